From an optimization exercise on the open Yosys and OpenROAD flow, aimed at small area and few clock cycles; shortcuts taken in it are not production practice. The RTL was checked by simulation tests, not by an equivalence proof against the original design. Order is by start time. A run may have started before the one above it ended, and the first run may already hold edits. Not every run is shown, and edits may drop behaviour that the tests do not exercise. No activity file was given, so power comes from the tool's default toggle rates.

==> flow/design.v <==
module mmu_walk_engine (
    input  wire        clk,
    input  wire        rst,
    input  wire        cmd_valid,
    output wire        cmd_ready,
    input  wire [31:0] cmd_word,
    input  wire [63:0] cmd_a0,
    input  wire [63:0] cmd_a1,
    input  wire [63:0] cmd_a2,
    output wire        mem_req_valid,
    output wire [47:0] mem_req_addr,
    input  wire        mem_rsp_valid,
    input  wire        mem_rsp_fail,
    input  wire [63:0] mem_rsp_data,
    output wire        reg_req_valid,
    output wire [2:0]  reg_req_sel,
    input  wire        reg_rsp_valid,
    input  wire        reg_rsp_fail,
    input  wire [63:0] reg_rsp_data,
    output wire        rec_valid,
    input  wire        rec_ready,
    output wire [3:0]  rec_type,
    output wire [1:0]  rec_level,
    output wire [8:0]  rec_index,
    output wire [47:0] rec_base,
    output wire [47:0] rec_ea,
    output wire [63:0] rec_raw,
    output wire [63:0] rec_desc,
    output wire [63:0] rec_prefix,
    output wire [11:0] rec_info
);
    localparam [3:0] OP_DECOMPOSE = 4'd1, OP_SELROOT = 4'd2, OP_DECODE = 4'd3,
                     OP_WALK = 4'd4, OP_WALKR = 4'd5, OP_WALKPC = 4'd6,
                     OP_ENUM = 4'd7, OP_ENUMT = 4'd8, OP_DESCRIBE = 4'd9;
    localparam [3:0] R_ILLEGAL = 4'd0, W_ENTRY = 4'd1, E_ENTRY = 4'd2,
                     E_UNREAD = 4'd3, E_TABLE_END = 4'd4, R_DECOMP = 4'd8,
                     R_ROOT = 4'd9, R_DESC = 4'd10, R_PERM = 4'd11,
                     R_MAPPED = 4'd12, R_FAULT = 4'd13, R_ABORT = 4'd14,
                     R_ENUM_DONE = 4'd15;
    localparam [1:0] K_INVALID = 2'd0, K_TABLE = 2'd1, K_BLOCK = 2'd2, K_PAGE = 2'd3;
    localparam [1:0] RSN_INVALID = 2'd1, RSN_UNREADABLE = 2'd2, RSN_REGUNAVAIL = 2'd3;
    localparam [2:0] SEL_TTBR0 = 3'd0, SEL_TTBR1 = 3'd1, SEL_PC = 3'd4;
    localparam [3:0] S_IDLE     = 4'd0,
                     S_DISPATCH = 4'd1,
                     S_REC      = 4'd2,    
                     S_REG_REQ  = 4'd3,
                     S_REG_WAIT = 4'd4,
                     S_W_SETUP  = 4'd5,
                     S_W_REQ    = 4'd6,
                     S_W_WAIT   = 4'd7,
                     S_W_FAULT  = 4'd8,
                     S_W_MAP    = 4'd9,
                     S_E_CHECK  = 4'd10,
                     S_E_REQ    = 4'd11,
                     S_E_WAIT   = 4'd12,
                     S_E_DONE   = 4'd13;
    function [5:0] level_shift(input [1:0] l);
        case (l)
            2'd0:    level_shift = 6'd39;
            2'd1:    level_shift = 6'd30;
            2'd2:    level_shift = 6'd21;
            default: level_shift = 6'd12;
        endcase
    endfunction
    function [8:0] va_index(input [63:0] va, input [1:0] l);
        case (l)
            2'd0:    va_index = va[47:39];
            2'd1:    va_index = va[38:30];
            2'd2:    va_index = va[29:21];
            default: va_index = va[20:12];
        endcase
    endfunction
    function [1:0] desc_kind(input [63:0] raw, input [1:0] l);
        if (!raw[0])
            desc_kind = K_INVALID;
        else if (l == 2'd0)
            desc_kind = K_TABLE;
        else if (l == 2'd3)
            desc_kind = K_PAGE;
        else if (raw[1])
            desc_kind = K_TABLE;
        else
            desc_kind = K_BLOCK;
    endfunction
    function [47:0] desc_oa(input [63:0] raw, input [1:0] l);
        if (desc_kind(raw, l) == K_BLOCK && l == 2'd1)
            desc_oa = {raw[47:30], 30'b0};
        else if (desc_kind(raw, l) == K_BLOCK)
            desc_oa = {raw[47:21], 21'b0};
        else
            desc_oa = {raw[47:12], 12'b0};
    endfunction
    function [63:0] desc_pack(input [63:0] raw, input [1:0] l);
        reg [1:0] k;
        begin
            k = desc_kind(raw, l);
            if (k == K_INVALID)
                desc_pack = 64'd0;
            else
                desc_pack = (raw & 64'h00600000000007DD)
                          | {16'b0, desc_oa(raw, l)}
                          | ({62'b0, k} << 55)
                          | ({63'b0, (l == 2'd0) && !raw[1]} << 57);
        end
    endfunction
    function [11:0] describe(input [63:0] dd);
        describe = {dd[4:2], 1'b0, dd[9:8], dd[10], dd[53], dd[54], 1'b0, dd[7:6]};
    endfunction
    function cmd_legal(input [31:0] w);
        case (w[3:0])
            OP_DECOMPOSE, OP_SELROOT, OP_WALK, OP_WALKR, OP_WALKPC, OP_DESCRIBE:
                cmd_legal = (w[31:4] == 28'd0);
            OP_DECODE:
                cmd_legal = (w[31:6] == 26'd0);
            OP_ENUM, OP_ENUMT:
                cmd_legal = (w[31:18] == 14'd0) && (w[7:6] == 2'd0);
            default:
                cmd_legal = 1'b0;
        endcase
    endfunction
    reg [3:0]  state;
    reg [3:0]  rec_next;        
    reg [31:0] cmdw;
    reg [63:0] va;              
    reg [63:0] ttbr0;           
    reg [63:0] ttbr1;           
    reg [1:0]  lvl;             
    reg [47:0] base;            
    reg [63:0] raw;             
    reg [2:0]  regsel;          
    reg [47:0] fr_base [0:3];
    reg [9:0]  fr_idx  [0:3];   
    reg [9:0]  fr_emit [0:3];
    reg [63:0] fr_pref [0:3];
    reg [3:0]  r_type;
    reg [1:0]  r_level;
    reg [8:0]  r_index;
    reg [47:0] r_base;
    reg [47:0] r_ea;
    reg [63:0] r_raw;
    reg [63:0] r_desc;
    reg [63:0] r_prefix;
    reg [11:0] r_info;
    wire [3:0] op     = cmdw[3:0];
    wire [1:0] cmd_lv = cmdw[5:4];
    wire [9:0] cap    = cmdw[17:8];
    wire       filt   = (op == OP_ENUMT);
    wire [8:0]  w_idx = va_index(va, lvl);
    wire [47:0] w_ea  = {base[47:12], w_idx, 3'b000};
    wire [47:0] e_base = fr_base[lvl];
    wire [9:0]  e_idx  = fr_idx[lvl];
    wire [9:0]  e_emit = fr_emit[lvl];
    wire [63:0] e_pref = fr_pref[lvl];
    wire [47:0] e_ea   = {e_base[47:12], e_idx[8:0], 3'b000};
    wire [9:0]  e_next = filt ? 10'd512 : e_idx + 10'd1;
    wire [63:0] e_cp   = e_pref | ({55'd0, e_idx[8:0]} << level_shift(lvl));
    wire [63:0] e_rec  = e_cp[47] ? (e_cp | 64'hFFFF000000000000) : e_cp;
    wire [1:0]  rsp_kind = desc_kind(mem_rsp_data, lvl);
    assign cmd_ready     = (state == S_IDLE);
    assign mem_req_valid = (state == S_W_REQ) || (state == S_E_REQ);
    assign mem_req_addr  = (state == S_E_REQ) ? e_ea : w_ea;
    assign reg_req_valid = (state == S_REG_REQ);
    assign reg_req_sel   = regsel;
    assign rec_valid     = (state == S_REC);
    assign rec_type      = r_type;
    assign rec_level     = r_level;
    assign rec_index     = r_index;
    assign rec_base      = r_base;
    assign rec_ea        = r_ea;
    assign rec_raw       = r_raw;
    assign rec_desc      = r_desc;
    assign rec_prefix    = r_prefix;
    assign rec_info      = r_info;
    task put_rec(input [3:0] t, input [3:0] nxt);
        begin
            r_type   <= t;
            rec_next <= nxt;
            state    <= S_REC;
        end
    endtask
    always @(posedge clk) begin
        if (rst) begin
            state <= S_IDLE;
        end else begin
            case (state)
                S_IDLE: begin
                    if (cmd_valid) begin
                        cmdw  <= cmd_word;
                        va    <= cmd_a0;
                        ttbr0 <= cmd_a1;
                        ttbr1 <= cmd_a2;
                        state <= S_DISPATCH;
                    end
                end
                S_DISPATCH: begin
                    if (!cmd_legal(cmdw)) begin
                        r_raw <= {32'd0, cmdw};
                        put_rec(R_ILLEGAL, S_IDLE);
                    end else begin
                        case (op)
                            OP_DECOMPOSE: begin
                                r_raw <= {15'd0, va[55], va[47:0]};
                                put_rec(R_DECOMP, S_IDLE);
                            end
                            OP_SELROOT: begin
                                r_base <= va[55] ? {ttbr1[47:12], 12'd0} : {ttbr0[47:12], 12'd0};
                                put_rec(R_ROOT, S_IDLE);
                            end
                            OP_DECODE: begin
                                r_desc <= desc_pack(va, cmd_lv);
                                put_rec(R_DESC, S_IDLE);
                            end
                            OP_DESCRIBE: begin
                                r_info <= describe(va);
                                put_rec(R_PERM, S_IDLE);
                            end
                            OP_WALK: begin
                                state <= S_W_SETUP;
                            end
                            OP_WALKR: begin
                                regsel <= SEL_TTBR0;
                                state  <= S_REG_REQ;
                            end
                            OP_WALKPC: begin
                                regsel <= SEL_PC;
                                state  <= S_REG_REQ;
                            end
                            default: begin  
                                lvl              <= cmd_lv;
                                fr_base[cmd_lv]  <= {va[47:12], 12'd0};
                                fr_idx[cmd_lv]   <= filt ? {1'b0, va_index(ttbr1, cmd_lv)} : 10'd0;
                                fr_emit[cmd_lv]  <= 10'd0;
                                fr_pref[cmd_lv]  <= ttbr0;
                                state            <= S_E_CHECK;
                            end
                        endcase
                    end
                end
                S_REC: begin
                    if (rec_ready)
                        state <= rec_next;
                end
                S_REG_REQ: begin
                    state <= S_REG_WAIT;
                end
                S_REG_WAIT: begin
                    if (reg_rsp_valid) begin
                        if (reg_rsp_fail) begin
                            r_info <= {7'd0, regsel, RSN_REGUNAVAIL};
                            put_rec(R_ABORT, S_IDLE);
                        end else begin
                            case (regsel)
                                SEL_PC: begin
                                    va     <= reg_rsp_data;
                                    regsel <= SEL_TTBR0;
                                    state  <= S_REG_REQ;
                                end
                                SEL_TTBR0: begin
                                    ttbr0  <= reg_rsp_data;
                                    regsel <= SEL_TTBR1;
                                    state  <= S_REG_REQ;
                                end
                                default: begin
                                    ttbr1  <= reg_rsp_data;
                                    state  <= S_W_SETUP;
                                end
                            endcase
                        end
                    end
                end
                S_W_SETUP: begin
                    base  <= va[55] ? {ttbr1[47:12], 12'd0} : {ttbr0[47:12], 12'd0};
                    lvl   <= 2'd0;
                    state <= S_W_REQ;
                end
                S_W_REQ: begin
                    state <= S_W_WAIT;
                end
                S_W_WAIT: begin
                    if (mem_rsp_valid) begin
                        if (mem_rsp_fail) begin
                            r_level <= lvl;
                            r_info  <= {10'd0, RSN_UNREADABLE};
                            r_ea    <= w_ea;
                            put_rec(R_FAULT, S_IDLE);
                        end else begin
                            raw      <= mem_rsp_data;
                            r_level  <= lvl;
                            r_index  <= w_idx;
                            r_base   <= base;
                            r_ea     <= w_ea;
                            r_raw    <= mem_rsp_data;
                            r_desc   <= desc_pack(mem_rsp_data, lvl);
                            case (rsp_kind)
                                K_INVALID: put_rec(W_ENTRY, S_W_FAULT);
                                K_TABLE: begin
                                    base <= desc_oa(mem_rsp_data, lvl);
                                    lvl  <= lvl + 2'd1;
                                    put_rec(W_ENTRY, S_W_REQ);
                                end
                                default:   put_rec(W_ENTRY, S_W_MAP);
                            endcase
                        end
                    end
                end
                S_W_FAULT: begin
                    r_level <= lvl;
                    r_info  <= {10'd0, RSN_INVALID};
                    r_ea    <= w_ea;
                    put_rec(R_FAULT, S_IDLE);
                end
                S_W_MAP: begin
                    if (desc_kind(raw, lvl) == K_BLOCK && lvl == 2'd1)
                        r_base <= desc_oa(raw, lvl) | {18'd0, va[29:0]};
                    else if (desc_kind(raw, lvl) == K_BLOCK)
                        r_base <= desc_oa(raw, lvl) | {27'd0, va[20:0]};
                    else
                        r_base <= desc_oa(raw, lvl) | {36'd0, va[11:0]};
                    r_level <= lvl;
                    r_info  <= {10'd0, desc_kind(raw, lvl)};
                    put_rec(R_MAPPED, S_IDLE);
                end
                S_E_CHECK: begin
                    if (e_idx[9] || (!filt && e_emit >= cap)) begin
                        r_level <= lvl;
                        r_base  <= e_base;
                        r_info  <= {1'b0, !e_idx[9], e_emit};
                        if (lvl == cmd_lv) begin
                            put_rec(E_TABLE_END, S_E_DONE);
                        end else begin
                            lvl <= lvl - 2'd1;
                            put_rec(E_TABLE_END, S_E_CHECK);
                        end
                    end else begin
                        state <= S_E_REQ;
                    end
                end
                S_E_REQ: begin
                    state <= S_E_WAIT;
                end
                S_E_WAIT: begin
                    if (mem_rsp_valid) begin
                        fr_idx[lvl] <= e_next;
                        if (mem_rsp_fail) begin
                            r_level <= lvl;
                            r_index <= e_idx[8:0];
                            r_base  <= e_base;
                            r_ea    <= e_ea;
                            put_rec(E_UNREAD, S_E_CHECK);
                        end else if (rsp_kind == K_INVALID) begin
                            state <= S_E_CHECK;
                        end else begin
                            r_level  <= lvl;
                            r_index  <= e_idx[8:0];
                            r_base   <= e_base;
                            r_ea     <= e_ea;
                            r_raw    <= mem_rsp_data;
                            r_desc   <= desc_pack(mem_rsp_data, lvl);
                            r_prefix <= e_rec;
                            fr_emit[lvl] <= e_emit + 10'd1;
                            if (rsp_kind == K_TABLE) begin
                                fr_base[lvl + 2'd1] <= desc_oa(mem_rsp_data, lvl);
                                fr_idx[lvl + 2'd1]  <= filt ? {1'b0, va_index(ttbr1, lvl + 2'd1)} : 10'd0;
                                fr_emit[lvl + 2'd1] <= 10'd0;
                                fr_pref[lvl + 2'd1] <= e_cp;
                                lvl                 <= lvl + 2'd1;
                            end
                            put_rec(E_ENTRY, S_E_CHECK);
                        end
                    end
                end
                S_E_DONE: begin
                    put_rec(R_ENUM_DONE, S_IDLE);
                end
                default: state <= S_IDLE;
            endcase
        end
    end
endmodule
==> flow/run.sh <==
#!/bin/bash
# synth_recipe.tcl (not shown) runs the flow's synth.tcl, then flattens the netlist and writes it again
# the make line also repeats each setting of config.mk as NAME=value (left out here)
make -C /OpenROAD-flow-scripts/flow DESIGN_CONFIG=/design/flow/config.mk WORK_HOME=/design/flow/orfs CLKGATE_MAP_FILE= SYNTH_SCRIPT=/design/flow/synth_recipe.tcl finish
==> flow/config.mk <==
export PLATFORM = sky130hd
export DESIGN_NAME = mmu_walk_engine
export DESIGN_NICKNAME = mmu_walk_engine
export VERILOG_FILES = /design/flow/design.v
export SDC_FILE = /design/flow/constraint.sdc
export NUM_CORES = 4
export LEC_CHECK = 0
export CAP_MARGIN = 20
export CORE_MARGIN = 2
export CORE_UTILIZATION = 40
export PLACE_DENSITY = 0.6
export SLEW_MARGIN = 20
==> flow/constraint.sdc <==
create_clock -name core_clock -period 10.0 [get_ports {clk}]
set_input_delay 2.0000 -clock core_clock [delete_from_list [all_inputs] [get_ports {clk}]]
set_output_delay 2.0000 -clock core_clock [all_outputs]
set_load 0.01 [all_outputs]
==> run summary, run 1 <==
RSZ-0062 raised after global routing no; power per cell area 218 mW/mm²; CTS Hold Bufs 0; area of the multi-input gates 0.0144 mm²; Routed Antenna Nets 0; CTS tree built; Seq/Total Area, Yosys 67.0%; crit path DAT 4.72 ns; vias per cell 5.77; Worst setup SP type register; Setup-failing EPs final 0; Layout area overhead 26.3%; mapped cell area 0.0463 mm²; fmax 149 MHz; gr ovfl total 0; share of cells above drive strength 1 11.9%; worst-margin pin slew 1.14 ns; Setup Buffers After CTS 0; Row Count 124; final number of max-transition violations 0; kind of end point of the critical path primary output; CORE AREA 0.115 mm²; Mapped Cells 3456; clk root buf clkbuf_16; P_leak 0.0208 µW; Num CTS Buffers 111; die width 344 µm; CTS Sinks 1049; Unique masters post-synth 80; pre-CTS WS 2.89 ns; VDD IR max 136 µV; DRC 0; cts repair resizes 0; Cells after DPL 5486; first-pass GRT wire length 233000 µm; Initial Utilization 40.4%; drt total wl 170000 µm; initial antenna violation count 17; Max Cap Violations 0; starting DRC count in detailed routing 4255; Fillers 9939; main flop type after synthesis edfxtp_1; Die ar. 0.118 mm²; largest net degree at the start of global routing 82; GRT Total Usage 28.0%; Setup CP Type reg -> out; Pre-antenna DRT Iters 6; vias in the first global route 31063; gpl congestion 0.892; final hold violations 0; sequential cell area 0.0310 mm²; status finished clean; Finished Layout Cells 5698; drt wl/cell 29.8 µm; Syn. warnings 1; Clock Latency Late Sink 0.72 ns; crit share post-route 67.2%; Post-synth EDFFs 999; Tightest Hold Check Type reg -> reg; port buffer count 667; final core occ 51.0%; Boundary Pins 730; H-tree level count 3; clock slew at reported path FFs 0.07 ns; flops & latches, synth 1049; maximum clock path buffer count 3; PnR worst setup slack 3.28 ns; Max FO, Critical Path 27; Crit path required time 8.00 ns; FFs w/ async S/R, synth 0%; Die Y 344 µm; Nets 4470; detailed placement HPWL 121000 µm; clock skew 0.0527 ns; Max-slew headroom 23.9%; detailed-route via count 32895; Tmin final 6.72 ns; mean post-synth cell area 13.4 µm²
layer usage:
layer | vias up | track usage, % | wire [µm]
met4 | 20 | 9.31 | 6250
met3 | 291 | 6.42 | 16900
li1 | 14221 | - | -
met1 | 16546 | 37.3 | 66200
met2 | 1817 | 45.3 | 80500
met5 | - | 0 | 149
cell usage in the layout, fill, tap and decap left out, types with 28 or more instances in the layout:
cell / netlist / layout
mux2_2: 75 / 75
a21oi_1: 154 / 150
nor2_1: 168 / 164
mux2i_1: 112 / 112
mux4_2: 128 / 128
a22o_1: 43 / 43
and2_1: 32 / 31
nand3_1: 58 / 57
o21ai_0: 111 / 111
clkbuf_16: 0 / 112
dfxtp_1: 50 / 48
a222oi_1: 36 / 36
o21ai_1: 43 / 40
buf_4: 26 / 71
nand2_1: 838 / 836
o31ai_1: 42 / 40
clkdlybuf4s50_1: 0 / 667
a21o_1: 39 / 39
edfxtp_1: 999 / 999
a22oi_1: 28 / 28
stage by stage:
step	hold slack (ns)	setup TNS, ns	total power [µW]	cell area (µm²)
after CTS	0.452	0	12800	58400
after global placement	0.444	0	8590	54700
final	0.456	0	12700	58400
after floorplan	0.425	-408.43	7130	46300
after global routing	0.479	0	13200	58400
after detailed placement	0.444	0	8610	54700
cell families after synthesis:
| group | count (synthesis) | synth area share (%) |
|---|---|---|
| adders and majority gates | 20 | 0.541 |
| and+or+nand+nor | 1206 | 10.7 |
| DFF | 1049 | 67.0 |
| buffers and inverters | 269 | 2.52 |
| xor gates and xnor gates | 19 | 0.360 |
| AOI/OAI and AO/OA | 572 | 8.14 |
| muxes | 320 | 10.7 |
| other | 1 | 0.00811 |
sequential cells by signal, summed over array words and instances (netlist names), 38 cells and up, named ones only:
name,count
r_prefix,64
raw,38
fr_emit,40
r_ea,45
r_desc,50
fr_base,144
r_base,48
ttbr0,64
va,51
r_raw,64
fr_pref,256
fr_idx,40
critical path, cell delays in order (launching register included):
cell	delay, ns
edfxtp_1	0.70
inv_1	0.45
ha_1	0.48
buf_4	0.48
a222oi_1	0.24
nand2_1	0.13
o21ai_0	0.11
o21ai_0	0.71
clkdlybuf4s50_1	0.69
area by class of cell:
class,count,share of cell area (%)
flip-flops and latches,1049,53.1
multi-input cells,2158,24.7
repair buffers,743,12.5
clock inverters,74,1.39
clock buffers,132,4.92
inverters,27,0.176
well taps,1512,3.24
diodes,3,0.0128
path summary, 6_finish.rpt:
path / endpoint / slack [ns] / start / cells after the start
worst max-delay path: mem_req_addr[6] / 3.28 / lvl[0] / 8
worst min-delay path: fr_emit[0][5] / 0.46 / fr_emit[0][5] / 2
worst max register to register: fr_pref[2][27] / 4.31 / cmdw[0] / 9
worst min register to register: fr_emit[0][5] / 0.46 / fr_emit[0][5] / 2
cell usage after synthesis, drive strengths merged (32+ instances only):
cell type,count,share of area (%)
o31ai,42,0.68
dfxtp,50,2.2
a21oi,155,1.7
edfxtp,999,65
nand2,838,6.8
clkbuf,160,1.3
a21o,39,0.63
buf,82,1.0
o21ai,154,1.7
mux2,78,1.9
and2,32,0.43
a22o,43,0.81
nand3,58,0.63
mux2i,112,2.4
a222oi,36,0.78
mux4,130,6.3
nor2,168,1.4
where the power goes:
group | switching [µW] | internal, µW | total, µW
combinational | 1830 | 994 | 2830
clock | 1790 | 2400 | 4200
sequential | 342 | 5380 | 5720
Testbench counts, summed over its fixed seeds: cycles 342,172.
==> run 2, diff against run 1 <==
==> flow/design.v (replaced) <==
module mmu_walk_engine (
    input  wire        clk,
    input  wire        rst,
    input  wire        cmd_valid,
    output wire        cmd_ready,
    input  wire [31:0] cmd_word,
    input  wire [63:0] cmd_a0,
    input  wire [63:0] cmd_a1,
    input  wire [63:0] cmd_a2,
    output wire        mem_req_valid,
    output wire [47:0] mem_req_addr,
    input  wire        mem_rsp_valid,
    input  wire        mem_rsp_fail,
    input  wire [63:0] mem_rsp_data,
    output wire        reg_req_valid,
    output wire [2:0]  reg_req_sel,
    input  wire        reg_rsp_valid,
    input  wire        reg_rsp_fail,
    input  wire [63:0] reg_rsp_data,
    output wire        rec_valid,
    input  wire        rec_ready,
    output wire [3:0]  rec_type,
    output wire [1:0]  rec_level,
    output wire [8:0]  rec_index,
    output wire [47:0] rec_base,
    output wire [47:0] rec_ea,
    output wire [63:0] rec_raw,
    output wire [63:0] rec_desc,
    output wire [63:0] rec_prefix,
    output wire [11:0] rec_info
);
    localparam [3:0] OP_DECOMPOSE = 4'd1, OP_SELROOT = 4'd2, OP_DECODE = 4'd3,
                     OP_WALK = 4'd4, OP_WALKR = 4'd5, OP_WALKPC = 4'd6,
                     OP_ENUM = 4'd7, OP_ENUMT = 4'd8, OP_DESCRIBE = 4'd9;
    localparam [3:0] R_ILLEGAL = 4'd0, W_ENTRY = 4'd1, E_ENTRY = 4'd2,
                     E_UNREAD = 4'd3, E_TABLE_END = 4'd4, R_DECOMP = 4'd8,
                     R_ROOT = 4'd9, R_DESC = 4'd10, R_PERM = 4'd11,
                     R_MAPPED = 4'd12, R_FAULT = 4'd13, R_ABORT = 4'd14,
                     R_ENUM_DONE = 4'd15;
    localparam [1:0] K_INVALID = 2'd0, K_TABLE = 2'd1, K_BLOCK = 2'd2, K_PAGE = 2'd3;
    localparam [3:0] S_IDLE  = 4'd0,
                     S_REQ   = 4'd1,    
                     S_WAIT  = 4'd2,    
                     S_HOLD  = 4'd3,    
                     S_TEND  = 4'd4,    
                     S_ADV   = 4'd5,    
                     S_TERM  = 4'd6,    
                     S_RREQ  = 4'd7,    
                     S_RWAIT = 4'd8;    
    function [8:0] va_index(input [63:0] va, input [1:0] l);
        case (l)
            2'd0:    va_index = va[47:39];
            2'd1:    va_index = va[38:30];
            2'd2:    va_index = va[29:21];
            default: va_index = va[20:12];
        endcase
    endfunction
    function [1:0] desc_kind(input [63:0] raw, input [1:0] l);
        if (!raw[0])
            desc_kind = K_INVALID;
        else if (l == 2'd0)
            desc_kind = K_TABLE;
        else if (l == 2'd3)
            desc_kind = K_PAGE;
        else if (raw[1])
            desc_kind = K_TABLE;
        else
            desc_kind = K_BLOCK;
    endfunction
    function [63:0] desc_pack(input [63:0] raw, input [1:0] l);
        reg [1:0] k;
        reg       b1, b2;
        begin
            k  = desc_kind(raw, l);
            b1 = (k == K_BLOCK) && (l == 2'd1);
            b2 = (k == K_BLOCK);
            if (k == K_INVALID)
                desc_pack = 64'd0;
            else
                desc_pack = {6'd0, (l == 2'd0) && !raw[1], k, raw[54:53], 5'd0,
                             raw[47:30], raw[29:21] & {9{!b1}}, raw[20:12] & {9{!b2}},
                             1'b0, raw[10:6], 1'b0, raw[4:2], 1'b0, raw[0]};
        end
    endfunction
    function [11:0] describe(input [63:0] dd);
        describe = {dd[4:2], 1'b0, dd[9:8], dd[10], dd[53], dd[54], 1'b0, dd[7:6]};
    endfunction
    function cmd_legal(input [31:0] w);
        case (w[3:0])
            OP_DECOMPOSE, OP_SELROOT, OP_WALK, OP_WALKR, OP_WALKPC, OP_DESCRIBE:
                cmd_legal = (w[31:4] == 28'd0);
            OP_DECODE:
                cmd_legal = (w[31:6] == 26'd0);
            OP_ENUM, OP_ENUMT:
                cmd_legal = (w[31:18] == 14'd0) && (w[7:6] == 2'd0);
            default:
                cmd_legal = 1'b0;
        endcase
    endfunction
    reg [3:0]   state;
    reg         m_walk;         
    reg         m_enumt;        
    reg [3:0]   ttype;          
    reg [1:0]   lvl;            
    reg [1:0]   slvl;           
    reg [9:0]   cap;
    reg         trunc;          
    reg         rs_pc, rs_t1;   
    reg [63:0]  raw_q;          
    reg         fail_q;
    reg [63:0]  pfx;            
    reg [11:0]  va_lo;          
    reg         va55;
    reg [35:0]  fb0, fb1, fb2, fb3;    
    reg [8:0]   fi0, fi1, fi2, fi3;    
    reg [9:0]   fe0, fe1, fe2, fe3;    
    reg  [35:0] cur_base;
    reg  [8:0]  cur_idx;
    reg  [9:0]  cur_emit;
    always @(*) begin
        case (lvl)
            2'd0:    begin cur_base = fb0; cur_idx = fi0; cur_emit = fe0; end
            2'd1:    begin cur_base = fb1; cur_idx = fi1; cur_emit = fe1; end
            2'd2:    begin cur_base = fb2; cur_idx = fi2; cur_emit = fe2; end
            default: begin cur_base = fb3; cur_idx = fi3; cur_emit = fe3; end
        endcase
    end
    wire        in_wait = (state == S_WAIT);
    wire        ev      = (in_wait && mem_rsp_valid) || (state == S_HOLD);
    wire [63:0] rs      = in_wait ? mem_rsp_data : raw_q;
    wire        fl      = in_wait ? mem_rsp_fail : fail_q;
    wire [1:0]  kind    = desc_kind(rs, lvl);
    wire        valid_d = !fl && (kind != K_INVALID);
    wire        is_tab  = !fl && (kind == K_TABLE);
    wire        need_rec = m_walk ? !fl : (fl || kind != K_INVALID);
    wire        go       = ev && (!need_rec || rec_ready);
    wire        blk  = (kind == K_BLOCK);
    wire        blk1 = blk && (lvl == 2'd1);
    wire [35:0] nb   = {rs[47:30], blk1 ? fi2 : rs[29:21], blk ? fi3 : rs[20:12]};
    wire        in_adv   = (state == S_ADV);
    wire [9:0]  emit_a   = cur_emit + {9'd0, !in_adv && valid_d};
    wire        end_exh  = m_enumt || (cur_idx == 9'd511);
    wire        end_cap  = !m_enumt && (emit_a >= cap);
    wire        adv_req  = !end_exh && !end_cap;
    wire        advance  = (go && !m_walk && !is_tab) || in_adv;
    wire        in_req   = (state == S_REQ);
    wire [8:0]  idx_out  = cur_idx + {8'd0, !in_req};
    wire [35:0] path = {fi0 & {9{slvl == 2'd0}},
                        fi1 & {9{slvl <= 2'd1 && lvl >= 2'd1}},
                        fi2 & {9{slvl <= 2'd2 && lvl >= 2'd2}},
                        fi3 & {9{lvl == 2'd3}}};
    wire [63:0] cp = pfx | {16'd0, path, 12'd0};
    wire        in_tend = (state == S_TEND);
    wire        in_term = (state == S_TERM);
    wire        in_rwait = (state == S_RWAIT);
    assign cmd_ready     = (state == S_IDLE);
    assign mem_req_valid = in_req || (advance && adv_req);
    assign mem_req_addr  = {cur_base, idx_out, 3'b000};
    assign reg_req_valid = (state == S_RREQ) ||
                           (in_rwait && reg_rsp_valid && !reg_rsp_fail && !rs_t1);
    assign reg_req_sel   = in_rwait ? {2'b00, !rs_pc} : {rs_pc, 1'b0, rs_t1};
    assign rec_valid  = (ev && need_rec) || in_tend || in_term;
    assign rec_type   = in_term ? ttype : in_tend ? E_TABLE_END :
                        m_walk ? W_ENTRY : fl ? E_UNREAD : E_ENTRY;
    assign rec_level  = lvl;
    assign rec_index  = cur_idx;
    assign rec_base   = {cur_base, va_lo & {12{in_term}}};
    assign rec_ea     = {cur_base, cur_idx, 3'b000};
    assign rec_raw    = rs;
    assign rec_desc   = desc_pack(rs, lvl);
    assign rec_prefix = {cp[63:48] | {16{cp[47]}}, cp[47:0]};
    assign rec_info   = in_tend ? {1'b0, trunc, cur_emit} :
                        (ttype == R_PERM) ? describe(rs) :
                        {7'd0, rs_pc, 1'b0, rs_t1,
                         (ttype == R_ABORT) ? 2'b11 :
                         (ttype == R_FAULT) ? {fail_q, !fail_q} : kind};
    wire [3:0]  op      = cmd_word[3:0];
    wire [1:0]  cmd_lv  = cmd_word[5:4];
    wire        legal   = cmd_legal(cmd_word);
    wire        op_enum = (op == OP_ENUM) || (op == OP_ENUMT);
    wire [63:0] idx_src = op[3] ? cmd_a2 : cmd_a0;
    wire        accept  = (state == S_IDLE) && cmd_valid;
    wire        reg_ok  = in_rwait && reg_rsp_valid && !reg_rsp_fail;
    wire [35:0] fb_d = accept ? (op_enum ? cmd_a0[47:12] :
                                 cmd_a0[55] ? cmd_a2[47:12] : cmd_a1[47:12]) :
                       in_rwait ? reg_rsp_data[47:12] : nb;
    wire        fb_root = reg_ok && !rs_pc && (rs_t1 == va55);
    wire [1:0]  lvl1    = lvl + 2'd1;
    wire        w_desc  = go && is_tab;                        
    wire        w_map   = go && m_walk && valid_d && !is_tab;  
    wire        w_emit  = go && !m_walk;
    wire        w_adv   = advance && adv_req;
    wire        w_pc    = reg_ok && rs_pc;
    wire [35:0] fi_src  = {idx_src[47:39], idx_src[38:30], idx_src[29:21], idx_src[20:12]} &
                          {36{op != OP_ENUM}};
    wire [35:0] fi_pc   = reg_rsp_data[47:12];
    reg  [3:0]  we_fb, we_fi, we_fe, dn;
    integer k;
    always @(*) begin
        for (k = 0; k < 4; k = k + 1) begin
            dn[k]    = w_desc && (lvl1 == k);
            we_fb[k] = (accept && (op_enum ? (cmd_lv == k) : (k == 0))) ||
                       (fb_root && k == 0) || dn[k] || (w_map && lvl == k);
            we_fi[k] = accept || w_pc || (dn[k] && !m_enumt && !m_walk) || (w_adv && lvl == k);
            we_fe[k] = accept || (w_emit && (lvl == k || dn[k]));
        end
    end
    wire [8:0]  fi_nx0 = accept ? fi_src[35:27] : w_pc ? fi_pc[35:27] : (w_adv ? idx_out : 9'd0);
    wire [8:0]  fi_nx1 = accept ? fi_src[26:18] : w_pc ? fi_pc[26:18] : (w_adv ? idx_out : 9'd0);
    wire [8:0]  fi_nx2 = accept ? fi_src[17:9]  : w_pc ? fi_pc[17:9]  : (w_adv ? idx_out : 9'd0);
    wire [8:0]  fi_nx3 = accept ? fi_src[8:0]   : w_pc ? fi_pc[8:0]   : (w_adv ? idx_out : 9'd0);
    wire [9:0]  fe_nx  = emit_a;
    always @(posedge clk) begin
        if (we_fb[0]) fb0 <= fb_d;
        if (we_fb[1]) fb1 <= fb_d;
        if (we_fb[2]) fb2 <= fb_d;
        if (we_fb[3]) fb3 <= fb_d;
        if (we_fi[0]) fi0 <= fi_nx0;
        if (we_fi[1]) fi1 <= fi_nx1;
        if (we_fi[2]) fi2 <= fi_nx2;
        if (we_fi[3]) fi3 <= fi_nx3;
        if (we_fe[0]) fe0 <= (accept || dn[0]) ? 10'd0 : fe_nx;
        if (we_fe[1]) fe1 <= (accept || dn[1]) ? 10'd0 : fe_nx;
        if (we_fe[2]) fe2 <= (accept || dn[2]) ? 10'd0 : fe_nx;
        if (we_fe[3]) fe3 <= (accept || dn[3]) ? 10'd0 : fe_nx;
    end
    always @(posedge clk) begin
        if (rst) begin
            state <= S_IDLE;
        end else begin
            case (state)
                S_IDLE: begin
                    if (cmd_valid) begin
                        raw_q   <= legal ? {cmd_a0[63:49], (op == OP_DECOMPOSE) ? cmd_a0[55] : cmd_a0[48],
                                            cmd_a0[47:0]}
                                         : {cmd_a0[63:32], cmd_word};
                        pfx     <= cmd_a1;
                        cap     <= cmd_word[17:8];
                        slvl    <= cmd_lv;
                        lvl     <= cmd_lv;
                        m_walk  <= (op == OP_WALK) || (op == OP_WALKR) || (op == OP_WALKPC);
                        m_enumt <= (op == OP_ENUMT);
                        va55    <= cmd_a0[55];
                        va_lo   <= cmd_a0[11:0] & {12{op[2]}};
                        ttype   <= {2'b10, (op == OP_DECODE) || (op == OP_DESCRIBE),
                                    (op == OP_SELROOT) || (op == OP_DESCRIBE)};
                        trunc   <= 1'b1;
                        rs_pc   <= (op == OP_WALKPC);
                        rs_t1   <= 1'b0;
                        if (!legal) begin
                            ttype <= R_ILLEGAL;
                            state <= S_TERM;
                        end else begin
                            case (op)
                                OP_WALK:   state <= S_REQ;
                                OP_WALKR,
                                OP_WALKPC: state <= S_RREQ;
                                OP_ENUM:   state <= (cmd_word[17:8] == 10'd0) ? S_TEND : S_REQ;
                                OP_ENUMT:  state <= S_REQ;
                                default:   state <= S_TERM;
                            endcase
                        end
                    end
                end
                S_RREQ: state <= S_RWAIT;
                S_RWAIT: begin
                    if (reg_rsp_valid) begin
                        if (reg_rsp_fail) begin
                            ttype <= R_ABORT;
                            state <= S_TERM;
                        end else begin
                            if (rs_pc) begin
                                va_lo <= reg_rsp_data[11:0];
                                va55  <= reg_rsp_data[55];
                            end
                            rs_pc <= 1'b0;
                            rs_t1 <= !rs_pc;
                            if (rs_t1)
                                state <= S_REQ;
                        end
                    end
                end
                S_REQ: state <= S_WAIT;
                S_TEND: begin
                    if (rec_ready) begin
                        if (lvl == slvl) begin
                            ttype <= R_ENUM_DONE;
                            state <= S_TERM;
                        end else begin
                            lvl   <= lvl - 2'd1;
                            state <= S_ADV;
                        end
                    end
                end
                S_TERM: begin
                    if (rec_ready)
                        state <= S_IDLE;
                end
                default: ;    
            endcase
            if (in_wait && mem_rsp_valid) begin
                raw_q  <= mem_rsp_data;
                fail_q <= mem_rsp_fail;
                if (!go)
                    state <= S_HOLD;
            end
            if (go) begin
                if (is_tab) begin
                    lvl   <= lvl1;
                    state <= S_REQ;
                end else if (m_walk) begin
                    ttype <= valid_d ? R_MAPPED : R_FAULT;
                    state <= S_TERM;
                end
            end
            if (advance) begin
                if (adv_req) begin
                    state <= S_WAIT;
                end else begin
                    trunc <= !end_exh;
                    state <= S_TEND;
                end
            end
        end
    end
endmodule
==> run 2 against run 1 <==
- still clean
- wire length decreased by 47%
- first-iteration DRC count shrank 53%
- die area is 52% lower
- via count is 43% lower
- worst hold slack gained 0.22 ns
- sequential cell count shrank 660
- total power down 30%
- sequential share of layout area fell by 14 points
- clock skew fell by 0.039 ns
- critical path depth increased by 10
- largest cell class unchanged
==> run summary, run 2 <==
status finished clean; area leader, netlist edfxtp_1; clock slew at reported path FFs 0.06 ns; DRC 0; total negative slack 0 ns; area fraction of the dominant cell type after synthesis 53.1%; Setup-failing EPs final 0; Pre-antenna DRT Iters 6; largest net degree at the start of global routing 86; Setup Buffers After CTS 0; Fillers 4691; Unique masters post-synth 72; Mapped Cells 1971; Row Count 85; Seq/Total Area, Yosys 53.5%; detailed placement HPWL 68100 µm; gr ovfl total 0; most common cell after layout, fill and taps aside clkdlybuf4s50_1; Worst setup SP type input pin; mapped cell area 0.0218 mm²; RSZ-0062 raised after global routing no; Initial Utilization 40.5%; clk root buf clkbuf_16; first-pass GRT wire length 127000 µm; Setup CP Type in -> out; Tmin final 9.10 ns; H-tree level count 2; worst-margin pin slew 1.18 ns; detailed-route via count 18600; top cells by area, synth edfxtp_1 53%, buf_4 5.2%, mux2i_1 4.7%; P_leak 0.0107 µW; clock skew 0.0133 ns; gpl congestion 0.967; Tightest Hold Check Type reg -> reg; FFs w/ async S/R, synth 0%; VDD IR max 134 µV; drt wl/cell 28.4 µm; most frequent cells in the layout 663 x clkdlybuf4s50_1, 385 x edfxtp_1, 219 x nor2_1; CTS tree built; cts repair resizes 0; starting DRC count in detailed routing 1980; Max-slew headroom 21.2%; Largest regs pfx: 64 flops, raw_q: 64 flops; Layout area overhead 35.6%; vias per cell 5.83; Clock Latency Late Sink 0.59 ns; Die Y 237 µm; hold depth 1; most frequent cell after synthesis edfxtp_1; Max Cap Violations 0; power per cell area 303 mW/mm²; fmax 110 MHz; Crit path required time 8.00 ns; Hold Path End rs_t1; GRT Total Usage 31.0%; FF-to-FF setup slack 3.67 ns; port buffer count 665; maximum clock path buffer count 3; Die ar. 0.0563 mm²; kind of end point of the critical path primary output; Syn. warnings 1; reg2reg end fi1[4]; drt total wl 90600 µm; CORE AREA 0.0538 mm²; crit path DAT 7.10 ns; hold path startpoint rs_pc; die width 237 µm; Post-synth top cells 385 x edfxtp_1, 222 x nor2_1, 182 x a21oi_1; Post-synth EDFFs 385; share of cells above drive strength 1 9.08%; Num CTS Buffers 45; final hold violations 0; reg-to-reg startpoint lvl[0]; CTS Hold Bufs 0; mean post-synth cell area 11.0 µm²; Routed Antenna Nets 0; flops & latches, synth 389; crit share post-route 91.0%; final number of max-transition violations 0; final core occ 54.9%; CTS Sinks 389; Boundary Pins 730; initial antenna violation count 17; Reg2Reg Depth 18; vias in the first global route 17842; Nets 2823; main flop type after synthesis edfxtp_1; Max FO, Critical Path 11
## run 2: cell count changes in the layout (fill, tap and decap cells not counted), sizes merged, moves of 54 or more
cell    previous run  this run
edfxtp           999       385
o21ai            154        39
mux4             130         0
clkbuf           132        61
nand2            838       102
nor2             168       222
## run 2: layout make-up
class	count	area (µm²)	area share, %
Antenna cell	17	42.5	0.144
Clock buffer	60	1240	4.21
Timing Repair Buffer	697	6890	23.3
Tap cell	696	871	2.95
Sequential cell	389	11600	39.4
Inverter	65	245	0.831
Multi-Input combinational cell	1245	8380	28.4
Clock inverter	22	208	0.704
## run 2: kinds of logic (layout without fill, tap and decap cells)
group | count (synthesis) | count (layout) | share of synthesized area, %
AND/OR/NAND/NOR | 513 | 513 | 11.1
AO/OA/AOI/OAI | 481 | 481 | 15.3
flip-flops | 389 | 389 | 53.5
buffers and inverters | 357 | 844 | 8.94
multiplexers | 190 | 190 | 9.24
adder cells (fa/ha/maj) | 20 | 20 | 1.15
XOR/XNOR | 20 | 20 | 0.805
other | 1 | 38 | 0.0172
## run 2: per-stage QoR
stage,setup slack (ns),hold slack (ns),total power (µW),area (µm²),instances
3_3_place_gp,0.870,0.655,7230,28000,3091
4_1_cts,0.879,0.676,8930,29500,3173
3_5_place_dp,0.881,0.668,7280,28000,3091
5_1_grt,0.409,0.700,9330,29500,3189
6_report,0.902,0.676,8940,29500,3191
2_1_floorplan,2.91,0.575,5070,21800,1991
## run 2: worst max path at each step
stage                               start       endpoint  slack, ns  depth (start not counted)
final                     mem_rsp_data[0]  mem_req_valid       0.90                         18
after global routing      mem_rsp_data[0]  mem_req_valid       0.41                         18
after CTS                 mem_rsp_data[0]  mem_req_valid       0.88                         18
after detailed placement  mem_rsp_data[0]  mem_req_valid       0.88                         16
after global placement    mem_rsp_data[0]  mem_req_valid       0.87                         18
after floorplan           mem_rsp_data[0]  mem_req_valid       2.91                         15
## run 2: metal layers
| layer | wire length [µm] | up-vias | global-route usage (%) | part of all wire, % |
|---|---|---|---|---|
| li1 | - | 8173 | - | - |
| met1 | 36000 | 9203 | 40.4 | 40 |
| met2 | 43100 | 1052 | 50.6 | 48 |
| met3 | 7900 | 170 | 6.31 | 8.7 |
| met4 | 3540 | 2 | 12.5 | 3.9 |
| met5 | 13 | - | 0 | 0.014 |
## run 2: worst max-delay path, stage by stage
cell and delay (ns):
clkdlybuf4s50_1 0.61, nor2b_1 0.18, mux2i_1 0.16, nor2_1 0.25, ha_1 0.23, inv_1 0.05, a211oi_1 0.39, nand3_1 0.16
xnor2_1 0.39, inv_1 0.08, ha_1 0.30, a2111oi_0 0.52, nand2_1 0.09, o21ai_0 0.09, a31oi_1 0.11, or3_1 0.69
nand2_1 0.23, clkdlybuf4s50_1 0.56
## run 2: where the power goes
| group | switching, µW | total (µW) | internal, µW | leakage [µW] |
|---|---|---|---|---|
| sequential | 164 | 2530 | 2360 | 0.00358 |
| combinational | 2740 | 4770 | 2030 | 0.00643 |
| clock | 685 | 1640 | 954 | 0.000718 |
| total | 3590 | 8940 | 5350 | 0.0107 |
Testbench counts for the RTL of run 2, summed over its fixed seeds: cycles 182,084.
==> run 3, diff against run 2 <==
--- a/flow/design.v
+++ b/flow/design.v
@@ -48,11 +48,4 @@
                      S_RREQ  = 4'd7,    
-                     S_RWAIT = 4'd8;    
-    function [8:0] va_index(input [63:0] va, input [1:0] l);
-        case (l)
-            2'd0:    va_index = va[47:39];
-            2'd1:    va_index = va[38:30];
-            2'd2:    va_index = va[29:21];
-            default: va_index = va[20:12];
-        endcase
-    endfunction
+                     S_RWAIT = 4'd8,    
+                     S_SET   = 4'd9;    
     function [1:0] desc_kind(input [63:0] raw, input [1:0] l);
@@ -109,3 +102,3 @@
     reg [63:0]  raw_q;          
-    reg         fail_q;
+    reg         fail_q;         
     reg [63:0]  pfx;            
@@ -127,16 +120,24 @@
     end
-    wire        in_wait = (state == S_WAIT);
-    wire        ev      = (in_wait && mem_rsp_valid) || (state == S_HOLD);
-    wire [63:0] rs      = in_wait ? mem_rsp_data : raw_q;
-    wire        fl      = in_wait ? mem_rsp_fail : fail_q;
-    wire [1:0]  kind    = desc_kind(rs, lvl);
-    wire        valid_d = !fl && (kind != K_INVALID);
-    wire        is_tab  = !fl && (kind == K_TABLE);
-    wire        need_rec = m_walk ? !fl : (fl || kind != K_INVALID);
-    wire        go       = ev && (!need_rec || rec_ready);
-    wire        blk  = (kind == K_BLOCK);
-    wire        blk1 = blk && (lvl == 2'd1);
-    wire [35:0] nb   = {rs[47:30], blk1 ? fi2 : rs[29:21], blk ? fi3 : rs[20:12]};
+    wire        in_wait  = (state == S_WAIT);
+    wire        in_hold  = (state == S_HOLD);
     wire        in_adv   = (state == S_ADV);
-    wire [9:0]  emit_a   = cur_emit + {9'd0, !in_adv && valid_d};
+    wire        in_req   = (state == S_REQ);
+    wire        in_tend  = (state == S_TEND);
+    wire        in_term  = (state == S_TERM);
+    wire        in_rwait = (state == S_RWAIT);
+    wire        in_set   = (state == S_SET);
+    wire        rsp      = in_wait && mem_rsp_valid;
+    wire        quick    = rsp && (mem_rsp_fail || (!m_walk && !mem_rsp_data[0]));
+    wire        q_rec    = !m_walk && mem_rsp_fail;            
+    wire        fl       = in_wait ? mem_rsp_fail : fail_q;
+    wire [1:0]  kind     = desc_kind(raw_q, lvl);
+    wire        valid_d  = (kind != K_INVALID);
+    wire        is_tab   = (kind == K_TABLE);
+    wire        h_go     = in_hold && rec_ready;
+    wire        h_tab    = h_go && !fail_q && is_tab;
+    wire        blk  = m_walk && (kind == K_BLOCK);
+    wire        blk1 = blk && (lvl == 2'd1);
+    wire [35:0] nb   = {raw_q[47:30], blk1 ? fi2 : raw_q[29:21], blk ? fi3 : raw_q[20:12]};
+    wire        new_ent  = in_hold && !fail_q;                 
+    wire [9:0]  emit_a   = cur_emit + {9'd0, new_ent};
     wire        end_exh  = m_enumt || (cur_idx == 9'd511);
@@ -144,4 +145,4 @@
     wire        adv_req  = !end_exh && !end_cap;
-    wire        advance  = (go && !m_walk && !is_tab) || in_adv;
-    wire        in_req   = (state == S_REQ);
+    wire        advance  = (quick && !m_walk && (!q_rec || rec_ready)) ||
+                           (h_go && !m_walk && !h_tab) || in_adv;
     wire [8:0]  idx_out  = cur_idx + {8'd0, !in_req};
@@ -152,5 +153,2 @@
     wire [63:0] cp = pfx | {16'd0, path, 12'd0};
-    wire        in_tend = (state == S_TEND);
-    wire        in_term = (state == S_TERM);
-    wire        in_rwait = (state == S_RWAIT);
     assign cmd_ready     = (state == S_IDLE);
@@ -161,3 +159,3 @@
     assign reg_req_sel   = in_rwait ? {2'b00, !rs_pc} : {rs_pc, 1'b0, rs_t1};
-    assign rec_valid  = (ev && need_rec) || in_tend || in_term;
+    assign rec_valid  = (rsp && q_rec) || in_hold || in_tend || in_term;
     assign rec_type   = in_term ? ttype : in_tend ? E_TABLE_END :
@@ -168,7 +166,7 @@
     assign rec_ea     = {cur_base, cur_idx, 3'b000};
-    assign rec_raw    = rs;
-    assign rec_desc   = desc_pack(rs, lvl);
+    assign rec_raw    = raw_q;
+    assign rec_desc   = desc_pack(raw_q, lvl);
     assign rec_prefix = {cp[63:48] | {16{cp[47]}}, cp[47:0]};
     assign rec_info   = in_tend ? {1'b0, trunc, cur_emit} :
-                        (ttype == R_PERM) ? describe(rs) :
+                        (ttype == R_PERM) ? describe(raw_q) :
                         {7'd0, rs_pc, 1'b0, rs_t1,
@@ -180,2 +178,3 @@
     wire        op_enum = (op == OP_ENUM) || (op == OP_ENUMT);
+    wire        op_walk = (op == OP_WALK) || (op == OP_WALKR) || (op == OP_WALKPC);
     wire [63:0] idx_src = op[3] ? cmd_a2 : cmd_a0;
@@ -183,4 +182,3 @@
     wire        reg_ok  = in_rwait && reg_rsp_valid && !reg_rsp_fail;
-    wire [35:0] fb_d = accept ? (op_enum ? cmd_a0[47:12] :
-                                 cmd_a0[55] ? cmd_a2[47:12] : cmd_a1[47:12]) :
+    wire [35:0] fb_d = accept ? (cmd_a0[55] ? cmd_a2[47:12] : cmd_a1[47:12]) :
                        in_rwait ? reg_rsp_data[47:12] : nb;
@@ -188,5 +186,3 @@
     wire [1:0]  lvl1    = lvl + 2'd1;
-    wire        w_desc  = go && is_tab;                        
-    wire        w_map   = go && m_walk && valid_d && !is_tab;  
-    wire        w_emit  = go && !m_walk;
+    wire        w_map   = h_go && m_walk && valid_d && !is_tab;  
     wire        w_adv   = advance && adv_req;
@@ -200,7 +196,7 @@
         for (k = 0; k < 4; k = k + 1) begin
-            dn[k]    = w_desc && (lvl1 == k);
-            we_fb[k] = (accept && (op_enum ? (cmd_lv == k) : (k == 0))) ||
+            dn[k]    = h_tab && (lvl1 == k);
+            we_fb[k] = (accept && !op_enum && (k == 0)) || (in_set && slvl == k) ||
                        (fb_root && k == 0) || dn[k] || (w_map && lvl == k);
             we_fi[k] = accept || w_pc || (dn[k] && !m_enumt && !m_walk) || (w_adv && lvl == k);
-            we_fe[k] = accept || (w_emit && (lvl == k || dn[k]));
+            we_fe[k] = accept || (h_go && !m_walk && (lvl == k || dn[k]));
         end
@@ -211,3 +207,2 @@
     wire [8:0]  fi_nx3 = accept ? fi_src[8:0]   : w_pc ? fi_pc[8:0]   : (w_adv ? idx_out : 9'd0);
-    wire [9:0]  fe_nx  = emit_a;
     always @(posedge clk) begin
@@ -221,6 +216,13 @@
         if (we_fi[3]) fi3 <= fi_nx3;
-        if (we_fe[0]) fe0 <= (accept || dn[0]) ? 10'd0 : fe_nx;
-        if (we_fe[1]) fe1 <= (accept || dn[1]) ? 10'd0 : fe_nx;
-        if (we_fe[2]) fe2 <= (accept || dn[2]) ? 10'd0 : fe_nx;
-        if (we_fe[3]) fe3 <= (accept || dn[3]) ? 10'd0 : fe_nx;
+        if (we_fe[0]) fe0 <= (accept || dn[0]) ? 10'd0 : emit_a;
+        if (we_fe[1]) fe1 <= (accept || dn[1]) ? 10'd0 : emit_a;
+        if (we_fe[2]) fe2 <= (accept || dn[2]) ? 10'd0 : emit_a;
+        if (we_fe[3]) fe3 <= (accept || dn[3]) ? 10'd0 : emit_a;
+        if (rsp)
+            raw_q <= mem_rsp_data;
+        else if (accept)
+            raw_q <= {mem_rsp_data[63:55], cmd_a0[54:53], mem_rsp_data[52:49], cmd_a0[55],
+                      cmd_a0[47:32], legal ? cmd_a0[31:0] : cmd_word};
+        if (rsp)
+            fail_q <= mem_rsp_fail;
     end
@@ -233,5 +235,2 @@
                     if (cmd_valid) begin
-                        raw_q   <= legal ? {cmd_a0[63:49], (op == OP_DECOMPOSE) ? cmd_a0[55] : cmd_a0[48],
-                                            cmd_a0[47:0]}
-                                         : {cmd_a0[63:32], cmd_word};
                         pfx     <= cmd_a1;
@@ -240,3 +239,3 @@
                         lvl     <= cmd_lv;
-                        m_walk  <= (op == OP_WALK) || (op == OP_WALKR) || (op == OP_WALKPC);
+                        m_walk  <= op_walk;
                         m_enumt <= (op == OP_ENUMT);
@@ -257,4 +256,4 @@
                                 OP_WALKPC: state <= S_RREQ;
-                                OP_ENUM:   state <= (cmd_word[17:8] == 10'd0) ? S_TEND : S_REQ;
-                                OP_ENUMT:  state <= S_REQ;
+                                OP_ENUM,
+                                OP_ENUMT:  state <= S_SET;
                                 default:   state <= S_TERM;
@@ -264,2 +263,3 @@
                 end
+                S_SET: state <= (!m_enumt && cap == 10'd0) ? S_TEND : S_REQ;
                 S_RREQ: state <= S_RWAIT;
@@ -283,2 +283,23 @@
                 S_REQ: state <= S_WAIT;
+                S_WAIT: begin
+                    if (mem_rsp_valid) begin
+                        if (m_walk && mem_rsp_fail) begin
+                            ttype <= R_FAULT;
+                            state <= S_TERM;
+                        end else if (!quick || (q_rec && !rec_ready)) begin
+                            state <= S_HOLD;
+                        end
+                    end
+                end
+                S_HOLD: begin
+                    if (rec_ready) begin
+                        if (!fail_q && is_tab) begin
+                            lvl   <= lvl1;
+                            state <= S_REQ;
+                        end else if (m_walk) begin
+                            ttype <= valid_d ? R_MAPPED : R_FAULT;
+                            state <= S_TERM;
+                        end
+                    end
+                end
                 S_TEND: begin
@@ -298,19 +319,4 @@
                 end
-                default: ;    
+                default: ;
             endcase
-            if (in_wait && mem_rsp_valid) begin
-                raw_q  <= mem_rsp_data;
-                fail_q <= mem_rsp_fail;
-                if (!go)
-                    state <= S_HOLD;
-            end
-            if (go) begin
-                if (is_tab) begin
-                    lvl   <= lvl1;
-                    state <= S_REQ;
-                end else if (m_walk) begin
-                    ttype <= valid_d ? R_MAPPED : R_FAULT;
-                    state <= S_TERM;
-                end
-            end
             if (advance) begin
==> run 3 against run 2 <==
- register-to-register slack better by 0.50 ns
- core utilization is 0.65 points higher
- largest cell class unchanged
- clock skew grew 0.00083 ns
- highest routed layer unchanged
==> run summary, run 3 <==
Slowest-stage cell, CP ha_2; GRT Total Usage 30.8%; Fillers 4374; Max FO, Critical Path 22; Num CTS Buffers 44; clock slew at reported path FFs 0.06 ns; first-pass GRT wire length 117000 µm; Tmin final 7.73 ns; crit path DAT 5.73 ns; cts repair resizes 0; DRC 0; RSZ-0062 raised after global routing no; Unique masters post-synth 66; Routed Antenna Nets 0; area of the multi-input gates 0.00708 mm²; CTS Hold Bufs 0; status finished clean; largest net degree at the start of global routing 84; total negative slack 0 ns; WL met2 41000 µm; Setup CP Type reg -> out; Tightest Hold Check Type reg -> reg; detailed placement HPWL 61700 µm; starting DRC count in detailed routing 1694; CTS tree built; most frequent cell after synthesis edfxtp_1; H-tree level count 2; flops & latches, synth 389; power per cell area 240 mW/mm²; Largest regs pfx: 64 flops, raw_q: 64 flops; P_leak 0.0102 µW; Row Count 82; Boundary Pins 730; vias per cell 5.59; port buffer count 652; vias in the first global route 16531; Mapped Cells 1844; most frequent cells in the layout 650 x clkdlybuf4s50_1, 385 x edfxtp_1, 260 x nand2_1; worst path cell trace inv_1 > ha_2 > a222oi_1 > a21oi_1 > ha_1 > nand4_1 > nor3_1 > xnor2_1 > inv_1 > ha_1 > a21oi_1 > o21ai_0 > a31oi_1 > nand3_1 > or3_1 > nand2_1 > clkdlybuf4s50_1; area fraction of the dominant cell type after synthesis 56.9%; area leader, netlist edfxtp_1; fmax 129 MHz; Die ar. 0.0527 mm²; mean post-synth cell area 11.0 µm²; final hold violations 0; Seq/Total Area, Yosys 57.2%; maximum clock path buffer count 3; clock skew 0.0142 ns; FF-to-FF setup slack 4.17 ns; Post-synth top cells 385 x edfxtp_1, 266 x nand2_1, 150 x buf_4; Crit path required time 8.00 ns; gpl congestion 0.913; mapped cell area 0.0203 mm²; Pre-antenna DRT Iters 6; Max Cap Violations 0; Buf+Inv Stages, Crit Path 3; worst-margin pin slew 1.19 ns; main flop type after synthesis edfxtp_1; Worst setup SP type register; sequential cell area 0.0116 mm²; most common cell after layout, fill and taps aside clkdlybuf4s50_1; Largest stage delay, worst path 0.56 ns; Finished Layout Cells 3028; drt total wl 83300 µm; Die Y 229 µm; Max-slew headroom 20.1%; Syn. warnings 1; top cells by area, synth edfxtp_1 57%, buf_4 5.5%, nand2_1 4.9%; CORE AREA 0.0502 mm²; FFs w/ async S/R, synth 0%; Cells after DPL 2944; Setup Buffers After CTS 0; Setup-failing EPs final 0; initial antenna violation count 5; Initial Utilization 40.5%; gr ovfl total 0; Clock Latency Late Sink 0.58 ns; crit share post-route 77.3%; VDD IR max 125 µV; final number of max-transition violations 0; Top Metal Used met5; CP top delay family simple AND/OR/NAND/NOR gates; CTS Sinks 389; share of cells above drive strength 1 6.12%; met3 WL 6950 µm; clk root buf clkbuf_16; DRT met1 WL 33500 µm; drt wl/cell 27.5 µm; Layout area overhead 36.9%; kind of end point of the critical path primary output; die width 229 µm; Post-synth EDFFs 385; Overall Power 6690 µW; Nets 2700; detailed-route via count 16925
## run 3: cell types whose count changed in the layout (fill, tap and decap cells not counted), sizes merged, moves of 17 or more
cell | previous run | this run
nand2 | 102 | 266
a21oi | 182 | 93
nor2 | 222 | 144
mux2 | 87 | 30
and2 | 16 | 72
mux2i | 103 | 48
a31oi | 6 | 40
inv | 65 | 43
a211oi | 42 | 23
and3 | 24 | 5
nand2b | 39 | 22
## run 3: final timing paths
kind           from       endpoint  cells after the start
max          lvl[1]  mem_req_valid                     17
min           trunc          trunc                      2
max reg2reg  lvl[1]         fi1[4]                     17
min reg2reg   trunc          trunc                      2
## run 3: cell families after synthesis
group / after synthesis / share of synthesized area, %
multiplexers: 78 / 4.02
flip-flops: 389 / 57.2
other: 1 / 0.0184
buffers and inverters: 315 / 8.70
AO/OA/AOI/OAI: 402 / 14.0
XOR/XNOR: 22 / 0.948
adder cells (fa/ha/maj): 21 / 1.28
AND/OR/NAND/NOR: 616 / 13.8
## run 3: cell type report
cell class	count	share of cell area [%]
clock inverters	22	0.593
clock buffers	58	4.30
well taps	672	3.02
flip-flops and latches	389	41.8
repair buffers	682	24.3
diodes	2	0.0180
multi-input cells	1160	25.4
inverters	43	0.589
## run 3: power by group
part	switching (µW)	leakage, µW	internal [µW]
logic	1510	0.00592	1160
registers	203	0.00360	2270
clock network	662	0.000662	892
## run 3: per-stage QoR
step           hold slack, ns  area (µm²)  util [%]  setup slack, ns
3_3_place_gp            0.597       26500      52.7             2.89
3_5_place_dp            0.592       26500      52.7             2.84
5_1_grt                 0.673       27800      55.5             1.85
4_1_cts                 0.625       27800      55.4             2.22
2_1_floorplan           0.555       20400         -             3.64
6_report                0.625       27800      55.5             2.27
## run 3: metal layers
layer	vias to the layer above	global-route usage, %
li1	7589	-
met1	8343	40.0
met2	885	52.7
met3	104	6.32
met4	4	7.08
met5	-	0
## run 3: tightest hold or removal path, delay by kind of cell, from the launching register on
| kind | cells | cell delay (ns) |
|---|---|---|
| compound gates | 1 | 0.05 |
| simple gates | 1 | 0.11 |
| flops | 1 | 0.35 |
Testbench counts for the RTL of run 3, summed over its fixed seeds: cycles 186,347.
==> run 4, diff against run 3 <==
==> flow/flow/run.sh (new file) <==
#!/bin/bash
# Layout flow: the standard ORFS flow, with the port buffers that global
# placement inserts on every input and output made of the smallest buffer
# cell (sky130_fd_sc_hd__buf_1) instead of the cell the resizer picks.
# The full output of the flow goes to flow_standard.log in this folder.
set -euo pipefail
bash standard.sh "BUFFER_PORTS_ARGS=-buffer_cell sky130_fd_sc_hd__buf_1" finish > flow_standard.log 2>&1
==> flow/standard.sh (new file) <==
#!/bin/bash
# synth_recipe.tcl (not shown) runs the flow's synth.tcl, then flattens the netlist and writes it again
# the make line also repeats each setting of config.mk as NAME=value (left out here)
make -C /OpenROAD-flow-scripts/flow DESIGN_CONFIG=/design/flow/config.mk WORK_HOME=/design/flow/orfs CLKGATE_MAP_FILE= SYNTH_SCRIPT=/design/flow/synth_recipe.tcl "${@:-finish}"
removed: flow/run.sh
==> run 4 against run 3 <==
- still clean
- critical path depth did not move
- wire length decreased by 1.6%
- clock power rose by 3%
- cell area down 14%
- synthesized cell count is the same
- count of clock-buffer cells in the layout decreased by 5
- cell count about the same
- worst setup slack improved by 0.19 ns
- critical endpoint unchanged
- largest power group is now sequential cells
==> run summary, run 4 <==
CP startpoint lvl[1]; Fillers 4851; total negative slack 0 ns; Die ar. 0.0527 mm²; Comb power frac 34.4%; Worst setup SP type register; most frequent cells in the layout 650 x buf_1, 385 x edfxtp_1, 260 x nand2_1; multiplexer share of the synthesized area 4.02%; Setup CP Type reg -> out; Nets 2704; Max FO, Critical Path 28; clock slew at reported path FFs 0.06 ns; power per cell area 260 mW/mm²; reg2reg end fi2[2]; most frequent cell after synthesis edfxtp_1; gpl congestion 0.928; reg-to-reg startpoint lvl[1]; CORE AREA 0.0502 mm²; hold path startpoint trunc; placed inst area 0.0224 mm²; crit share post-route 75.4%; kind of end point of the critical path primary output; vias in the first global route 16605; FFs w/ async S/R, synth 0%; Tightest Hold Check Type reg -> reg; port buffer count 652; CTS Hold Bufs 0; Pre-antenna DRT Iters 8; DRT met1 WL 34200 µm; hold depth 2; mapped cell area 0.0203 mm²; share of synthesized cell area in full adder, half adder and majority cells 1.28%; Syn. warnings 1; detailed placement HPWL 59800 µm; Finished Layout Cells 3030; crit path DAT 5.54 ns; Num CTS Buffers 44; sw power 2380 µW; simple-gate share of the synthesized area 13.8%; mean post-synth cell area 11.0 µm²; most common cell after layout, fill and taps aside buf_1; xor-xnor portion of the synthesized cell area 0.948%; area leader, netlist edfxtp_1; Routed Antenna Nets 0; Tmin final 7.54 ns; Setup Buffers After CTS 0; Boundary Pins 730; WL met2 39100 µm; cts repair resizes 0; die width 229 µm; Reg2Reg Depth 17; Largest stage delay, worst path 0.73 ns; vias per cell 5.64; switching share of power 38.4%; FF-to-FF setup slack 4.29 ns; Crit path required time 8.00 ns; Buf+Inv Stages, Crit Path 3; largest family of logic cells by synthesized area compound AO/OA/AOI/OAI gates; Final Cell Area 0.0239 mm²; Slowest-stage cell, CP ha_2; drt wl/cell 27.1 µm; compound-gate portion of the synthesized area 14.0%; Max Cap Violations 0; main flop type after synthesis edfxtp_1; H-tree level count 2; P_leak 0.00849 µW; worst-margin pin slew 1.13 ns; Mapped Cells 1844; Top Metal Used met4; drt total wl 82000 µm; internal power 3820 µW; final hold violations 0; area fraction of the dominant cell type after synthesis 56.9%; clk root buf clkbuf_16; Post-synth EDFFs 385; VDD IR max 129 µV; DRC 0; largest net degree at the start of global routing 85; Max-slew headroom 24.8%; Clock Latency Late Sink 0.58 ns; worst path cell trace inv_1 > ha_2 > a222oi_1 > a21oi_1 > ha_1 > nand4_1 > nor3_1 > xnor2_1 > inv_1 > ha_1 > a21oi_1 > o21ai_0 > a31oi_1 > nand3_1 > or3_1 > nand2_1 > buf_1; clock power share 25.8%; flops & latches, synth 389; CTS tree built; Hold Path End trunc; top cells by area, synth edfxtp_1 57%, buf_4 5.5%, nand2_1 4.9%; Largest regs pfx: 64 flops, raw_q: 64 flops; Seq/Total Area, Yosys 57.2%; clock skew 0.0186 ns; share of cells above drive strength 1 6.28%; RSZ-0062 raised after global routing no; final number of max-transition violations 0; Post-synth top cells 385 x edfxtp_1, 266 x nand2_1, 150 x buf_4; first-pass GRT wire length 114000 µm; Row Count 82; detailed-route via count 17104; starting DRC count in detailed routing 1946; initial antenna violation count 2; Die Y 229 µm; Unique masters post-synth 66; status finished clean; Initial Utilization 40.5%; worst hold slack 0.641 ns; maximum clock path buffer count 3; fmax 133 MHz; Cells after DPL 2948; Flop pwr share 39.8%; CTS Sinks 389; CP top delay family simple AND/OR/NAND/NOR gates; GRT Total Usage 30.0%; Setup-failing EPs final 0; Layout area overhead 17.5%; met3 WL 6220 µm; gr ovfl total 0
-- run 4: cell counts after synthesis --
Identical to the previous run, type by type.
-- run 4: final cells by class --
cell class | instances | area (µm²) | share of cell area [%]
antenna | 1 | 2.50 | 0.0105
clock buffer | 53 | 1180 | 4.93
clock inverter | 26 | 236 | 0.990
inverter | 43 | 164 | 0.686
multi-input combinational | 1160 | 7080 | 29.6
sequential | 389 | 11600 | 48.7
tap | 672 | 841 | 3.52
timing repair buffer | 686 | 2750 | 11.5
-- run 4: stage by stage --
step,power [µW],util [%],worst slack [ns]
2_1_floorplan,3790,-,3.64
4_1_cts,6210,47.5,2.48
6_report,6210,47.6,2.46
3_3_place_gp,4580,44.7,3.14
3_5_place_dp,4610,44.7,3.10
5_1_grt,6460,47.6,2.25
-- run 4: cell families (layout without fill, tap and decap cells) --
group,after synthesis,in the layout
AO/OA/AOI/OAI,402,402
XOR/XNOR,22,22
adder cells (fa/ha/maj),21,21
buffers and inverters,315,808
flip-flops,389,389
multiplexers,78,78
other,1,22
AND/OR/NAND/NOR,616,616
-- run 4: worst max-delay path by stage --
stage / to / slack (ns) / cells past startpoint
3_5_place_dp: mem_req_valid / 3.10 / 17
4_1_cts: mem_req_valid / 2.48 / 17
5_1_grt: mem_req_valid / 2.25 / 17
3_3_place_gp: mem_req_valid / 3.14 / 17
2_1_floorplan: cap[0] / 3.64 / 4
6_report: mem_req_valid / 2.46 / 17
-- run 4: power groups by stage --
stage	registers (µW)	logic (µW)	clock network, µW
3_3_place_gp	2490	2090	0
6_report	2470	2140	1600
2_1_floorplan	2440	1350	0
4_1_cts	2470	2120	1630
5_1_grt	2490	2290	1690
3_5_place_dp	2500	2110	0
-- run 4: worst register-to-register path, stage by stage, from the launching register on --
cell	delay, ns
edfxtp_1	0.49
inv_1	0.17
ha_2	0.73
a222oi_1	0.26
a21oi_1	0.34
ha_1	0.27
nand4_1	0.19
nor3_1	0.28
xnor2_1	0.30
inv_1	0.10
ha_1	0.31
a21oi_1	0.13
o21ai_0	0.11
a31oi_1	0.24
nand3_1	0.13
or3_1	0.57
nor2_1	0.74
a221o_1	0.22
-- run 4: metal layers --
layer  up-vias  GRT usage [%]
met5         -              0
li1       7596              -
met3       116           4.51
met2       953           49.3
met1      8439           40.8
met4         0           9.27
==> run 5, diff against run 4 <==
--- a/flow/config.mk
+++ b/flow/config.mk
@@ -10,2 +10,3 @@
 export CORE_UTILIZATION = 40
+export CTS_BUF_LIST = sky130_fd_sc_hd__clkbuf_4
 export PLACE_DENSITY = 0.6
==> run 5 against run 4 <==
- largest power group unchanged
- clock power is 8% lower
- still clean on timing, DRC and antenna
- total power is 2.0% lower
- synthesized area stayed put
- cell area hardly changed
- combinational power hardly changed
- sequential share of layout area hardly changed
- wire length is 0.82% higher
==> run summary, run 5 <==
Largest regs pfx: 64 flops, raw_q: 64 flops; port buffer count 652; multiplexer share of the synthesized area 4.02%; clock slew at reported path FFs 0.07 ns; VDD IR max 132 µV; final number of max-transition violations 0; Max FO, Critical Path 28; GRT Total Usage 30.4%; Setup-failing EPs final 0; H-tree level count 3; hold path startpoint trunc; worst hold slack 0.653 ns; Tightest Hold Check Type reg -> reg; Mapped Cells 1844; xor-xnor portion of the synthesized cell area 0.948%; power per cell area 255 mW/mm²; Cells after DPL 2948; Layout area overhead 17.4%; largest net degree at the start of global routing 85; Post-synth top cells 385 x edfxtp_1, 266 x nand2_1, 150 x buf_4; Row Count 82; CTS tree built; most frequent cells in the layout 650 x buf_1, 385 x edfxtp_1, 260 x nand2_1; Reg2Reg Depth 17; Post-synth EDFFs 385; fmax 128 MHz; Seq/Total Area, Yosys 57.2%; RSZ-0062 raised after global routing no; first-pass GRT wire length 115000 µm; drt wl/cell 26.3 µm; area leader, netlist edfxtp_1; Finished Layout Cells 3142; most frequent cell after synthesis edfxtp_1; Max Cap Violations 0; total negative slack 0 ns; most common cell after layout, fill and taps aside buf_1; gr ovfl total 0; vias per cell 5.57; area fraction of the dominant cell type after synthesis 56.9%; CTS Sinks 389; Tmin final 7.81 ns; Worst setup SP type register; detailed-route via count 17489; vias in the first global route 17044; FFs w/ async S/R, synth 0%; Die ar. 0.0527 mm²; Num CTS Buffers 106; Final Cell Area 0.0239 mm²; Boundary Pins 730; Pre-antenna DRT Iters 7; CTS Hold Bufs 0; cts repair resizes 0; FF-to-FF setup slack 4.32 ns; DRC 0; main flop type after synthesis edfxtp_1; kind of end point of the critical path primary output; P_leak 0.00863 µW; hold depth 2; Crit path required time 8.00 ns; share of cells above drive strength 1 10.5%; crit share post-route 78.1%; reg2reg end fi3[2]; share of synthesized cell area in full adder, half adder and majority cells 1.28%; mean post-synth cell area 11.0 µm²; worst-margin pin slew 1.15 ns; Unique masters post-synth 66; detailed placement HPWL 59800 µm; Syn. warnings 1; CORE AREA 0.0502 mm²; drt total wl 82600 µm; maximum clock path buffer count 3; Clock Latency Late Sink 0.89 ns; largest family of logic cells by synthesized area compound AO/OA/AOI/OAI gates; Setup Buffers After CTS 0; starting DRC count in detailed routing 1795; final hold violations 0; status finished clean; die width 229 µm; top cells by area, synth edfxtp_1 57%, buf_4 5.5%, nand2_1 4.9%; initial antenna violation count 3; placed inst area 0.0224 mm²; clk root buf clkbuf_4; gpl congestion 0.928; Max-slew headroom 23.5%; reg-to-reg startpoint lvl[1]; Nets 2766; Hold Path End trunc; clock skew 0.0632 ns; final core occ 47.6%; flops & latches, synth 389; Die Y 229 µm; Routed Antenna Nets 0; simple-gate share of the synthesized area 13.8%; compound-gate portion of the synthesized area 14.0%; Setup CP Type reg -> out; Initial Utilization 40.5%; mapped cell area 0.0203 mm²; crit path DAT 5.81 ns
-- run 5: cell counts after synthesis --
No cell type changed its count.
-- run 5: cells by family (layout without fill, tap and decap cells) --
family / Yosys count / count (layout)
and+or+nand+nor: 616 / 616
buffers and inverters: 315 / 918
AOI/OAI and AO/OA: 402 / 402
other: 1 / 24
DFF: 389 / 389
adders and majority gates: 21 / 21
muxes: 78 / 78
xor gates and xnor gates: 22 / 22
-- run 5: worst max-delay path by stage --
| stage | slack (ns) | to | startpoint |
|---|---|---|---|
| after global routing | 1.91 | mem_req_valid | lvl[1] |
| after CTS | 2.13 | mem_req_valid | lvl[1] |
| after floorplan | 3.64 | cap[0] | cmd_valid |
| final | 2.19 | mem_req_valid | lvl[1] |
| after global placement | 3.14 | mem_req_valid | lvl[1] |
| after detailed placement | 3.10 | mem_req_valid | lvl[1] |
-- run 5: layout make-up --
class | count | area, µm²
multi-input combinational | 1160 | 7080
fill | 4897 | 26300
sequential | 389 | 11600
antenna | 3 | 7.51
clock buffer | 164 | 1230
timing repair buffer | 686 | 2750
clock inverter | 25 | 161
tap | 672 | 841
inverter | 43 | 164
-- run 5: power by group --
group	internal (µW)	total, µW	switching (µW)	leakage [µW]
sequential	2270	2470	203	0.00360
clock	792	1480	685	0.000828
combinational	618	2140	1520	0.00420
-- run 5: worst max-delay path, cell delays in order (launching register included) --
cell and delay, ns:
edfxtp_1 0.49, inv_1 0.17, ha_2 0.72, a222oi_1 0.26, a21oi_1 0.34, ha_1 0.27
nand4_1 0.19, nor3_1 0.28, xnor2_1 0.30, inv_1 0.10, ha_1 0.31, a21oi_1 0.13
o21ai_0 0.10, a31oi_1 0.24, nand3_1 0.12, or3_1 0.57, nand2_1 0.20, buf_1 0.17
-- run 5: per-stage QoR --
stage	power [µW]	setup WS (ns)
floorplan	3790	3.64
global placement	4580	3.14
detailed placement	4610	3.10
CTS	6090	2.13
global route	6380	1.91
finish	6080	2.19
-- run 5: metal layers --
metal  GRT usage (%)  up-vias  routed length [µm]
met5               0        -                   0
met4            11.0        0                2310
met3            5.62      119                7100
met2            49.3     1054               39300
met1            40.6     8515               34000
li1                -     7801                   -
==> run 6, diff against run 5 <==
--- a/flow/config.mk
+++ b/flow/config.mk
@@ -10,3 +10,4 @@
 export CORE_UTILIZATION = 40
-export CTS_BUF_LIST = sky130_fd_sc_hd__clkbuf_4
+export CTS_BUF_LIST = sky130_fd_sc_hd__clkbuf_8
+export CTS_CLUSTER_SIZE = 30
 export PLACE_DENSITY = 0.6
==> run 6 against run 5 <==
- still clean on timing, DRC and antenna
- worst setup slack better by 0.26 ns
- count of clock-buffer cells in the layout is 91 lower
- synthesized area unchanged
- worst hold slack got worse by 0.012 ns
- sequential cell count unchanged
- sequential share of layout area increased by 0.14 points
- synthesized cell count is the same
- critical path depth unchanged
- cell count shrank 2.0%
- combinational power about the same
- clock skew decreased by 0.037 ns
==> run summary, run 6 <==
CORE AREA 0.0502 mm²; starting DRC count in detailed routing 1773; FFs w/ async S/R, synth 0%; gr ovfl total 0; Initial Utilization 40.5%; most common cell after layout, fill and taps aside buf_1; DRC 0; Post-synth top cells 385 x edfxtp_1, 266 x nand2_1, 150 x buf_4; area fraction of the dominant cell type after synthesis 56.9%; final hold violations 0; final number of max-transition violations 0; total negative slack 0 ns; Nets 2731; CTS tree built; Comb power frac 35.4%; Unique masters post-synth 66; Die Y 229 µm; Setup Buffers After CTS 0; maximum clock path buffer count 3; power per cell area 254 mW/mm²; Largest regs pfx: 64 flops, raw_q: 64 flops; area leader, netlist edfxtp_1; Pre-antenna DRT Iters 6; clock power share 23.8%; Final Cell Area 0.0238 mm²; Clock Latency Late Sink 0.65 ns; Seq/Total Area, Yosys 57.2%; worst-margin pin slew 1.09 ns; share of cells above drive strength 1 7.23%; Routed Antenna Nets 0; placed inst area 0.0224 mm²; internal power 3640 µW; mapped cell area 0.0203 mm²; Max-slew headroom 27.7%; Num CTS Buffers 70; CP startpoint lvl[1]; drt total wl 82600 µm; flops & latches, synth 389; cts repair resizes 0; crit path DAT 5.55 ns; most frequent cell after synthesis edfxtp_1; vias per cell 5.59; CTS Hold Bufs 0; largest net degree at the start of global routing 85; most frequent cells in the layout 650 x buf_1, 385 x edfxtp_1, 260 x nand2_1; Post-synth EDFFs 385; Flop pwr share 40.8%; Tightest Hold Check Type reg -> reg; RSZ-0062 raised after global routing no; Worst setup SP type register; crit share post-route 75.5%; Max Cap Violations 0; VDD IR max 114 µV; Setup-failing EPs final 0; sw power 2410 µW; detailed-route via count 17227; clock slew at reported path FFs 0.06 ns; initial antenna violation count 3; clk root buf clkbuf_8; Tmin final 7.55 ns; P_leak 0.00856 µW; clock skew 0.0260 ns; Crit path required time 8.00 ns; Boundary Pins 730; mean post-synth cell area 11.0 µm²; Die ar. 0.0527 mm²; top cells by area, synth edfxtp_1 57%, buf_4 5.5%, nand2_1 4.9%; first-pass GRT wire length 115000 µm; CTS Sinks 389; Row Count 82; H-tree level count 3; gpl congestion 0.928; Syn. warnings 1; GRT Total Usage 30.2%; die width 229 µm; main flop type after synthesis edfxtp_1; Layout area overhead 17.0%; Max FO, Critical Path 28; detailed placement HPWL 59800 µm; Setup CP Type reg -> out; vias in the first global route 16828; hold path startpoint trunc; reg-to-reg startpoint lvl[1]; port buffer count 652; Mapped Cells 1844; fmax 132 MHz; kind of end point of the critical path primary output; switching share of power 39.9%; status finished clean; drt wl/cell 26.8 µm
-- run 6: cell counts after synthesis --
No cell type changed its count.
-- run 6: power groups by stage --
stage / Clock, µW / Combinational, µW / Sequential [µW]
global route: 1530 / 2290 / 2490
CTS: 1470 / 2120 / 2470
floorplan: 0 / 1350 / 2440
finish: 1440 / 2150 / 2470
detailed placement: 0 / 2110 / 2500
global placement: 0 / 2090 / 2490
-- run 6: cells by family after synthesis --
family / synth area share, %
DFF: 57.2
other: 0.0184
muxes: 4.02
AOI/OAI and AO/OA: 14.0
xor gates and xnor gates: 0.948
buffers and inverters: 8.70
adders and majority gates: 1.28
and+or+nand+nor: 13.8
-- run 6: per-layer routing --
| metal | GRT usage (%) | vias to the layer above | wire length [µm] |
|---|---|---|---|
| met3 | 4.94 | 105 | 6660 |
| met4 | 9.23 | 0 | 1880 |
| met1 | 40.7 | 8475 | 34500 |
| met2 | 50.1 | 973 | 39600 |
| li1 | - | 7674 | - |
| met5 | 0 | - | 0 |
-- run 6: path summary, 6_finish.rpt --
kind                    to  slack, ns  depth (start not counted)
max          mem_req_valid       2.45                         17
min                  trunc       0.64                          2
max reg2reg         fi2[2]       4.34                         17
min reg2reg          trunc       0.64                          2
-- run 6: through the flow --
stage | hold WS (ns) | std cells | utilization, % | total power (µW) | setup slack (ns)
6_report | 0.641 | 3080 | 47.4 | 6060 | 2.45
5_1_grt | 0.705 | 3080 | 47.4 | 6320 | 2.16
4_1_cts | 0.638 | 3075 | 47.3 | 6050 | 2.40
3_5_place_dp | 0.624 | 2948 | 44.7 | 4610 | 3.10
3_3_place_gp | 0.627 | 2948 | 44.7 | 4580 | 3.14
2_1_floorplan | 0.555 | 1864 | - | 3790 | 3.64
-- run 6: layout make-up --
type / count / area, µm²
Antenna cell: 2 / 5.00
Clock buffer: 73 / 1000
Clock inverter: 54 / 303
Fill cell: 4905 / 26400
Inverter: 43 / 164
Multi-Input combinational cell: 1160 / 7080
Sequential cell: 389 / 11600
Tap cell: 672 / 841
Timing Repair Buffer: 687 / 2770
-- run 6: critical path, cell delays in order (launching register included) --
cell      delay (ns)
edfxtp_1        0.50
inv_1           0.17
ha_2            0.68
a222oi_1        0.25
a21oi_1         0.34
ha_1            0.27
nand4_1         0.19
nor3_1          0.29
xnor2_1         0.30
inv_1           0.10
ha_1            0.31
a21oi_1         0.13
o21ai_0         0.10
a31oi_1         0.23
nand3_1         0.12
or3_1           0.57
nand2_1         0.19
buf_1           0.17
==> run 7, diff against run 6 <==
--- a/flow/config.mk
+++ b/flow/config.mk
@@ -9,6 +9,7 @@
 export CORE_MARGIN = 2
-export CORE_UTILIZATION = 40
+export CORE_UTILIZATION = 65
 export CTS_BUF_LIST = sky130_fd_sc_hd__clkbuf_8
-export CTS_CLUSTER_SIZE = 30
-export PLACE_DENSITY = 0.6
+export CTS_CLUSTER_DIAMETER = 150
+export CTS_CLUSTER_SIZE = 40
+export PLACE_DENSITY = 0.75
 export SLEW_MARGIN = 20
==> run 7 against run 6 <==
- the flow now stops in I/O pin placement
- synthesized area is the same
- synthesized cell count stayed put
==> run summary, run 7 <==
status aborted with a tool error; Fail Step I/O pin placement; run-stopping error [ERROR PPL-0024] Number of IO pins (730) exceeds maximum number of available positions (648). Increase the die perimeter from 723.50um to 992.80um.; main flop type after synthesis edfxtp_1; Syn. warnings 1; flops & latches, synth 389; Unique masters post-synth 66; Mapped Cells 1844; most frequent cell after synthesis edfxtp_1; Row Count 64; area fraction of the dominant cell type after synthesis 56.9%; Post-synth EDFFs 385; top cells by area, synth edfxtp_1 57%, buf_4 5.5%, nand2_1 4.9%; mean post-synth cell area 11.0 µm²; die width 181 µm; Initial Utilization 66.3%; Seq/Total Area, Yosys 57.2%; area leader, netlist edfxtp_1; mapped cell area 0.0203 mm²; Die Y 181 µm; FFs w/ async S/R, synth 0%; Post-synth top cells 385 x edfxtp_1, 266 x nand2_1, 150 x buf_4
[run 7: cell counts after synthesis]
No cell type changed its count.
[run 7: logic make-up after synthesis]
group / count (synthesis) / synth area share (%)
DFF: 389 / 57.2
muxes: 78 / 4.02
buffers and inverters: 315 / 8.70
adders and majority gates: 21 / 1.28
AOI/OAI and AO/OA: 402 / 14.0
other: 1 / 0.0184
and+or+nand+nor: 616 / 13.8
xor gates and xnor gates: 22 / 0.948
==> run 8, diff against run 7 <==
--- a/flow/config.mk
+++ b/flow/config.mk
@@ -9,7 +9,7 @@
 export CORE_MARGIN = 2
-export CORE_UTILIZATION = 65
-export CTS_BUF_LIST = sky130_fd_sc_hd__clkbuf_8
-export CTS_CLUSTER_DIAMETER = 150
-export CTS_CLUSTER_SIZE = 40
-export PLACE_DENSITY = 0.75
+export CORE_UTILIZATION = 40
+export CTS_BUF_LIST = sky130_fd_sc_hd__clkbuf_16
+export CTS_CLUSTER_DIAMETER = 120
+export CTS_CLUSTER_SIZE = 30
+export PLACE_DENSITY = 0.6
 export SLEW_MARGIN = 20
==> run 8 against run 7 <==
- synthesized cell count unchanged
- now clean on timing, DRC and antenna
- synthesized area unchanged
==> run summary, run 8 <==
Mapped Cells 1844; VDD IR max 149 µV; gr ovfl total 0; most common cell after layout, fill and taps aside buf_1; clock slew at reported path FFs 0.12 ns; Finished Layout Cells 2975; Cells after DPL 2948; kind of end point of the critical path primary output; Row Count 82; switching share of power 41.2%; area fraction of the dominant cell type after synthesis 56.9%; Routed Antenna Nets 0; H-tree level count 1; initial antenna violation count 2; Seq/Total Area, Yosys 57.2%; Flop pwr share 45.2%; cts repair resizes 0; area leader, netlist edfxtp_1; clock skew 0.0262 ns; crit share post-route 75.5%; GRT Total Usage 29.5%; maximum clock path buffer count 3; sw power 2250 µW; main flop type after synthesis edfxtp_1; Clock Latency Late Sink 0.55 ns; starting DRC count in detailed routing 1704; reg2reg end fi2[2]; area of the multi-input gates 0.00708 mm²; multiplexer share of the synthesized area 4.02%; Boundary Pins 730; sequential cell area 0.0116 mm²; total negative slack 0 ns; Syn. warnings 1; Max Cap Violations 0; Setup Buffers After CTS 0; mapped cell area 0.0203 mm²; mean post-synth cell area 11.0 µm²; share of synthesized cell area in full adder, half adder and majority cells 1.28%; Crit path required time 8.00 ns; Tmin final 7.55 ns; drt total wl 81400 µm; DRC 0; Layout area overhead 13.0%; Largest regs pfx: 64 flops, raw_q: 64 flops; power per cell area 237 mW/mm²; Num CTS Buffers 17; Fillers 4938; hold depth 2; crit path DAT 5.55 ns; detailed placement HPWL 59800 µm; status finished clean; drt wl/cell 27.4 µm; Tightest Hold Check Type reg -> reg; Hold Path End trunc; CTS Hold Bufs 0; top cells by area, synth edfxtp_1 57%, buf_4 5.5%, nand2_1 4.9%; hold path startpoint trunc; Setup-failing EPs final 0; first-pass GRT wire length 113000 µm; Max-slew headroom 26.4%; Comb power frac 39.3%; Reg2Reg Depth 17; largest net degree at the start of global routing 85; final number of max-transition violations 0; Setup CP Type reg -> out; RSZ-0062 raised after global routing no; reg-to-reg startpoint lvl[1]; most frequent cells in the layout 650 x buf_1, 385 x edfxtp_1, 260 x nand2_1; internal power 3200 µW; xor-xnor portion of the synthesized cell area 0.948%; Post-synth top cells 385 x edfxtp_1, 266 x nand2_1, 150 x buf_4; final hold violations 0; largest family of logic cells by synthesized area compound AO/OA/AOI/OAI gates; Overall Power 5450 µW; CORE AREA 0.0502 mm²; compound-gate portion of the synthesized area 14.0%; CTS Sinks 389; fmax 133 MHz; port buffer count 652; FFs w/ async S/R, synth 0%; Die ar. 0.0527 mm²; clk root buf clkbuf_16; Post-synth EDFFs 385; Unique masters post-synth 66; vias per cell 5.68; P_leak 0.00805 µW; most frequent cell after synthesis edfxtp_1; gpl congestion 0.928; detailed-route via count 16884; Nets 2678; clock power share 15.5%; Worst setup SP type register; Max FO, Critical Path 28; FF-to-FF setup slack 4.31 ns; CTS tree built; Initial Utilization 40.5%; Pre-antenna DRT Iters 9; share of cells above drive strength 1 4.74%; simple-gate share of the synthesized area 13.8%; Die Y 229 µm; die width 229 µm; worst-margin pin slew 1.10 ns; flops & latches, synth 389; vias in the first global route 16289
run 8: cell counts after synthesis:
Identical to the previous run, type by type.
run 8: routing by layer:
metal,routed length [µm],track usage (%),vias up
met5,0,0,-
met4,2270,8.24,0
met2,38800,49.1,909
met1,34100,40.9,8357
met3,6270,3.27,108
li1,-,-,7510
run 8: layout make-up:
type / instances / share of cell area, %
inverters: 43 / 0.714
well taps: 672 / 3.66
multi-input cells: 1160 / 30.8
clock buffers: 17 / 1.85
flip-flops and latches: 389 / 50.7
repair buffers: 687 / 12.0
diodes: 2 / 0.0218
clock inverters: 5 / 0.229
run 8: kinds of logic after synthesis:
kind of cell             Yosys count
AND/OR/NAND/NOR                  616
AO/OA/AOI/OAI                    402
flip-flops                       389
buffers and inverters            315
multiplexers                      78
XOR/XNOR                          22
adder cells (fa/ha/maj)           21
other                              1
run 8: power groups by stage:
stage / sequential [µW] / clock [µW] / combinational (µW)
2_1_floorplan: 2440 / 0 / 1350
4_1_cts: 2460 / 864 / 2120
3_5_place_dp: 2500 / 0 / 2110
3_3_place_gp: 2490 / 0 / 2090
5_1_grt: 2480 / 910 / 2290
6_report: 2460 / 847 / 2140
run 8: critical path, cell delays in order, from the launching register on:
cell	delay, ns
edfxtp_1	0.51
inv_1	0.18
ha_2	0.70
a222oi_1	0.26
a21oi_1	0.34
ha_1	0.27
nand4_1	0.19
nor3_1	0.28
xnor2_1	0.30
inv_1	0.10
ha_1	0.31
a21oi_1	0.13
o21ai_0	0.10
a31oi_1	0.24
nand3_1	0.12
or3_1	0.58
nand2_1	0.21
buf_1	0.17
run 8: worst max-delay path by stage:
stage                   start             to  slack (ns)
CTS                    lvl[1]  mem_req_valid        2.49
global placement       lvl[1]  mem_req_valid        3.14
floorplan           cmd_valid         cap[0]        3.64
detailed placement     lvl[1]  mem_req_valid        3.10
finish                 lvl[1]  mem_req_valid        2.45
global route           lvl[1]  mem_req_valid        2.24
run 8: metrics by stage:
stage	setup slack [ns]	area (µm²)	utilization, %	hold WS (ns)
CTS	2.49	22900	45.6	0.653
detailed placement	3.10	22400	44.7	0.624
finish	2.45	23000	45.8	0.641
global placement	3.14	22400	44.7	0.627
global route	2.24	23000	45.8	0.722
floorplan	3.64	20400	-	0.555
==> run 9, diff against run 8 <==
==> flow/flow/run.sh (replaced) <==
#!/bin/bash
# Layout flow: the standard ORFS flow with two changes:
#  - the port buffers that global placement inserts on every input and output
#    are the smallest buffer cell (sky130_fd_sc_hd__buf_1);
#  - clock tree synthesis clusters the flip-flops in larger groups and inserts
#    no dummy load cells.
# The full output of the flow goes to flow_standard.log in this folder.
set -euo pipefail
bash standard.sh \
  "BUFFER_PORTS_ARGS=-buffer_cell sky130_fd_sc_hd__buf_1" \
  "CTS_ARGS=-sink_clustering_enable -repair_clock_nets -dont_use_dummy_load -sink_clustering_size 20 -sink_clustering_max_diameter 100 -buf_list sky130_fd_sc_hd__clkbuf_16" \
  finish > flow_standard.log 2>&1
--- a/flow/config.mk
+++ b/flow/config.mk
@@ -10,5 +10,2 @@
 export CORE_UTILIZATION = 40
-export CTS_BUF_LIST = sky130_fd_sc_hd__clkbuf_16
-export CTS_CLUSTER_DIAMETER = 120
-export CTS_CLUSTER_SIZE = 30
 export PLACE_DENSITY = 0.6
==> run 9 against run 8 <==
- critical path type unchanged
- maximum frequency rose by 1.0%
- cell area is 0.41% higher
- still clean
- synthesized cell count stayed put
- non-clock buffer count is the same
- largest cell class unchanged
- combinational power about the same
- critical endpoint unchanged
- total power up 1.8%
- die area is the same
==> run summary, run 9 <==
flops & latches, synth 389; largest net degree at the start of global routing 85; Tightest Hold Check Type reg -> reg; most frequent cell after synthesis edfxtp_1; starting DRC count in detailed routing 1714; vias in the first global route 16310; Unique masters post-synth 66; top cells by area, synth edfxtp_1 57%, buf_4 5.5%, nand2_1 4.9%; Max FO, Critical Path 28; DRC 0; H-tree level count 1; first-pass GRT wire length 113000 µm; crit share post-route 74.7%; total negative slack 0 ns; Die Y 229 µm; Final Cell Area 0.0231 mm²; clk root buf clkbuf_16; Max Cap Violations 0; Tmin final 7.47 ns; Seq/Total Area, Yosys 57.2%; drt wl/cell 27.5 µm; Syn. warnings 1; CORE AREA 0.0502 mm²; Num CTS Buffers 23; hold path startpoint trunc; Setup Buffers After CTS 0; Layout area overhead 13.4%; Cells after DPL 2948; VDD IR max 122 µV; worst-margin pin slew 1.12 ns; main flop type after synthesis edfxtp_1; FFs w/ async S/R, synth 0%; Post-synth EDFFs 385; P_leak 0.00810 µW; final number of max-transition violations 0; FF-to-FF setup slack 4.37 ns; most common cell after layout, fill and taps aside buf_1; Finished Layout Cells 2975; Reg2Reg Depth 17; Clock Latency Late Sink 0.57 ns; area of the multi-input gates 0.00708 mm²; CTS Sinks 389; fmax 134 MHz; gpl congestion 0.928; Worst setup SP type register; Die ar. 0.0527 mm²; clock skew 0.0288 ns; Setup-failing EPs final 0; Boundary Pins 730; mean post-synth cell area 11.0 µm²; gr ovfl total 0; hold depth 2; drt total wl 81700 µm; Fillers 4929; status finished clean; GRT Total Usage 29.6%; Mapped Cells 1844; Post-synth top cells 385 x edfxtp_1, 266 x nand2_1, 150 x buf_4; CTS tree built; initial antenna violation count 3; crit path DAT 5.47 ns; Setup CP Type reg -> out; reg2reg end fi2[2]; RSZ-0062 raised after global routing no; power per cell area 240 mW/mm²; sequential cell area 0.0116 mm²; area leader, netlist edfxtp_1; area fraction of the dominant cell type after synthesis 56.9%; clock slew at reported path FFs 0.09 ns; die width 229 µm; Max-slew headroom 25.5%; detailed placement HPWL 59800 µm; Largest regs pfx: 64 flops, raw_q: 64 flops; Initial Utilization 40.5%; final core occ 46.0%; kind of end point of the critical path primary output; CTS Hold Bufs 0; maximum clock path buffer count 3; Routed Antenna Nets 0; CP startpoint lvl[1]; Row Count 82; Hold Path End trunc; share of cells above drive strength 1 4.87%; cts repair resizes 0; Pre-antenna DRT Iters 7; reg-to-reg startpoint lvl[1]; vias per cell 5.65; detailed-route via count 16799; placed inst area 0.0224 mm²; mapped cell area 0.0203 mm²; Overall Power 5550 µW; most frequent cells in the layout 650 x buf_1, 385 x edfxtp_1, 260 x nand2_1; final hold violations 0; Crit path required time 8.00 ns; Nets 2684; port buffer count 652
==> run 9: cell counts after synthesis <==
Identical to the previous run, type by type.
==> run 9: per-stage QoR <==
step	hold slack (ns)	setup slack (ns)
floorplan	0.555	3.64
global placement	0.627	3.14
detailed placement	0.624	3.10
CTS	0.645	2.50
global route	0.713	2.25
finish	0.635	2.53
==> run 9: worst max-delay path by stage <==
stage                    endpoint
floorplan                  cap[0]
global placement    mem_req_valid
detailed placement  mem_req_valid
CTS                 mem_req_valid
global route        mem_req_valid
finish              mem_req_valid
==> run 9: cells by family (layout without fill, tap and decap cells) <==
kind of cell / after synthesis / after routing / synth area share (%)
mux: 78 / 78 / 4.02
fa+ha+maj: 21 / 21 / 1.28
flops: 389 / 389 / 57.2
xor+xnor: 22 / 22 / 0.948
simple gates: 616 / 616 / 13.8
compound gates: 402 / 402 / 14.0
buf+inv: 315 / 753 / 8.70
other cells: 1 / 22 / 0.0184
==> run 9: final cells by class <==
class	instances	share of cell area [%]
inverter	43	0.711
antenna	1	0.0108
clock buffer	23	2.50
tap	672	3.65
sequential	389	50.5
multi-input combinational	1160	30.7
timing repair buffer	687	12.0
==> run 9: worst max-delay path, cell delays in order, from the launching register on <==
cell and delay, ns:
edfxtp_1 0.50, inv_1 0.17, ha_2 0.69, a222oi_1 0.26
a21oi_1 0.34, ha_1 0.27, nand4_1 0.20, nor3_1 0.28
xnor2_1 0.29, inv_1 0.10, ha_1 0.31, a21oi_1 0.13
o21ai_0 0.10, a31oi_1 0.23, nand3_1 0.12, or3_1 0.57
nand2_1 0.19, buf_1 0.17
==> run 9: report_power, final <==
| group | total, µW | switching [µW] | internal [µW] |
|---|---|---|---|
| registers | 2460 | 201 | 2260 |
| logic | 2140 | 1520 | 621 |
| clock network | 946 | 536 | 410 |
==> run 9: routing by layer <==
| metal | share of wire, % | routed length (µm) | track usage (%) | up-vias |
|---|---|---|---|---|
| met4 | 2.0 | 1660 | 6.53 | 2 |
| met5 | 0.016 | 13 | 0 | - |
| met3 | 8.3 | 6800 | 3.83 | 100 |
| met2 | 48 | 39600 | 50.0 | 921 |
| met1 | 41 | 33700 | 40.8 | 8264 |
| li1 | - | - | - | 7512 |
==> run 10, diff against run 9 <==
--- a/flow/design.v
+++ b/flow/design.v
@@ -104,4 +104,2 @@
     reg [63:0]  pfx;            
-    reg [11:0]  va_lo;          
-    reg         va55;
     reg [35:0]  fb0, fb1, fb2, fb3;    
@@ -164,3 +162,3 @@
     assign rec_index  = cur_idx;
-    assign rec_base   = {cur_base, va_lo & {12{in_term}}};
+    assign rec_base   = {cur_base, pfx[11:0] & {12{in_term && m_walk}}};
     assign rec_ea     = {cur_base, cur_idx, 3'b000};
@@ -184,3 +182,3 @@
                        in_rwait ? reg_rsp_data[47:12] : nb;
-    wire        fb_root = reg_ok && !rs_pc && (rs_t1 == va55);
+    wire        fb_root = reg_ok && !rs_pc && (rs_t1 == raw_q[48]);
     wire [1:0]  lvl1    = lvl + 2'd1;
@@ -225,2 +223,8 @@
                       cmd_a0[47:32], legal ? cmd_a0[31:0] : cmd_word};
+        else if (w_pc)
+            raw_q[48] <= reg_rsp_data[55];
+        if (accept)
+            pfx <= {cmd_a1[63:12], op_walk ? cmd_a0[11:0] : cmd_a1[11:0]};
+        else if (w_pc)
+            pfx[11:0] <= reg_rsp_data[11:0];
         if (rsp)
@@ -235,3 +239,2 @@
                     if (cmd_valid) begin
-                        pfx     <= cmd_a1;
                         cap     <= cmd_word[17:8];
@@ -241,4 +244,2 @@
                         m_enumt <= (op == OP_ENUMT);
-                        va55    <= cmd_a0[55];
-                        va_lo   <= cmd_a0[11:0] & {12{op[2]}};
                         ttype   <= {2'b10, (op == OP_DECODE) || (op == OP_DESCRIBE),
@@ -271,6 +272,2 @@
                         end else begin
-                            if (rs_pc) begin
-                                va_lo <= reg_rsp_data[11:0];
-                                va55  <= reg_rsp_data[55];
-                            end
                             rs_pc <= 1'b0;
==> run 10 against run 9 <==
- largest power group is now combinational cells
- highest routed layer is now met4
- wire length is 5.5% higher
- synthesized cell count is 0.22% higher
- sequential power is 4% higher
- still clean on timing, DRC and antenna
==> run summary, run 10 <==
status finished clean; worst-margin pin slew 1.14 ns; Largest regs pfx: 64 flops, raw_q: 64 flops; Setup Buffers After CTS 0; Tightest Hold Check Type reg -> reg; Unique masters post-synth 70; Worst setup SP type register; area of the multi-input gates 0.00741 mm²; most frequent cell after synthesis edfxtp_1; CTS tree built; Die ar. 0.0525 mm²; vias in the first global route 16291; Nets 2695; Tmin final 7.71 ns; Boundary Pins 730; Clock Latency Late Sink 0.58 ns; RSZ-0062 raised after global routing no; final number of max-transition violations 0; Max-slew headroom 23.2%; kind of end point of the critical path primary output; GRT Total Usage 31.3%; sequential cell area 0.0113 mm²; main flop type after synthesis edfxtp_1; gpl congestion 0.952; vias per cell 5.81; H-tree level count 1; Die Y 229 µm; power per cell area 266 mW/mm²; VDD IR max 160 µV; Overall Power 6140 µW; PnR worst setup slack 2.29 ns; Fillers 4937; pre-CTS WS 2.93 ns; Syn. warnings 1; Setup CP Type reg -> out; Pre-antenna DRT Iters 6; crit share post-route 77.1%; flops & latches, synth 376; fmax 130 MHz; Post-synth top cells 372 x edfxtp_1, 213 x nand2_1, 158 x nor2_1; Setup-failing EPs final 0; clock slew at reported path FFs 0.09 ns; cts repair resizes 0; P_leak 0.00808 µW; first-pass GRT wire length 118000 µm; detailed-route via count 17369; CORE AREA 0.0501 mm²; area leader, netlist edfxtp_1; Post-synth EDFFs 372; Initial Utilization 40.5%; gr ovfl total 0; placed inst area 0.0224 mm²; mapped cell area 0.0203 mm²; area fraction of the dominant cell type after synthesis 55.1%; most common cell after layout, fill and taps aside buf_1; Final Cell Area 0.0231 mm²; total negative slack 0 ns; Num CTS Buffers 24; Seq/Total Area, Yosys 55.5%; Top Metal Used met4; maximum clock path buffer count 3; mean post-synth cell area 11.0 µm²; starting DRC count in detailed routing 2088; port buffer count 652; drt total wl 86100 µm; final hold violations 0; WL met2 41100 µm; Mapped Cells 1848; drt wl/cell 28.8 µm; clk root buf clkbuf_16; FFs w/ async S/R, synth 0%; Routed Antenna Nets 0; Row Count 82; detailed placement HPWL 64000 µm; DRT met1 WL 34900 µm; top cells by area, synth edfxtp_1 55%, buf_4 5.6%, nand2_1 3.9%; met3 WL 7130 µm; most frequent cells in the layout 650 x buf_1, 372 x edfxtp_1, 210 x nand2_1; initial antenna violation count 5; DRC 0; clock skew 0.0503 ns; Crit path required time 8.00 ns; crit path DAT 5.71 ns; Max Cap Violations 0; die width 229 µm; largest net degree at the start of global routing 76; share of cells above drive strength 1 5.75%; CTS Sinks 376; Layout area overhead 13.7%; Max FO, Critical Path 31; worst hold slack 0.671 ns; CTS Hold Bufs 0
-- run 10: cell count changes after synthesis, moves of 12 or more --
cell      change
a211oi_1     +15
a221o_1      -20
a31oi_1      -12
edfxtp_1     -13
mux2_2       -19
mux2i_1      +31
nand2_1      -53
nand3_1      +22
nor2_1       +14
o211ai_1     -12
o221ai_1     +22
or3b_2       +13
-- run 10: through the flow --
stage,instances,utilization (%)
3_3_place_gp,2961,44.8
6_report,2989,46.1
2_1_floorplan,1868,-
5_1_grt,2988,46.0
3_5_place_dp,2961,44.8
4_1_cts,2985,46.0
-- run 10: final cells by class --
class                   count  area share, %
diodes                      4         0.0434
clock buffers              24           2.60
inverters                  49          0.809
multi-input cells        1171           32.1
flip-flops and latches    376           48.8
well taps                 672           3.65
repair buffers            693           12.0
-- run 10: worst max-delay path, cell delays in order (launching register included) --
cell and delay [ns]:
edfxtp_1 0.51, ha_1 0.20, buf_4 0.35, clkinv_2 0.48, a21oi_1 0.40, ha_1 0.30
ha_1 0.24, o211ai_1 0.17, xor2_1 0.56, inv_1 0.10, ha_1 0.33, a21oi_1 0.13
o21ai_0 0.10, a221oi_1 0.41, o22ai_1 0.24, or2_2 0.34, nand2_1 0.09, buf_1 0.16
-- run 10: worst paths after layout --
kind	from	slack, ns	cells past startpoint	end
worst max-delay path	lvl[0]	2.29	17	mem_req_valid
worst min-delay path	trunc	0.67	2	trunc
worst max register to register	lvl[0]	3.40	17	fi1[6]
worst min register to register	trunc	0.67	2	trunc
-- run 10: power breakdown --
group | internal, µW | switching (µW) | total (µW) | leakage [µW]
registers | 2310 | 243 | 2550 | 0.00350
clock network | 426 | 529 | 954 | 0.000296
logic | 724 | 1910 | 2630 | 0.00429
total | 3460 | 2680 | 6140 | 0.00808
-- run 10: metal layers --
layer	GRT usage (%)	up-vias
met4	11.2	0
met3	4.43	122
met1	42.3	8600
met2	51.5	1037
met5	0	-
li1	-	7610
-- run 10: cells by family (layout without fill, tap and decap cells) --
group | count (synthesis) | after routing | synth area share (%)
compound gates | 401 | 401 | 14.5
xor+xnor | 19 | 19 | 0.820
fa+ha+maj | 20 | 20 | 1.23
buf+inv | 321 | 766 | 8.99
flops | 376 | 376 | 55.5
mux | 90 | 90 | 4.51
other cells | 1 | 25 | 0.0185
simple gates | 620 | 620 | 14.5
Testbench counts for the RTL of run 10, summed over its fixed seeds: cycles 186,347.
==> run 11, diff against run 10 <==
--- a/flow/flow/run.sh
+++ b/flow/flow/run.sh
@@ -10,3 +10,3 @@
   "BUFFER_PORTS_ARGS=-buffer_cell sky130_fd_sc_hd__buf_1" \
-  "CTS_ARGS=-sink_clustering_enable -repair_clock_nets -dont_use_dummy_load -sink_clustering_size 20 -sink_clustering_max_diameter 100 -buf_list sky130_fd_sc_hd__clkbuf_16" \
+  "CTS_ARGS=-sink_clustering_enable -repair_clock_nets -dont_use_dummy_load -sink_clustering_size 25 -sink_clustering_max_diameter 110 -buf_list sky130_fd_sc_hd__clkbuf_16" \
   finish > flow_standard.log 2>&1
--- a/flow/config.mk
+++ b/flow/config.mk
@@ -7,3 +7,3 @@
 export LEC_CHECK = 0
-export CAP_MARGIN = 20
+export CAP_MARGIN = 5
 export CORE_MARGIN = 2
@@ -11,2 +11,2 @@
 export PLACE_DENSITY = 0.6
-export SLEW_MARGIN = 20
+export SLEW_MARGIN = 5
==> run 11 against run 10 <==
- sequential share of layout area up 0.28 points
- worst setup slack worse by 0.0019 ns
- register-to-register slack worse by 0.03 ns
- critical endpoint unchanged
- highest routed layer unchanged
- core utilization is 0.26 points lower
==> run summary, run 11 <==
Post-synth EDFFs 372; final number of max-transition violations 0; port buffer count 652; Tightest Hold Check Type reg -> reg; Die ar. 0.0525 mm²; die width 229 µm; crit share post-route 77.1%; share of cells above drive strength 1 5.46%; flops & latches, synth 376; worst hold slack 0.686 ns; Worst setup SP type register; GRT Total Usage 31.3%; sw power 2660 µW; reg2reg end fi3[6]; CTS Hold Bufs 0; most common cell after layout, fill and taps aside buf_1; RSZ-0062 raised after global routing no; VDD IR max 126 µV; H-tree level count 1; Reg2Reg Depth 17; final hold violations 0; Max FO, Critical Path 31; total negative slack 0 ns; Boundary Pins 730; detailed-route via count 17372; Largest regs pfx: 64 flops, raw_q: 64 flops; Hold Path End trunc; Comb power frac 43.6%; detailed placement HPWL 64000 µm; drt total wl 86000 µm; vias in the first global route 16170; switching share of power 44.1%; hold depth 2; main flop type after synthesis edfxtp_1; Mapped Cells 1848; FF-to-FF setup slack 3.37 ns; Initial Utilization 40.5%; cts repair resizes 0; placed inst area 0.0224 mm²; Seq/Total Area, Yosys 55.5%; Setup-failing EPs final 0; clock power share 14.1%; mapped cell area 0.0203 mm²; Overall Power 6040 µW; clk root buf clkbuf_16; FFs w/ async S/R, synth 0%; top cells by area, synth edfxtp_1 55%, buf_4 5.6%, nand2_1 3.9%; Nets 2690; hold path startpoint trunc; initial antenna violation count 3; met3 usage 4.26%; clock slew at reported path FFs 0.11 ns; Row Count 82; Clock Latency Late Sink 0.57 ns; drt wl/cell 28.8 µm; mean post-synth cell area 11.0 µm²; maximum clock path buffer count 3; vias per cell 5.82; Tmin final 7.71 ns; Pre-antenna DRT Iters 7; area leader, netlist edfxtp_1; Final Cell Area 0.0229 mm²; area fraction of the dominant cell type after synthesis 55.1%; most frequent cell after synthesis edfxtp_1; CP startpoint lvl[0]; fmax 130 MHz; Die Y 229 µm; crit path DAT 5.71 ns; most frequent cells in the layout 650 x buf_1, 372 x edfxtp_1, 210 x nand2_1; starting DRC count in detailed routing 1975; Post-synth top cells 372 x edfxtp_1, 213 x nand2_1, 158 x nor2_1; Setup Buffers After CTS 0; worst-margin pin slew 1.27 ns; largest net degree at the start of global routing 76; Routed Antenna Nets 0; CTS tree built; grt peak-use layer met2; reg-to-reg startpoint lvl[0]; power per cell area 263 mW/mm²; status finished clean; grt met2 use 51.4%; DRC 0; gr ovfl total 0; clock skew 0.0564 ns; Flop pwr share 42.3%; internal power 3370 µW; Layout area overhead 13.0%; GRT met1 Usage 42.5%; Syn. warnings 1; first-pass GRT wire length 118000 µm; CORE AREA 0.0501 mm²; Crit path required time 8.00 ns; kind of end point of the critical path primary output; Unique masters post-synth 70; gpl congestion 0.952; Fillers 4966; P_leak 0.00802 µW; Num CTS Buffers 19; Max Cap Violations 0; Setup CP Type reg -> out; Max-slew headroom 14.9%; CTS Sinks 376
## run 11: routing by layer
layer	routed length, µm	part of all wire [%]
met3	6840	8.0
met1	35200	41
met5	0	0
met4	2980	3.5
met2	41000	48
## run 11: worst max path at each step
stage	end	slack, ns	cells past startpoint
final	mem_req_valid	2.29	17
after global routing	mem_req_valid	1.98	17
after CTS	mem_req_valid	2.32	17
after detailed placement	mem_req_valid	2.93	17
after global placement	mem_req_valid	3.00	17
after floorplan	mem_req_valid	3.34	21
## run 11: area by class of cell
cell class	instances	area [µm²]	share of cell area (%)
antenna	4	10.0	0.0437
clock buffer	19	475	2.07
inverter	49	186	0.813
multi-input combinational	1171	7400	32.3
sequential	376	11300	49.1
tap	672	841	3.67
timing repair buffer	693	2760	12.0
## run 11: cell families (layout without fill, tap and decap cells)
group	after synthesis	count (layout)	share of synthesized area, %
buf+inv	321	761	8.99
flops	376	376	55.5
compound gates	401	401	14.5
xor+xnor	19	19	0.820
simple gates	620	620	14.5
mux	90	90	4.51
other cells	1	25	0.0185
fa+ha+maj	20	20	1.23
## run 11: critical path, cell delays in order (launching register included)
cell and delay [ns]:
edfxtp_1 0.53, ha_1 0.19, buf_4 0.36, clkinv_2 0.48, a21oi_1 0.40, ha_1 0.30, ha_1 0.24, o211ai_1 0.17
xor2_1 0.54, inv_1 0.10, ha_1 0.33, a21oi_1 0.13, o21ai_0 0.10, a221oi_1 0.44, o22ai_1 0.25, or2_2 0.34
nand2_1 0.09, buf_1 0.16
## run 11: power groups by stage
stage	Clock, µW	Combinational [µW]	Sequential (µW)
after floorplan	0	1640	2490
after global placement	0	2600	2570
after detailed placement	0	2620	2580
after CTS	862	2630	2550
after global routing	906	2800	2580
final	849	2630	2550
## run 11: metrics by stage
stage / worst slack (ns) / utilization (%) / instances
4_1_cts: 2.32 / 45.8 / 2980
3_5_place_dp: 2.93 / 44.8 / 2961
2_1_floorplan: 3.34 / - / 1868
6_report: 2.29 / 45.8 / 2984
3_3_place_gp: 3.00 / 44.8 / 2961
5_1_grt: 1.98 / 45.8 / 2983
==> run 12, diff against run 11 <==
--- a/flow/flow/run.sh
+++ b/flow/flow/run.sh
@@ -10,3 +10,3 @@
   "BUFFER_PORTS_ARGS=-buffer_cell sky130_fd_sc_hd__buf_1" \
-  "CTS_ARGS=-sink_clustering_enable -repair_clock_nets -dont_use_dummy_load -sink_clustering_size 25 -sink_clustering_max_diameter 110 -buf_list sky130_fd_sc_hd__clkbuf_16" \
+  "CTS_ARGS=-sink_clustering_enable -repair_clock_nets -dont_use_dummy_load -sink_clustering_size 20 -sink_clustering_max_diameter 100 -buf_list sky130_fd_sc_hd__clkbuf_16" \
   finish > flow_standard.log 2>&1
==> run 12 against run 11 <==
- clock power increased by 12%
- highest routed layer unchanged
- cell area increased by 0.57%
- sequential share of layout area decreased by 0.28 points
- worst setup slack got worse by 0.045 ns
- critical path type unchanged
- combinational power about the same
- clock skew decreased by 0.0032 ns
- register-to-register slack got worse by 0.04 ns
- largest power group unchanged
- die area unchanged
- synthesized area unchanged
- maximum frequency decreased by 0.59%
- core utilization increased by 0.26 points
==> run summary, run 12 <==
status finished clean; worst-margin pin slew 1.20 ns; cts repair resizes 0; Post-synth EDFFs 372; Tightest Hold Check Type reg -> reg; clk root buf clkbuf_16; Mapped Cells 1848; area fraction of the dominant cell type after synthesis 55.1%; met3 WL 7070 µm; first-pass GRT wire length 118000 µm; worst path cell trace ha_1 > buf_4 > clkinv_2 > a21oi_1 > ha_1 > ha_1 > o211ai_1 > xor2_1 > inv_1 > ha_1 > a21oi_1 > o21ai_0 > a221oi_1 > o22ai_1 > or2_2 > nand2_1 > buf_1; FFs w/ async S/R, synth 0%; P_leak 0.00808 µW; final hold violations 0; Tmin final 7.76 ns; crit path DAT 5.76 ns; Top Metal Used met4; H-tree level count 1; DRT met1 WL 35100 µm; kind of end point of the critical path primary output; sequential cell area 0.0113 mm²; power per cell area 266 mW/mm²; Row Count 82; Unique masters post-synth 70; starting DRC count in detailed routing 1962; mapped cell area 0.0203 mm²; area leader, netlist edfxtp_1; share of cells above drive strength 1 5.66%; CTS tree built; Crit path required time 8.00 ns; Max Cap Violations 0; Clock Latency Late Sink 0.58 ns; Largest regs pfx: 64 flops, raw_q: 64 flops; Nets 2695; clock skew 0.0531 ns; fmax 129 MHz; Max FO, Critical Path 31; Worst setup SP type register; die width 229 µm; most frequent cell on the critical path ha_1; Post-synth top cells 372 x edfxtp_1, 213 x nand2_1, 158 x nor2_1; maximum clock path buffer count 3; final number of max-transition violations 0; total negative slack 0 ns; RSZ-0062 raised after global routing no; Fillers 4939; gpl congestion 0.952; Routed Antenna Nets 0; drt total wl 86100 µm; Initial Utilization 40.5%; area of the multi-input gates 0.00740 mm²; internal power 3460 µW; detailed placement HPWL 64000 µm; WL met2 41100 µm; top cells by area, synth edfxtp_1 55%, buf_4 5.6%, nand2_1 3.9%; Setup Buffers After CTS 0; VDD IR max 159 µV; most frequent cell after synthesis edfxtp_1; worst hold slack 0.661 ns; mean post-synth cell area 11.0 µm²; vias per cell 5.84; most common cell after layout, fill and taps aside buf_1; Syn. warnings 1; CORE AREA 0.0501 mm²; Max-slew headroom 19.4%; Die ar. 0.0525 mm²; drt wl/cell 28.8 µm; largest net degree at the start of global routing 76; CTS Sinks 376; Boundary Pins 730; DRC 0; Setup-failing EPs final 0; initial antenna violation count 3; CTS Hold Bufs 0; compound-gate portion of the synthesized area 14.5%; simple-gate share of the synthesized area 14.5%; Die Y 229 µm; clock power share 15.5%; largest family of logic cells by synthesized area compound AO/OA/AOI/OAI gates; Setup CP Type reg -> out; most frequent cells in the layout 650 x buf_1, 372 x edfxtp_1, 210 x nand2_1; sw power 2680 µW; Pre-antenna DRT Iters 7; multiplexer share of the synthesized area 4.51%; vias in the first global route 16281; port buffer count 652; Num CTS Buffers 24; Largest stage delay, worst path 0.55 ns; main flop type after synthesis edfxtp_1; Layout area overhead 13.6%; gr ovfl total 0; xor-xnor portion of the synthesized cell area 0.820%; Comb power frac 42.9%; share of synthesized cell area in full adder, half adder and majority cells 1.23%; GRT Total Usage 31.3%; flops & latches, synth 376; Flop pwr share 41.6%; detailed-route via count 17463; Overall Power 6140 µW; clock slew at reported path FFs 0.09 ns; crit share post-route 77.6%; Seq/Total Area, Yosys 55.5%; switching share of power 43.7%; Slowest-stage cell, CP xor2_1
run 12: cell counts after synthesis:
Identical to the previous run, type by type.
run 12: through the flow:
step,setup WS (ns),cells,instance area [µm²],utilization (%)
floorplan,3.34,1868,20400,-
global placement,3.00,2961,22400,44.8
detailed placement,2.93,2961,22400,44.8
CTS,2.30,2985,23000,46.0
global route,1.97,2988,23000,46.0
finish,2.24,2991,23100,46.0
run 12: cells by family (layout without fill, tap and decap cells):
logic type	Yosys count	after routing
other	1	27
and+or+nand+nor	620	620
DFF	376	376
muxes	90	90
adders and majority gates	20	20
AOI/OAI and AO/OA	401	401
xor gates and xnor gates	19	19
buffers and inverters	321	766
run 12: worst paths after layout:
path	from	end	slack (ns)	cells after the start
worst min register to register	trunc	trunc	0.66	2
worst max-delay path	lvl[0]	mem_req_valid	2.24	17
worst min-delay path	trunc	trunc	0.66	2
worst max register to register	lvl[0]	fi1[6]	3.33	17
run 12: routing by layer:
layer  vias to the layer above  track usage (%)
met5                         -                0
met4                         0             10.7
met3                       121             4.28
met2                      1033             51.8
met1                      8701             42.4
li1                       7608                -
run 12: power groups by stage:
stage               Clock (µW)  Combinational (µW)  Sequential [µW]
floorplan                    0                1640             2490
global placement             0                2600             2570
detailed placement           0                2620             2580
CTS                        968                2630             2550
global route              1010                2790             2580
finish                     954                2640             2550
run 12: cell type report:
type,count,share of cell area [%]
Clock buffer,24,2.60
Sequential cell,376,48.8
Tap cell,672,3.65
Multi-Input combinational cell,1171,32.1
Timing Repair Buffer,693,12.0
Antenna cell,6,0.0651
Inverter,49,0.809
run 12: critical path: cells and delay by family, from the launching register on:
| family | cells | cell delay (ns) |
|---|---|---|
| AND/OR/NAND/NOR | 2 | 0.43 |
| buffers and inverters | 4 | 1.10 |
| flip-flops | 1 | 0.51 |
| adder cells (fa/ha/maj) | 4 | 1.06 |
| AO/OA/AOI/OAI | 6 | 1.51 |
| XOR/XNOR | 1 | 0.55 |
==> run 13, diff against run 12 <==
--- a/flow/design.v
+++ b/flow/design.v
@@ -95,3 +95,3 @@
     reg         m_enumt;        
-    reg [3:0]   ttype;          
+    reg [2:0]   ttype;          
     reg [1:0]   lvl;            
@@ -99,4 +99,2 @@
     reg [9:0]   cap;
-    reg         trunc;          
-    reg         rs_pc, rs_t1;   
     reg [63:0]  raw_q;          
@@ -126,2 +124,4 @@
     wire        in_set   = (state == S_SET);
+    wire        rs_pc    = slvl[1];
+    wire        rs_t1    = slvl[0];
     wire        rsp      = in_wait && mem_rsp_valid;
@@ -158,3 +158,3 @@
     assign rec_valid  = (rsp && q_rec) || in_hold || in_tend || in_term;
-    assign rec_type   = in_term ? ttype : in_tend ? E_TABLE_END :
+    assign rec_type   = in_term ? {!(m_walk && m_enumt), ttype} : in_tend ? E_TABLE_END :
                         m_walk ? W_ENTRY : fl ? E_UNREAD : E_ENTRY;
@@ -167,7 +167,7 @@
     assign rec_prefix = {cp[63:48] | {16{cp[47]}}, cp[47:0]};
-    assign rec_info   = in_tend ? {1'b0, trunc, cur_emit} :
-                        (ttype == R_PERM) ? describe(raw_q) :
+    assign rec_info   = in_tend ? {1'b0, !end_exh, cur_emit} :
+                        (ttype == R_PERM[2:0]) ? describe(raw_q) :
                         {7'd0, rs_pc, 1'b0, rs_t1,
-                         (ttype == R_ABORT) ? 2'b11 :
-                         (ttype == R_FAULT) ? {fail_q, !fail_q} : kind};
+                         (ttype == R_ABORT[2:0]) ? 2'b11 :
+                         (ttype == R_FAULT[2:0]) ? {fail_q, !fail_q} : kind};
     wire [3:0]  op      = cmd_word[3:0];
@@ -187,4 +187,3 @@
     wire        w_pc    = reg_ok && rs_pc;
-    wire [35:0] fi_src  = {idx_src[47:39], idx_src[38:30], idx_src[29:21], idx_src[20:12]} &
-                          {36{op != OP_ENUM}};
+    wire [35:0] fi_src  = {idx_src[47:39], idx_src[38:30], idx_src[29:21], idx_src[20:12]};
     wire [35:0] fi_pc   = reg_rsp_data[47:12];
@@ -197,3 +196,4 @@
                        (fb_root && k == 0) || dn[k] || (w_map && lvl == k);
-            we_fi[k] = accept || w_pc || (dn[k] && !m_enumt && !m_walk) || (w_adv && lvl == k);
+            we_fi[k] = accept || w_pc || ((dn[k] || (in_set && slvl == k)) && !m_enumt && !m_walk) ||
+                       (w_adv && lvl == k);
             we_fe[k] = accept || (h_go && !m_walk && (lvl == k || dn[k]));
@@ -240,13 +240,9 @@
                         cap     <= cmd_word[17:8];
-                        slvl    <= cmd_lv;
+                        slvl    <= (op == OP_WALKPC) ? 2'b10 : cmd_lv;
                         lvl     <= cmd_lv;
-                        m_walk  <= op_walk;
-                        m_enumt <= (op == OP_ENUMT);
-                        ttype   <= {2'b10, (op == OP_DECODE) || (op == OP_DESCRIBE),
-                                    (op == OP_SELROOT) || (op == OP_DESCRIBE)};
-                        trunc   <= 1'b1;
-                        rs_pc   <= (op == OP_WALKPC);
-                        rs_t1   <= 1'b0;
+                        m_walk  <= op_walk || !legal;
+                        m_enumt <= (op == OP_ENUMT) || !legal;
+                        ttype   <= {1'b0, legal && ((op == OP_DECODE) || (op == OP_DESCRIBE)),
+                                    legal && ((op == OP_SELROOT) || (op == OP_DESCRIBE))};
                         if (!legal) begin
-                            ttype <= R_ILLEGAL;
                             state <= S_TERM;
@@ -269,7 +265,6 @@
                         if (reg_rsp_fail) begin
-                            ttype <= R_ABORT;
+                            ttype <= R_ABORT[2:0];
                             state <= S_TERM;
                         end else begin
-                            rs_pc <= 1'b0;
-                            rs_t1 <= !rs_pc;
+                            slvl  <= {1'b0, !rs_pc};
                             if (rs_t1)
@@ -283,3 +278,3 @@
                         if (m_walk && mem_rsp_fail) begin
-                            ttype <= R_FAULT;
+                            ttype <= R_FAULT[2:0];
                             state <= S_TERM;
@@ -296,3 +291,3 @@
                         end else if (m_walk) begin
-                            ttype <= valid_d ? R_MAPPED : R_FAULT;
+                            ttype <= valid_d ? R_MAPPED[2:0] : R_FAULT[2:0];
                             state <= S_TERM;
@@ -304,3 +299,3 @@
                         if (lvl == slvl) begin
-                            ttype <= R_ENUM_DONE;
+                            ttype <= R_ENUM_DONE[2:0];
                             state <= S_TERM;
@@ -322,3 +317,2 @@
                 end else begin
-                    trunc <= !end_exh;
                     state <= S_TEND;
==> run 13 against run 12 <==
- register-to-register slack improved by 0.95 ns
- sequential cell count fell by 4
- highest routed layer is now met5
- count of clock-buffer cells in the layout fell by 2
- clock skew fell by 0.013 ns
- synthesized area fell by 1.9%
- critical endpoint unchanged
- maximum frequency rose by 3.7%
- total power fell by 6.8%
- combinational power fell by 9.8%
- die area fell by 1.8%
==> run summary, run 13 <==
Max Cap Violations 0; Post-synth top cells 368 x edfxtp_1, 232 x nand2_1, 156 x buf_4; Nets 2650; Pre-antenna DRT Iters 8; Tightest Hold Check Type reg -> reg; die width 227 µm; reg-to-reg startpoint lvl[0]; DRT met1 WL 32200 µm; clock slew at reported path FFs 0.09 ns; detailed-route via count 16741; detailed placement HPWL 58900 µm; Worst setup SP type register; GRT Total Usage 29.7%; Die ar. 0.0516 mm²; Setup CP Type reg -> out; most frequent cell on the critical path ha_1; CTS tree built; flops & latches, synth 372; final hold violations 0; P_leak 0.00788 µW; RSZ-0062 raised after global routing no; CORE AREA 0.0491 mm²; crit path DAT 5.48 ns; Mapped Cells 1816; main flop type after synthesis edfxtp_1; hold path startpoint raw_q[32]; first-pass GRT wire length 109000 µm; crit share post-route 74.8%; vias per cell 5.69; clk root buf clkbuf_16; fmax 134 MHz; area fraction of the dominant cell type after synthesis 55.5%; Final Cell Area 0.0225 mm²; FF-to-FF setup slack 4.28 ns; status finished clean; Buf+Inv Stages, Crit Path 3; most common cell after layout, fill and taps aside buf_1; Reg2Reg Depth 15; Die Y 227 µm; DRC 0; final number of max-transition violations 0; area leader, netlist edfxtp_1; worst-margin pin slew 1.27 ns; Setup-failing EPs final 0; Fillers 4686; Largest regs pfx: 64 flops, raw_q: 64 flops; Routed Antenna Nets 0; Tmin final 7.48 ns; CTS Sinks 372; drt wl/cell 27.3 µm; cts repair resizes 0; port buffer count 652; worst path cell trace ha_1 > clkinv_2 > nor2_1 > a21oi_1 > ha_1 > ha_1 > xnor2_1 > inv_1 > ha_1 > a2111oi_0 > nor3_1 > o31ai_1 > and4_1 > nand2b_1 > buf_1; Setup Buffers After CTS 0; Unique masters post-synth 64; power per cell area 255 mW/mm²; drt total wl 80200 µm; share of cells above drive strength 1 3.53%; Clock Latency Late Sink 0.57 ns; clock skew 0.0405 ns; Row Count 81; Initial Utilization 40.6%; CP top delay family simple AND/OR/NAND/NOR gates; most frequent cells in the layout 650 x buf_1, 368 x edfxtp_1, 229 x nand2_1; Num CTS Buffers 22; Max FO, Critical Path 58; VDD IR max 132 µV; top cells by area, synth edfxtp_1 55%, buf_4 5.9%, mux2i_1 5.2%; Seq/Total Area, Yosys 55.9%; placed inst area 0.0219 mm²; Syn. warnings 1; initial antenna violation count 16; reg2reg end fi1[8]; mapped cell area 0.0199 mm²; area of the multi-input gates 0.00714 mm²; Slowest-stage cell, CP and4_1; FFs w/ async S/R, synth 0%; Hold Path End fb1[20]; Crit path required time 8.00 ns; largest net degree at the start of global routing 92; hold depth 2; Layout area overhead 13.0%; mean post-synth cell area 11.0 µm²; Boundary Pins 730; gpl congestion 0.912; Max-slew headroom 13.2%; Post-synth EDFFs 368; Largest stage delay, worst path 0.70 ns; maximum clock path buffer count 3; met3 WL 7320 µm; WL met2 38000 µm; kind of end point of the critical path primary output; gr ovfl total 0; Top Metal Used met5; H-tree level count 1; CTS Hold Bufs 0; vias in the first global route 15588; starting DRC count in detailed routing 1771; sequential cell area 0.0111 mm²; most frequent cell after synthesis edfxtp_1; total negative slack 0 ns
==> run 13: cell types whose count changed in the layout (fill, tap and decap cells not counted), moves of 16 or more <==
| cell | change |
|---|---|
| a211oi_1 | -16 |
| a21oi_1 | +34 |
| a22oi_1 | +35 |
| mux2i_1 | +24 |
| nand2_1 | +19 |
| nand3_1 | -41 |
| nor2_1 | -20 |
| o21ai_0 | +33 |
| o221ai_1 | -24 |
==> run 13: power breakdown <==
group / switching (µW) / internal (µW)
logic: 1700 / 673
registers: 210 / 2240
clock network: 510 / 392
total: 2420 / 3300
==> run 13: per-layer routing <==
| layer | global-route usage [%] | vias to the layer above |
|---|---|---|
| li1 | - | 7414 |
| met1 | 38.9 | 8304 |
| met2 | 48.5 | 917 |
| met3 | 6.20 | 104 |
| met4 | 11.2 | 2 |
| met5 | 0 | - |
==> run 13: how the worst max path moves through the flow <==
stage,cells past startpoint,from,slack (ns),to
6_report,15,lvl[0],2.52,mem_req_valid
5_1_grt,15,lvl[0],2.21,mem_req_valid
4_1_cts,15,lvl[0],2.53,mem_req_valid
3_5_place_dp,15,lvl[0],3.11,mem_req_valid
3_3_place_gp,15,lvl[0],3.15,mem_req_valid
2_1_floorplan,19,lvl[0],3.94,mem_req_valid
==> run 13: kinds of logic after synthesis <==
| family | after synthesis | share of synthesized area (%) |
|---|---|---|
| AND/OR/NAND/NOR | 556 | 12.9 |
| buffers and inverters | 308 | 8.89 |
| adder cells (fa/ha/maj) | 20 | 1.26 |
| AO/OA/AOI/OAI | 436 | 15.0 |
| XOR/XNOR | 20 | 0.880 |
| other | 1 | 0.0188 |
| multiplexers | 103 | 5.18 |
| flip-flops | 372 | 55.9 |
==> run 13: worst register-to-register path: stages (launching register included) <==
cell and delay (ns):
edfxtp_1 0.58, ha_1 0.26, clkinv_2 0.69, nor2_1 0.30, a21oi_1 0.10, ha_1 0.28, ha_1 0.24, xnor2_1 0.47
inv_1 0.12, ha_1 0.22, a2111oi_0 0.35, nor3_1 0.13, o31ai_1 0.19, and4_1 0.70, nand2_1 0.60, a22oi_1 0.36
==> run 13: layout make-up <==
class / count / share of cell area [%]
well taps: 664 / 3.69
clock buffers: 22 / 2.45
multi-input cells: 1156 / 31.7
flip-flops and latches: 372 / 49.5
inverters: 36 / 0.634
repair buffers: 682 / 11.9
diodes: 12 / 0.133
==> run 13: through the flow <==
stage,cells,hold WS [ns],total power (µW),setup slack [ns],utilization (%)
after CTS,2932,0.833,5730,2.53,45.8
final,2944,0.836,5730,2.52,45.9
after floorplan,1836,0.739,3950,3.94,-
after global routing,2943,0.867,6000,2.21,45.9
after detailed placement,2910,0.820,4840,3.11,44.7
after global placement,2910,0.788,4810,3.15,44.7
Testbench counts for the RTL of run 13, summed over its fixed seeds: cycles 186,347.
==> run 14, diff against run 13 <==
--- a/flow/config.mk
+++ b/flow/config.mk
@@ -10,3 +10,3 @@
 export CORE_UTILIZATION = 40
-export PLACE_DENSITY = 0.6
+export PLACE_DENSITY = 0.75
 export SLEW_MARGIN = 5
==> run 14 against run 13 <==
- still clean on timing, DRC and antenna
- sequential power is essentially flat
- core utilization is essentially flat
- global-route usage grew 0.48 points
- clock skew grew 0.031 ns
- critical path depth grew 1
- critical path type unchanged
- largest power group unchanged
==> run summary, run 14 <==
most frequent cells in the layout 650 x buf_1, 368 x edfxtp_1, 229 x nand2_1; FFs w/ async S/R, synth 0%; Buf+Inv Stages, Crit Path 3; H-tree level count 1; Die Y 227 µm; detailed placement HPWL 60100 µm; Max Cap Violations 0; cts repair resizes 0; area of the multi-input gates 0.00713 mm²; die width 227 µm; total negative slack 0 ns; GRT Total Usage 30.2%; Crit path required time 8.00 ns; Worst setup SP type register; area leader, netlist edfxtp_1; clk root buf clkbuf_16; Pre-antenna DRT Iters 6; Boundary Pins 730; top cells by area, synth edfxtp_1 55%, buf_4 5.9%, mux2i_1 5.2%; Setup CP Type reg -> out; Initial Utilization 40.6%; area fraction of the dominant cell type after synthesis 55.5%; clock skew 0.0711 ns; Clock Latency Late Sink 0.59 ns; Cells after DPL 2905; CTS Hold Bufs 0; VDD IR max 139 µV; first-pass GRT wire length 110000 µm; Largest stage delay, worst path 0.92 ns; Fillers 4647; Mapped Cells 1816; FF-to-FF setup slack 3.99 ns; Setup Buffers After CTS 0; CTS tree built; Num CTS Buffers 24; DRC 0; Max FO, Critical Path 37; fmax 129 MHz; CP top delay family adder cells; most frequent cell after synthesis edfxtp_1; final hold violations 0; CTS Sinks 372; Syn. warnings 1; mapped cell area 0.0199 mm²; P_leak 0.00788 µW; crit share post-route 77.4%; maximum clock path buffer count 3; gr ovfl total 0; sequential cell area 0.0111 mm²; CORE AREA 0.0491 mm²; Largest regs pfx: 64 flops, raw_q: 64 flops; Finished Layout Cells 2938; vias per cell 5.78; Routed Antenna Nets 0; Post-synth EDFFs 368; drt wl/cell 27.7 µm; Tmin final 7.74 ns; Layout area overhead 13.0%; detailed-route via count 16976; Setup-failing EPs final 0; crit path DAT 5.74 ns; status finished clean; Die ar. 0.0516 mm²; worst-margin pin slew 1.22 ns; Slowest-stage cell, CP ha_2; drt total wl 81400 µm; flops & latches, synth 372; initial antenna violation count 15; port buffer count 652; Tightest Hold Check Type reg -> reg; power per cell area 256 mW/mm²; mean post-synth cell area 11.0 µm²; Nets 2647; most common cell after layout, fill and taps aside buf_1; largest net degree at the start of global routing 70; vias in the first global route 15748; kind of end point of the critical path primary output; Max-slew headroom 18.4%; worst path cell trace inv_1 > ha_2 > a222oi_1 > a21oi_1 > ha_1 > and2_1 > nand2_1 > xor2_1 > inv_1 > ha_1 > a2111oi_0 > nor3_1 > o31ai_1 > and4_1 > nand2b_1 > buf_1; Seq/Total Area, Yosys 55.9%; clock slew at reported path FFs 0.09 ns; starting DRC count in detailed routing 2000; share of cells above drive strength 1 3.44%; Row Count 81; main flop type after synthesis edfxtp_1; Unique masters post-synth 64; RSZ-0062 raised after global routing no; final number of max-transition violations 0; gpl congestion 0.923; Post-synth top cells 368 x edfxtp_1, 232 x nand2_1, 156 x buf_4
## run 14: cell count changes in the layout (fill, tap and decap cells not counted)
| cell | before | now |
|---|---|---|
| buf_4 | 30 | 25 |
| diode_2 | 12 | 9 |
| clkbuf_16 | 22 | 24 |
| a21oi_1 | 117 | 116 |
| a21oi_2 | 2 | 3 |
| ha_2 | 1 | 2 |
| ha_4 | 2 | 1 |
## run 14: path summary, 6_finish.rpt
check | start | to | cells after the start
setup / recovery | lvl[0] | mem_req_valid | 16
hold / removal | lvl[0] | lvl[0] | 1
setup reg to reg | lvl[0] | fi1[8] | 16
hold reg to reg | lvl[0] | lvl[0] | 1
## run 14: layout make-up
type / count / share of cell area (%)
Antenna cell: 9 / 0.100
Clock buffer: 24 / 2.67
Inverter: 36 / 0.634
Multi-Input combinational cell: 1156 / 31.7
Sequential cell: 372 / 49.5
Tap cell: 664 / 3.69
Timing Repair Buffer: 677 / 11.7
## run 14: metrics by stage
stage	worst slack, ns	hold WS (ns)	util [%]	power, µW	area [µm²]
2_1_floorplan	3.94	0.739	-	3950	20000
3_3_place_gp	2.90	0.769	44.6	4790	21900
3_5_place_dp	2.88	0.780	44.6	4830	21900
4_1_cts	2.26	0.794	45.8	5760	22500
5_1_grt	1.84	0.835	45.9	6040	22500
6_report	2.26	0.802	45.9	5770	22500
## run 14: logic make-up after synthesis
| group | share of synthesized area (%) |
|---|---|
| other cells | 0.0188 |
| compound gates | 15.0 |
| fa+ha+maj | 1.26 |
| flops | 55.9 |
| mux | 5.18 |
| buf+inv | 8.89 |
| simple gates | 12.9 |
| xor+xnor | 0.880 |
## run 14: routing by layer
| metal | vias up | part of all wire [%] | wire [µm] | global-route usage, % |
|---|---|---|---|---|
| met5 | - | 0.033 | 27 | 0 |
| met4 | 6 | 4.9 | 4010 | 13.7 |
| met3 | 172 | 10 | 8230 | 6.66 |
| met2 | 1159 | 47 | 38100 | 48.9 |
| met1 | 8239 | 38 | 31000 | 38.7 |
| li1 | 7400 | - | - | - |
## run 14: report_power, final
group	internal, µW	switching, µW	total [µW]
clock	425	518	943
combinational	666	1690	2360
sequential	2240	226	2470
==> run 15, diff against run 14 <==
--- a/flow/flow/run.sh
+++ b/flow/flow/run.sh
@@ -10,3 +10,3 @@
   "BUFFER_PORTS_ARGS=-buffer_cell sky130_fd_sc_hd__buf_1" \
-  "CTS_ARGS=-sink_clustering_enable -repair_clock_nets -dont_use_dummy_load -sink_clustering_size 20 -sink_clustering_max_diameter 100 -buf_list sky130_fd_sc_hd__clkbuf_16" \
+  "CTS_ARGS=-sink_clustering_enable -repair_clock_nets -dont_use_dummy_load -sink_clustering_size 25 -sink_clustering_max_diameter 110 -buf_list sky130_fd_sc_hd__clkbuf_16" \
   finish > flow_standard.log 2>&1
--- a/flow/config.mk
+++ b/flow/config.mk
@@ -10,3 +10,3 @@
 export CORE_UTILIZATION = 40
-export PLACE_DENSITY = 0.75
+export PLACE_DENSITY = 0.6
 export SLEW_MARGIN = 5
==> run 15 against run 14 <==
- still clean on timing, DRC and antenna
- wire length fell by 2.2%
- synthesized cell count stayed put
- first-iteration DRC count is 13% lower
- cell area decreased by 0.34%
- critical path depth is 1 lower
- worst setup slack better by 0.27 ns
- cell count about the same
- core utilization decreased by 0.16 points
- via count is 1.5% lower
- global-route usage shrank 0.69 points
- largest cell class unchanged
==> run summary, run 15 <==
grt peak-use layer met2; mapped cell area 0.0199 mm²; clock skew 0.0444 ns; Layout area overhead 12.6%; die width 227 µm; main flop type after synthesis edfxtp_1; RSZ-0062 raised after global routing no; Die ar. 0.0516 mm²; CTS Sinks 372; Setup CP Type reg -> out; vias per cell 5.69; gr ovfl total 0; VDD IR max 162 µV; Row Count 81; Routed Antenna Nets 0; grt met2 use 48.1%; top cells by area, synth edfxtp_1 55%, buf_4 5.9%, mux2i_1 5.2%; drt wl/cell 27.1 µm; Worst setup SP type register; status finished clean; final number of max-transition violations 0; Max-slew headroom 15.2%; Boundary Pins 730; FFs w/ async S/R, synth 0%; CORE AREA 0.0491 mm²; switching share of power 42.4%; area fraction of the dominant cell type after synthesis 55.5%; compound-gate portion of the synthesized area 15.0%; fmax 134 MHz; crit share post-route 74.7%; sw power 2400 µW; initial antenna violation count 16; Syn. warnings 1; Clock Latency Late Sink 0.54 ns; maximum clock path buffer count 3; most common cell after layout, fill and taps aside buf_1; Tightest Hold Check Type reg -> reg; CTS Hold Bufs 0; vias in the first global route 15462; mean post-synth cell area 11.0 µm²; Comb power frac 42.0%; internal power 3250 µW; P_leak 0.00785 µW; Max Cap Violations 0; final hold violations 0; sequential cell area 0.0111 mm²; GRT met1 Usage 38.4%; Crit path required time 8.00 ns; starting DRC count in detailed routing 1740; Initial Utilization 40.6%; GRT Total Usage 29.5%; Num CTS Buffers 19; detailed-route via count 16724; cts repair resizes 0; power per cell area 252 mW/mm²; Post-synth EDFFs 368; multiplexer share of the synthesized area 5.18%; worst hold slack 0.836 ns; area leader, netlist edfxtp_1; Nets 2647; Seq/Total Area, Yosys 55.9%; share of cells above drive strength 1 3.40%; Largest regs pfx: 64 flops, raw_q: 64 flops; Flop pwr share 43.3%; share of synthesized cell area in full adder, half adder and majority cells 1.26%; drt total wl 79600 µm; area of the multi-input gates 0.00714 mm²; Max FO, Critical Path 58; most frequent cells in the layout 650 x buf_1, 368 x edfxtp_1, 229 x nand2_1; Pre-antenna DRT Iters 10; met3 usage 6.14%; clk root buf clkbuf_16; clock power share 14.7%; Unique masters post-synth 64; largest net degree at the start of global routing 92; detailed placement HPWL 58900 µm; DRC 0; Setup Buffers After CTS 0; Final Cell Area 0.0224 mm²; port buffer count 652; Die Y 227 µm; largest family of logic cells by synthesized area compound AO/OA/AOI/OAI gates; simple-gate share of the synthesized area 12.9%; kind of end point of the critical path primary output; Fillers 4678; Post-synth top cells 368 x edfxtp_1, 232 x nand2_1, 156 x buf_4; placed inst area 0.0219 mm²; CTS tree built; gpl congestion 0.912; flops & latches, synth 372; Tmin final 7.47 ns; first-pass GRT wire length 108000 µm; Mapped Cells 1816; most frequent cell after synthesis edfxtp_1; Setup-failing EPs final 0; xor-xnor portion of the synthesized cell area 0.880%; crit path DAT 5.47 ns; worst-margin pin slew 1.24 ns; H-tree level count 1; total negative slack 0 ns; clock slew at reported path FFs 0.10 ns
[run 15: changes by cell type in the layout (fill, tap and decap cells not counted), sizes merged]
cell	previous run	this run
buf	676	681
clkbuf	25	20
diode	9	11
[run 15: final timing paths]
kind,from,endpoint,slack [ns],cells after the start
min reg2reg,raw_q[33],fb0[21],0.84,2
max,lvl[0],mem_req_valid,2.53,15
min,raw_q[33],fb0[21],0.84,2
max reg2reg,lvl[0],fi1[8],4.25,15
[run 15: power by group through the flow]
stage / Combinational (µW) / Sequential, µW / Clock [µW]
finish: 2370 / 2450 / 830
global route: 2570 / 2470 / 885
CTS: 2370 / 2440 / 847
detailed placement: 2370 / 2470 / 0
global placement: 2350 / 2470 / 0
floorplan: 1540 / 2410 / 0
[run 15: cells by family (layout without fill, tap and decap cells)]
kind of cell,after synthesis,count (layout)
simple gates,556,556
compound gates,436,436
flops,372,372
buf+inv,308,737
mux,103,103
fa+ha+maj,20,20
xor+xnor,20,20
other cells,1,32
[run 15: area by class of cell]
cell class | instances | area share, %
inverters | 36 | 0.636
clock buffers | 19 | 2.12
flip-flops and latches | 372 | 49.6
repair buffers | 682 | 11.9
diodes | 11 | 0.123
multi-input cells | 1156 | 31.8
well taps | 664 | 3.70
[run 15: worst max-delay path, stage by stage, from the launching register on]
cell,delay [ns]
edfxtp_1,0.57
ha_1,0.25
clkinv_2,0.69
a21oi_1,0.72
and2_1,0.24
nand3_1,0.16
nor2_1,0.17
xnor2_1,0.25
inv_1,0.10
ha_1,0.31
a21o_1,0.16
a21o_1,0.16
a21oi_1,0.13
and4_1,0.68
nand2b_1,0.19
buf_1,0.15
[run 15: layer usage]
layer | vias up | part of all wire, %
li1 | 7388 | -
met1 | 8231 | 39
met2 | 988 | 47
met3 | 115 | 9.4
met4 | 2 | 3.8
met5 | - | 0.013
[run 15: through the flow]
stage | setup slack [ns] | total power [µW] | utilization [%] | instances
6_report | 2.53 | 5650 | 45.7 | 2940
5_1_grt | 2.23 | 5930 | 45.7 | 2940
4_1_cts | 2.55 | 5660 | 45.7 | 2929
3_5_place_dp | 3.11 | 4840 | 44.7 | 2910
3_3_place_gp | 3.15 | 4810 | 44.7 | 2910
2_1_floorplan | 3.94 | 3950 | - | 1836
==> run 16, diff against run 15 <==
--- a/flow/flow/run.sh
+++ b/flow/flow/run.sh
@@ -10,3 +10,3 @@
   "BUFFER_PORTS_ARGS=-buffer_cell sky130_fd_sc_hd__buf_1" \
-  "CTS_ARGS=-sink_clustering_enable -repair_clock_nets -dont_use_dummy_load -sink_clustering_size 25 -sink_clustering_max_diameter 110 -buf_list sky130_fd_sc_hd__clkbuf_16" \
+  "CTS_ARGS=-sink_clustering_enable -repair_clock_nets -dont_use_dummy_load -sink_clustering_size 25 -sink_clustering_max_diameter 140 -buf_list sky130_fd_sc_hd__clkbuf_16" \
   finish > flow_standard.log 2>&1
==> run 16 against run 15 <==
- combinational power hardly changed
- sequential power about the same
- register-to-register slack hardly changed
- clock power shrank 2%
- critical endpoint unchanged
- largest power group unchanged
- non-clock buffer count did not move
- sequential cell count unchanged
- highest routed layer unchanged
- die area is the same
- largest cell class unchanged
- sequential share of layout area about the same
==> run summary, run 16 <==
status finished clean; mean post-synth cell area 11.0 µm²; Unique masters post-synth 64; Tightest Hold Check Type reg -> reg; FFs w/ async S/R, synth 0%; Post-synth EDFFs 368; DRC 0; detailed placement HPWL 58900 µm; Mapped Cells 1816; Syn. warnings 1; share of cells above drive strength 1 3.36%; Initial Utilization 40.6%; Finished Layout Cells 2941; first-pass GRT wire length 109000 µm; Max Cap Violations 0; Routed Antenna Nets 0; port buffer count 652; CTS Hold Bufs 0; most common cell after layout, fill and taps aside buf_1; RSZ-0062 raised after global routing no; Die ar. 0.0516 mm²; Tmin final 7.51 ns; crit path DAT 5.51 ns; die width 227 µm; Setup CP Type reg -> out; Post-synth top cells 368 x edfxtp_1, 232 x nand2_1, 156 x buf_4; clock slew at reported path FFs 0.11 ns; fmax 133 MHz; detailed-route via count 16735; most frequent cell after synthesis edfxtp_1; Setup-failing EPs final 0; Boundary Pins 730; Crit path required time 8.00 ns; Die Y 227 µm; CTS tree built; total negative slack 0 ns; drt total wl 79900 µm; flops & latches, synth 372; crit share post-route 75.1%; gpl congestion 0.912; P_leak 0.00783 µW; cts repair resizes 0; Max FO, Critical Path 58; Layout area overhead 12.5%; CORE AREA 0.0491 mm²; GRT Total Usage 29.5%; main flop type after synthesis edfxtp_1; area leader, netlist edfxtp_1; worst path cell trace ha_1 > clkinv_2 > a21oi_1 > and2_1 > nand3_1 > nor2_1 > xnor2_1 > inv_1 > ha_1 > a21o_1 > a21o_1 > a21oi_1 > and4_1 > nand2b_1 > buf_1; H-tree level count 1; worst-margin pin slew 1.26 ns; Setup Buffers After CTS 0; Clock Latency Late Sink 0.54 ns; Nets 2646; power per cell area 252 mW/mm²; Slowest-stage cell, CP a21oi_1; Max-slew headroom 13.8%; vias per cell 5.69; top cells by area, synth edfxtp_1 55%, buf_4 5.9%, mux2i_1 5.2%; Largest regs pfx: 64 flops, raw_q: 64 flops; final number of max-transition violations 0; gr ovfl total 0; clock skew 0.0201 ns; VDD IR max 163 µV; mapped cell area 0.0199 mm²; Seq/Total Area, Yosys 55.9%; Worst setup SP type register; final hold violations 0; area fraction of the dominant cell type after synthesis 55.5%; vias in the first global route 15550; Largest stage delay, worst path 0.71 ns; Num CTS Buffers 18; maximum clock path buffer count 3; kind of end point of the critical path primary output; clk root buf clkbuf_16; drt wl/cell 27.2 µm; largest net degree at the start of global routing 92; Pre-antenna DRT Iters 9; initial antenna violation count 16; Cells after DPL 2910; most frequent cells in the layout 650 x buf_1, 368 x edfxtp_1, 229 x nand2_1; CTS Sinks 372; Row Count 81; starting DRC count in detailed routing 1794
## run 16: changes by cell type in the layout (fill, tap and decap cells not counted), sizes merged
| cell | delta |
|---|---|
| diode | +2 |
| clkbuf | -1 |
## run 16: routing by layer
metal	routed length [µm]	part of all wire, %	vias up	GRT usage [%]
li1	-	-	7392	-
met4	2830	3.5	2	11.4
met1	31800	40	8288	38.2
met3	7210	9.0	103	6.05
met2	38100	48	950	48.7
met5	13	0.016	-	0
## run 16: cell families (layout without fill, tap and decap cells)
family / count (synthesis) / count (layout) / synth area share, %
XOR/XNOR: 20 / 20 / 0.880
other: 1 / 34 / 0.0188
buffers and inverters: 308 / 736 / 8.89
multiplexers: 103 / 103 / 5.18
AO/OA/AOI/OAI: 436 / 436 / 15.0
flip-flops: 372 / 372 / 55.9
adder cells (fa/ha/maj): 20 / 20 / 1.26
AND/OR/NAND/NOR: 556 / 556 / 12.9
## run 16: final timing paths
path	startpoint	endpoint	slack (ns)	cells past startpoint
max reg2reg	lvl[0]	fi1[8]	4.24	15
min	raw_q[34]	fb0[22]	0.84	2
min reg2reg	raw_q[34]	fb0[22]	0.84	2
max	lvl[0]	mem_req_valid	2.49	15
## run 16: critical path, delay by kind of cell (launching register included)
family	cells	cell delay, ns
simple gates	5	1.43
compound gates	4	1.16
buf+inv	3	0.90
flops	1	0.59
fa+ha+maj	2	0.57
xor+xnor	1	0.26
## run 16: where the power goes
part / internal [µW] / switching, µW / total [µW]
Combinational: 673 / 1700 / 2380
Clock: 326 / 487 / 813
Sequential: 2240 / 210 / 2450
Total: 3240 / 2400 / 5640
## run 16: through the flow
stage	hold slack [ns]	util (%)	area [µm²]	power [µW]	setup slack, ns
6_report	0.842	45.7	22400	5640	2.49
5_1_grt	0.880	45.7	22400	5910	2.21
4_1_cts	0.835	45.6	22400	5640	2.53
3_5_place_dp	0.820	44.7	21900	4840	3.11
3_3_place_gp	0.788	44.7	21900	4810	3.15
2_1_floorplan	0.739	-	20000	3950	3.94
## run 16: cell type report
| type | instances | area, µm² |
|---|---|---|
| diodes | 13 | 32.5 |
| clock buffers | 18 | 450 |
| fillers | 4690 | 26600 |
| inverters | 36 | 143 |
| multi-input cells | 1156 | 7140 |
| flip-flops and latches | 372 | 11100 |
| well taps | 664 | 831 |
| repair buffers | 682 | 2680 |
==> run 17, diff against run 16 <==
--- a/flow/flow/run.sh
+++ b/flow/flow/run.sh
@@ -10,3 +10,3 @@
   "BUFFER_PORTS_ARGS=-buffer_cell sky130_fd_sc_hd__buf_1" \
-  "CTS_ARGS=-sink_clustering_enable -repair_clock_nets -dont_use_dummy_load -sink_clustering_size 25 -sink_clustering_max_diameter 140 -buf_list sky130_fd_sc_hd__clkbuf_16" \
+  "CTS_ARGS=-sink_clustering_enable -repair_clock_nets -dont_use_dummy_load -sink_clustering_size 30 -sink_clustering_max_diameter 120 -buf_list sky130_fd_sc_hd__clkbuf_16" \
   finish > flow_standard.log 2>&1
==> run 17 against run 16 <==
- still clean
- clock power decreased by 3.9%
- sequential power barely moved
- die area unchanged
- critical path depth unchanged
- worst setup slack better by 0.0098 ns
- total power decreased by 0.69%
==> run summary, run 17 <==
status finished clean; switching share of power 42.8%; VDD IR max 160 µV; H-tree level count 1; maximum clock path buffer count 3; simple-gate share of the synthesized area 12.9%; first-pass GRT wire length 109000 µm; largest net degree at the start of global routing 92; compound-gate portion of the synthesized area 15.0%; GRT Total Usage 29.6%; Post-synth top cells 368 x edfxtp_1, 232 x nand2_1, 156 x buf_4; Num CTS Buffers 16; Setup CP Type reg -> out; drt total wl 80000 µm; mean post-synth cell area 11.0 µm²; clock slew at reported path FFs 0.12 ns; Max-slew headroom 16.5%; Die ar. 0.0516 mm²; Boundary Pins 730; main flop type after synthesis edfxtp_1; mapped cell area 0.0199 mm²; Pre-antenna DRT Iters 7; clock power share 14.0%; Post-synth EDFFs 368; detailed placement HPWL 58900 µm; Max Cap Violations 0; Nets 2644; worst-margin pin slew 1.22 ns; port buffer count 652; CTS Sinks 372; Cells after DPL 2910; initial antenna violation count 17; largest family of logic cells by synthesized area compound AO/OA/AOI/OAI gates; fmax 133 MHz; kind of end point of the critical path primary output; FF-to-FF setup slack 4.25 ns; Comb power frac 42.4%; Mapped Cells 1816; CORE AREA 0.0491 mm²; crit path DAT 5.50 ns; DRC 0; Row Count 81; top cells by area, synth edfxtp_1 55%, buf_4 5.9%, mux2i_1 5.2%; Finished Layout Cells 2938; Layout area overhead 12.3%; Overall Power 5600 µW; Syn. warnings 1; most common cell after layout, fill and taps aside buf_1; drt wl/cell 27.2 µm; RSZ-0062 raised after global routing no; share of synthesized cell area in full adder, half adder and majority cells 1.26%; sw power 2400 µW; Tightest Hold Check Type reg -> reg; Reg2Reg Depth 15; power per cell area 250 mW/mm²; Initial Utilization 40.6%; detailed-route via count 16689; Hold Path End fb1[21]; most frequent cells in the layout 650 x buf_1, 368 x edfxtp_1, 229 x nand2_1; Fillers 4688; Largest regs pfx: 64 flops, raw_q: 64 flops; CTS tree built; clock skew 0.0417 ns; area fraction of the dominant cell type after synthesis 55.5%; most frequent cell after synthesis edfxtp_1; hold path startpoint raw_q[33]; P_leak 0.00781 µW; flops & latches, synth 372; Clock Latency Late Sink 0.54 ns; Routed Antenna Nets 0; Seq/Total Area, Yosys 55.9%; reg-to-reg startpoint lvl[0]; crit share post-route 75.0%; CTS Hold Bufs 0; Flop pwr share 43.7%; gr ovfl total 0; share of cells above drive strength 1 3.27%; final core occ 45.6%; die width 227 µm; cts repair resizes 0; total negative slack 0 ns; Max FO, Critical Path 58; starting DRC count in detailed routing 1843; Worst setup SP type register; area leader, netlist edfxtp_1; reg2reg end fi1[8]; vias per cell 5.68; final hold violations 0; worst hold slack 0.843 ns; gpl congestion 0.912; multiplexer share of the synthesized area 5.18%; Setup-failing EPs final 0; Crit path required time 8.00 ns; final number of max-transition violations 0; FFs w/ async S/R, synth 0%; Tmin final 7.50 ns; vias in the first global route 15431; xor-xnor portion of the synthesized cell area 0.880%; Die Y 227 µm; internal power 3200 µW; hold depth 2; Setup Buffers After CTS 0; Unique masters post-synth 64; clk root buf clkbuf_16
[run 17: cell count changes in the layout (fill, tap and decap cells not counted)]
cell and delta:
clkbuf_16 -2, diode_2 -1
[run 17: final cells by class]
type,count,area [µm²],area share [%]
Multi-Input combinational cell,1156,7140,31.9
Clock buffer,16,400,1.79
Sequential cell,372,11100,49.8
Timing Repair Buffer,682,2680,12.0
Tap cell,664,831,3.72
Antenna cell,12,30.0,0.134
Inverter,36,143,0.638
[run 17: cell families (layout without fill, tap and decap cells)]
logic type	count (synthesis)	after routing
other cells	1	33
xor+xnor	20	20
fa+ha+maj	20	20
compound gates	436	436
simple gates	556	556
mux	103	103
buf+inv	308	734
flops	372	372
[run 17: power groups by stage]
stage / sequential (µW) / combinational, µW / clock (µW)
CTS: 2440 / 2370 / 797
detailed placement: 2470 / 2370 / 0
finish: 2450 / 2370 / 781
global route: 2470 / 2570 / 831
global placement: 2470 / 2350 / 0
floorplan: 2410 / 1540 / 0
[run 17: critical path: stages, from the launching register on]
cell      delay, ns
edfxtp_1       0.59
ha_1           0.25
clkinv_2       0.69
a21oi_1        0.72
and2_1         0.24
nand3_1        0.15
nor2_1         0.17
xnor2_1        0.25
inv_1          0.10
ha_1           0.31
a21o_1         0.16
a21o_1         0.16
a21oi_1        0.13
and4_1         0.68
nand2b_1       0.19
buf_1          0.15
[run 17: worst max-delay path by stage]
stage / from / endpoint / slack [ns]
floorplan: lvl[0] / mem_req_valid / 3.94
global placement: lvl[0] / mem_req_valid / 3.15
detailed placement: lvl[0] / mem_req_valid / 3.11
CTS: lvl[0] / mem_req_valid / 2.51
global route: lvl[0] / mem_req_valid / 2.18
finish: lvl[0] / mem_req_valid / 2.50
[run 17: per-layer routing]
layer / vias up / share of wire, % / global-route usage (%)
met1: 8230 / 39 / 38.7
met4: 2 / 3.3 / 10.3
li1: 7399 / - / -
met3: 102 / 9.8 / 6.50
met5: - / 0.016 / 0
met2: 956 / 48 / 48.7
[run 17: through the flow]
step                      instance area [µm²]  setup WS [ns]
after floorplan                         20000           3.94
after global placement                  21900           3.15
after detailed placement                21900           3.11
after CTS                               22300           2.51
after global routing                    22300           2.18
final                                   22400           2.50
==> run 18, diff against run 17 <==
==> flow/run.sh (new file) <==
#!/bin/bash
# synth_recipe.tcl (not shown) runs the flow's synth.tcl, then flattens the netlist and writes it again
# the make line also repeats each setting of config.mk as NAME=value (left out here)
make -C /OpenROAD-flow-scripts/flow DESIGN_CONFIG=/design/flow/config.mk WORK_HOME=/design/flow/orfs CLKGATE_MAP_FILE= SYNTH_SCRIPT=/design/flow/synth_recipe.tcl finish
--- a/flow/config.mk
+++ b/flow/config.mk
@@ -7,3 +7,3 @@
 export LEC_CHECK = 0
-export CAP_MARGIN = 5
+export CAP_MARGIN = 20
 export CORE_MARGIN = 2
@@ -11,2 +11,2 @@
 export PLACE_DENSITY = 0.6
-export SLEW_MARGIN = 5
+export SLEW_MARGIN = 20
removed: flow/flow/run.sh
removed: flow/standard.sh
==> run 18 against run 17 <==
- sequential power hardly changed
- worst hold slack got worse by 0.13 ns
- clock power is 88% higher
- wire length increased by 4.3%
- global-route usage increased by 1.6 points
- largest cell class unchanged
- sequential share of layout area is 9.0 points lower
- sequential cell count unchanged
- non-clock buffer count decreased by 2
- still clean
- critical endpoint unchanged
==> run summary, run 18 <==
Layout area overhead 36.9%; mapped cell area 0.0199 mm²; Slowest-stage cell, CP and4_1; Max Cap Violations 0; kind of end point of the critical path primary output; clock slew at reported path FFs 0.06 ns; area of the multi-input gates 0.00714 mm²; total negative slack 0 ns; clock power share 21.2%; Die Y 227 µm; CTS Sinks 372; fmax 121 MHz; first-pass GRT wire length 115000 µm; Setup-failing EPs final 0; internal power 4350 µW; CORE AREA 0.0491 mm²; area leader, netlist edfxtp_1; RSZ-0062 raised after global routing no; switching share of power 37.3%; Setup Buffers After CTS 0; Mapped Cells 1816; worst path cell trace ha_1 > buf_4 > clkinv_2 > a21oi_1 > ha_1 > and2_1 > nand2_1 > xor2_1 > inv_1 > ha_1 > a2111oi_0 > nor3_1 > o31ai_1 > and4_1 > nand2b_1 > clkdlybuf4s50_1; Largest regs pfx: 64 flops, raw_q: 64 flops; sw power 2580 µW; Routed Antenna Nets 0; H-tree level count 2; most frequent cells in the layout 650 x clkdlybuf4s50_1, 368 x edfxtp_1, 229 x nand2_1; mean post-synth cell area 11.0 µm²; drt total wl 83400 µm; die width 227 µm; Initial Utilization 40.6%; Pre-antenna DRT Iters 6; initial antenna violation count 8; DRC 0; gpl congestion 0.883; most frequent cell on the critical path ha_1; FFs w/ async S/R, synth 0%; Seq/Total Area, Yosys 55.9%; Nets 2669; maximum clock path buffer count 3; Flop pwr share 35.3%; Tightest Hold Check Type reg -> reg; port buffer count 652; Crit path required time 8.00 ns; Max FO, Critical Path 47; starting DRC count in detailed routing 1618; Boundary Pins 730; drt wl/cell 27.9 µm; clock skew 0.0184 ns; P_leak 0.00996 µW; Comb power frac 43.5%; worst-margin pin slew 1.14 ns; vias in the first global route 16142; Max-slew headroom 23.4%; detailed placement HPWL 61200 µm; vias per cell 5.60; clk root buf clkbuf_16; power per cell area 255 mW/mm²; Tmin final 8.27 ns; main flop type after synthesis edfxtp_1; Unique masters post-synth 64; GRT Total Usage 31.2%; top cells by area, synth edfxtp_1 55%, buf_4 5.9%, mux2i_1 5.2%; share of cells above drive strength 1 4.83%; area fraction of the dominant cell type after synthesis 55.5%; final hold violations 0; VDD IR max 129 µV; Syn. warnings 1; crit share post-route 82.7%; cts repair resizes 0; CTS tree built; gr ovfl total 0; CTS Hold Bufs 0; Fillers 4385; Num CTS Buffers 43; Largest stage delay, worst path 0.68 ns; Clock Latency Late Sink 0.58 ns; Row Count 81; flops & latches, synth 372; Die ar. 0.0516 mm²; detailed-route via count 16716; largest net degree at the start of global routing 83; most frequent cell after synthesis edfxtp_1; crit path DAT 6.27 ns; Post-synth EDFFs 368; Post-synth top cells 368 x edfxtp_1, 232 x nand2_1, 156 x buf_4; final number of max-transition violations 0; sequential cell area 0.0111 mm²; most common cell after layout, fill and taps aside clkdlybuf4s50_1; Setup CP Type reg -> out; Worst setup SP type register; status finished clean; final core occ 55.6%
==> run 18: cell counts after synthesis <==
Identical to the previous run, type by type.
==> run 18: path summary, 6_finish.rpt <==
| path | from | endpoint | slack, ns | depth (start not counted) |
|---|---|---|---|---|
| worst min register to register | state[2] | state[3] | 0.72 | 3 |
| worst min-delay path | state[2] | state[3] | 0.72 | 3 |
| worst max-delay path | lvl[0] | mem_req_valid | 1.73 | 16 |
| worst max register to register | lvl[0] | fi1[8] | 3.80 | 16 |
==> run 18: logic make-up after synthesis <==
| kind of cell | after synthesis | synth area share [%] |
|---|---|---|
| other cells | 1 | 0.0188 |
| flops | 372 | 55.9 |
| fa+ha+maj | 20 | 1.26 |
| mux | 103 | 5.18 |
| buf+inv | 308 | 8.89 |
| compound gates | 436 | 15.0 |
| simple gates | 556 | 12.9 |
| xor+xnor | 20 | 0.880 |
==> run 18: final cells by class <==
type	instances	share of cell area (%)
antenna	4	0.0367
clock buffer	51	4.06
clock inverter	24	0.579
inverter	36	0.523
multi-input combinational	1156	26.2
sequential	372	40.8
tap	664	3.05
timing repair buffer	680	24.7
==> run 18: through the flow <==
| stage | area (µm²) | instances | hold WS [ns] | setup slack [ns] | total power (µW) |
|---|---|---|---|---|---|
| floorplan | 20000 | 1836 | 0.739 | 3.94 | 3950 |
| global placement | 26000 | 2908 | 0.697 | 2.54 | 5460 |
| detailed placement | 26000 | 2908 | 0.702 | 2.38 | 5480 |
| CTS | 27200 | 2983 | 0.711 | 1.73 | 6960 |
| global route | 27200 | 2984 | 0.756 | 1.37 | 7230 |
| finish | 27200 | 2987 | 0.716 | 1.73 | 6940 |
==> run 18: power groups by stage <==
stage	registers, µW	clock network, µW	logic, µW
after floorplan	2410	0	1540
after global placement	2470	0	2990
after detailed placement	2470	0	3000
after CTS	2450	1490	3020
after global routing	2470	1540	3210
final	2450	1470	3010
==> run 18: critical path, delay by kind of cell, from the launching register on <==
family | cells | cell delay (ns)
simple gates | 5 | 1.21
fa+ha+maj | 3 | 0.67
compound gates | 3 | 1.17
buf+inv | 4 | 1.66
flops | 1 | 0.55
xor+xnor | 1 | 0.41
==> run 18: layer usage <==
metal	track usage, %	vias to the layer above	routed length [µm]
li1	-	7503	-
met5	0	-	42
met1	40.5	8226	33600
met3	6.25	101	6990
met4	10.7	6	2540
met2	52.1	880	40300

[separate check: timing with driven ports]
The flow's constraints put no driver on any port. The routed layouts listed below were extracted and timed again, unchanged, in two steps. Step 1 assumes that a clkbuf_16 drives the clock port and a buf_2 every other input. Step 2 adds t to the input delays and takes it off the output delays; t is the mean of the earliest and latest rising clock arrival at the registers after step 1. Input paths then give back, and output paths get back, about the clock's delay inside the block. Three values: no drivers, after step 1, after step 2; two values: the first two.
run	t (ns)	setup WS [ns]	hold WS [ns]	slew at the worst register clock pin (ns)	cell pins on the clock port's net
run 1	0.774	3.278 / 3.202 / 3.149	0.456 / 0.456 / 0.456	0.07 / 0.07	1
run 2	0.627	0.902 / 0.816 / 0.816	0.676 / 0.676 / 0.676	0.06 / 0.06	1
run 3	0.635	2.273 / 2.208 / 2.842	0.625 / 0.625 / 0.625	0.06 / 0.06	1
run 4	0.629	2.459 / 2.396 / 3.025	0.641 / 0.641 / 0.641	0.06 / 0.06	1
run 5	0.908	2.192 / 2.138 / 3.046	0.653 / 0.653 / 0.653	0.07 / 0.07	1
run 6	0.689	2.449 / 2.393 / 3.082	0.641 / 0.641 / 0.641	0.07 / 0.07	1
run 8	0.598	2.453 / 2.395 / 2.993	0.641 / 0.641 / 0.641	0.12 / 0.12	1
run 9	0.611	2.530 / 2.473 / 3.084	0.635 / 0.635 / 0.635	0.09 / 0.09	1
run 10	0.617	2.290 / 2.229 / 2.846	0.671 / 0.671 / 0.671	0.09 / 0.09	1
run 11	0.605	2.288 / 2.227 / 2.833	0.686 / 0.686 / 0.686	0.12 / 0.12	1
run 12	0.618	2.243 / 2.180 / 2.798	0.661 / 0.661 / 0.661	0.09 / 0.09	1
run 13	0.595	2.518 / 2.467 / 3.062	0.836 / 0.836 / 0.836	0.09 / 0.09	1
run 14	0.609	2.261 / 2.202 / 2.812	0.802 / 0.802 / 0.802	0.09 / 0.09	1
run 15	0.571	2.530 / 2.478 / 3.049	0.836 / 0.836 / 0.836	0.11 / 0.11	1
run 16	0.577	2.492 / 2.440 / 3.017	0.842 / 0.842 / 0.842	0.11 / 0.11	1
run 17	0.568	2.502 / 2.452 / 3.020	0.843 / 0.843 / 0.843	0.12 / 0.12	1
run 18	0.620	1.730 / 1.678 / 2.298	0.716 / 0.716 / 0.716	0.06 / 0.06	1
After both steps every run listed still meets setup and hold. For run 1, which loses most, drivers alone change the setup slack by -0.076 ns; drivers and shift together by -0.129 ns.
